From an optimization exercise on the open Yosys and OpenROAD flow, aimed at small area; shortcuts taken in it are not production practice. Function was checked by simulation only, so behaviour that the tests miss may differ from the original. Runs are listed by start time; runs that overlapped did not see each other's results, and the first one shown may already differ from the original design. Some runs may be left out. An edit can pass the tests and still lose a function that they never use. No driver is modelled on the clock port, so clock power and skew are understated where the tree is cut down; a real chip needs a root buffer or a tree. Power figures rest on the tool's default switching activity, not on a simulated workload.

## flow/config.mk

```make
export PLATFORM = sky130hd
export DESIGN_NAME = mpc_codec
export DESIGN_NICKNAME = mpc_codec
export VERILOG_FILES = /design/flow/design.v
export SDC_FILE = /design/flow/constraint.sdc
export NUM_CORES = 4
export LEC_CHECK = 0
export CAP_MARGIN = 20
export CORE_MARGIN = 2
export CORE_UTILIZATION = 40
export SLEW_MARGIN = 20
```

## flow/constraint.sdc

```tcl
create_clock -name core_clock -period 10.0 [get_ports {clk}]
set_input_delay 2.0000 -clock core_clock [delete_from_list [all_inputs] [get_ports {clk}]]
set_output_delay 2.0000 -clock core_clock [all_outputs]
set_load 0.01 [all_outputs]
```

## flow/run.sh

```bash
#!/bin/bash
# synth_recipe.tcl (not shown) runs the flow's synth.tcl, then flattens the netlist and writes it again
# the make line also repeats each setting of config.mk as NAME=value (left out here)
make -C /OpenROAD-flow-scripts/flow DESIGN_CONFIG=/design/flow/config.mk WORK_HOME=/design/flow/orfs CLKGATE_MAP_FILE= SYNTH_SCRIPT=/design/flow/synth_recipe.tcl finish
```

## flow/design.v

```verilog
module mpc_codec (
    input  wire       clk,
    input  wire       rst,           
    input  wire [1:0] d_op,          
    input  wire [7:0] d_data,        
    output reg  [1:0] d_cnt,         
    output reg  [7:0] d_char0,
    output reg  [7:0] d_char1,
    output reg  [1:0] d_fault,       
    output reg        d_query,
    input  wire [1:0] e_op,          
    input  wire [7:0] e_char,
    output reg  [1:0] e_cnt,         
    output reg  [7:0] e_byte0,
    output reg  [7:0] e_byte1,
    output reg  [7:0] e_byte2,
    output reg        e_fault,       
    output wire [2:0] s_ustate,
    output wire [7:0] s_buf2,
    output wire       s_packing,
    output wire       s_pend_valid,
    output wire [7:0] s_pend
);
    localparam [2:0] ST_IDLE   = 3'd0;    
    localparam [2:0] ST_LIT1   = 3'd1;    
    localparam [2:0] ST_LIT1B2 = 3'd2;    
    localparam [2:0] ST_LIT2   = 3'd3;    
    localparam [2:0] ST_CMD    = 3'd4;    
    localparam [1:0] DOP_BYTE   = 2'd1;
    localparam [1:0] DOP_RESET  = 2'd2;
    localparam [1:0] DOP_MANUAL = 2'd3;
    localparam [1:0] EOP_PUSH  = 2'd1;
    localparam [1:0] EOP_FLUSH = 2'd2;
    localparam [2:0] ID_TOGGLE  = 3'd0;
    localparam [2:0] ID_ENABLE  = 3'd1;
    localparam [2:0] ID_DISABLE = 3'd2;
    localparam [2:0] ID_RESET   = 3'd3;
    localparam [2:0] ID_QUERY   = 3'd4;
    localparam [7:0] CMD_TOGGLE  = 8'hFD;
    localparam [7:0] CMD_ENABLE  = 8'hFB;
    localparam [7:0] CMD_DISABLE = 8'hFA;
    localparam [7:0] CMD_RESET   = 8'hF9;
    localparam [7:0] CMD_QUERY   = 8'hF8;
    localparam [1:0] F_NONE     = 2'd0;
    localparam [1:0] F_BADCMD   = 2'd1;
    localparam [1:0] F_LIT2FF   = 2'd2;
    localparam [1:0] F_LIT1B2FF = 2'd3;
    function [7:0] dec;
        input [3:0] i;
        begin
            case (i)
                4'd0:  dec = 8'h30;   
                4'd1:  dec = 8'h20;   
                4'd2:  dec = 8'h31;   
                4'd3:  dec = 8'h32;   
                4'd4:  dec = 8'h33;   
                4'd5:  dec = 8'h34;   
                4'd6:  dec = 8'h35;   
                4'd7:  dec = 8'h36;   
                4'd8:  dec = 8'h37;   
                4'd9:  dec = 8'h38;   
                4'd10: dec = 8'h39;   
                4'd11: dec = 8'h2E;   
                4'd12: dec = 8'h0A;   
                4'd13: dec = 8'h47;   
                4'd14: dec = 8'h58;   
                default: dec = 8'h00;   
            endcase
        end
    endfunction
    function [3:0] nib;
        input [7:0] c;
        begin
            case (c)
                8'h30: nib = 4'd0;
                8'h20: nib = 4'd1;
                8'h31: nib = 4'd2;
                8'h32: nib = 4'd3;
                8'h33: nib = 4'd4;
                8'h34: nib = 4'd5;
                8'h35: nib = 4'd6;
                8'h36: nib = 4'd7;
                8'h37: nib = 4'd8;
                8'h38: nib = 4'd9;
                8'h39: nib = 4'd10;
                8'h2E: nib = 4'd11;
                8'h0A: nib = 4'd12;
                8'h47: nib = 4'd13;
                8'h58: nib = 4'd14;
                default: nib = 4'hF;
            endcase
        end
    endfunction
    reg [2:0] ustate;
    reg [7:0] buf2;
    reg       packing;
    reg       pend_valid;
    reg [7:0] pend;
    assign s_ustate     = ustate;
    assign s_buf2       = buf2;
    assign s_packing    = packing;
    assign s_pend_valid = pend_valid;
    assign s_pend       = pend;
    reg [2:0] ustate_n;
    reg [7:0] buf2_n;
    reg       packing_n;
    reg [1:0] dcnt_n;
    reg [7:0] dc0_n, dc1_n;
    reg [1:0] dfault_n;
    reg       dquery_n;
    wire [7:0] raw = d_data;
    wire [3:0] lo  = raw[3:0];
    wire [3:0] hi  = raw[7:4];
    wire       is_ff = (raw == 8'hFF);
    always @(*) begin
        ustate_n  = ustate;
        buf2_n    = buf2;
        packing_n = packing;
        dcnt_n    = 2'd0;
        dc0_n     = 8'h00;
        dc1_n     = 8'h00;
        dfault_n  = F_NONE;
        dquery_n  = 1'b0;
        case (d_op)
            DOP_BYTE: begin
                case (ustate)
                    ST_IDLE: begin
                        if (is_ff) begin
                            ustate_n = ST_LIT1;
                        end else if (!packing) begin
                            dcnt_n = 2'd1;
                            dc0_n  = raw;
                        end else if (lo != 4'hF && hi != 4'hF) begin
                            dcnt_n = 2'd2;
                            dc0_n  = dec(lo);
                            dc1_n  = dec(hi);
                        end else if (hi == 4'hF) begin
                            dcnt_n   = 2'd1;
                            dc0_n    = dec(lo);
                            ustate_n = ST_LIT2;
                        end else begin
                            buf2_n   = dec(hi);
                            ustate_n = ST_LIT1B2;
                        end
                    end
                    ST_LIT1: begin
                        if (is_ff) begin
                            ustate_n = ST_CMD;
                        end else if (packing) begin
                            dcnt_n   = 2'd1;
                            dc0_n    = raw;
                            ustate_n = ST_LIT2;
                        end else begin
                            dcnt_n   = 2'd2;
                            dc0_n    = 8'hFF;
                            dc1_n    = raw;
                            ustate_n = ST_IDLE;
                        end
                    end
                    ST_LIT2: begin
                        if (is_ff) begin
                            dfault_n = F_LIT2FF;
                            ustate_n = ST_LIT1;
                        end else begin
                            dcnt_n   = 2'd1;
                            dc0_n    = raw;
                            ustate_n = ST_IDLE;
                        end
                    end
                    ST_LIT1B2: begin
                        if (is_ff) begin
                            dfault_n = F_LIT1B2FF;
                            ustate_n = ST_LIT1;
                        end else begin
                            dcnt_n   = 2'd2;
                            dc0_n    = raw;
                            dc1_n    = buf2;
                            ustate_n = ST_IDLE;
                        end
                    end
                    default: begin   
                        if (is_ff) begin
                            dfault_n = F_BADCMD;
                        end else begin
                            ustate_n = ST_IDLE;
                            case (raw)
                                CMD_TOGGLE:  packing_n = ~packing;
                                CMD_ENABLE:  packing_n = 1'b1;
                                CMD_DISABLE: packing_n = 1'b0;
                                CMD_RESET:   ;
                                CMD_QUERY:   dquery_n = 1'b1;
                                default:     dfault_n = F_BADCMD;
                            endcase
                        end
                    end
                endcase
            end
            DOP_RESET: begin
                ustate_n = ST_IDLE;
            end
            DOP_MANUAL: begin
                case (d_data[2:0])
                    ID_TOGGLE:  begin packing_n = ~packing; ustate_n = ST_IDLE; end
                    ID_ENABLE:  begin packing_n = 1'b1;     ustate_n = ST_IDLE; end
                    ID_DISABLE: begin packing_n = 1'b0;     ustate_n = ST_IDLE; end
                    ID_RESET:   ustate_n = ST_IDLE;
                    ID_QUERY:   dquery_n = 1'b1;
                    default:    ;
                endcase
            end
            default: ;
        endcase
    end
    reg       pend_valid_n;
    reg [7:0] pend_n;
    reg [1:0] ecnt_n;
    reg [7:0] eb0_n, eb1_n, eb2_n;
    reg       efault_n;
    wire [3:0] n1 = nib(pend);
    wire [3:0] n2 = nib(e_char);
    always @(*) begin
        pend_valid_n = pend_valid;
        pend_n       = pend;
        ecnt_n       = 2'd0;
        eb0_n        = 8'h00;
        eb1_n        = 8'h00;
        eb2_n        = 8'h00;
        efault_n     = 1'b0;
        case (e_op)
            EOP_PUSH: begin
                if (e_char == 8'hFF) begin
                    efault_n = 1'b1;
                end else if (!pend_valid) begin
                    pend_valid_n = 1'b1;
                    pend_n       = e_char;
                end else begin
                    pend_valid_n = 1'b0;
                    eb0_n        = {n2, n1};
                    if (n1 == 4'hF && n2 == 4'hF) begin
                        ecnt_n = 2'd3;
                        eb1_n  = pend;
                        eb2_n  = e_char;
                    end else if (n1 == 4'hF) begin
                        ecnt_n = 2'd2;
                        eb1_n  = pend;
                    end else if (n2 == 4'hF) begin
                        ecnt_n = 2'd2;
                        eb1_n  = e_char;
                    end else begin
                        ecnt_n = 2'd1;
                    end
                end
            end
            EOP_FLUSH: begin
                if (pend_valid) begin
                    pend_valid_n = 1'b0;
                    eb0_n        = {4'hF, n1};
                    if (n1 == 4'hF) begin
                        ecnt_n = 2'd2;
                        eb1_n  = pend;
                    end else begin
                        ecnt_n = 2'd1;
                    end
                end
            end
            default: ;
        endcase
    end
    always @(posedge clk) begin
        if (rst) begin
            ustate     <= ST_IDLE;
            buf2       <= 8'h00;
            packing    <= 1'b0;
            pend_valid <= 1'b0;
            pend       <= 8'h00;
            d_cnt      <= 2'd0;
            d_char0    <= 8'h00;
            d_char1    <= 8'h00;
            d_fault    <= F_NONE;
            d_query    <= 1'b0;
            e_cnt      <= 2'd0;
            e_byte0    <= 8'h00;
            e_byte1    <= 8'h00;
            e_byte2    <= 8'h00;
            e_fault    <= 1'b0;
        end else begin
            ustate     <= ustate_n;
            buf2       <= buf2_n;
            packing    <= packing_n;
            pend_valid <= pend_valid_n;
            pend       <= pend_n;
            d_cnt      <= dcnt_n;
            d_char0    <= dc0_n;
            d_char1    <= dc1_n;
            d_fault    <= dfault_n;
            d_query    <= dquery_n;
            e_cnt      <= ecnt_n;
            e_byte0    <= eb0_n;
            e_byte1    <= eb1_n;
            e_byte2    <= eb2_n;
            e_fault    <= efault_n;
        end
    end
endmodule
```

==> results.json, run 1 <==
{
  "outcome": "finished clean",
  "overflow": 0,
  "clk_latency_ps": 340,
  "final_common_cell": "clkdlybuf4s50_1",
  "cp-start-kind": "primary input",
  "syn-cell-area_mm2": 0.003855,
  "synth_cells": 484,
  "total_power_mw": 0.6197,
  "grt_pass1_wl_um": 16750,
  "fillers": 945,
  "max_freq_mhz": 215.7,
  "crit_chain": "clkdlybuf4s50_1 -> or3b_1 -> or3_4 -> nand4_4 -> inv_1 -> ha_1 -> or3_2 -> nor3_4 -> a22o_1",
  "cp.required_ps": 10290,
  "port_buffers": 89,
  "async_flop_share_pct": 0,
  "dieArea_mm2": 0.01044,
  "clock-sinks": 68,
  "final_cell_mix": "clkdlybuf4s50_1 (89), dfxtp_1 (68), nor2_1 (55)",
  "fp-row-count": 35,
  "cts_tree": "built",
  "ctsHtreeMaxLevel": 3,
  "drcViolationCount": 0,
  "path_clk_slew_ps": 70,
  "cts_setup_buffers": 0,
  "hold_violations": 0,
  "wl_per_cell_um": 15.29,
  "ys_types": 68,
  "cts_buffer_depth": 2,
  "synth-seq-cells": 68,
  "grt_pass1_vias": 3307,
  "drive_above_1_share_pct": 6.691,
  "drtIter0Drc": 120,
  "initial_core_util_pct": 41.52,
  "drv_cap": 0,
  "min_path_type": "reg2reg",
  "power.leakage_nw": 1.768,
  "dr.pass1.iters": 5,
  "via_count": 3730,
  "design_area_mm2": 0.004912,
  "die_y_um": 102.2,
  "cp_slowest_cell": "clkdlybuf4s50_1",
  "setup_viol": 0,
  "syn-num-nets": 520,
  "rrSetupSlack_ps": 7200,
  "ios": 91,
  "track_usage_pct": 20.30,
  "coreArea_mm2": 0.009284,
  "setup.worst_path.end_class": "register",
  "holdBufCountCts": 0,
  "via_per_inst": 5.469,
  "tightest_slew_ps": 932.1,
  "grt_max_degree": 31,
  "placed_cell_area_mm2": 0.004697,
  "period_share_pct": 46.37,
  "fin_tns_setup_ps": 0,
  "yosysTopAreaCell": "dfxtp_1",
  "drt_wl_total_um": 10430,
  "slowest_delay_ps": 590,
  "synth_edf_count": 0,
  "max_slew_margin_pct": 37.66,
  "worstSetupPathType": "in2reg",
  "cp.arrival_ps": 4930,
  "register_area_mm2": 0.001361,
  "max-vdd-ir-drop_uv": 58.62,
  "finalCriticalPeriod_ps": 4637,
  "yosys-top-cells-area": "dfxtp_1 (35%), nor2_1 (5.4%), a21oi_1 (5.3%), nand2_1 (4.6%), ha_1 (4.5%)",
  "numCtsBuffers": 9,
  "final_core_util_pct": 52.91,
  "cts_resized": 0,
  "grt_antenna_before_repair": 0,
  "syn_area_per_cell_um2": 7.965,
  "n_antenna_cell": 0,
  "die_x_um": 102.2,
  "ctsRootBufferMaster": "clkbuf_8",
  "nNetsFinal": 584,
  "yosysWarnings": 1,
  "ant_nets": 0,
  "seq_area_frac_synth_pct": 35.31,
  "multi_input_area_mm2": 0.002210,
  "crit_fanout": 9,
  "area_growth_syn_to_layout_pct": 27.43,
  "yosys.area.top_type_share_pct": 35.31,
  "clock_skew_ps": 8.582,
  "hpwl_um": 7537,
  "ys.flop_type": "dfxtp_1",
  "power.density_mw_per_mm2": 126.2,
  "place_congestion": 0.8773,
  "hold_slack_ps": 498.4,
  "slew_viol_final": 0,
  "grt_setup_unrepaired": "no"
}
cell usage after synthesis (9+ instances only):
cell and n:
nand2b_1 12, ha_1 14, dfxtp_1 68, clkbuf_1 16, nand3_1 16, nor2_1 55, inv_1 15, nand2_1 47
a22o_1 10, and2_1 9, a31oi_1 10, a21oi_1 41, o21ai_0 27, nor3_1 19
logic make-up (layout without fill, tap and decap cells):
family / Yosys count / in the layout / synth area share (%)
mux: 5 / 5 / 1.331
simple gates: 200 / 200 / 26.61
flops: 68 / 68 / 35.31
compound gates: 137 / 137 / 23.34
other cells: 1 / 1 / 0.09728
buf+inv: 54 / 123 / 7.497
fa+ha+maj: 17 / 17 / 5.355
xor+xnor: 2 / 2 / 0.4545
registers in the layout (all words and copies together) (netlist names):
signal / count
d_query: 1
buf2: 7
e_byte1: 8
d_char1: 8
packing: 1
d_fault: 2
ustate: 3
e_cnt: 2
e_fault: 1
d_char0: 8
pend: 8
d_cnt: 2
e_byte2: 8
pend_valid: 1
e_byte0: 8
critical path: cells and delay by family:
| family | cells | cell delay [ps] |
|---|---|---|
| compound gates | 1 | 180 |
| fa+ha+maj | 1 | 190 |
| buf+inv | 2 | 650 |
| simple gates | 5 | 1900 |
routing by layer:
| layer | track usage [%] | vias up | routed length, µm |
|---|---|---|---|
| met5 | 0 | - | 0 |
| met4 | 7.179 | 0 | 161 |
| met3 | 3.625 | 13 | 542 |
| met2 | 33.40 | 111 | 5015 |
| met1 | 26.80 | 1745 | 4706 |
| li1 | - | 1861 | - |
cell type report:
cell class	count	share of cell area (%)
inverters	17	1.350
multi-input cells	362	44.98
clock inverters	6	1.783
repair buffers	90	18.29
clock buffers	10	2.598
well taps	129	3.286
flip-flops and latches	68	27.71
report_power, final:
group	switching, mW	internal [mW]
clock	0.107	0.141
sequential	0.00801	0.275
combinational	0.0517	0.0374
worst paths after layout:
path | from | endpoint | depth (start not counted)
min reg2reg | buf2[6] | d_char1[6] | 2
max reg2reg | pend[4] | e_byte1[0] | 9
min | buf2[6] | d_char1[6] | 2
max | e_char[6] | e_byte1[0] | 9
metrics by stage:
| step | setup WS (ps) | cells |
|---|---|---|
| 2_1_floorplan | 5701 | 484 |
| 3_3_place_gp | 5061 | 666 |
| 4_1_cts | 5375 | 682 |
| 5_1_grt | 5188 | 682 |
| 3_5_place_dp | 4990 | 666 |
| 6_report | 5363 | 682 |
==> inputs of run 2 (changes only) <==
==> flow/design.v (replaced) <==
module mpc_codec (
    input  wire       clk,
    input  wire       rst,           
    input  wire [1:0] d_op,          
    input  wire [7:0] d_data,        
    output wire [1:0] d_cnt,         
    output wire [7:0] d_char0,
    output wire [7:0] d_char1,
    output wire [1:0] d_fault,       
    output wire       d_query,
    input  wire [1:0] e_op,          
    input  wire [7:0] e_char,
    output wire [1:0] e_cnt,         
    output wire [7:0] e_byte0,
    output wire [7:0] e_byte1,
    output wire [7:0] e_byte2,
    output wire       e_fault,       
    output wire [2:0] s_ustate,
    output wire [7:0] s_buf2,
    output wire       s_packing,
    output wire       s_pend_valid,
    output wire [7:0] s_pend
);
    localparam [2:0] ST_IDLE   = 3'd0;    
    localparam [2:0] ST_LIT1   = 3'd1;    
    localparam [2:0] ST_LIT1B2 = 3'd2;    
    localparam [2:0] ST_LIT2   = 3'd3;    
    localparam [2:0] ST_CMD    = 3'd4;    
    localparam [1:0] DOP_BYTE   = 2'd1;
    localparam [1:0] DOP_RESET  = 2'd2;
    localparam [1:0] DOP_MANUAL = 2'd3;
    localparam [1:0] EOP_PUSH  = 2'd1;
    localparam [1:0] EOP_FLUSH = 2'd2;
    localparam [2:0] ID_TOGGLE  = 3'd0;
    localparam [2:0] ID_ENABLE  = 3'd1;
    localparam [2:0] ID_DISABLE = 3'd2;
    localparam [2:0] ID_RESET   = 3'd3;
    localparam [2:0] ID_QUERY   = 3'd4;
    localparam [7:0] CMD_TOGGLE  = 8'hFD;
    localparam [7:0] CMD_ENABLE  = 8'hFB;
    localparam [7:0] CMD_DISABLE = 8'hFA;
    localparam [7:0] CMD_RESET   = 8'hF9;
    localparam [7:0] CMD_QUERY   = 8'hF8;
    localparam [127:0] DEC_TABLE = {
        8'h00, 8'h58, 8'h47, 8'h0A, 8'h2E, 8'h39, 8'h38, 8'h37,
        8'h36, 8'h35, 8'h34, 8'h33, 8'h32, 8'h31, 8'h20, 8'h30};
    function [7:0] dec;
        input [3:0] i;
        begin
            dec = DEC_TABLE[{i, 3'b000} +: 8];
        end
    endfunction
    function [3:0] nib;
        input [7:0] c;
        begin
            case (c)
                8'h30: nib = 4'd0;
                8'h20: nib = 4'd1;
                8'h31: nib = 4'd2;
                8'h32: nib = 4'd3;
                8'h33: nib = 4'd4;
                8'h34: nib = 4'd5;
                8'h35: nib = 4'd6;
                8'h36: nib = 4'd7;
                8'h37: nib = 4'd8;
                8'h38: nib = 4'd9;
                8'h39: nib = 4'd10;
                8'h2E: nib = 4'd11;
                8'h0A: nib = 4'd12;
                8'h47: nib = 4'd13;
                8'h58: nib = 4'd14;
                default: nib = 4'hF;
            endcase
        end
    endfunction
    reg [2:0] ustate;
    reg       packing;
    reg [7:0] draw;        
    reg [3:0] bufn;        
    reg [1:0] dk;
    reg       dx, dy;
    reg [2:0] ustate_n;
    reg       packing_n;
    reg [1:0] dk_n;
    reg       dx_n, dy_n;
    wire [7:0] raw = d_data;
    wire [3:0] lo  = raw[3:0];
    wire [3:0] hi  = raw[7:4];
    wire       is_ff = (raw == 8'hFF);
    always @(*) begin
        ustate_n  = ustate;
        packing_n = packing;
        dk_n      = 2'd0;
        dx_n      = 1'b0;
        dy_n      = 1'b0;
        case (d_op)
            DOP_BYTE: begin
                case (ustate)
                    ST_IDLE: begin
                        if (is_ff) begin
                            ustate_n = ST_LIT1;
                        end else if (!packing) begin
                            dk_n = 2'd1;                   
                        end else if (lo != 4'hF && hi != 4'hF) begin
                            dk_n = 2'd2; dy_n = 1'b1;      
                        end else if (hi == 4'hF) begin
                            dk_n = 2'd1; dy_n = 1'b1;      
                            ustate_n = ST_LIT2;
                        end else begin
                            ustate_n = ST_LIT1B2;          
                        end
                    end
                    ST_LIT1: begin
                        if (is_ff) begin
                            ustate_n = ST_CMD;
                        end else if (packing) begin
                            dk_n = 2'd1;                   
                            ustate_n = ST_LIT2;
                        end else begin
                            dk_n = 2'd2; dx_n = 1'b1;      
                            ustate_n = ST_IDLE;
                        end
                    end
                    ST_LIT2: begin
                        if (is_ff) begin
                            dx_n = 1'b1;                   
                            ustate_n = ST_LIT1;
                        end else begin
                            dk_n = 2'd1;                   
                            ustate_n = ST_IDLE;
                        end
                    end
                    ST_LIT1B2: begin
                        if (is_ff) begin
                            dx_n = 1'b1; dy_n = 1'b1;      
                            ustate_n = ST_LIT1;
                        end else begin
                            dk_n = 2'd2;                   
                            ustate_n = ST_IDLE;
                        end
                    end
                    default: begin   
                        if (is_ff) begin
                            dy_n = 1'b1;                   
                        end else begin
                            ustate_n = ST_IDLE;
                            case (raw)
                                CMD_TOGGLE:  packing_n = ~packing;
                                CMD_ENABLE:  packing_n = 1'b1;
                                CMD_DISABLE: packing_n = 1'b0;
                                CMD_RESET:   ;
                                CMD_QUERY:   dk_n = 2'd3;
                                default:     dy_n = 1'b1;  
                            endcase
                        end
                    end
                endcase
            end
            DOP_RESET: begin
                ustate_n = ST_IDLE;
            end
            DOP_MANUAL: begin
                case (d_data[2:0])
                    ID_TOGGLE:  begin packing_n = ~packing; ustate_n = ST_IDLE; end
                    ID_ENABLE:  begin packing_n = 1'b1;     ustate_n = ST_IDLE; end
                    ID_DISABLE: begin packing_n = 1'b0;     ustate_n = ST_IDLE; end
                    ID_RESET:   ustate_n = ST_IDLE;
                    ID_QUERY:   dk_n = 2'd3;
                    default:    ;
                endcase
            end
            default: ;
        endcase
    end
    always @(posedge clk) begin
        if (rst) begin
            ustate  <= ST_IDLE;
            packing <= 1'b0;
            dk      <= 2'd0;
            dx      <= 1'b0;
            dy      <= 1'b0;
        end else begin
            ustate  <= ustate_n;
            packing <= packing_n;
            dk      <= dk_n;
            dx      <= dx_n;
            dy      <= dy_n;
        end
    end
    always @(posedge clk) begin
        draw <= d_data;
        if (ustate != ST_LIT1B2)
            bufn <= d_data[7:4];
    end
    wire [3:0] n_sel = dy ? draw[7:4] : bufn;
    wire [7:0] dec_sel = dec(n_sel);
    assign d_cnt   = (dk == 2'd3) ? 2'd0 : dk;
    assign d_query = (dk == 2'd3);
    assign d_fault = (dk == 2'd0) ? {dx, dy} : 2'd0;
    assign d_char0 = dy ? dec(draw[3:0]) : (draw | {8{dx}});
    assign d_char1 = dx ? draw : dec_sel;
    assign s_ustate  = ustate;
    assign s_packing = packing;
    assign s_buf2    = dec_sel;
    reg       pend_valid;
    reg [7:0] pend;        
    reg [7:0] echr;        
    reg       e_emit;      
    reg       e_fl;        
    wire e_push  = (e_op == EOP_PUSH);
    wire e_flush = (e_op == EOP_FLUSH);
    wire c_is_ff = (e_char == 8'hFF);
    always @(posedge clk) begin
        if (rst) begin
            pend_valid <= 1'b0;
            e_emit     <= 1'b0;
            e_fl       <= 1'b0;
        end else begin
            if (e_push && !c_is_ff)
                pend_valid <= ~pend_valid;
            else if (e_flush)
                pend_valid <= 1'b0;
            e_emit <= pend_valid && ((e_push && !c_is_ff) || e_flush);
            e_fl   <= e_push ? c_is_ff : (e_flush && pend_valid);
        end
    end
    always @(posedge clk) begin
        echr <= e_char;
        if (!pend_valid)
            pend <= e_char;
    end
    wire [3:0] n1 = nib(pend);
    wire [3:0] n2 = nib(echr);
    wire       f1 = (n1 == 4'hF);
    wire       f2 = (n2 == 4'hF) && !e_fl;
    assign e_fault = !e_emit && e_fl;
    assign e_cnt   = {e_emit & (f1 | f2), e_emit & ~(f1 ^ f2)};
    assign e_byte0 = {n2 | {4{e_fl}}, n1};
    assign e_byte1 = f1 ? pend : echr;
    assign e_byte2 = echr;
    assign s_pend_valid = pend_valid;
    assign s_pend       = pend;
endmodule
--- a/flow/config.mk
+++ b/flow/config.mk
@@ -5,6 +5,7 @@
 export SDC_FILE = /design/flow/constraint.sdc
 export NUM_CORES = 4
 export LEC_CHECK = 0
+export ABC_AREA = 1
 export CAP_MARGIN = 20
 export CORE_MARGIN = 2
 export CORE_UTILIZATION = 40
==> run 2 against run 1 <==
  * Die area fell by 24%
  * Sequential share of layout area fell by 5.0 points
  * Clock skew fell by 1.4 ps
  * Critical path depth did not move
  * Combinational power rose by 73%
  * Flip-flop and latch count fell by 29
  * Global-route usage fell by 0.054 points
  * Via count fell by 17%
  * Fmax fell by 2.5%
  * Clock-buffer cell count fell by 5
  * Core utilization rose by 4.5 points
  * Critical path type is now reg2out
  * Critical endpoint is now d_char1[1]
  * Largest cell class unchanged
==> results.json, run 2 <==
{
  "grt_pass1_wl_um": 12950,
  "drtIter0Drc": 95,
  "cts_resized": 0,
  "nNetsFinal": 568,
  "track_usage_pct": 20.25,
  "dieArea_mm2": 0.007925,
  "numCtsBuffers": 5,
  "yosysWarnings": 1,
  "overflow": 0,
  "grt_antenna_before_repair": 0,
  "ctsRootBufferMaster": "clkbuf_8",
  "final_common_cell": "nand2_1",
  "setup.worst_path.end_class": "output port",
  "tightest_slew_ps": 722.0,
  "syn-cell-area_mm2": 0.002892,
  "max_slew_margin_pct": 51.69,
  "async_flop_share_pct": 0,
  "initial_core_util_pct": 41.87,
  "ys_top_cells_by_count": "nand2_1 (115), nor2_1 (60), inv_1 (59), nand3_1 (42)",
  "slew_viol_final": 0,
  "cp-start-kind": "register",
  "largestRegisters": "draw (8), echr (8), pend (8)",
  "n_antenna_cell": 0,
  "final_cells": 632,
  "area_growth_syn_to_layout_pct": 37.21,
  "grt_max_degree": 14,
  "placed_cells": 624,
  "yosys-top-cells-area": "dfxtp_1 (19%), nand2_1 (15%), edfxtp_1 (12%), nor2_1 (7.8%), inv_1 (7.7%)",
  "grt_setup_unrepaired": "no",
  "syn-num-nets": 478,
  "grtUsageMet3_pct": 2.401,
  "ios": 91,
  "synth_cells": 445,
  "cp.required_ps": 8000,
  "drt_wl_total_um": 7869,
  "coreArea_mm2": 0.006907,
  "fillers": 678,
  "yosysTopAreaCell": "dfxtp_1",
  "final_cell_mix": "nand2_1 (115), clkdlybuf4s50_1 (89), nor2_1 (60)",
  "via_count": 3093,
  "top_usage_layer": "met2",
  "synth-seq-cells": 39,
  "port_buffers": 89,
  "syn_area_per_cell_um2": 6.498,
  "period_share_pct": 47.54,
  "drcViolationCount": 0,
  "cts_tree": "built",
  "fp-row-count": 30,
  "setup_ws_ps": 5246,
  "seq_area_frac_synth_pct": 31.16,
  "dpl_worst_slack_ps": 5544,
  "cts_buffer_depth": 2,
  "yosys.area.top_type_share_pct": 18.69,
  "grt_use_met1_pct": 27.59,
  "r2r-start": "ustate[2]",
  "fin_tns_setup_ps": 0,
  "outcome": "finished clean",
  "hpwl_um": 6374,
  "clock-sinks": 39,
  "cp.arrival_ps": 2750,
  "die_x_um": 89.02,
  "worstSetupPathType": "reg2out",
  "drv_cap": 0,
  "clock_skew_ps": 7.218,
  "min_path_type": "reg2reg",
  "crit_start": "dy",
  "use_met2_pct": 34.46,
  "dr.pass1.iters": 4,
  "yosysMostFrequentCell": "nand2_1",
  "setup_viol": 0,
  "place_congestion": 0.9352,
  "ctsHtreeMaxLevel": 2,
  "holdBufCountCts": 0,
  "clk_latency_ps": 290,
  "hold_violations": 0,
  "die_y_um": 89.02,
  "crit_fanout": 13,
  "wl_per_cell_um": 12.45,
  "power.leakage_nw": 1.839,
  "synth_edf_count": 12,
  "hold_slack_ps": 561.3,
  "ys.flop_type": "dfxtp_1",
  "grt_pass1_vias": 2843,
  "via_per_inst": 4.894,
  "path_clk_slew_ps": 80,
  "max-vdd-ir-drop_uv": 74.92,
  "finalCriticalPeriod_ps": 4754,
  "ant_nets": 0,
  "max_freq_mhz": 210.3,
  "drive_above_1_share_pct": 7.276,
  "cts_setup_buffers": 0,
  "hold_start": "packing",
  "ys_types": 38,
  "power.density_mw_per_mm2": 119.2
}
run 2: cell types whose count changed in the layout (fill, tap and decap cells not counted), sizes merged, moves of 27 or more:
cell / before / now
nand2: 47 / 128
nand3: 17 / 44
inv: 18 / 64
a21oi: 42 / 14
dfxtp: 68 / 27
run 2: through the flow:
| stage | util [%] | power (mW) | area, µm² |
|---|---|---|---|
| after floorplan | - | 0.2693 | 2892 |
| after global placement | 55.82 | 0.3465 | 3855 |
| after detailed placement | 55.82 | 0.3470 | 3855 |
| after CTS | 57.45 | 0.4767 | 3968 |
| after global routing | 57.45 | 0.5029 | 3968 |
| final | 57.45 | 0.4729 | 3968 |
run 2: final timing paths:
| kind | endpoint | slack [ps] | depth (start not counted) |
|---|---|---|---|
| setup / recovery | d_char1[1] | 5250 | 9 |
| setup reg to reg | ustate[0] | 8700 | 7 |
| hold reg to reg | packing | 560 | 2 |
| hold / removal | packing | 560 | 2 |
run 2: cell families after synthesis:
family / Yosys count / synth area share (%)
flip-flops: 39 / 31.16
AND/OR/NAND/NOR: 262 / 41.80
adder cells (fa/ha/maj): 11 / 4.760
other: 1 / 0.1297
buffers and inverters: 70 / 9.952
AO/OA/AOI/OAI: 62 / 12.20
run 2: layout make-up:
| class | count | area, µm² | area share, % |
|---|---|---|---|
| multi-input cells | 336 | 1703 | 42.92 |
| clock inverters | 3 | 43.79 | 1.104 |
| well taps | 96 | 120.1 | 3.027 |
| inverters | 64 | 240.2 | 6.055 |
| clock buffers | 5 | 68.82 | 1.734 |
| repair buffers | 89 | 890.9 | 22.45 |
| flip-flops and latches | 39 | 900.9 | 22.71 |
run 2: worst max-delay path, cell delays in order (launching register included):
cell	delay [ps]
dfxtp_1	430
o21ai_0	490
inv_1	180
ha_1	330
nand2_1	50
nand3_1	90
a21boi_1	200
nand2_1	70
o21ai_0	70
clkdlybuf4s50_1	550
run 2: power by group:
part | total (mW) | switching (mW) | internal [mW]
Sequential | 0.189 | 0.0142 | 0.174
Combinational | 0.154 | 0.0785 | 0.0759
Clock | 0.130 | 0.0555 | 0.0743
run 2: metal layers:
layer	vias to the layer above	wire, µm	part of all wire [%]
li1	1626	-	-
met1	1364	3646	46
met2	97	3810	48
met3	6	340	4.3
met4	0	73	0.93
met5	-	0	0
==> inputs of run 3 (changes only) <==
--- a/flow/design.v
+++ b/flow/design.v
@@ -192,8 +192,7 @@
         if (ustate != ST_LIT1B2)
             bufn <= d_data[7:4];
     end
-    wire [3:0] n_sel = dy ? draw[7:4] : bufn;
-    wire [7:0] dec_sel = dec(n_sel);
+    wire [7:0] dec_sel = dec(bufn);
     assign d_cnt   = (dk == 2'd3) ? 2'd0 : dk;
     assign d_query = (dk == 2'd3);
     assign d_fault = (dk == 2'd0) ? {dx, dy} : 2'd0;
==> flow/flow/run.sh (new file) <==
#!/bin/bash
# Own layout flow: the standard synthesis, then the combinational logic
# re-mapped with a stronger ABC script (registers kept by name and cell type),
# then the standard layout with the smallest buffer on the ports.
set -euo pipefail
W=$PWD
R=$W/orfs/results/$FLOW_PLATFORM/mpc_codec/base
LIB=$FLOW_HOME/platforms/$FLOW_PLATFORM/lib/sky130_fd_sc_hd__tt_025C_1v80.lib

bash standard.sh synth > $W/1_standard_synth.log 2>&1
cp $R/1_2_yosys.v $W/standard_synth.v

REMAP_LIB=$LIB REMAP_IN=$W/standard_synth.v REMAP_OUT=$W/remapped.v REMAP_TOP=$FLOW_TOP \
REMAP_ABC=$W/flow/remap.abc REMAP_STAT=$W/remap_stat.txt \
  yosys -c $W/flow/remap.tcl > $W/2_remap.log 2>&1

cp $W/remapped.v $R/1_2_yosys.v
rm -f $R/1_synth.odb
export BUFFER_PORTS_ARGS="-buffer_cell sky130_fd_sc_hd__buf_1"
bash standard.sh > $W/3_standard_layout.log 2>&1
==> flow/flow/remap.abc (new file) <==
strash
&get -n
&st
&deepsyn -T 20
&dch -f
&nf -R 1000
&put
==> flow/flow/remap.tcl (new file) <==
# Re-map the combinational logic of the standard synthesis netlist with a
# stronger ABC script. Registers (and tie cells) are kept as instances, so
# their names and cell types stay those of the standard synthesis.
yosys -import
set lib $::env(REMAP_LIB)
read_liberty -ignore_miss_func $lib
set keep [list sky130_fd_sc_hd__dfxtp_1 sky130_fd_sc_hd__edfxtp_1 sky130_fd_sc_hd__dfrtp_1 \
             sky130_fd_sc_hd__dfstp_1 sky130_fd_sc_hd__sdfxtp_1 sky130_fd_sc_hd__conb_1]
foreach m $keep {
  catch {setattr -mod -set keep_hierarchy 1 $m}
}
read_verilog $::env(REMAP_IN)
hierarchy -top $::env(REMAP_TOP)
flatten
# wires inside the flattened library cells
yosys rename -hide w:*.*
opt -purge
set dont {-dont_use *probe* -dont_use *lpflow*}
abc -script $::env(REMAP_ABC) -liberty $lib {*}$dont
foreach m $keep { blackbox $m }
hierarchy -top $::env(REMAP_TOP)
opt_clean -purge
splitnets
opt_clean -purge
hilomap -singleton -hicell sky130_fd_sc_hd__conb_1 HI -locell sky130_fd_sc_hd__conb_1 LO
insbuf -buf sky130_fd_sc_hd__buf_1 A X
# the check refuses names with '/' or ':'
# left out here: hide names made inside functions
tee -o $::env(REMAP_STAT) stat -top $::env(REMAP_TOP) -liberty $lib
write_verilog -noattr -nohex -nodec $::env(REMAP_OUT)
==> flow/standard.sh (new file) <==
#!/bin/bash
# synth_recipe.tcl (not shown) runs the flow's synth.tcl, then flattens the netlist and writes it again
# the make line also repeats each setting of config.mk as NAME=value (left out here)
make -C /OpenROAD-flow-scripts/flow DESIGN_CONFIG=/design/flow/config.mk WORK_HOME=/design/flow/orfs CLKGATE_MAP_FILE= SYNTH_SCRIPT=/design/flow/synth_recipe.tcl "${@:-finish}"
removed: flow/run.sh
==> run 3 against run 2 <==
  * Register-to-register slack got worse by 130 ps
  * Flip-flop and latch count did not move
  * Clock power is 25% lower
  * Via count is 34% lower
  * Highest routed layer unchanged
==> results.json, run 3 <==
{
  "tightest_slew_ps": 767.3,
  "via_count": 2031,
  "design_area_mm2": 0.002551,
  "wl_per_cell_um": 12.60,
  "grt_max_degree": 19,
  "setup_viol": 0,
  "path_clk_slew_ps": 70,
  "clock-sinks": 39,
  "power.density_mw_per_mm2": 134.8,
  "syn-num-nets": 260,
  "drtIter0Drc": 76,
  "cts_setup_buffers": 0,
  "worstSetupPathType": "reg2out",
  "max-vdd-ir-drop_uv": 76.72,
  "r2r_cells": 5,
  "fp-row-count": 26,
  "place_congestion": 0.7421,
  "ant_nets": 0,
  "nNetsFinal": 355,
  "placed_cells": 396,
  "numCtsBuffers": 5,
  "overflow": 0,
  "syn-cell-area_mm2": 0.002052,
  "drv_cap": 0,
  "crit_chain": "nor2b_1 -> a221oi_1 -> o21ai_0 -> a21o_1 -> and2_0 -> or2_0 -> or3b_1 -> buf_1",
  "cts_tree": "built",
  "placed_cell_area_mm2": 0.002470,
  "dieArea_mm2": 0.005719,
  "hpwl_um": 4032,
  "hold_slack_ps": 581.4,
  "via_per_inst": 5.027,
  "holdPathStages": 2,
  "fillers": 520,
  "n_antenna_cell": 0,
  "holdBufCountCts": 0,
  "synth_cells": 238,
  "cts_buffer_depth": 2,
  "ctsRootBufferMaster": "clkbuf_8",
  "port_buffers": 89,
  "final_common_cell": "buf_1",
  "yosysWarnings": 1,
  "clock_skew_ps": 3.423,
  "final_cells": 404,
  "initial_core_util_pct": 40.69,
  "outcome": "finished clean",
  "drcViolationCount": 0,
  "cp.arrival_ps": 2750,
  "grt_pass1_vias": 1635,
  "grt_setup_unrepaired": "no",
  "die_x_um": 75.63,
  "clk_latency_ps": 280,
  "finalCriticalPeriod_ps": 4750,
  "cts_resized": 0,
  "coreArea_mm2": 0.005042,
  "drt_wl_total_um": 5091,
  "ios": 91,
  "grt_pass1_wl_um": 7396,
  "period_share_pct": 47.50,
  "track_usage_pct": 16.87,
  "hold_violations": 0,
  "cp.required_ps": 8000,
  "slew_viol_final": 0,
  "drive_above_1_share_pct": 1.796,
  "power.leakage_nw": 0.8589,
  "final_core_util_pct": 50.60,
  "final_cell_mix": "buf_1 (89), nor2_1 (30), dfxtp_1 (27)",
  "slowest_delay_ps": 470,
  "die_y_um": 75.63,
  "largestRegisters": "draw (8), echr (8), pend (8)",
  "min_path_type": "reg2reg",
  "crit_fanout": 12,
  "area_growth_syn_to_layout_pct": 24.33,
  "fin_tns_setup_ps": 0,
  "cp-start-kind": "register",
  "max_freq_mhz": 210.5,
  "dr.pass1.iters": 4,
  "cp_slowest_cell": "edfxtp_1",
  "grt_antenna_before_repair": 0,
  "setup.worst_path.end_class": "output port",
  "syn_area_per_cell_um2": 8.622,
  "max_slew_margin_pct": 48.85,
  "ctsHtreeMaxLevel": 2
}
[run 3: changes by cell type in the layout (fill, tap and decap cells not counted), moves of 30 or more]
cell             previous run  this run
nand2_1                   115        23
buf_1                       0        89
clkdlybuf4s50_1            89         0
inv_1                      59         0
nand3_1                    42         5
nor2_1                     60        30
[run 3: power breakdown]
group / internal [mW] / switching [mW]
Clock: 0.0489 / 0.0483
Sequential: 0.172 / 0.0123
Combinational: 0.0247 / 0.0375
[run 3: metal layers]
layer	track usage, %	vias up	wire, µm
li1	-	1054	-
met1	24.75	923	2523
met2	25.60	50	2290
met3	3.175	4	237
met4	4.483	0	40
met5	0	-	0
[run 3: path summary, 6_finish.rpt]
check | slack, ps | start | to
worst max-delay path | 5250 | pend[3] | e_byte0[3]
worst min-delay path | 580 | ustate[2] | ustate[2]
worst max register to register | 8570 | pend_valid | e_emit
worst min register to register | 580 | ustate[2] | ustate[2]
[run 3: per-stage QoR]
step | setup slack, ps | power [mW]
6_report | 5250 | 0.3438
5_1_grt | 4987 | 0.3639
4_1_cts | 5222 | 0.3474
3_5_place_dp | 5541 | 0.2504
3_3_place_gp | 5639 | 0.2499
2_1_floorplan | 5782 | 0.2244
[run 3: area by class of cell]
cell class                 count  area (µm²)  share of cell area (%)
tap                           70       87.58                   3.433
timing repair buffer          89       334.1                   13.09
clock inverter                 1       5.005                  0.1962
sequential                    39       900.9                   35.31
multi-input combinational    192        1125                   44.09
inverter                       6       22.52                  0.8828
clock buffer                   7       76.32                   2.992
[run 3: critical path, delay by kind of cell (launching register included)]
kind	cells	cell delay, ps
AOI/OAI and AO/OA	3	590
and+or+nand+nor	4	1270
DFF	1	470
buffers and inverters	1	130
==> inputs of run 4 (changes only) <==
--- a/flow/config.mk
+++ b/flow/config.mk
@@ -9,4 +9,6 @@
 export CAP_MARGIN = 20
 export CORE_MARGIN = 2
 export CORE_UTILIZATION = 40
+export CTS_BUF_LIST = sky130_fd_sc_hd__clkbuf_4
+export CTS_CLUSTER_SIZE = 20
 export SLEW_MARGIN = 20
==> run 4 against run 3 <==
  * Power decreased by 5.0%
  * Critical path depth unchanged
  * Core utilization decreased by 0.47 points
  * Fmax decreased by 1.5%
==> results.json, run 4 <==
{
  "drv_cap": 0,
  "cp.required_ps": 8000,
  "drt_wl_total_um": 5169,
  "drive_above_1_share_pct": 2.395,
  "slew_viol_final": 0,
  "final_common_cell": "buf_1",
  "tightest_slew_ps": 766.3,
  "die_x_um": 75.63,
  "finalCriticalPeriod_ps": 4823,
  "yosysWarnings": 1,
  "grt_pass1_vias": 1645,
  "via_count": 2041,
  "nNetsFinal": 355,
  "area_growth_syn_to_layout_pct": 23.17,
  "synth_cells": 238,
  "cts_tree": "built",
  "via_per_inst": 5.052,
  "cp-start-kind": "register",
  "cp.arrival_ps": 2820,
  "fillers": 520,
  "grt_setup_unrepaired": "no",
  "clock_skew_ps": 7.379,
  "syn-num-nets": 260,
  "slowest_delay_ps": 480,
  "grt_max_degree": 19,
  "worstSetupPathType": "reg2out",
  "ios": 91,
  "cts_resized": 0,
  "max-vdd-ir-drop_uv": 76.42,
  "fin_tns_setup_ps": 0,
  "grt_pass1_wl_um": 7431,
  "max_slew_margin_pct": 48.91,
  "cts_setup_buffers": 0,
  "path_buf_inv": 1,
  "numCtsBuffers": 5,
  "setup_viol": 0,
  "ant_nets": 0,
  "max_freq_mhz": 207.3,
  "min_path_type": "reg2reg",
  "overflow": 0,
  "path_clk_slew_ps": 100,
  "dr.pass1.iters": 4,
  "clk_latency_ps": 340,
  "multi_input_area_mm2": 0.001125,
  "holdBufCountCts": 0,
  "setup.worst_path.end_class": "output port",
  "register_area_um2": 900.9,
  "crit_fanout": 12,
  "ctsRootBufferMaster": "clkbuf_4",
  "power.leakage_nw": 0.8528,
  "crit_chain": "nor2b_1 -> a221oi_1 -> o21ai_0 -> a21o_1 -> and2_0 -> or2_0 -> or3b_1 -> buf_1",
  "place_congestion": 0.7421,
  "track_usage_pct": 17.19,
  "hold_slack_ps": 586.8,
  "hold_violations": 0,
  "cp_slowest_cell": "edfxtp_1",
  "grt_antenna_before_repair": 0,
  "largestRegisters": "draw (8), echr (8), pend (8)",
  "drtIter0Drc": 74,
  "hpwl_um": 4032,
  "cts_buffer_depth": 2,
  "port_buffers": 89,
  "n_antenna_cell": 0,
  "period_share_pct": 48.23,
  "drcViolationCount": 0,
  "wl_per_cell_um": 12.79,
  "syn-cell-area_mm2": 0.002052,
  "syn_area_per_cell_um2": 8.622,
  "dieArea_mm2": 0.005719,
  "clock-sinks": 39,
  "final_cell_mix": "buf_1 (89), nor2_1 (30), dfxtp_1 (27)",
  "path_delay_family": "simple AND/OR/NAND/NOR gates",
  "coreArea_mm2": 0.005042,
  "fp-row-count": 26,
  "initial_core_util_pct": 40.69,
  "power.density_mw_per_mm2": 129.3,
  "ctsHtreeMaxLevel": 2,
  "die_y_um": 75.63,
  "outcome": "finished clean",
  "final_core_util_pct": 50.12
}
-- run 4: worst paths after layout --
check	cells past startpoint	slack (ps)	end	from
hold / removal	2	590	ustate[2]	ustate[2]
hold reg to reg	2	590	ustate[2]	ustate[2]
setup reg to reg	5	8570	e_emit	pend_valid
setup / recovery	8	5180	e_byte0[3]	pend[3]
-- run 4: routing by layer --
layer  track usage [%]  up-vias  share of wire, %
li1                  -     1057                 -
met1             24.71      924                48
met2             25.51       56                45
met3             3.571        4               5.4
met4             6.433        0              0.93
met5                 0        -                 0
-- run 4: cell type report --
type	instances	area share, %
clock buffer	7	2.079
inverter	6	0.8911
multi-input combinational	192	44.51
sequential	39	35.64
timing repair buffer	89	13.22
tap	70	3.465
clock inverter	1	0.1980
-- run 4: power breakdown --
part           switching, mW  leakage [nW]  internal (mW)
registers             0.0123         0.350          0.172
logic                 0.0375         0.467         0.0247
clock network         0.0474        0.0361         0.0328
total                 0.0971         0.853          0.230
-- run 4: tightest hold or removal path, cell delays in order (launching register included) --
cell and delay (ps):
dfxtp_1 390, nor2_1 120, nor2_1 40
-- run 4: stage by stage --
step	setup slack, ps	instance area (µm²)	cells	power, mW
2_1_floorplan	5782	2052	238	0.2244
3_3_place_gp	5639	2470	396	0.2499
3_5_place_dp	5541	2470	396	0.2504
4_1_cts	5143	2527	404	0.3297
5_1_grt	4904	2527	404	0.3464
6_report	5177	2527	404	0.3268
==> inputs of run 5 (changes only) <==
--- a/flow/flow/run.sh
+++ b/flow/flow/run.sh
@@ -17,4 +17,5 @@
 cp $W/remapped.v $R/1_2_yosys.v
 rm -f $R/1_synth.odb
 export BUFFER_PORTS_ARGS="-buffer_cell sky130_fd_sc_hd__buf_1"
+export CTS_ARGS="-sink_clustering_enable -repair_clock_nets -buf_list sky130_fd_sc_hd__clkbuf_4 -sink_clustering_size 20 -dont_use_dummy_load"
 bash standard.sh > $W/3_standard_layout.log 2>&1
--- a/flow/config.mk
+++ b/flow/config.mk
@@ -9,6 +9,4 @@
 export CAP_MARGIN = 20
 export CORE_MARGIN = 2
 export CORE_UTILIZATION = 40
-export CTS_BUF_LIST = sky130_fd_sc_hd__clkbuf_4
-export CTS_CLUSTER_SIZE = 20
 export SLEW_MARGIN = 20
==> run 5 against run 4 <==
  * Largest cell class unchanged
  * Still clean on timing, DRC and antenna
  * Worst setup slack better by 8.7 ps
  * Combinational power hardly changed
  * Non-clock buffer count unchanged
  * Final cell count down 0.74%
  * Largest power group unchanged
==> results.json, run 5 <==
{
  "outcome": "finished clean",
  "tightest_slew_ps": 766.3,
  "setup.worst_path.end_class": "output port",
  "ios": 91,
  "final_cell_mix": "buf_1 (89), nor2_1 (30), dfxtp_1 (27)",
  "hold_start": "ustate[2]",
  "yosysWarnings": 1,
  "area_growth_syn_to_layout_pct": 22.19,
  "finalCriticalPeriod_ps": 4815,
  "fillers": 522,
  "max-vdd-ir-drop_uv": 76.32,
  "cp-start-kind": "register",
  "min_path_type": "reg2reg",
  "numCtsBuffers": 5,
  "port_buffers": 89,
  "overflow": 0,
  "cts_setup_buffers": 0,
  "via_count": 2027,
  "die_y_um": 75.63,
  "cp.required_ps": 8000,
  "fp-row-count": 26,
  "placed_cells": 396,
  "power.leakage_nw": 0.8397,
  "dieArea_mm2": 0.005719,
  "largestRegisters": "draw (8), echr (8), pend (8)",
  "hold_end": "ustate[2]",
  "wl_per_cell_um": 12.85,
  "placed_cell_area_mm2": 0.002470,
  "ctsHtreeMaxLevel": 2,
  "design_area_mm2": 0.002507,
  "slew_viol_final": 0,
  "place_congestion": 0.7421,
  "drive_above_1_share_pct": 1.511,
  "hold_violations": 0,
  "drcViolationCount": 0,
  "coreArea_mm2": 0.005042,
  "rr_endpoint": "e_emit",
  "max_freq_mhz": 207.7,
  "ant_nets": 0,
  "clk_latency_ps": 340,
  "clock_skew_ps": 14.40,
  "track_usage_pct": 17.19,
  "drv_cap": 0,
  "power.density_mw_per_mm2": 125.3,
  "grt_antenna_before_repair": 0,
  "path_clk_slew_ps": 100,
  "synth_cells": 238,
  "setup_viol": 0,
  "cts_tree": "built",
  "initial_core_util_pct": 40.69,
  "holdPathStages": 2,
  "final_cells": 401,
  "syn_area_per_cell_um2": 8.622,
  "grt_setup_unrepaired": "no",
  "cts_resized": 0,
  "drtIter0Drc": 53,
  "via_per_inst": 5.055,
  "grt_pass1_wl_um": 7424,
  "crit_start": "pend[3]",
  "cp.arrival_ps": 2810,
  "syn-num-nets": 260,
  "rrSetupSlack_ps": 8570,
  "period_share_pct": 48.15,
  "clock-sinks": 39,
  "grt_pass1_vias": 1644,
  "nNetsFinal": 355,
  "r2r-start": "pend_valid",
  "cts_buffer_depth": 2,
  "drt_wl_total_um": 5151,
  "crit_fanout": 12,
  "ctsRootBufferMaster": "clkbuf_4",
  "max_slew_margin_pct": 48.91,
  "fin_tns_setup_ps": 0,
  "die_x_um": 75.63,
  "n_antenna_cell": 0,
  "dr.pass1.iters": 4,
  "hpwl_um": 4032,
  "syn-cell-area_mm2": 0.002052,
  "final_common_cell": "buf_1",
  "r2r_cells": 5,
  "worstSetupPathType": "reg2out",
  "holdBufCountCts": 0,
  "grt_max_degree": 19
}
==> run 5: critical path, cell delays in order, from the launching register on <==
cell and delay [ps]:
edfxtp_1 480, nor2b_1 190, a221oi_1 250, o21ai_0 140
a21o_1 200, and2_0 150, or2_0 470, or3b_1 450
buf_1 130
==> run 5: layout make-up <==
type / instances / area (µm²) / area share (%)
multi-input cells: 192 / 1125 / 44.86
flip-flops and latches: 39 / 900.9 / 35.93
inverters: 6 / 22.52 / 0.8982
well taps: 70 / 87.58 / 3.493
clock buffers: 5 / 37.54 / 1.497
repair buffers: 89 / 334.1 / 13.32
==> run 5: how the worst max path moves through the flow <==
stage / cells past startpoint / slack [ps] / endpoint
detailed placement: 8 / 5540 / e_byte0[3]
floorplan: 7 / 5780 / e_byte0[3]
finish: 8 / 5190 / e_byte0[3]
global placement: 8 / 5640 / e_byte0[3]
global route: 9 / 4910 / e_cnt[0]
CTS: 8 / 5150 / e_byte0[3]
==> run 5: where the power goes <==
part | switching [mW] | leakage, nW | internal (mW)
Combinational | 0.0375 | 0.467 | 0.0247
Clock | 0.0440 | 0.0230 | 0.0235
Sequential | 0.0123 | 0.350 | 0.172
Total | 0.0938 | 0.840 | 0.220
==> run 5: per-layer routing <==
metal	global-route usage (%)	part of all wire, %
met2	25.51	44
met4	6.433	1.3
met3	3.571	5.0
met1	24.71	49
met5	0	0
==> run 5: metrics by stage <==
step                      utilization [%]  power (mW)  worst slack, ps  hold WS (ps)
after floorplan                         -      0.2244             5782         554.3
after global placement              48.98      0.2499             5639         575.3
after detailed placement            48.98      0.2504             5541         570.8
after CTS                           49.73      0.3167             5150         584.4
after global routing                49.73      0.3331             4913         617.2
final                               49.73      0.3141             5185         584.7
==> inputs of run 6 (changes only) <==
--- a/flow/flow/run.sh
+++ b/flow/flow/run.sh
@@ -17,5 +17,5 @@
 cp $W/remapped.v $R/1_2_yosys.v
 rm -f $R/1_synth.odb
 export BUFFER_PORTS_ARGS="-buffer_cell sky130_fd_sc_hd__buf_1"
-export CTS_ARGS="-sink_clustering_enable -repair_clock_nets -buf_list sky130_fd_sc_hd__clkbuf_4 -sink_clustering_size 20 -dont_use_dummy_load"
+export CTS_ARGS="-sink_clustering_enable -repair_clock_nets -buf_list sky130_fd_sc_hd__clkbuf_4 -sink_clustering_size 10 -dont_use_dummy_load"
 bash standard.sh > $W/3_standard_layout.log 2>&1
==> run 6 against run 5 <==
  * Final cell count stayed put
  * Core utilization stayed put
  * Worst setup slack stayed put
  * Register-to-register slack hardly changed
  * Combinational power hardly changed
  * Critical path type unchanged
  * Still clean on timing, DRC and antenna
  * Fmax stayed put
==> results.json, run 6 <==
{
  "outcome": "finished clean",
  "final_cells": 401,
  "wl_met1_um": 2537,
  "syn-num-nets": 260,
  "clk_latency_ps": 340,
  "cp.required_ps": 8000,
  "overflow": 0,
  "syn_area_per_cell_um2": 8.622,
  "dr.pass1.iters": 4,
  "synth_cells": 238,
  "n_antenna_cell": 0,
  "r2r_cells": 5,
  "area_growth_syn_to_layout_pct": 22.19,
  "place_congestion": 0.7421,
  "grt_max_degree": 19,
  "cts_buffer_depth": 2,
  "die_x_um": 75.63,
  "drtIter0Drc": 53,
  "nNetsFinal": 355,
  "die_y_um": 75.63,
  "path_clk_slew_ps": 100,
  "slew_viol_final": 0,
  "min_path_type": "reg2reg",
  "hold_violations": 0,
  "fp-row-count": 26,
  "port_buffers": 89,
  "power.leakage_nw": 0.8397,
  "ios": 91,
  "top_layer_used": "met4",
  "cp.arrival_ps": 2810,
  "worstSetupPathType": "reg2out",
  "total_power_mw": 0.3141,
  "met3_length_um": 257,
  "crit_chain": "nor2b_1 -> a221oi_1 -> o21ai_0 -> a21o_1 -> and2_0 -> or2_0 -> or3b_1 -> buf_1",
  "via_per_inst": 5.055,
  "tightest_slew_ps": 766.3,
  "rr_endpoint": "e_emit",
  "max_freq_mhz": 207.7,
  "rrSetupSlack_ps": 8570,
  "path_delay_family": "simple AND/OR/NAND/NOR gates",
  "numCtsBuffers": 5,
  "cts_setup_buffers": 0,
  "via_count": 2027,
  "syn-cell-area_mm2": 0.002052,
  "period_share_pct": 48.15,
  "drt_wl_total_um": 5151,
  "wl_per_cell_um": 12.85,
  "hpwl_um": 4032,
  "track_usage_pct": 17.19,
  "r2r-start": "pend_valid",
  "ctsHtreeMaxLevel": 2,
  "clock-sinks": 39,
  "setup_viol": 0,
  "path_buf_inv": 1,
  "power.density_mw_per_mm2": 125.3,
  "fin_tns_setup_ps": 0,
  "hold_end": "ustate[2]",
  "cp_slowest_cell": "edfxtp_1",
  "fillers": 522,
  "drv_cap": 0,
  "grt_pass1_vias": 1644,
  "grt_setup_unrepaired": "no",
  "max_slew_margin_pct": 48.91,
  "final_core_util_pct": 49.73,
  "grt_antenna_before_repair": 0,
  "dieArea_mm2": 0.005719,
  "holdPathStages": 2,
  "largestRegisters": "draw (8), echr (8), pend (8)",
  "ant_nets": 0,
  "holdBufCountCts": 0,
  "hold_start": "ustate[2]",
  "slowest_delay_ps": 480,
  "ctsRootBufferMaster": "clkbuf_4",
  "cts_resized": 0,
  "finalCriticalPeriod_ps": 4815,
  "cp.depth": 8,
  "wl_met2_um": 2289,
  "drive_above_1_share_pct": 1.511,
  "setup.worst_path.end_class": "output port",
  "grt_pass1_wl_um": 7424,
  "yosysWarnings": 1,
  "final_cell_mix": "buf_1 (89), nor2_1 (30), dfxtp_1 (27)",
  "final_common_cell": "buf_1",
  "cts_tree": "built",
  "placed_cells": 396,
  "drcViolationCount": 0,
  "crit_fanout": 12,
  "cp-start-kind": "register",
  "clock_skew_ps": 14.40,
  "initial_core_util_pct": 40.69,
  "coreArea_mm2": 0.005042,
  "max-vdd-ir-drop_uv": 76.32
}
[run 6: cell counts in the layout (fill, tap and decap cells not counted)]
Identical to the previous run, type by type.
[run 6: stage by stage]
step                hold slack [ps]  setup slack [ps]  cell area [µm²]
global placement              575.3              5639             2470
global route                  617.2              4913             2507
floorplan                     554.3              5782             2052
CTS                           584.4              5150             2507
detailed placement            570.8              5541             2470
finish                        584.7              5185             2507
[run 6: layout make-up]
type	instances	area (µm²)	area share, %
multi-input combinational	192	1125	44.86
sequential	39	900.9	35.93
timing repair buffer	89	334.1	13.32
tap	70	87.58	3.493
clock buffer	5	37.54	1.497
inverter	6	22.52	0.8982
[run 6: how the worst max path moves through the flow]
| stage | from | end |
|---|---|---|
| after global placement | pend[3] | e_byte0[3] |
| after CTS | pend[3] | e_byte0[3] |
| after floorplan | pend[3] | e_byte0[3] |
| final | pend[3] | e_byte0[3] |
| after detailed placement | pend[3] | e_byte0[3] |
| after global routing | pend[3] | e_cnt[0] |
[run 6: metal layers]
metal | global-route usage, % | up-vias
li1 | - | 1052
met5 | 0 | -
met1 | 24.71 | 920
met2 | 25.51 | 50
met3 | 3.571 | 5
met4 | 6.433 | 0
[run 6: power by group]
group / switching, mW / internal (mW) / leakage (nW)
clock: 0.0440 / 0.0235 / 0.0230
sequential: 0.0123 / 0.172 / 0.350
combinational: 0.0375 / 0.0247 / 0.467
[run 6: worst min-delay path, delay by kind of cell (launching register included)]
kind / cells / cell delay [ps]
and+or+nand+nor: 2 / 160
DFF: 1 / 380
==> inputs of run 7 (changes only) <==
--- a/flow/flow/run.sh
+++ b/flow/flow/run.sh
@@ -17,5 +17,5 @@
 cp $W/remapped.v $R/1_2_yosys.v
 rm -f $R/1_synth.odb
 export BUFFER_PORTS_ARGS="-buffer_cell sky130_fd_sc_hd__buf_1"
-export CTS_ARGS="-sink_clustering_enable -repair_clock_nets -buf_list sky130_fd_sc_hd__clkbuf_4 -sink_clustering_size 10 -dont_use_dummy_load"
+export CTS_ARGS="-sink_clustering_enable -repair_clock_nets -buf_list sky130_fd_sc_hd__clkbuf_8 -sink_clustering_size 40 -sink_clustering_max_diameter 200 -dont_use_dummy_load"
 bash standard.sh > $W/3_standard_layout.log 2>&1
==> run 7 against run 6 <==
  * Largest power group unchanged
  * Critical path depth is the same
  * Highest routed layer unchanged
  * Core utilization grew 0.62 points
  * Global-route usage shrank 0.30 points
  * Worst hold slack lost 4.6 ps
  * Final cell count unchanged
==> results.json, run 7 <==
{
  "outcome": "finished clean",
  "wl_per_cell_um": 12.64,
  "max_freq_mhz": 210.7,
  "cp.depth": 8,
  "register_area_um2": 900.9,
  "min_path_type": "reg2reg",
  "crit_fanout": 12,
  "grt_pass1_wl_um": 7383,
  "slowest_delay_ps": 470,
  "clock-sinks": 39,
  "tightest_slew_ps": 767.3,
  "holdBufCountCts": 0,
  "cp.arrival_ps": 2750,
  "ctsRootBufferMaster": "clkbuf_8",
  "initial_core_util_pct": 40.69,
  "die_x_um": 75.63,
  "nNetsFinal": 355,
  "numCtsBuffers": 5,
  "n_antenna_cell": 0,
  "power.leakage_nw": 0.8527,
  "clk_latency_ps": 270,
  "crit_chain": "nor2b_1 -> a221oi_1 -> o21ai_0 -> a21o_1 -> and2_0 -> or2_0 -> or3b_1 -> buf_1",
  "die_y_um": 75.63,
  "finalCriticalPeriod_ps": 4745,
  "cp-start-kind": "register",
  "overflow": 0,
  "wl_met2_um": 2296,
  "largestRegisters": "draw (8), echr (8), pend (8)",
  "hold_violations": 0,
  "hold_slack_ps": 580.2,
  "crit_start": "pend[3]",
  "drv_cap": 0,
  "cts_resized": 0,
  "final_cell_mix": "buf_1 (89), nor2_1 (30), dfxtp_1 (27)",
  "drt_wl_total_um": 5067,
  "drcViolationCount": 0,
  "fp-row-count": 26,
  "fillers": 516,
  "syn-cell-area_mm2": 0.002052,
  "power.density_mw_per_mm2": 132.3,
  "r2r_cells": 5,
  "cts_buffer_depth": 2,
  "cp.required_ps": 8000,
  "via_per_inst": 5.042,
  "area_growth_syn_to_layout_pct": 23.72,
  "slew_viol_final": 0,
  "cts_tree": "built",
  "grt_pass1_vias": 1636,
  "grt_setup_unrepaired": "no",
  "max_slew_margin_pct": 48.85,
  "path_delay_family": "simple AND/OR/NAND/NOR gates",
  "fin_tns_setup_ps": 0,
  "port_buffers": 89,
  "rr_endpoint": "e_emit",
  "cts_setup_buffers": 0,
  "max-vdd-ir-drop_uv": 78.32,
  "drive_above_1_share_pct": 1.511,
  "rrSetupSlack_ps": 8560,
  "cp_slowest_cell": "edfxtp_1",
  "dieArea_mm2": 0.005719,
  "top_layer_used": "met4",
  "coreArea_mm2": 0.005042,
  "dr.pass1.iters": 4,
  "clock_skew_ps": 8.036,
  "wl_met1_um": 2502,
  "final_common_cell": "buf_1",
  "ant_nets": 0,
  "track_usage_pct": 16.89,
  "met3_length_um": 250,
  "synth_cells": 238,
  "multi_input_area_mm2": 0.001125,
  "r2r-start": "pend_valid",
  "ios": 91,
  "ctsHtreeMaxLevel": 2,
  "path_clk_slew_ps": 70,
  "worstSetupPathType": "reg2out",
  "syn_area_per_cell_um2": 8.622,
  "syn-num-nets": 260,
  "drtIter0Drc": 63,
  "grt_max_degree": 19,
  "period_share_pct": 47.45,
  "setup.worst_path.end_class": "output port",
  "grt_antenna_before_repair": 0,
  "crit_end": "e_byte0[3]",
  "place_congestion": 0.7421,
  "yosysWarnings": 1,
  "hpwl_um": 4032,
  "via_count": 2022,
  "path_buf_inv": 1,
  "setup_viol": 0
}
[run 7: routing by layer]
| metal | up-vias | track usage [%] |
|---|---|---|
| li1 | 1051 | - |
| met1 | 918 | 24.73 |
| met2 | 51 | 25.31 |
| met3 | 2 | 3.571 |
| met4 | 0 | 4.678 |
| met5 | - | 0 |
[run 7: how the worst min path moves through the flow]
stage | cells past startpoint | end | from
global route | 1 | ustate[0] | ustate[0]
CTS | 1 | ustate[0] | ustate[0]
finish | 2 | ustate[2] | ustate[2]
detailed placement | 1 | ustate[0] | ustate[0]
floorplan | 2 | ustate[2] | ustate[2]
global placement | 1 | ustate[0] | ustate[0]
[run 7: stage by stage]
stage | total power, mW | utilization [%] | cell area (µm²) | instances | setup slack [ps]
6_report | 0.3359 | 50.35 | 2539 | 401 | 5255
5_1_grt | 0.3562 | 50.35 | 2539 | 401 | 4990
4_1_cts | 0.3399 | 50.35 | 2539 | 401 | 5222
3_5_place_dp | 0.2504 | 48.98 | 2470 | 396 | 5541
3_3_place_gp | 0.2499 | 48.98 | 2470 | 396 | 5639
2_1_floorplan | 0.2244 | - | 2052 | 238 | 5782
[run 7: worst register-to-register path, stage by stage, from the launching register on]
cell,delay (ps)
dfxtp_1,340
clkinv_1,330
nor3b_1,380
nand2_1,90
o31ai_1,100
nor3_1,80
[run 7: area by class of cell]
| type | count | area share [%] |
|---|---|---|
| well taps | 70 | 3.450 |
| inverters | 6 | 0.8871 |
| flip-flops and latches | 39 | 35.49 |
| repair buffers | 89 | 13.16 |
| multi-input cells | 192 | 44.31 |
| clock buffers | 5 | 2.711 |
[run 7: report_power, final]
group	total, mW	internal, mW	switching, mW
sequential	0.185	0.172	0.0123
combinational	0.0621	0.0247	0.0374
clock	0.0893	0.0448	0.0444
==> inputs of run 8 (changes only) <==
--- a/flow/flow/run.sh
+++ b/flow/flow/run.sh
@@ -17,5 +17,5 @@
 cp $W/remapped.v $R/1_2_yosys.v
 rm -f $R/1_synth.odb
 export BUFFER_PORTS_ARGS="-buffer_cell sky130_fd_sc_hd__buf_1"
-export CTS_ARGS="-sink_clustering_enable -repair_clock_nets -buf_list sky130_fd_sc_hd__clkbuf_8 -sink_clustering_size 40 -sink_clustering_max_diameter 200 -dont_use_dummy_load"
+export CTS_ARGS="-sink_clustering_enable -repair_clock_nets -buf_list sky130_fd_sc_hd__clkbuf_16 -sink_clustering_size 40 -sink_clustering_max_diameter 200 -dont_use_dummy_load"
 bash standard.sh > $W/3_standard_layout.log 2>&1
==> run 8 against run 7 <==
  * Cell area up 2.2%
  * Worst setup slack better by 13 ps
  * Clock-buffer cell count unchanged
  * Routed wire length up 1.6%
  * Non-clock buffer count unchanged
  * First-iteration DRC count up 29%
  * Power up 14%
  * Clock power up 53%
  * Fmax up 0.28%
  * Flip-flop and latch count unchanged
  * Largest power group unchanged
==> results.json, run 8 <==
{
  "slew_viol_final": 0,
  "die_x_um": 75.63,
  "die_y_um": 75.63,
  "setup_viol": 0,
  "drt_wl_total_um": 5149,
  "register_area_um2": 900.9,
  "cp_slowest_cell": "or2_0",
  "via_count": 2040,
  "initial_core_util_pct": 40.69,
  "grt_antenna_before_repair": 0,
  "final_core_util_pct": 51.46,
  "grt_pass1_vias": 1633,
  "outcome": "finished clean",
  "path_clk_slew_ps": 50,
  "final_cell_mix": "buf_1 (89), nor2_1 (30), dfxtp_1 (27)",
  "hold_slack_ps": 581.4,
  "tightest_slew_ps": 766.5,
  "dieArea_mm2": 0.005719,
  "port_buffers": 89,
  "yosysWarnings": 1,
  "hold_violations": 0,
  "ant_nets": 0,
  "syn-num-nets": 260,
  "cts_buffer_depth": 2,
  "ios": 91,
  "synth_cells": 238,
  "grt_setup_unrepaired": "no",
  "coreArea_mm2": 0.005042,
  "place_congestion": 0.7421,
  "nNetsFinal": 355,
  "cp-start-kind": "register",
  "cp.arrival_ps": 2730,
  "wl_per_cell_um": 12.84,
  "cp.required_ps": 8000,
  "slowest_delay_ps": 470,
  "fp-row-count": 26,
  "multi_input_area_mm2": 0.001125,
  "overflow": 0,
  "area_growth_syn_to_layout_pct": 26.46,
  "drive_above_1_share_pct": 1.511,
  "period_share_pct": 47.32,
  "syn-cell-area_mm2": 0.002052,
  "grt_max_degree": 19,
  "ctsRootBufferMaster": "clkbuf_16",
  "cts_tree": "built",
  "dpl_worst_slack_ps": 5541,
  "dr.pass1.iters": 4,
  "power.leakage_nw": 0.8783,
  "clk_latency_ps": 270,
  "n_antenna_cell": 0,
  "cts_setup_buffers": 0,
  "via_per_inst": 5.087,
  "finalCriticalPeriod_ps": 4732,
  "fillers": 515,
  "clock_skew_ps": 6.561,
  "crit_chain": "nor2b_1 -> a221oi_1 -> o21ai_0 -> a21o_1 -> and2_0 -> or2_0 -> or3b_1 -> buf_1",
  "path_delay_family": "simple AND/OR/NAND/NOR gates",
  "max_freq_mhz": 211.3,
  "track_usage_pct": 17.37,
  "final_common_cell": "buf_1",
  "cts_resized": 0,
  "worstSetupPathType": "reg2out",
  "min_path_type": "reg2reg",
  "setup.worst_path.end_class": "output port",
  "largestRegisters": "draw (8), echr (8), pend (8)",
  "drcViolationCount": 0,
  "clock-sinks": 39,
  "holdBufCountCts": 0,
  "max-vdd-ir-drop_uv": 100.3,
  "ctsHtreeMaxLevel": 2,
  "grt_pass1_wl_um": 7486,
  "power.density_mw_per_mm2": 148.1,
  "path_buf_inv": 1,
  "crit_fanout": 12,
  "setup_ws_ps": 5268,
  "syn_area_per_cell_um2": 8.622,
  "drv_cap": 0,
  "hpwl_um": 4032,
  "numCtsBuffers": 5,
  "max_slew_margin_pct": 48.90,
  "fin_tns_setup_ps": 0,
  "drtIter0Drc": 81
}
run 8: cell count changes in the layout (fill, tap and decap cells not counted):
cell	delta
clkbuf_8	-5
clkbuf_16	+5
run 8: cell type report:
type	count	share of cell area [%]
sequential	39	34.72
multi-input combinational	192	43.35
clock buffer	5	4.822
tap	70	3.375
inverter	6	0.8679
timing repair buffer	89	12.87
run 8: metrics by stage:
stage / power [mW] / std cells / area [µm²]
after CTS: 0.3889 / 401 / 2595
after detailed placement: 0.2504 / 396 / 2470
after global placement: 0.2499 / 396 / 2470
final: 0.3843 / 401 / 2595
after floorplan: 0.2244 / 238 / 2052
after global routing: 0.4051 / 401 / 2595
run 8: worst reg2reg max path: cells and delay by family (launching register included):
family	cells	cell delay, ps
XOR/XNOR	1	260
buffers and inverters	1	310
AND/OR/NAND/NOR	1	80
AO/OA/AOI/OAI	1	320
flip-flops	1	330
run 8: per-layer routing:
metal | wire, µm | track usage (%) | vias up | part of all wire [%]
met5 | 0 | 0 | - | 0
met4 | 61 | 5.653 | 0 | 1.2
met3 | 272 | 3.836 | 6 | 5.3
met2 | 2332 | 26.09 | 57 | 45
met1 | 2482 | 24.92 | 922 | 48
li1 | - | - | 1055 | -
run 8: final timing paths:
kind | slack (ps) | endpoint | start | cells after the start
max | 5270 | e_byte0[3] | pend[3] | 8
min | 580 | ustate[0] | ustate[0] | 1
max reg2reg | 8570 | e_emit | pend_valid | 4
min reg2reg | 580 | ustate[0] | ustate[0] | 1
run 8: power breakdown:
part	internal (mW)	total, mW	leakage (nW)	switching (mW)
clock	0.0877	0.137	0.0616	0.0495
combinational	0.0247	0.0622	0.467	0.0375
sequential	0.173	0.185	0.350	0.0123
==> inputs of run 9 (changes only) <==
==> flow/flow/run.sh (replaced) <==
#!/bin/bash
# Own layout flow: the standard synthesis, then the combinational logic
# re-mapped with a stronger ABC script (registers kept by name and cell type),
# then the standard layout with the smallest buffer on the ports.
set -euo pipefail
W=$PWD
R=$W/orfs/results/$FLOW_PLATFORM/mpc_codec/base
LIB=$FLOW_HOME/platforms/$FLOW_PLATFORM/lib/sky130_fd_sc_hd__tt_025C_1v80.lib

bash standard.sh synth > $W/1_standard_synth.log 2>&1
cp $R/1_2_yosys.v $W/standard_synth.v

# ABC's deep synthesis is randomised: run it with four seeds at once and keep
# the smallest netlist
for s in 1 2 3 4; do
  sed "s/@SEED@/$s/" $W/flow/remap.abc.in > $W/remap_$s.abc
  REMAP_LIB=$LIB REMAP_IN=$W/standard_synth.v REMAP_OUT=$W/remapped_$s.v REMAP_TOP=$FLOW_TOP \
  REMAP_ABC=$W/remap_$s.abc REMAP_STAT=$W/remap_stat_$s.txt \
    yosys -c $W/flow/remap.tcl > $W/2_remap_$s.log 2>&1 &
done
wait
best=$(for s in 1 2 3 4; do
  a=$(awk '/Chip area/ {print $NF}' $W/remap_stat_$s.txt 2>/dev/null || true)
  [[ -n "$a" ]] && echo "$a $s"
done | sort -g | head -1 | cut -d' ' -f2)
echo "remap: best seed ${best:-none}" > $W/2_remap_choice.log
if [[ -n "$best" ]]; then
  cp $W/remapped_$best.v $W/remapped.v
  cp $W/remapped.v $R/1_2_yosys.v
fi
rm -f $R/1_synth.odb
export BUFFER_PORTS_ARGS="-buffer_cell sky130_fd_sc_hd__buf_1"
export CTS_ARGS="-sink_clustering_enable -repair_clock_nets -buf_list sky130_fd_sc_hd__clkbuf_4 -sink_clustering_size 10 -dont_use_dummy_load"
bash standard.sh > $W/3_standard_layout.log 2>&1
==> flow/flow/remap.abc.in (new file) <==
strash
&get -n
&st
&deepsyn -T 30 -S @SEED@
&dch -f
&nf -R 1000
&put
removed: flow/flow/remap.abc
==> run 9 against run 8 <==
  * Still clean on timing, DRC and antenna
  * Via count rose by 0.59%
  * Critical path depth rose by 1
  * Clock-buffer cell count did not move
  * Power fell by 19%
  * Worst setup slack got worse by 41 ps
  * Critical endpoint is now e_cnt[0]
  * Largest power group unchanged
  * Highest routed layer unchanged
==> results.json, run 9 <==
{
  "wl_met1_um": 2497,
  "die_x_um": 75.41,
  "holdPathStages": 2,
  "top_layer_used": "met4",
  "r2r-start": "ustate[0]",
  "fin_tns_setup_ps": 0,
  "hold_start": "pend_valid",
  "final_cell_mix": "buf_1 (89), dfxtp_1 (27), nand2_1 (26), nor2_1 (26), a21oi_1 (16)",
  "max_slew_margin_pct": 61.36,
  "placed_cell_area_mm2": 0.002454,
  "outcome": "finished clean",
  "tightest_slew_ps": 578.8,
  "max-vdd-ir-drop_uv": 90.63,
  "initial_core_util_pct": 42.34,
  "grt_setup_unrepaired": "no",
  "ios": 91,
  "met3_length_um": 241,
  "cts_setup_buffers": 0,
  "path_buf_inv": 2,
  "clock-sinks": 39,
  "ant_nets": 0,
  "period_share_pct": 47.73,
  "track_usage_pct": 18.30,
  "fp-row-count": 25,
  "critPathMostFrequentCell": "nand3_1",
  "ctsHtreeMaxLevel": 2,
  "drcViolationCount": 0,
  "coreArea_mm2": 0.004817,
  "final_common_cell": "buf_1",
  "die_y_um": 75.41,
  "grt_max_degree": 18,
  "via_count": 2052,
  "cts_buffer_depth": 2,
  "path_delay_family": "simple AND/OR/NAND/NOR gates",
  "cp_slowest_cell": "or3_1",
  "setup.worst_path.end_class": "output port",
  "path_clk_slew_ps": 110,
  "cts_tree": "built",
  "r2r_cells": 7,
  "finalCriticalPeriod_ps": 4773,
  "place_congestion": 0.8381,
  "nNetsFinal": 350,
  "drive_above_1_share_pct": 1.534,
  "holdBufCountCts": 0,
  "area_growth_syn_to_layout_pct": 22.15,
  "rr_endpoint": "ustate[0]",
  "drt_wl_total_um": 5105,
  "power.leakage_nw": 0.8602,
  "cts_resized": 0,
  "crit_fanout": 15,
  "synth_cells": 233,
  "hold_violations": 0,
  "drtIter0Drc": 116,
  "wl_per_cell_um": 12.99,
  "ctsRootBufferMaster": "clkbuf_4",
  "syn-cell-area_mm2": 0.002039,
  "power.density_mw_per_mm2": 124.9,
  "hold_end": "pend_valid",
  "syn-num-nets": 255,
  "via_per_inst": 5.221,
  "clock_skew_ps": 14.07,
  "largestRegisters": "draw (8), echr (8), pend (8)",
  "crit_chain": "clkinv_1 -> nor2_1 -> a22o_1 -> nand3_1 -> o211ai_1 -> nand3_1 -> or3_1 -> a21boi_0 -> buf_1",
  "yosysWarnings": 1,
  "setup_viol": 0,
  "drv_cap": 0,
  "n_antenna_cell": 0,
  "cp.required_ps": 8000,
  "syn_area_per_cell_um2": 8.753,
  "grt_antenna_before_repair": 0,
  "worstSetupPathType": "reg2out",
  "max_freq_mhz": 209.5,
  "hpwl_um": 3969,
  "numCtsBuffers": 5,
  "grt_pass1_vias": 1704,
  "rrSetupSlack_ps": 8010,
  "cp.arrival_ps": 2770,
  "min_path_type": "reg2reg",
  "slowest_delay_ps": 490,
  "wl_met2_um": 2317,
  "port_buffers": 89,
  "dr.pass1.iters": 4,
  "dieArea_mm2": 0.005686,
  "slew_viol_final": 0,
  "clk_latency_ps": 330,
  "cp-start-kind": "register",
  "grt_pass1_wl_um": 8010,
  "overflow": 0,
  "design_area_mm2": 0.002491
}
==> run 9: worst reg2reg max path: stages, from the launching register on <==
cell	delay (ps)
dfxtp_1	470
and3b_1	230
a221oi_1	270
o41ai_1	120
or4_1	430
nor3b_1	250
o21ai_0	110
nand2b_1	80
==> run 9: metal layers <==
layer  global-route usage, %  up-vias
met5                       0        -
met4                   4.678        0
met3                   4.365        5
met2                   28.79       64
met1                   25.48      923
li1                        -     1060
==> run 9: report_power, final <==
| group | internal [mW] | total (mW) | leakage (nW) | switching, mW |
|---|---|---|---|---|
| clock | 0.0235 | 0.0669 | 0.0230 | 0.0434 |
| combinational | 0.0236 | 0.0593 | 0.488 | 0.0357 |
| sequential | 0.172 | 0.185 | 0.349 | 0.0127 |
| total | 0.219 | 0.311 | 0.860 | 0.0918 |
==> run 9: cell type report <==
type,instances,area (µm²)
inverters,6,22.52
repair buffers,89,334.1
clock buffers,5,37.54
well taps,67,83.83
fillers,511,2326
multi-input cells,187,1112
flip-flops and latches,39,900.9
==> run 9: worst max path at each step <==
stage               startpoint        to  cells past startpoint
floorplan              pend[4]  e_cnt[0]                      8
global placement       pend[4]  e_cnt[0]                      9
detailed placement     pend[4]  e_cnt[0]                      9
CTS                    pend[4]  e_cnt[0]                      9
global route           pend[4]  e_cnt[0]                      9
finish                 pend[4]  e_cnt[0]                      9
==> run 9: metrics by stage <==
step           setup WS, ps  hold WS (ps)  util [%]  total power, mW  cells
2_1_floorplan          5753         530.5         -           0.2227    233
3_3_place_gp           5686         518.6     50.94           0.2481    388
3_5_place_dp           5602         511.9     50.94           0.2482    388
4_1_cts                5209         531.8     51.71           0.3152    393
5_1_grt                4895         592.1     51.71           0.3304    393
6_report               5227         534.1     51.71           0.3112    393
==> inputs of run 10 (changes only) <==
--- a/flow/flow/run.sh
+++ b/flow/flow/run.sh
@@ -30,5 +30,5 @@
 fi
 rm -f $R/1_synth.odb
 export BUFFER_PORTS_ARGS="-buffer_cell sky130_fd_sc_hd__buf_1"
-export CTS_ARGS="-sink_clustering_enable -repair_clock_nets -buf_list sky130_fd_sc_hd__clkbuf_4 -sink_clustering_size 10 -dont_use_dummy_load"
+export CTS_ARGS="-sink_clustering_enable -repair_clock_nets -buf_list sky130_fd_sc_hd__clkbuf_4 -sink_clustering_size 20 -sink_clustering_max_diameter 100 -dont_use_dummy_load"
 bash standard.sh > $W/3_standard_layout.log 2>&1
==> run 10 against run 9 <==
  * Clock skew is essentially flat
  * Flip-flop and latch count is the same
  * Combinational power grew 5.7%
  * Critical path type unchanged
  * Worst hold slack lost 10 ps
  * Via count shrank 0.58%
==> results.json, run 10 <==
{
  "min_path_type": "reg2reg",
  "r2r-start": "ustate[2]",
  "clk_latency_ps": 330,
  "port_buffers": 89,
  "critPathMostFrequentCell": "o21ai_0",
  "max_freq_mhz": 210.3,
  "cts_tree": "built",
  "via_per_inst": 5.126,
  "n_antenna_cell": 0,
  "cp.required_ps": 8000,
  "yosysWarnings": 1,
  "crit_end": "e_cnt[0]",
  "die_x_um": 75.19,
  "area_growth_syn_to_layout_pct": 22.28,
  "path_clk_slew_ps": 110,
  "final_core_util_pct": 51.45,
  "period_share_pct": 47.55,
  "drtIter0Drc": 105,
  "worstSetupPathType": "reg2out",
  "hpwl_um": 4009,
  "clock-sinks": 39,
  "cts_resized": 0,
  "ios": 91,
  "drcViolationCount": 0,
  "clock_skew_ps": 14.45,
  "cp.arrival_ps": 2750,
  "hold_slack_ps": 524.0,
  "initial_core_util_pct": 42.08,
  "via_count": 2040,
  "fin_tns_setup_ps": 0,
  "crit_start": "pend[1]",
  "rrSetupSlack_ps": 8430,
  "grt_pass1_wl_um": 7431,
  "drt_wl_total_um": 5061,
  "syn_area_per_cell_um2": 8.517,
  "hold_violations": 0,
  "crit_fanout": 13,
  "grt_max_degree": 14,
  "overflow": 0,
  "track_usage_pct": 17.28,
  "r2r_cells": 5,
  "syn-num-nets": 260,
  "place_congestion": 0.8470,
  "cp-start-kind": "register",
  "slowest_delay_ps": 480,
  "syn-cell-area_mm2": 0.002027,
  "ctsHtreeMaxLevel": 2,
  "dieArea_mm2": 0.005653,
  "slew_viol_final": 0,
  "cts_buffer_depth": 2,
  "die_y_um": 75.19,
  "final_cell_mix": "buf_1 (89), nor2_1 (31), dfxtp_1 (27)",
  "finalCriticalPeriod_ps": 4755,
  "wl_per_cell_um": 12.72,
  "coreArea_mm2": 0.004817,
  "synth_cells": 238,
  "setup.worst_path.end_class": "output port",
  "rr_endpoint": "dk[0]",
  "grt_setup_unrepaired": "no",
  "cts_setup_buffers": 0,
  "final_common_cell": "buf_1",
  "ant_nets": 0,
  "crit_chain": "nor2b_1 -> or3_1 -> a21oi_1 -> o21ai_0 -> a31oi_1 -> a21o_1 -> o21ai_0 -> a21boi_0 -> buf_1",
  "dr.pass1.iters": 4,
  "power.density_mw_per_mm2": 126.4,
  "setup_viol": 0,
  "largestRegisters": "draw (8), echr (8), pend (8)",
  "ctsRootBufferMaster": "clkbuf_4",
  "holdBufCountCts": 0,
  "max-vdd-ir-drop_uv": 53.55,
  "power.leakage_nw": 0.8611,
  "total_power_mw": 0.3134,
  "grt_pass1_vias": 1565,
  "cp_slowest_cell": "edfxtp_1",
  "drv_cap": 0,
  "fp-row-count": 25,
  "numCtsBuffers": 5,
  "nNetsFinal": 355,
  "grt_antenna_before_repair": 0,
  "drive_above_1_share_pct": 1.511,
  "outcome": "finished clean"
}
## run 10: changes by cell type in the layout (fill, tap and decap cells not counted), sizes merged, moves of 4 or more
cell	delta
nor3	+4
o21ai	+8
nand3b	+4
nor2	+5
a21oi	-4
## run 10: layout make-up
class	count	area (µm²)
Fill cell	519	2338
Multi-Input combinational cell	189	1089
Sequential cell	39	900.9
Timing Repair Buffer	89	334.1
Tap cell	67	83.83
Clock buffer	5	37.54
Inverter	9	33.78
## run 10: worst min path at each step
stage,start,endpoint,slack (ps),cells past startpoint
6_report,pend_valid,pend_valid,520,2
3_5_place_dp,ustate[1],dx,510,2
3_3_place_gp,ustate[1],ustate[1],500,1
4_1_cts,ustate[1],dx,520,2
5_1_grt,ustate[1],dx,560,2
2_1_floorplan,ustate[1],dx,510,2
## run 10: metrics by stage
step | instances | worst slack [ps] | area, µm²
finish | 398 | 5245 | 2479
global route | 398 | 5007 | 2479
CTS | 398 | 5224 | 2479
detailed placement | 393 | 5615 | 2441
global placement | 393 | 5720 | 2441
floorplan | 238 | 5667 | 2027
## run 10: worst max-delay path, delay by kind of cell (launching register included)
kind            cells  cell delay, ps
buf+inv             1             170
compound gates      6            1270
simple gates        2             500
flops               1             480
## run 10: where the power goes
part	total (mW)	leakage (nW)	internal [mW]	switching, mW
Combinational	0.0627	0.489	0.0249	0.0378
Clock	0.0654	0.0230	0.0235	0.0419
Sequential	0.185	0.349	0.172	0.0130
## run 10: layer usage
layer / vias to the layer above / GRT usage [%] / wire length (µm)
met2: 59 / 24.66 / 2223
met5: - / 0 / 0
met1: 917 / 25.52 / 2496
li1: 1055 / - / -
met4: 0 / 6.043 / 84
met3: 9 / 4.150 / 256
==> inputs of run 11 (changes only) <==
--- a/flow/flow/run.sh
+++ b/flow/flow/run.sh
@@ -30,5 +30,5 @@
 fi
 rm -f $R/1_synth.odb
 export BUFFER_PORTS_ARGS="-buffer_cell sky130_fd_sc_hd__buf_1"
-export CTS_ARGS="-sink_clustering_enable -repair_clock_nets -buf_list sky130_fd_sc_hd__clkbuf_4 -sink_clustering_size 20 -sink_clustering_max_diameter 100 -dont_use_dummy_load"
+export CTS_ARGS="-sink_clustering_enable -repair_clock_nets -buf_list sky130_fd_sc_hd__clkbuf_4 -sink_clustering_size 14 -sink_clustering_max_diameter 100 -dont_use_dummy_load"
 bash standard.sh > $W/3_standard_layout.log 2>&1
==> run 11 against run 10 <==
  * Area after synthesis stayed put
  * Critical endpoint unchanged
  * Power is the same
  * Clock-buffer cell count unchanged
  * Critical path depth stayed put
  * Final cell count did not move
  * Largest cell class unchanged
  * Routed wire length unchanged
  * Worst setup slack unchanged
  * Highest routed layer unchanged
  * Fmax is the same
  * Core utilization is the same
  * Still clean
  * Clock power about the same
  * Cell area unchanged
==> results.json, run 11 <==
{
  "wl_per_cell_um": 12.72,
  "p_seq_share_pct": 59.1,
  "ios": 91,
  "hold_slack_ps": 524.0,
  "grt_antenna_before_repair": 0,
  "power_frac_clock_pct": 20.9,
  "combPwrFrac_pct": 20.0,
  "syn-num-nets": 260,
  "drcViolationCount": 0,
  "area_growth_syn_to_layout_pct": 22.28,
  "cp-start-kind": "register",
  "grt_max_degree": 14,
  "ctsRootBufferMaster": "clkbuf_4",
  "dr.pass1.iters": 4,
  "syn_area_per_cell_um2": 8.517,
  "clk_latency_ps": 330,
  "setup_viol": 0,
  "setup.worst_path.end_class": "output port",
  "p_int_mw": 0.2207,
  "path_clk_slew_ps": 110,
  "cts_setup_buffers": 0,
  "dieArea_mm2": 0.005653,
  "port_buffers": 89,
  "via_count": 2040,
  "drive_above_1_share_pct": 1.511,
  "drt_wl_total_um": 5061,
  "min_path_type": "reg2reg",
  "drtIter0Drc": 105,
  "n_antenna_cell": 0,
  "crit_fanout": 13,
  "period_share_pct": 47.55,
  "largestRegisters": "draw (8), echr (8), pend (8)",
  "cp.required_ps": 8000,
  "slew_viol_final": 0,
  "finalCriticalPeriod_ps": 4755,
  "die_y_um": 75.19,
  "total_power_mw": 0.3134,
  "rrSetupSlack_ps": 8430,
  "grt_setup_unrepaired": "no",
  "drv_cap": 0,
  "overflow": 0,
  "track_usage_pct": 17.28,
  "cts_buffer_depth": 2,
  "r2r-start": "ustate[2]",
  "worstSetupPathType": "reg2out",
  "hold_start": "pend_valid",
  "fin_tns_setup_ps": 0,
  "hold_violations": 0,
  "sw_frac_of_total_pct": 29.59,
  "coreArea_mm2": 0.004817,
  "final_common_cell": "buf_1",
  "cp.arrival_ps": 2750,
  "grt_pass1_vias": 1565,
  "die_x_um": 75.19,
  "max-vdd-ir-drop_uv": 53.55,
  "final_core_util_pct": 51.45,
  "nNetsFinal": 355,
  "hpwl_um": 4009,
  "initial_core_util_pct": 42.08,
  "ant_nets": 0,
  "ctsHtreeMaxLevel": 2,
  "cts_tree": "built",
  "final_cell_mix": "buf_1 (89), nor2_1 (31), dfxtp_1 (27)",
  "clock_skew_ps": 14.45,
  "max_freq_mhz": 210.3,
  "power.leakage_nw": 0.8611,
  "yosysWarnings": 1,
  "switchingPower_mw": 0.09274,
  "via_per_inst": 5.126,
  "holdBufCountCts": 0,
  "grt_pass1_wl_um": 7431,
  "cts_resized": 0,
  "syn-cell-area_mm2": 0.002027,
  "outcome": "finished clean",
  "clock-sinks": 39,
  "crit_start": "pend[1]",
  "fp-row-count": 25,
  "power.density_mw_per_mm2": 126.4,
  "numCtsBuffers": 5,
  "synth_cells": 238,
  "place_congestion": 0.8470
}
run 11: final timing paths:
check | end | cells after the start
worst max-delay path | e_cnt[0] | 9
worst min-delay path | pend_valid | 2
worst max register to register | dk[0] | 5
worst min register to register | pend_valid | 2
run 11: layer usage:
layer	routed length, µm	GRT usage, %
met4	84	6.043
met3	256	4.150
met2	2223	24.66
met1	2496	25.52
met5	0	0
run 11: layout make-up:
type | count | area (µm²)
clock buffer | 5 | 37.54
inverter | 9 | 33.78
sequential | 39 | 900.9
fill | 519 | 2338
timing repair buffer | 89 | 334.1
tap | 67 | 83.83
multi-input combinational | 189 | 1089
run 11: power by group through the flow:
| stage | registers (mW) | clock network [mW] | logic [mW] |
|---|---|---|---|
| 6_report | 0.185 | 0.0654 | 0.0627 |
| 3_5_place_dp | 0.189 | 0 | 0.0630 |
| 4_1_cts | 0.185 | 0.0685 | 0.0633 |
| 2_1_floorplan | 0.187 | 0 | 0.0379 |
| 5_1_grt | 0.187 | 0.0750 | 0.0706 |
| 3_3_place_gp | 0.189 | 0 | 0.0627 |
run 11: metrics by stage:
| step | setup WS [ps] | instance area [µm²] | instances |
|---|---|---|---|
| 2_1_floorplan | 5667 | 2027 | 238 |
| 3_3_place_gp | 5720 | 2441 | 393 |
| 3_5_place_dp | 5615 | 2441 | 393 |
| 4_1_cts | 5224 | 2479 | 398 |
| 5_1_grt | 5007 | 2479 | 398 |
| 6_report | 5245 | 2479 | 398 |
run 11: critical path, cell delays in order, from the launching register on:
cell,delay (ps)
edfxtp_1,480
nor2b_1,190
or3_1,310
a21oi_1,130
o21ai_0,120
a31oi_1,280
a21o_1,380
o21ai_0,180
a21boi_0,180
buf_1,170
==> inputs of run 12 (changes only) <==
--- a/flow/flow/run.sh
+++ b/flow/flow/run.sh
@@ -10,16 +10,18 @@
 bash standard.sh synth > $W/1_standard_synth.log 2>&1
 cp $R/1_2_yosys.v $W/standard_synth.v
 
-# ABC's deep synthesis is randomised: run it with four seeds at once and keep
-# the smallest netlist
-for s in 1 2 3 4; do
-  sed "s/@SEED@/$s/" $W/flow/remap.abc.in > $W/remap_$s.abc
-  REMAP_LIB=$LIB REMAP_IN=$W/standard_synth.v REMAP_OUT=$W/remapped_$s.v REMAP_TOP=$FLOW_TOP \
-  REMAP_ABC=$W/remap_$s.abc REMAP_STAT=$W/remap_stat_$s.txt \
-    yosys -c $W/flow/remap.tcl > $W/2_remap_$s.log 2>&1 &
+# ABC's deep synthesis is randomised: run it with eight seeds, four at a
+# time, and keep the smallest netlist
+for wave in "1 2 3 4" "5 6 7 8"; do
+  for s in $wave; do
+    sed "s/@SEED@/$s/" $W/flow/remap.abc.in > $W/remap_$s.abc
+    REMAP_LIB=$LIB REMAP_IN=$W/standard_synth.v REMAP_OUT=$W/remapped_$s.v REMAP_TOP=$FLOW_TOP \
+    REMAP_ABC=$W/remap_$s.abc REMAP_STAT=$W/remap_stat_$s.txt \
+      yosys -c $W/flow/remap.tcl > $W/2_remap_$s.log 2>&1 &
+  done
+  wait
 done
-wait
-best=$(for s in 1 2 3 4; do
+best=$(for s in 1 2 3 4 5 6 7 8; do
   a=$(awk '/Chip area/ {print $NF}' $W/remap_stat_$s.txt 2>/dev/null || true)
   [[ -n "$a" ]] && echo "$a $s"
 done | sort -g | head -1 | cut -d' ' -f2)
==> run 12 against run 11 <==
  * Still clean
  * Register-to-register slack is essentially flat
  * Global-route usage is the same
  * Sequential share of layout area did not move
  * Core utilization unchanged
  * Routed wire length stayed put
  * Via count did not move
  * Worst setup slack did not move
  * Largest cell class unchanged
==> results.json, run 12 <==
{
  "ctsRootBufferMaster": "clkbuf_4",
  "ctsHtreeMaxLevel": 2,
  "n_antenna_cell": 0,
  "wl_per_cell_um": 12.72,
  "fin_tns_setup_ps": 0,
  "port_buffers": 89,
  "outcome": "finished clean",
  "slew_viol_final": 0,
  "final_cells": 398,
  "setup.worst_path.end_class": "output port",
  "cts_setup_buffers": 0,
  "rr_endpoint": "dk[0]",
  "place_congestion": 0.8470,
  "synth_cells": 238,
  "sw_frac_of_total_pct": 29.59,
  "p_seq_share_pct": 59.1,
  "drt_wl_total_um": 5061,
  "setup_ws_ps": 5245,
  "nNetsFinal": 355,
  "cp-start-kind": "register",
  "dr.pass1.iters": 4,
  "grt_pass1_vias": 1565,
  "grt_max_degree": 14,
  "fp-row-count": 25,
  "drcViolationCount": 0,
  "numCtsBuffers": 5,
  "period_share_pct": 47.55,
  "drv_cap": 0,
  "syn-num-nets": 260,
  "via_per_inst": 5.126,
  "yosysWarnings": 1,
  "hold_start": "pend_valid",
  "ios": 91,
  "final_common_cell": "buf_1",
  "power_frac_clock_pct": 20.9,
  "hold_end": "pend_valid",
  "path_clk_slew_ps": 110,
  "r2r-start": "ustate[2]",
  "die_y_um": 75.19,
  "syn_area_per_cell_um2": 8.517,
  "path_delay_family": "compound AO/OA/AOI/OAI gates",
  "critPathMostFrequentCell": "o21ai_0",
  "fillers": 519,
  "cts_buffer_depth": 2,
  "hold_violations": 0,
  "final_cell_mix": "buf_1 (89), nor2_1 (31), dfxtp_1 (27)",
  "initial_core_util_pct": 42.08,
  "cp.depth": 9,
  "rrSetupSlack_ps": 8430,
  "max-vdd-ir-drop_uv": 53.55,
  "r2r_cells": 5,
  "slowest_delay_ps": 480,
  "ant_nets": 0,
  "area_growth_syn_to_layout_pct": 22.28,
  "finalCriticalPeriod_ps": 4755,
  "crit_fanout": 13,
  "cp.arrival_ps": 2750,
  "hpwl_um": 4009,
  "coreArea_mm2": 0.004817,
  "setup_viol": 0,
  "clock_skew_ps": 14.45,
  "die_x_um": 75.19,
  "placed_cell_area_mm2": 0.002441,
  "path_buf_inv": 1,
  "dpl_worst_slack_ps": 5615,
  "design_area_mm2": 0.002479,
  "grt_setup_unrepaired": "no",
  "syn-cell-area_mm2": 0.002027,
  "largestRegisters": "draw (8), echr (8), pend (8)",
  "max_freq_mhz": 210.3,
  "cts_tree": "built",
  "drtIter0Drc": 105,
  "power.leakage_nw": 0.8611,
  "grt_antenna_before_repair": 0,
  "holdPathStages": 2,
  "drive_above_1_share_pct": 1.511,
  "switchingPower_mw": 0.09274,
  "clk_latency_ps": 330,
  "via_count": 2040,
  "track_usage_pct": 17.28,
  "overflow": 0,
  "worstSetupPathType": "reg2out",
  "crit_chain": "nor2b_1 -> or3_1 -> a21oi_1 -> o21ai_0 -> a31oi_1 -> a21o_1 -> o21ai_0 -> a21boi_0 -> buf_1",
  "holdBufCountCts": 0,
  "grt_pass1_wl_um": 7431,
  "cts_resized": 0,
  "cp.required_ps": 8000,
  "placed_cells": 393,
  "cp_slowest_cell": "edfxtp_1",
  "p_int_mw": 0.2207,
  "min_path_type": "reg2reg",
  "combPwrFrac_pct": 20.0,
  "clock-sinks": 39,
  "dieArea_mm2": 0.005653,
  "power.density_mw_per_mm2": 126.4
}
-- run 12: cell type report --
class	instances	area, µm²	area share (%)
multi-input cells	189	1089	43.92
flip-flops and latches	39	900.9	36.35
repair buffers	89	334.1	13.48
well taps	67	83.83	3.382
clock buffers	5	37.54	1.514
inverters	9	33.78	1.363
-- run 12: per-stage QoR --
| stage | hold WS, ps | power (mW) | util, % |
|---|---|---|---|
| 6_report | 524.0 | 0.3134 | 51.45 |
| 5_1_grt | 563.5 | 0.3326 | 51.45 |
| 4_1_cts | 520.1 | 0.3168 | 51.45 |
| 3_5_place_dp | 505.2 | 0.2518 | 50.68 |
| 3_3_place_gp | 502.5 | 0.2513 | 50.68 |
| 2_1_floorplan | 506.8 | 0.2253 | - |
-- run 12: per-layer routing --
metal	wire length [µm]	vias up	track usage, %
met4	84	0	6.043
met3	256	9	4.150
li1	-	1055	-
met1	2496	917	25.52
met2	2223	59	24.66
met5	0	-	0
-- run 12: worst max path at each step --
stage	slack [ps]	start	to
after floorplan	5670	pend[4]	e_cnt[0]
after global placement	5720	pend[1]	e_cnt[0]
after detailed placement	5610	pend[1]	e_cnt[0]
after CTS	5220	pend[1]	e_cnt[0]
after global routing	5010	pend[1]	e_cnt[0]
final	5250	pend[1]	e_cnt[0]
-- run 12: worst register-to-register path: stages (launching register included) --
cell and delay (ps):
dfxtp_1 420, nand3_1 80, o21ai_0 250, nand3b_1 130
or4_1 510, o21ai_0 100
-- run 12: power groups by stage --
stage	clock network [mW]	registers [mW]	logic, mW
after floorplan	0	0.187	0.0379
after global placement	0	0.189	0.0627
after detailed placement	0	0.189	0.0630
after CTS	0.0685	0.185	0.0633
after global routing	0.0750	0.187	0.0706
final	0.0654	0.185	0.0627
==> inputs of run 13 (changes only) <==
--- a/flow/flow/run.sh
+++ b/flow/flow/run.sh
@@ -32,5 +32,5 @@
 fi
 rm -f $R/1_synth.odb
 export BUFFER_PORTS_ARGS="-buffer_cell sky130_fd_sc_hd__buf_1"
-export CTS_ARGS="-sink_clustering_enable -repair_clock_nets -buf_list sky130_fd_sc_hd__clkbuf_4 -sink_clustering_size 14 -sink_clustering_max_diameter 100 -dont_use_dummy_load"
+export CTS_ARGS="-sink_clustering_enable -repair_clock_nets -buf_list sky130_fd_sc_hd__clkbuf_4 -sink_clustering_size 14 -sink_clustering_max_diameter 400 -dont_use_dummy_load"
 bash standard.sh > $W/3_standard_layout.log 2>&1
==> run 13 against run 12 <==
  * Clock-buffer cell count stayed put
  * Sequential share of layout area fell by 0.18 points
  * Register-to-register slack worse by 420 ps
  * Clock power up 2%
  * Die area is 0.59% higher
  * Synthesized cell count is 2.1% lower
  * Power is 0.70% lower
  * Clock skew about the same
  * Global-route usage rose by 1.0 points
  * Routed wire length grew 0.87%
  * First-iteration DRC count increased by 10%
  * Combinational power fell by 5.4%
==> results.json, run 13 <==
{
  "outcome": "finished clean",
  "area_growth_syn_to_layout_pct": 22.15,
  "cts_buffer_depth": 2,
  "fp-row-count": 25,
  "holdPathStages": 2,
  "place_congestion": 0.8381,
  "setup.worst_path.end_class": "output port",
  "register_area_um2": 900.9,
  "via_per_inst": 5.221,
  "critPathMostFrequentCell": "nand3_1",
  "power.leakage_nw": 0.8602,
  "cp.required_ps": 8000,
  "ios": 91,
  "max_slew_margin_pct": 61.36,
  "multi_input_area_mm2": 0.001112,
  "crit_chain": "clkinv_1 -> nor2_1 -> a22o_1 -> nand3_1 -> o211ai_1 -> nand3_1 -> or3_1 -> a21boi_0 -> buf_1",
  "hold_start": "pend_valid",
  "fillers": 511,
  "slowest_delay_ps": 490,
  "r2r-start": "ustate[0]",
  "max-vdd-ir-drop_uv": 90.63,
  "cts_resized": 0,
  "nNetsFinal": 350,
  "grt_max_degree": 18,
  "largestRegisters": "draw (8), echr (8), pend (8)",
  "path_clk_slew_ps": 110,
  "clock_skew_ps": 14.07,
  "final_core_util_pct": 51.71,
  "hold_violations": 0,
  "track_usage_pct": 18.30,
  "ctsHtreeMaxLevel": 2,
  "syn-cell-area_mm2": 0.002039,
  "drt_wl_total_um": 5105,
  "grt_pass1_wl_um": 8010,
  "n_antenna_cell": 0,
  "cp-start-kind": "register",
  "hpwl_um": 3969,
  "overflow": 0,
  "cp_slowest_cell": "or3_1",
  "cp.arrival_ps": 2770,
  "die_x_um": 75.41,
  "numCtsBuffers": 5,
  "placed_cells": 388,
  "fin_tns_setup_ps": 0,
  "grt_pass1_vias": 1704,
  "dr.pass1.iters": 4,
  "max_freq_mhz": 209.5,
  "final_cells": 393,
  "coreArea_mm2": 0.004817,
  "port_buffers": 89,
  "r2r_cells": 7,
  "slew_viol_final": 0,
  "syn-num-nets": 255,
  "synth_cells": 233,
  "ant_nets": 0,
  "tightest_slew_ps": 578.8,
  "final_common_cell": "buf_1",
  "grt_setup_unrepaired": "no",
  "yosysWarnings": 1,
  "syn_area_per_cell_um2": 8.753,
  "dpl_worst_slack_ps": 5602,
  "worstSetupPathType": "reg2out",
  "drtIter0Drc": 116,
  "drv_cap": 0,
  "via_count": 2052,
  "clock-sinks": 39,
  "grt_antenna_before_repair": 0,
  "die_y_um": 75.41,
  "period_share_pct": 47.73,
  "finalCriticalPeriod_ps": 4773,
  "setup_ws_ps": 5227,
  "min_path_type": "reg2reg",
  "holdBufCountCts": 0,
  "final_cell_mix": "buf_1 (89), dfxtp_1 (27), nand2_1 (26), nor2_1 (26), a21oi_1 (16)",
  "initial_core_util_pct": 42.34,
  "total_power_mw": 0.3112,
  "drcViolationCount": 0,
  "crit_fanout": 15,
  "ctsRootBufferMaster": "clkbuf_4",
  "crit_start": "pend[4]",
  "power.density_mw_per_mm2": 124.9,
  "clk_latency_ps": 330,
  "dieArea_mm2": 0.005686,
  "setup_viol": 0,
  "cts_setup_buffers": 0,
  "wl_per_cell_um": 12.99,
  "drive_above_1_share_pct": 1.534,
  "cts_tree": "built"
}
## run 13: worst max-delay path: cells and delay by family (launching register included)
| kind | cells | cell delay (ps) |
|---|---|---|
| compound gates | 3 | 500 |
| simple gates | 4 | 1200 |
| flops | 1 | 440 |
| buf+inv | 2 | 300 |
## run 13: power by group
part / switching [mW] / internal, mW / total, mW
Clock: 0.0434 / 0.0235 / 0.0669
Sequential: 0.0127 / 0.172 / 0.185
Combinational: 0.0357 / 0.0236 / 0.0593
## run 13: stage by stage
| stage | hold WS (ps) | area [µm²] |
|---|---|---|
| 2_1_floorplan | 530.5 | 2039 |
| 3_3_place_gp | 518.6 | 2454 |
| 3_5_place_dp | 511.9 | 2454 |
| 4_1_cts | 531.8 | 2491 |
| 5_1_grt | 592.1 | 2491 |
| 6_report | 534.1 | 2491 |
## run 13: path summary, 6_finish.rpt
| path | endpoint | slack (ps) |
|---|---|---|
| worst max-delay path | e_cnt[0] | 5230 |
| worst min-delay path | pend_valid | 530 |
| worst max register to register | ustate[0] | 8010 |
| worst min register to register | pend_valid | 530 |
## run 13: layout make-up
class / instances / area share (%)
multi-input cells: 187 / 44.65
flip-flops and latches: 39 / 36.16
repair buffers: 89 / 13.41
well taps: 67 / 3.365
clock buffers: 5 / 1.507
inverters: 6 / 0.9041
## run 13: layer usage
metal / global-route usage (%) / up-vias / share of wire (%)
li1: - / 1060 / -
met1: 25.48 / 923 / 49
met2: 28.79 / 64 / 45
met3: 4.365 / 5 / 4.7
met4: 4.678 / 0 / 0.94
met5: 0 / - / 0
==> inputs of run 14 (changes only) <==
--- a/flow/flow/run.sh
+++ b/flow/flow/run.sh
@@ -32,5 +32,11 @@
 fi
 rm -f $R/1_synth.odb
 export BUFFER_PORTS_ARGS="-buffer_cell sky130_fd_sc_hd__buf_1"
-export CTS_ARGS="-sink_clustering_enable -repair_clock_nets -buf_list sky130_fd_sc_hd__clkbuf_4 -sink_clustering_size 14 -sink_clustering_max_diameter 400 -dont_use_dummy_load"
-bash standard.sh > $W/3_standard_layout.log 2>&1
+export CTS_ARGS="-sink_clustering_enable -repair_clock_nets -buf_list sky130_fd_sc_hd__clkbuf_4 -sink_clustering_size 14 -sink_clustering_max_diameter 100 -dont_use_dummy_load"
+bash standard.sh cts > $W/3_standard_to_cts.log 2>&1
+cp $R/4_1_cts.odb $W/cts_with_root.odb
+DROP_IN=$W/cts_with_root.odb DROP_OUT=$R/4_1_cts.odb DROP_CLK=clk \
+  openroad -no_init -exit $W/flow/drop_root.tcl > $W/4_drop_root.log 2>&1
+cp $R/4_1_cts.odb $R/4_cts.odb
+touch $R/4_cts.sdc
+bash standard.sh > $W/5_standard_layout.log 2>&1
==> flow/flow/drop_root.tcl (new file) <==
read_db $::env(DROP_IN)
set block [ord::get_db_block]
set port_net [$block findNet $::env(DROP_CLK)]
set root "NULL"
if { $port_net ne "NULL" } {
  set its [$port_net getITerms]
  if { [llength $its] == 1 } {
    set root [[lindex $its 0] getInst]
  }
}
if { $root ne "NULL" && [string match "*clkbuf*" [[$root getMaster] getName]] } {
  set out_net [[$root findITerm X] getNet]
  set loads [list]
  foreach it [$out_net getITerms] {
    if { [$it isInputSignal] } { lappend loads $it }
  }
  set ok 1
  foreach it $loads {
    if { ![string match "*clkbuf*" [[[$it getInst] getMaster] getName]] } { set ok 0 }
  }
  if { $ok && [llength $loads] >= 1 && [llength $loads] <= 4 } {
    puts "dropping root buffer [$root getName], [llength $loads] leaf buffers"
    foreach it $loads {
      $it disconnect
      $it connect $port_net
    }
    [$root findITerm A] disconnect
    [$root findITerm X] disconnect
    odb::dbInst_destroy $root
    odb::dbNet_destroy $out_net
  } else {
    puts "root buffer kept"
  }
} else {
  puts "no root buffer found"
}
write_db $::env(DROP_OUT)
==> run 14 against run 13 <==
  * Core utilization down 0.42 points
  * First-iteration DRC count down 10%
  * Routed wire length down 1.7%
  * Register-to-register slack better by 420 ps
  * Flip-flop and latch count unchanged
  * Via count down 0.34%
  * Final cell count up 1.0%
  * Combinational power up 5.9%
  * Synthesized cell count up 2.1%
  * Still clean
==> results.json, run 14 <==
{
  "holdBufCountCts": 0,
  "setup_viol": 0,
  "n_antenna_cell": 0,
  "grt_antenna_before_repair": 0,
  "final_common_cell": "buf_1",
  "overflow": 0,
  "holdPathStages": 2,
  "hold_slack_ps": 524.0,
  "track_usage_pct": 17.02,
  "finalCriticalPeriod_ps": 4582,
  "largestRegisters": "draw (8), echr (8), pend (8)",
  "register_area_um2": 900.9,
  "via_count": 2045,
  "worstSetupPathType": "reg2out",
  "nNetsFinal": 354,
  "initial_core_util_pct": 42.08,
  "cp_slowest_cell": "edfxtp_1",
  "place_congestion": 0.8470,
  "syn-num-nets": 260,
  "power.density_mw_per_mm2": 122.6,
  "clk_latency_ps": 170,
  "power.leakage_nw": 0.8565,
  "drv_cap": 0,
  "placed_cells": 393,
  "total_power_mw": 0.3030,
  "hold_violations": 0,
  "cp.arrival_ps": 2580,
  "syn-cell-area_mm2": 0.002027,
  "slowest_delay_ps": 480,
  "port_buffers": 89,
  "grt_max_degree": 14,
  "area_growth_syn_to_layout_pct": 21.91,
  "drt_wl_total_um": 5019,
  "max-vdd-ir-drop_uv": 53.53,
  "cp-start-kind": "register",
  "hpwl_um": 4009,
  "ios": 91,
  "setup.worst_path.end_class": "output port",
  "cp.required_ps": 8000,
  "final_cells": 397,
  "outcome": "finished clean",
  "min_path_type": "reg2reg",
  "die_x_um": 75.19,
  "multi_input_area_mm2": 0.001089,
  "die_y_um": 75.19,
  "grt_pass1_vias": 1562,
  "clock_skew_ps": 14.30,
  "drive_above_1_share_pct": 1.212,
  "crit_chain": "nor2b_1 -> or3_1 -> a21oi_1 -> o21ai_0 -> a31oi_1 -> a21o_1 -> o21ai_0 -> a21boi_0 -> buf_1",
  "yosysWarnings": 1,
  "wl_per_cell_um": 12.64,
  "dr.pass1.iters": 4,
  "final_cell_mix": "buf_1 (89), nor2_1 (31), dfxtp_1 (27)",
  "setup_ws_ps": 5418,
  "max_freq_mhz": 218.2,
  "grt_pass1_wl_um": 7383,
  "clock-sinks": 39,
  "dieArea_mm2": 0.005653,
  "drcViolationCount": 0,
  "r2r_cells": 5,
  "fillers": 519,
  "via_per_inst": 5.151,
  "slew_viol_final": 0,
  "fp-row-count": 25,
  "grt_setup_unrepaired": "no",
  "dpl_worst_slack_ps": 5615,
  "synth_cells": 238,
  "coreArea_mm2": 0.004817,
  "fin_tns_setup_ps": 0,
  "ant_nets": 0,
  "critPathMostFrequentCell": "o21ai_0",
  "cts_resized": 0,
  "path_clk_slew_ps": 110,
  "drtIter0Drc": 104,
  "cts_setup_buffers": 0,
  "period_share_pct": 45.82,
  "syn_area_per_cell_um2": 8.517,
  "crit_fanout": 13
}
[run 14: layer usage]
layer | track usage [%] | share of wire (%) | up-vias
li1 | - | - | 1056
met2 | 24.66 | 45 | 66
met3 | 3.748 | 6.0 | 2
met1 | 25.52 | 49 | 921
met5 | 0 | 0 | -
met4 | 4.873 | 0.30 | 0
[run 14: critical path: cells and delay by family (launching register included)]
kind | cells | cell delay (ps)
buffers and inverters | 1 | 170
DFF | 1 | 480
AOI/OAI and AO/OA | 6 | 1260
and+or+nand+nor | 2 | 500
[run 14: cell type report]
| type | instances | area share [%] |
|---|---|---|
| Tap cell | 67 | 3.392 |
| Multi-Input combinational cell | 189 | 44.05 |
| Sequential cell | 39 | 36.46 |
| Clock buffer | 4 | 1.215 |
| Timing Repair Buffer | 89 | 13.52 |
| Inverter | 9 | 1.367 |
[run 14: power breakdown]
group	internal (mW)	leakage (nW)	switching, mW
logic	0.0249	0.489	0.0379
registers	0.172	0.349	0.0129
clock network	0.0192	0.0184	0.0358
[run 14: path summary, 6_finish.rpt]
check        startpoint    endpoint  slack, ps
max             pend[1]    e_cnt[0]       5420
min          pend_valid  pend_valid        520
max reg2reg   ustate[2]       dk[0]       8430
min reg2reg  pend_valid  pend_valid        520
[run 14: stage by stage]
stage                     area (µm²)  util (%)
final                           2471     51.30
after CTS                       2479     51.45
after floorplan                 2027         -
after global routing            2471     51.30
after global placement          2441     50.68
after detailed placement        2441     50.68
==> inputs of run 15 (changes only) <==
==> flow/flow/run.sh (replaced) <==
#!/bin/bash
# Own layout flow: the standard synthesis, then the combinational logic
# re-mapped with a stronger ABC script (registers kept by name and cell type),
# then the standard layout with the smallest buffer on the ports and the
# clock tree's root buffer dropped.
set -euo pipefail
W=$PWD
R=$W/orfs/results/$FLOW_PLATFORM/mpc_codec/base
LIB=$FLOW_HOME/platforms/$FLOW_PLATFORM/lib/sky130_fd_sc_hd__tt_025C_1v80.lib

bash standard.sh synth > $W/1_standard_synth.log 2>&1
cp $R/1_2_yosys.v $W/standard_synth.v

# The two channels share no logic, so each is re-mapped on its own: first
# the decoder's gates (stage 1), then the rest (stage 2). ABC's deep
# synthesis is randomised: each stage runs eight seeds, four at a time, and
# keeps the smallest result.
run_stage() {  # stage input output-prefix
  local stage=$1 in=$2 pre=$3 wave s
  for wave in "1 2 3 4" "5 6 7 8"; do
    for s in $wave; do
      sed "s/@SEED@/$s/" $W/flow/remap.abc.in > $W/remap_${stage}_$s.abc
      REMAP_STAGE=$stage REMAP_LIB=$LIB REMAP_IN=$in REMAP_OUT=$W/${pre}_$s REMAP_TOP=$FLOW_TOP \
      REMAP_PART_OUTS="o:d_* o:s_ustate o:s_buf2 o:s_packing" \
      REMAP_ABC=$W/remap_${stage}_$s.abc REMAP_STAT=$W/remap_stat_${stage}_$s.txt \
        yosys -c $W/flow/remap_part.tcl > $W/2_remap_${stage}_$s.log 2>&1 &
    done
    wait
  done
  for s in 1 2 3 4 5 6 7 8; do
    a=$(awk '/Chip area/ {print $NF}' $W/remap_stat_${stage}_$s.txt 2>/dev/null || true)
    [[ -n "$a" && -s $W/${pre}_$s ]] && echo "$a $s"
  done | sort -g | head -1 | cut -d' ' -f2
}
best1=$(run_stage 1 $W/standard_synth.v stage1.il)
best2=""
if [[ -n "$best1" ]]; then
  best2=$(run_stage 2 $W/stage1.il_$best1 stage2.v)
fi
echo "remap: stage 1 seed ${best1:-none}, stage 2 seed ${best2:-none}" > $W/2_remap_choice.log
if [[ -n "$best2" ]]; then
  cp $W/stage2.v_$best2 $W/remapped.v
  cp $W/remapped.v $R/1_2_yosys.v
fi
rm -f $R/1_synth.odb
export BUFFER_PORTS_ARGS="-buffer_cell sky130_fd_sc_hd__buf_1"
export CTS_ARGS="-sink_clustering_enable -repair_clock_nets -buf_list sky130_fd_sc_hd__clkbuf_4 -sink_clustering_size 14 -sink_clustering_max_diameter 100 -dont_use_dummy_load"
bash standard.sh cts > $W/3_standard_to_cts.log 2>&1
cp $R/4_1_cts.odb $W/cts_with_root.odb
DROP_IN=$W/cts_with_root.odb DROP_OUT=$R/4_1_cts.odb DROP_CLK=clk \
  openroad -no_init -exit $W/flow/drop_root.tcl > $W/4_drop_root.log 2>&1
cp $R/4_1_cts.odb $R/4_cts.odb
touch $R/4_cts.sdc
bash standard.sh > $W/5_standard_layout.log 2>&1
==> flow/flow/remap_part.tcl (new file) <==
# Re-map one part of the standard synthesis netlist with ABC.
#   REMAP_STAGE 1: read the standard netlist (REMAP_IN), keep registers and tie
#     cells as instances, flatten the rest into gates and map only the gates
#     that feed the outputs named in REMAP_PART_OUTS (one channel of the
#     design, through its registers); save the design as RTLIL.
#   REMAP_STAGE 2: read that RTLIL and map the remaining gates, then write the
#     netlist (REMAP_OUT).
# Either stage writes the mapped cell area to REMAP_STAT.
yosys -import
set lib $::env(REMAP_LIB)
set keep [list sky130_fd_sc_hd__dfxtp_1 sky130_fd_sc_hd__edfxtp_1 sky130_fd_sc_hd__dfrtp_1 \
             sky130_fd_sc_hd__dfstp_1 sky130_fd_sc_hd__sdfxtp_1 sky130_fd_sc_hd__conb_1]
set dont {-dont_use *probe* -dont_use *lpflow*}
if { $::env(REMAP_STAGE) == 1 } {
  read_liberty -ignore_miss_func $lib
  foreach m $keep {
    catch {setattr -mod -set keep_hierarchy 1 $m}
  }
  read_verilog $::env(REMAP_IN)
  hierarchy -top $::env(REMAP_TOP)
  flatten
  # wires inside the flattened library cells
  yosys rename -hide w:*.*
  opt -purge
  yosys cd $::env(REMAP_TOP)
  set pats [list]
  foreach o $::env(REMAP_PART_OUTS) {
    lappend pats $o
    if { [llength $pats] > 1 } { lappend pats %u }
  }
  select -set part {*}$pats %ci*
  select -set gates @part {t:$_*} %i
  abc -script $::env(REMAP_ABC) -liberty $lib {*}$dont @gates
  yosys cd ..
  opt_clean -purge
  write_rtlil $::env(REMAP_OUT)
  tee -o $::env(REMAP_STAT) stat -liberty $lib $::env(REMAP_TOP)
} else {
  read_rtlil $::env(REMAP_IN)
  yosys cd $::env(REMAP_TOP)
  select -set gates {t:$_*}
  abc -script $::env(REMAP_ABC) -liberty $lib {*}$dont @gates
  yosys cd ..
  foreach m $keep { blackbox $m }
  hierarchy -top $::env(REMAP_TOP)
  opt_clean -purge
  splitnets
  opt_clean -purge
  hilomap -singleton -hicell sky130_fd_sc_hd__conb_1 HI -locell sky130_fd_sc_hd__conb_1 LO
  insbuf -buf sky130_fd_sc_hd__buf_1 A X
  # the check refuses names with '/' or ':'
# left out here: hide names made inside functions
  tee -o $::env(REMAP_STAT) stat -top $::env(REMAP_TOP) -liberty $lib
  write_verilog -noattr -nohex -nodec $::env(REMAP_OUT)
}
removed: flow/flow/remap.tcl
==> run 15 against run 14 <==
  * Still clean
  * Non-clock buffer count is the same
  * Sequential power hardly changed
  * Critical path type unchanged
  * Register-to-register slack got worse by 130 ps
  * Via count shrank 0.98%
  * Synthesized cell count shrank 3.4%
==> results.json, run 15 <==
{
  "overflow": 0,
  "grt_setup_unrepaired": "no",
  "initial_core_util_pct": 42.14,
  "grt_antenna_before_repair": 0,
  "fp-row-count": 25,
  "track_usage_pct": 17.61,
  "drv_cap": 0,
  "power.density_mw_per_mm2": 120.8,
  "clock-sinks": 39,
  "clk_latency_ps": 160,
  "path_clk_slew_ps": 100,
  "n_antenna_cell": 0,
  "fin_tns_setup_ps": 0,
  "yosysWarnings": 1,
  "die_x_um": 75.01,
  "power.leakage_nw": 0.8326,
  "drive_above_1_share_pct": 1.242,
  "coreArea_mm2": 0.004786,
  "port_buffers": 89,
  "syn-cell-area_mm2": 0.002017,
  "setup_viol": 0,
  "final_common_cell": "buf_1",
  "syn-num-nets": 252,
  "synth_cells": 230,
  "cp-start-kind": "register",
  "period_share_pct": 46.33,
  "worstSetupPathType": "reg2out",
  "setup.worst_path.end_class": "output port",
  "max_freq_mhz": 215.8,
  "area_growth_syn_to_layout_pct": 22.02,
  "r2r_cells": 5,
  "place_congestion": 0.8572,
  "holdPathStages": 2,
  "dr.pass1.iters": 5,
  "via_per_inst": 5.206,
  "grt_pass1_vias": 1710,
  "cts_resized": 0,
  "max_slew_margin_pct": 41.18,
  "ios": 91,
  "dieArea_mm2": 0.005627,
  "wl_per_cell_um": 12.99,
  "hold_violations": 0,
  "finalCriticalPeriod_ps": 4633,
  "holdBufCountCts": 0,
  "cp.required_ps": 8000,
  "cp.arrival_ps": 2630,
  "largestRegisters": "draw (8), echr (8), pend (8)",
  "hold_slack_ps": 515.7,
  "drtIter0Drc": 49,
  "final_cell_mix": "buf_1 (89), nand2_1 (28), dfxtp_1 (27)",
  "hpwl_um": 4008,
  "syn_area_per_cell_um2": 8.769,
  "fillers": 498,
  "clock_skew_ps": 5.701,
  "outcome": "finished clean",
  "crit_fanout": 11,
  "die_y_um": 75.01,
  "nNetsFinal": 346,
  "min_path_type": "reg2reg",
  "grt_pass1_wl_um": 7672,
  "slew_viol_final": 0,
  "grt_max_degree": 18,
  "ant_nets": 0,
  "drt_wl_total_um": 5055,
  "max-vdd-ir-drop_uv": 52.06,
  "via_count": 2025,
  "drcViolationCount": 0,
  "cts_setup_buffers": 0,
  "tightest_slew_ps": 879.1
}
## run 15: routing by layer
layer	global-route usage (%)	share of wire, %
met1	25.17	47
met2	27.00	46
met3	3.748	6.9
met4	4.960	0.14
met5	0	0
## run 15: layout make-up
type / instances / area (µm²) / area share (%)
Timing Repair Buffer: 89 / 334.1 / 13.57
Clock buffer: 4 / 30.03 / 1.220
Inverter: 9 / 33.78 / 1.373
Tap cell: 67 / 83.83 / 3.406
Multi-Input combinational cell: 181 / 1079 / 43.82
Sequential cell: 39 / 900.9 / 36.60
## run 15: worst max-delay path, stage by stage (launching register included)
cell and delay, ps:
edfxtp_1 490, nor2b_1 210, o22ai_1 160, a21oi_1 90, o221ai_1 180, nor2_1 100
nor2_1 690, clkinv_1 210, a21o_1 220, buf_1 120
## run 15: per-stage QoR
stage	power [mW]	cell area [µm²]	setup slack, ps	util, %	instances
after floorplan	0.2216	2017	5976	-	230
after global placement	0.2465	2431	5613	50.80	385
after detailed placement	0.2466	2431	5548	50.80	385
after CTS	0.3120	2469	5173	51.58	390
after global routing	0.3145	2461	5098	51.42	389
final	0.2973	2461	5367	51.42	389
## run 15: worst paths after layout
path                   start         end  slack (ps)
setup / recovery     pend[4]  e_byte1[7]        5370
hold / removal    pend_valid  pend_valid         520
setup reg to reg   ustate[2]     packing        8300
hold reg to reg   pend_valid  pend_valid         520
## run 15: where the power goes
group          leakage (nW)  switching (mW)  internal (mW)  total [mW]
Clock                0.0184          0.0353         0.0192      0.0544
Sequential            0.349          0.0126          0.172       0.185
Combinational         0.465          0.0350         0.0230      0.0580
Total                 0.833          0.0829          0.214       0.297
==> inputs of run 16 (changes only) <==
==> flow/flow/run.sh (replaced) <==
#!/bin/bash
# Own layout flow: the standard synthesis, then the combinational logic
# re-mapped with a stronger ABC script (registers kept by name and cell type),
# then the standard layout with the smallest buffer on the ports and the
# clock tree's root buffer dropped.
set -euo pipefail
W=$PWD
R=$W/orfs/results/$FLOW_PLATFORM/mpc_codec/base
LIB=$FLOW_HOME/platforms/$FLOW_PLATFORM/lib/sky130_fd_sc_hd__tt_025C_1v80.lib

bash standard.sh synth > $W/1_standard_synth.log 2>&1
cp $R/1_2_yosys.v $W/standard_synth.v

# The combinational logic is re-mapped in four parts, one after the other:
# the logic in front of the decoder's outputs (after its registers), the rest
# of the decoder's logic (before its registers), the same for the encoder,
# then anything left. ABC's deep synthesis is randomised: each part runs
# eight seeds, four at a time, and keeps the smallest result.
FF_STOP=":-sky130_fd_sc_hd__dfxtp_1[D]:-sky130_fd_sc_hd__edfxtp_1[D,DE]"
DEC_OUTS="o:d_* o:s_ustate %u o:s_buf2 %u o:s_packing %u"
ENC_OUTS="o:e_* o:s_pend %u o:s_pend_valid %u"
run_part() {  # part first last input selection
  local part=$1 first=$2 last=$3 in=$4 sel=$5 wave s ext
  ext=il; [[ $last == 1 ]] && ext=v
  for wave in "1 2 3 4" "5 6 7 8"; do
    for s in $wave; do
      sed "s/@SEED@/$s/" $W/flow/remap.abc.in > $W/remap_${part}_$s.abc
      REMAP_FIRST=$first REMAP_LAST=$last REMAP_LIB=$LIB REMAP_IN=$in \
      REMAP_OUT=$W/part${part}_$s.$ext REMAP_TOP=$FLOW_TOP REMAP_SEL="$sel" \
      REMAP_ABC=$W/remap_${part}_$s.abc REMAP_STAT=$W/remap_stat_${part}_$s.txt \
        yosys -c $W/flow/remap_part.tcl > $W/2_remap_${part}_$s.log 2>&1 &
    done
    wait
  done
  for s in 1 2 3 4 5 6 7 8; do
    a=$(awk '/Chip area/ {print $NF}' $W/remap_stat_${part}_$s.txt 2>/dev/null || true)
    [[ -n "$a" && -s $W/part${part}_$s.$ext ]] && echo "$a $s"
  done | sort -g | head -1 | cut -d' ' -f2
}
b1=$(run_part 1 1 0 $W/standard_synth.v "$DEC_OUTS %ci*$FF_STOP")
b2=""; b3=""; b4=""
[[ -n "$b1" ]] && b2=$(run_part 2 0 0 $W/part1_$b1.il "$DEC_OUTS %ci*")
[[ -n "$b2" ]] && b3=$(run_part 3 0 0 $W/part2_$b2.il "$ENC_OUTS %ci*$FF_STOP")
[[ -n "$b3" ]] && b4=$(run_part 4 0 1 $W/part3_$b3.il "*")
echo "remap: seeds ${b1:-none} ${b2:-none} ${b3:-none} ${b4:-none}" > $W/2_remap_choice.log
if [[ -n "$b4" ]]; then
  cp $W/part4_$b4.v $W/remapped.v
  cp $W/remapped.v $R/1_2_yosys.v
fi
rm -f $R/1_synth.odb
export BUFFER_PORTS_ARGS="-buffer_cell sky130_fd_sc_hd__buf_1"
export CTS_ARGS="-sink_clustering_enable -repair_clock_nets -buf_list sky130_fd_sc_hd__clkbuf_4 -sink_clustering_size 14 -sink_clustering_max_diameter 100 -dont_use_dummy_load"
bash standard.sh cts > $W/3_standard_to_cts.log 2>&1
cp $R/4_1_cts.odb $W/cts_with_root.odb
DROP_IN=$W/cts_with_root.odb DROP_OUT=$R/4_1_cts.odb DROP_CLK=clk \
  openroad -no_init -exit $W/flow/drop_root.tcl > $W/4_drop_root.log 2>&1
cp $R/4_1_cts.odb $R/4_cts.odb
touch $R/4_cts.sdc
bash standard.sh > $W/5_standard_layout.log 2>&1
==> flow/flow/remap_part.tcl (replaced) <==
# Re-map one part of the standard synthesis netlist with ABC.
# REMAP_FIRST 1: read the standard netlist (REMAP_IN, Verilog), keep registers
#   and tie cells as instances and flatten the rest into gates; otherwise read
#   the RTLIL a previous part wrote.
# Map the gates in the selection REMAP_SEL that are not mapped yet.
# REMAP_LAST 1: finish the netlist and write it as Verilog; otherwise write
#   RTLIL for the next part. Writes the mapped cell area to REMAP_STAT.
yosys -import
set lib $::env(REMAP_LIB)
set keep [list sky130_fd_sc_hd__dfxtp_1 sky130_fd_sc_hd__edfxtp_1 sky130_fd_sc_hd__dfrtp_1 \
             sky130_fd_sc_hd__dfstp_1 sky130_fd_sc_hd__sdfxtp_1 sky130_fd_sc_hd__conb_1]
set dont {-dont_use *probe* -dont_use *lpflow*}
if { $::env(REMAP_FIRST) } {
  read_liberty -ignore_miss_func $lib
  foreach m $keep {
    catch {setattr -mod -set keep_hierarchy 1 $m}
  }
  read_verilog $::env(REMAP_IN)
  hierarchy -top $::env(REMAP_TOP)
  flatten
  # wires inside the flattened library cells
  yosys rename -hide w:*.*
  opt -purge
} else {
  read_rtlil $::env(REMAP_IN)
}
yosys cd $::env(REMAP_TOP)
select -set part {*}$::env(REMAP_SEL)
select -set gates @part {t:$_*} %i
abc -script $::env(REMAP_ABC) -liberty $lib {*}$dont @gates
yosys cd ..
if { $::env(REMAP_LAST) } {
  foreach m $keep { catch {blackbox $m} }
  hierarchy -top $::env(REMAP_TOP)
  opt_clean -purge
  splitnets
  opt_clean -purge
  hilomap -singleton -hicell sky130_fd_sc_hd__conb_1 HI -locell sky130_fd_sc_hd__conb_1 LO
  insbuf -buf sky130_fd_sc_hd__buf_1 A X
  # the check refuses names with '/' or ':'
# left out here: hide names made inside functions
  write_verilog -noattr -nohex -nodec $::env(REMAP_OUT)
  tee -o $::env(REMAP_STAT) stat -liberty $lib $::env(REMAP_TOP)
} else {
  opt_clean -purge
  write_rtlil $::env(REMAP_OUT)
  tee -o $::env(REMAP_STAT) stat -liberty $lib $::env(REMAP_TOP)
}
==> run 16 against run 15 <==
  * Still clean on timing, DRC and antenna
  * Sequential power about the same
  * Global-route usage is 0.59 points higher
  * Worst setup slack got worse by 120 ps
  * Clock power grew 3%
  * Final cell count increased by 4.9%
  * Critical path depth stayed put
  * Critical endpoint unchanged
==> results.json, run 16 <==
{
  "p_seq_share_pct": 61.5,
  "drcViolationCount": 0,
  "port_buffers": 89,
  "combPwrFrac_pct": 19.8,
  "place_congestion": 0.8430,
  "overflow": 0,
  "setup_viol": 0,
  "path_buf_inv": 3,
  "power.leakage_nw": 0.8805,
  "track_usage_pct": 18.20,
  "fp-row-count": 26,
  "grt_pass1_vias": 1888,
  "syn_area_per_cell_um2": 8.448,
  "path_delay_family": "simple AND/OR/NAND/NOR gates",
  "slew_viol_final": 0,
  "drive_above_1_share_pct": 1.183,
  "area_growth_syn_to_layout_pct": 21.55,
  "register_area_um2": 900.9,
  "syn-cell-area_mm2": 0.002078,
  "hpwl_um": 4228,
  "holdPathStages": 2,
  "hold_start": "ustate[1]",
  "setup.worst_path.end_class": "output port",
  "dr.pass1.iters": 4,
  "max-vdd-ir-drop_uv": 61.95,
  "final_common_cell": "buf_1",
  "synth_cells": 246,
  "placed_cells": 404,
  "yosysWarnings": 1,
  "syn-num-nets": 268,
  "rrSetupSlack_ps": 8450,
  "max_slew_margin_pct": 38.09,
  "path_clk_slew_ps": 110,
  "holdBufCountCts": 0,
  "final_cells": 408,
  "ant_nets": 0,
  "largestRegisters": "draw (8), echr (8), pend (8)",
  "switchingPower_mw": 0.08534,
  "fillers": 548,
  "clock-sinks": 39,
  "crit_chain": "clkinv_1 -> a21oi_1 -> nor3_1 -> a221oi_1 -> nor4b_1 -> nor2_1 -> clkinv_1 -> a21o_1 -> buf_1",
  "drt_wl_total_um": 5392,
  "initial_core_util_pct": 40.95,
  "max_freq_mhz": 210.4,
  "final_cell_mix": "buf_1 (89), nor2_1 (32), dfxtp_1 (27)",
  "p_int_mw": 0.2139,
  "min_path_type": "reg2reg",
  "clk_latency_ps": 160,
  "period_share_pct": 47.53,
  "coreArea_mm2": 0.005075,
  "die_x_um": 76.08,
  "worstSetupPathType": "reg2out",
  "cp-start-kind": "register",
  "tightest_slew_ps": 925.2,
  "n_antenna_cell": 0,
  "power_frac_clock_pct": 18.7,
  "grt_pass1_wl_um": 8832,
  "cp.required_ps": 8000,
  "grt_setup_unrepaired": "no",
  "wl_per_cell_um": 13.22,
  "crit_fanout": 15,
  "cts_resized": 0,
  "critPathMostFrequentCell": "clkinv_1",
  "fin_tns_setup_ps": 0,
  "cp.arrival_ps": 2750,
  "slowest_delay_ps": 710,
  "r2r_cells": 6,
  "hold_end": "ustate[1]",
  "clock_skew_ps": 12.88,
  "dieArea_mm2": 0.005788,
  "via_count": 2117,
  "outcome": "finished clean",
  "nNetsFinal": 362,
  "sw_frac_of_total_pct": 28.52,
  "power.density_mw_per_mm2": 118.5,
  "cts_setup_buffers": 0,
  "ios": 91,
  "grt_antenna_before_repair": 0,
  "rr_endpoint": "ustate[2]",
  "drtIter0Drc": 87,
  "die_y_um": 76.08,
  "r2r-start": "packing",
  "grt_max_degree": 17,
  "finalCriticalPeriod_ps": 4753,
  "drv_cap": 0,
  "hold_violations": 0,
  "multi_input_area_mm2": 0.001110,
  "via_per_inst": 5.189,
  "cp_slowest_cell": "nor2_1"
}
[run 16: worst register-to-register path, delay by kind of cell, from the launching register on]
family | cells | cell delay (ps)
and+or+nand+nor | 3 | 600
DFF | 1 | 380
AOI/OAI and AO/OA | 2 | 300
buffers and inverters | 1 | 170
[run 16: area by class of cell]
| type | count | share of cell area (%) |
|---|---|---|
| timing repair buffer | 89 | 13.22 |
| sequential | 39 | 35.66 |
| tap | 70 | 3.467 |
| inverter | 17 | 2.526 |
| clock buffer | 4 | 1.189 |
| multi-input combinational | 189 | 43.93 |
[run 16: worst max path at each step]
stage / startpoint / end / slack (ps) / cells past startpoint
2_1_floorplan: pend[3] / e_byte1[4] / 5850 / 7
3_3_place_gp: pend[3] / e_byte1[7] / 5570 / 9
3_5_place_dp: pend[3] / e_byte1[7] / 5480 / 9
4_1_cts: pend[3] / e_byte1[7] / 5090 / 9
5_1_grt: pend[0] / e_byte1[7] / 4970 / 9
6_report: pend[3] / e_byte1[7] / 5250 / 9
[run 16: layer usage]
metal	vias up	wire [µm]	track usage, %
met5	-	0	0
met4	0	99	6.364
met3	10	329	4.621
met2	77	2401	29.11
met1	940	2562	23.99
li1	1090	-	-
[run 16: power by group through the flow]
| stage | registers, mW | clock network (mW) | logic (mW) |
|---|---|---|---|
| CTS | 0.184 | 0.0701 | 0.0594 |
| finish | 0.184 | 0.0559 | 0.0592 |
| global route | 0.186 | 0.0636 | 0.0658 |
| global placement | 0.188 | 0 | 0.0587 |
| detailed placement | 0.188 | 0 | 0.0591 |
| floorplan | 0.187 | 0 | 0.0348 |
[run 16: through the flow]
stage	setup slack [ps]	power, mW	hold WS, ps	instance area [µm²]	util (%)
final	5247	0.2993	510.6	2526	49.78
after detailed placement	5481	0.2469	494.2	2496	49.19
after floorplan	5852	0.2213	510.4	2078	-
after global placement	5569	0.2463	489.8	2496	49.19
after CTS	5092	0.3137	512.8	2534	49.93
after global routing	4973	0.3153	538.1	2526	49.78
==> inputs of run 17 (changes only) <==
--- a/flow/flow/run.sh
+++ b/flow/flow/run.sh
@@ -11,14 +11,13 @@
 bash standard.sh synth > $W/1_standard_synth.log 2>&1
 cp $R/1_2_yosys.v $W/standard_synth.v
 
-# The combinational logic is re-mapped in four parts, one after the other:
+# The combinational logic is re-mapped in three parts, one after the other:
 # the logic in front of the decoder's outputs (after its registers), the rest
-# of the decoder's logic (before its registers), the same for the encoder,
-# then anything left. ABC's deep synthesis is randomised: each part runs
+# of the decoder's logic (before its registers), then the rest (the encoder,
+# which shares no logic with the decoder). ABC's deep synthesis is randomised: each part runs
 # eight seeds, four at a time, and keeps the smallest result.
 FF_STOP=":-sky130_fd_sc_hd__dfxtp_1[D]:-sky130_fd_sc_hd__edfxtp_1[D,DE]"
 DEC_OUTS="o:d_* o:s_ustate %u o:s_buf2 %u o:s_packing %u"
-ENC_OUTS="o:e_* o:s_pend %u o:s_pend_valid %u"
 run_part() {  # part first last input selection
   local part=$1 first=$2 last=$3 in=$4 sel=$5 wave s ext
   ext=il; [[ $last == 1 ]] && ext=v
@@ -38,13 +37,12 @@
   done | sort -g | head -1 | cut -d' ' -f2
 }
 b1=$(run_part 1 1 0 $W/standard_synth.v "$DEC_OUTS %ci*$FF_STOP")
-b2=""; b3=""; b4=""
+b2=""; b3=""
 [[ -n "$b1" ]] && b2=$(run_part 2 0 0 $W/part1_$b1.il "$DEC_OUTS %ci*")
-[[ -n "$b2" ]] && b3=$(run_part 3 0 0 $W/part2_$b2.il "$ENC_OUTS %ci*$FF_STOP")
-[[ -n "$b3" ]] && b4=$(run_part 4 0 1 $W/part3_$b3.il "*")
-echo "remap: seeds ${b1:-none} ${b2:-none} ${b3:-none} ${b4:-none}" > $W/2_remap_choice.log
-if [[ -n "$b4" ]]; then
-  cp $W/part4_$b4.v $W/remapped.v
+[[ -n "$b2" ]] && b3=$(run_part 3 0 1 $W/part2_$b2.il "*")
+echo "remap: seeds ${b1:-none} ${b2:-none} ${b3:-none}" > $W/2_remap_choice.log
+if [[ -n "$b3" ]]; then
+  cp $W/part3_$b3.v $W/remapped.v
   cp $W/remapped.v $R/1_2_yosys.v
 fi
 rm -f $R/1_synth.odb
==> run 17 against run 16 <==
  * Die area increased by 0.86%
  * Worst setup slack improved by 400 ps
  * Clock skew down 0.99 ps
  * Via count is 1.3% lower
  * Critical endpoint is now e_byte1[1]
  * Largest power group unchanged
==> results.json, run 17 <==
{
  "hold_violations": 0,
  "n_antenna_cell": 0,
  "combPwrFrac_pct": 19.3,
  "drv_cap": 0,
  "outcome": "finished clean",
  "track_usage_pct": 17.24,
  "switchingPower_mw": 0.08315,
  "finalCriticalPeriod_ps": 4355,
  "power_frac_clock_pct": 18.5,
  "cp-start-kind": "register",
  "coreArea_mm2": 0.005075,
  "cp.required_ps": 8000,
  "setup_viol": 0,
  "largestRegisters": "draw (8), echr (8), pend (8)",
  "multi_input_area_mm2": 0.001129,
  "die_y_um": 76.41,
  "sw_frac_of_total_pct": 27.99,
  "dieArea_mm2": 0.005838,
  "rrSetupSlack_ps": 8420,
  "via_per_inst": 5.061,
  "holdBufCountCts": 0,
  "final_common_cell": "buf_1",
  "drtIter0Drc": 48,
  "initial_core_util_pct": 41.32,
  "overflow": 0,
  "power.density_mw_per_mm2": 116.7,
  "area_growth_syn_to_layout_pct": 21.36,
  "cts_setup_buffers": 0,
  "ios": 91,
  "crit_fanout": 11,
  "dr.pass1.iters": 4,
  "max_slew_margin_pct": 49.49,
  "register_area_um2": 900.9,
  "ant_nets": 0,
  "syn-cell-area_mm2": 0.002097,
  "p_seq_share_pct": 62.2,
  "cp.arrival_ps": 2360,
  "max_freq_mhz": 229.6,
  "fillers": 529,
  "slew_viol_final": 0,
  "holdPathStages": 2,
  "clock_skew_ps": 11.89,
  "placed_cells": 409,
  "syn-num-nets": 273,
  "grt_setup_unrepaired": "no",
  "port_buffers": 89,
  "place_congestion": 0.8376,
  "crit_end": "e_byte1[1]",
  "drt_wl_total_um": 5058,
  "tightest_slew_ps": 754.9,
  "grt_pass1_vias": 1854,
  "drcViolationCount": 0,
  "yosysWarnings": 1,
  "final_cells": 413,
  "period_share_pct": 43.55,
  "cts_resized": 0,
  "die_x_um": 76.41,
  "nNetsFinal": 367,
  "wl_per_cell_um": 12.25,
  "grt_pass1_wl_um": 8424,
  "clock-sinks": 39,
  "crit_start": "pend[1]",
  "hpwl_um": 4006,
  "setup.worst_path.end_class": "output port",
  "fp-row-count": 26,
  "power.leakage_nw": 0.8782,
  "worstSetupPathType": "reg2out",
  "rr_endpoint": "ustate[2]",
  "p_int_mw": 0.2139,
  "max-vdd-ir-drop_uv": 81.52,
  "grt_max_degree": 17,
  "syn_area_per_cell_um2": 8.355,
  "grt_antenna_before_repair": 0,
  "path_clk_slew_ps": 100,
  "final_cell_mix": "buf_1 (89), nor2_1 (43), dfxtp_1 (27)",
  "min_path_type": "reg2reg",
  "r2r-start": "packing",
  "drive_above_1_share_pct": 1.166,
  "synth_cells": 251,
  "r2r_cells": 6,
  "via_count": 2090,
  "clk_latency_ps": 160,
  "fin_tns_setup_ps": 0
}
-- run 17: layout make-up --
| cell class | instances | area share (%) |
|---|---|---|
| inverter | 17 | 2.507 |
| multi-input combinational | 194 | 44.35 |
| timing repair buffer | 89 | 13.13 |
| clock buffer | 4 | 1.180 |
| tap | 70 | 3.441 |
| sequential | 39 | 35.40 |
-- run 17: worst min path at each step --
stage,start,end,slack [ps]
detailed placement,ustate[1],ustate[1],490
global placement,ustate[1],ustate[1],490
global route,ustate[1],ustate[1],520
CTS,ustate[1],ustate[1],500
finish,ustate[1],ustate[1],500
floorplan,ustate[1],ustate[1],510
-- run 17: per-stage QoR --
stage	hold slack (ps)	util, %	power (mW)	area (µm²)	setup slack, ps
2_1_floorplan	510.4	-	0.2212	2097	6087
3_3_place_gp	487.9	49.56	0.2456	2515	5880
3_5_place_dp	490.2	49.56	0.2458	2515	5815
4_1_cts	503.7	50.30	0.3116	2552	5437
5_1_grt	521.0	50.15	0.3127	2545	5396
6_report	498.6	50.15	0.2971	2545	5645
-- run 17: power by group through the flow --
| stage | sequential (mW) | combinational [mW] | clock (mW) |
|---|---|---|---|
| 4_1_cts | 0.184 | 0.0579 | 0.0693 |
| 3_3_place_gp | 0.188 | 0.0574 | 0 |
| 6_report | 0.185 | 0.0574 | 0.0551 |
| 3_5_place_dp | 0.188 | 0.0576 | 0 |
| 5_1_grt | 0.187 | 0.0642 | 0.0619 |
| 2_1_floorplan | 0.187 | 0.0342 | 0 |
-- run 17: worst max-delay path: stages, from the launching register on --
cell,delay [ps]
edfxtp_1,500
nor2_1,100
nor2_1,90
nor2_1,40
o211ai_1,190
a31oi_1,120
nor2_1,620
mux2_1,390
buf_1,130
-- run 17: metal layers --
layer | GRT usage (%) | share of wire (%)
met1 | 23.87 | 50
met2 | 26.90 | 43
met3 | 4.147 | 5.4
met4 | 4.727 | 1.0
met5 | 0 | 0
==> inputs of run 18 (changes only) <==
--- a/flow/flow/run.sh
+++ b/flow/flow/run.sh
@@ -11,13 +11,14 @@
 bash standard.sh synth > $W/1_standard_synth.log 2>&1
 cp $R/1_2_yosys.v $W/standard_synth.v
 
-# The combinational logic is re-mapped in three parts, one after the other:
+# The combinational logic is re-mapped in four parts, one after the other:
 # the logic in front of the decoder's outputs (after its registers), the rest
-# of the decoder's logic (before its registers), then the rest (the encoder,
-# which shares no logic with the decoder). ABC's deep synthesis is randomised: each part runs
+# of the decoder's logic (before its registers), the same for the encoder
+# (which shares no logic with the decoder), then anything left. ABC's deep synthesis is randomised: each part runs
 # eight seeds, four at a time, and keeps the smallest result.
 FF_STOP=":-sky130_fd_sc_hd__dfxtp_1[D]:-sky130_fd_sc_hd__edfxtp_1[D,DE]"
 DEC_OUTS="o:d_* o:s_ustate %u o:s_buf2 %u o:s_packing %u"
+ENC_OUTS="o:e_* o:s_pend %u o:s_pend_valid %u"
 run_part() {  # part first last input selection
   local part=$1 first=$2 last=$3 in=$4 sel=$5 wave s ext
   ext=il; [[ $last == 1 ]] && ext=v
@@ -37,12 +38,13 @@
   done | sort -g | head -1 | cut -d' ' -f2
 }
 b1=$(run_part 1 1 0 $W/standard_synth.v "$DEC_OUTS %ci*$FF_STOP")
-b2=""; b3=""
+b2=""; b3=""; b4=""
 [[ -n "$b1" ]] && b2=$(run_part 2 0 0 $W/part1_$b1.il "$DEC_OUTS %ci*")
-[[ -n "$b2" ]] && b3=$(run_part 3 0 1 $W/part2_$b2.il "*")
-echo "remap: seeds ${b1:-none} ${b2:-none} ${b3:-none}" > $W/2_remap_choice.log
-if [[ -n "$b3" ]]; then
-  cp $W/part3_$b3.v $W/remapped.v
+[[ -n "$b2" ]] && b3=$(run_part 3 0 0 $W/part2_$b2.il "$ENC_OUTS %ci*$FF_STOP")
+[[ -n "$b3" ]] && b4=$(run_part 4 0 1 $W/part3_$b3.il "*")
+echo "remap: seeds ${b1:-none} ${b2:-none} ${b3:-none} ${b4:-none}" > $W/2_remap_choice.log
+if [[ -n "$b4" ]]; then
+  cp $W/part4_$b4.v $W/remapped.v
   cp $W/remapped.v $R/1_2_yosys.v
 fi
 rm -f $R/1_synth.odb
--- a/flow/flow/remap_part.tcl
+++ b/flow/flow/remap_part.tcl
@@ -21,6 +21,9 @@
   # wires inside the flattened library cells
   yosys rename -hide w:*.*
   opt -purge
+  # the library's cells as black boxes, so that selections can follow the
+  # cells ABC places through their pins
+  read_liberty -lib -ignore_redef $lib
 } else {
   read_rtlil $::env(REMAP_IN)
 }
==> run 18 against run 17 <==
  * Clock skew increased by 6.9 ps
  * Combinational power barely moved
  * Worst hold slack improved by 20 ps
  * Global-route usage rose by 0.37 points
  * Worst setup slack lost 390 ps
  * Die area shrank 3.9%
  * Non-clock buffer count unchanged
  * Synthesized cell count down 8.0%
  * Core utilization grew 1.1 points
  * Cell area fell by 3.5%
  * Critical path type unchanged
  * Critical endpoint is now e_cnt[0]
==> results.json, run 18 <==
{
  "outcome": "finished clean",
  "ios": 91,
  "grt_max_degree": 17,
  "cp.required_ps": 8000,
  "dr.pass1.iters": 4,
  "holdBufCountCts": 0,
  "drv_cap": 0,
  "max_slew_margin_pct": 29.95,
  "setup.worst_path.end_class": "output port",
  "final_core_util_pct": 51.29,
  "slowest_delay_ps": 530,
  "die_x_um": 74.90,
  "path_clk_slew_ps": 100,
  "combPwrFrac_pct": 19.3,
  "worstSetupPathType": "reg2out",
  "clock_skew_ps": 18.75,
  "via_count": 2063,
  "crit_chain": "o21bai_1 -> nor3b_1 -> a221oi_1 -> nor4b_1 -> o21bai_1 -> o21ai_0 -> a21boi_0 -> buf_1",
  "cp_slowest_cell": "edfxtp_1",
  "grt_setup_unrepaired": "no",
  "nNetsFinal": 347,
  "dpl_worst_slack_ps": 5439,
  "largestRegisters": "draw (8), echr (8), pend (8)",
  "p_seq_share_pct": 62.4,
  "clock-sinks": 39,
  "setup_ws_ps": 5256,
  "final_common_cell": "buf_1",
  "slew_viol_final": 0,
  "hold_violations": 0,
  "initial_core_util_pct": 42.01,
  "p_int_mw": 0.2141,
  "wl_per_cell_um": 12.82,
  "cp-start-kind": "register",
  "ant_nets": 0,
  "r2r_cells": 7,
  "grt_antenna_before_repair": 0,
  "period_share_pct": 47.44,
  "min_path_type": "reg2reg",
  "synth_cells": 231,
  "switchingPower_mw": 0.08220,
  "path_buf_inv": 1,
  "grt_pass1_vias": 1652,
  "die_y_um": 74.90,
  "syn_area_per_cell_um2": 8.704,
  "finalCriticalPeriod_ps": 4744,
  "cp.arrival_ps": 2740,
  "fp-row-count": 25,
  "drtIter0Drc": 69,
  "path_delay_family": "compound AO/OA/AOI/OAI gates",
  "fillers": 488,
  "via_per_inst": 5.290,
  "yosysWarnings": 1,
  "track_usage_pct": 17.61,
  "final_cell_mix": "buf_1 (89), nand2_1 (32), nor2_1 (29)",
  "dieArea_mm2": 0.005610,
  "clk_latency_ps": 160,
  "holdPathStages": 2,
  "max-vdd-ir-drop_uv": 63.44,
  "hpwl_um": 3964,
  "tightest_slew_ps": 1049,
  "syn-cell-area_mm2": 0.002011,
  "port_buffers": 89,
  "power.leakage_nw": 0.8645,
  "power_frac_clock_pct": 18.3,
  "critPathMostFrequentCell": "o21bai_1",
  "max_freq_mhz": 210.8,
  "drt_wl_total_um": 4999,
  "drcViolationCount": 0,
  "power.density_mw_per_mm2": 120.7,
  "coreArea_mm2": 0.004786,
  "grt_pass1_wl_um": 7700,
  "overflow": 0,
  "crit_fanout": 13,
  "fin_tns_setup_ps": 0,
  "place_congestion": 0.8616,
  "sw_frac_of_total_pct": 27.74,
  "setup_viol": 0,
  "hold_slack_ps": 518.2,
  "cts_setup_buffers": 0,
  "drive_above_1_share_pct": 1.238,
  "cp.depth": 8,
  "n_antenna_cell": 0,
  "area_growth_syn_to_layout_pct": 22.09,
  "syn-num-nets": 253,
  "cts_resized": 0
}
==> run 18: cell types whose count changed in the layout (fill, tap and decap cells not counted), sizes merged, moves of 3 or more <==
cell    delta
nand2b     -3
nand2     +12
nor2b      +3
nor2      -14
clkinv    -12
==> run 18: power by group through the flow <==
stage / logic [mW] / registers, mW / clock network [mW]
global route: 0.0649 / 0.187 / 0.0632
floorplan: 0.0336 / 0.187 / 0
finish: 0.0571 / 0.185 / 0.0542
detailed placement: 0.0575 / 0.188 / 0
CTS: 0.0578 / 0.185 / 0.0685
global placement: 0.0576 / 0.188 / 0
==> run 18: per-stage QoR <==
stage | std cells | power (mW) | area (µm²)
after floorplan | 231 | 0.2208 | 2011
after global placement | 386 | 0.2459 | 2425
after detailed placement | 386 | 0.2459 | 2425
after CTS | 391 | 0.3110 | 2462
after global routing | 390 | 0.3150 | 2455
final | 390 | 0.2963 | 2455
==> run 18: routing by layer <==
layer,GRT usage (%),share of wire [%]
met1,26.81,50
met2,25.93,44
met3,2.410,5.6
met4,5.357,0.54
met5,0,0
==> run 18: worst min-delay path, stage by stage (launching register included) <==
cell and delay, ps:
dfxtp_1 350, nand2_1 70, a21oi_1 60
==> run 18: final timing paths <==
check | slack (ps) | startpoint | endpoint
setup / recovery | 5260 | pend[0] | e_cnt[0]
hold / removal | 520 | pend_valid | pend_valid
setup reg to reg | 8410 | ustate[2] | ustate[0]
hold reg to reg | 520 | pend_valid | pend_valid
==> run 18: layout make-up <==
cell class,count,area (µm²),area share (%)
multi-input combinational,186,1087,44.29
inverter,5,18.77,0.7645
sequential,39,900.9,36.70
clock buffer,4,30.03,1.223
timing repair buffer,89,334.1,13.61
tap,67,83.83,3.415
==> inputs of run 19 (changes only) <==
--- a/flow/flow/run.sh
+++ b/flow/flow/run.sh
@@ -11,14 +11,13 @@
 bash standard.sh synth > $W/1_standard_synth.log 2>&1
 cp $R/1_2_yosys.v $W/standard_synth.v
 
-# The combinational logic is re-mapped in four parts, one after the other:
+# The combinational logic is re-mapped in three parts, one after the other:
 # the logic in front of the decoder's outputs (after its registers), the rest
-# of the decoder's logic (before its registers), the same for the encoder
-# (which shares no logic with the decoder), then anything left. ABC's deep synthesis is randomised: each part runs
+# of the decoder's logic (before its registers), then the rest (the encoder,
+# which shares no logic with the decoder). ABC's deep synthesis is randomised: each part runs
 # eight seeds, four at a time, and keeps the smallest result.
 FF_STOP=":-sky130_fd_sc_hd__dfxtp_1[D]:-sky130_fd_sc_hd__edfxtp_1[D,DE]"
 DEC_OUTS="o:d_* o:s_ustate %u o:s_buf2 %u o:s_packing %u"
-ENC_OUTS="o:e_* o:s_pend %u o:s_pend_valid %u"
 run_part() {  # part first last input selection
   local part=$1 first=$2 last=$3 in=$4 sel=$5 wave s ext
   ext=il; [[ $last == 1 ]] && ext=v
@@ -38,13 +37,12 @@
   done | sort -g | head -1 | cut -d' ' -f2
 }
 b1=$(run_part 1 1 0 $W/standard_synth.v "$DEC_OUTS %ci*$FF_STOP")
-b2=""; b3=""; b4=""
+b2=""; b3=""
 [[ -n "$b1" ]] && b2=$(run_part 2 0 0 $W/part1_$b1.il "$DEC_OUTS %ci*")
-[[ -n "$b2" ]] && b3=$(run_part 3 0 0 $W/part2_$b2.il "$ENC_OUTS %ci*$FF_STOP")
-[[ -n "$b3" ]] && b4=$(run_part 4 0 1 $W/part3_$b3.il "*")
-echo "remap: seeds ${b1:-none} ${b2:-none} ${b3:-none} ${b4:-none}" > $W/2_remap_choice.log
-if [[ -n "$b4" ]]; then
-  cp $W/part4_$b4.v $W/remapped.v
+[[ -n "$b2" ]] && b3=$(run_part 3 0 1 $W/part2_$b2.il "*")
+echo "remap: seeds ${b1:-none} ${b2:-none} ${b3:-none}" > $W/2_remap_choice.log
+if [[ -n "$b3" ]]; then
+  cp $W/part3_$b3.v $W/remapped.v
   cp $W/remapped.v $R/1_2_yosys.v
 fi
 rm -f $R/1_synth.odb
==> run 19 against run 18 <==
  * Clock power rose by 1%
  * Largest cell class unchanged
  * Combinational power increased by 4.7%
  * Routed wire length increased by 0.40%
  * Sequential power about the same
  * Final cell count increased by 1.5%
  * Critical path depth rose by 1
  * Via count shrank 2.6%
  * Critical endpoint unchanged
  * Die area stayed put
  * Sequential share of layout area stayed put
==> results.json, run 19 <==
{
  "grt_setup_unrepaired": "no",
  "min_path_type": "reg2reg",
  "grt_pass1_wl_um": 7548,
  "top_usage_layer": "met1",
  "final_cell_mix": "buf_1 (89), nor2_1 (31), nand2_1 (30)",
  "placed_cells": 392,
  "via_per_inst": 5.073,
  "crit_fanout": 16,
  "hold_violations": 0,
  "outcome": "finished clean",
  "holdBufCountCts": 0,
  "nNetsFinal": 353,
  "coreArea_mm2": 0.004786,
  "setup_viol": 0,
  "max-vdd-ir-drop_uv": 105.1,
  "drive_above_1_share_pct": 1.216,
  "max_freq_mhz": 228.7,
  "dieArea_mm2": 0.005610,
  "cp.required_ps": 8000,
  "hpwl_um": 3946,
  "fin_tns_setup_ps": 0,
  "initial_core_util_pct": 42.01,
  "die_y_um": 74.90,
  "ios": 91,
  "r2r-start": "ustate[2]",
  "wl_per_cell_um": 12.67,
  "port_buffers": 89,
  "rr_endpoint": "ustate[0]",
  "grt_antenna_before_repair": 0,
  "cts_resized": 0,
  "power.leakage_nw": 0.8670,
  "place_congestion": 0.8565,
  "clk_latency_ps": 160,
  "overflow": 0,
  "clock-sinks": 39,
  "holdPathStages": 2,
  "path_clk_slew_ps": 100,
  "drv_cap": 0,
  "worstSetupPathType": "reg2out",
  "largestRegisters": "draw (8), echr (8), pend (8)",
  "track_usage_pct": 17.21,
  "grt_use_met1_pct": 27.44,
  "period_share_pct": 43.72,
  "cts_setup_buffers": 0,
  "multi_input_area_mm2": 0.001076,
  "syn-cell-area_mm2": 0.002011,
  "drcViolationCount": 0,
  "finalCriticalPeriod_ps": 4372,
  "clock_skew_ps": 12.26,
  "tightest_slew_ps": 642.3,
  "fp-row-count": 25,
  "ant_nets": 0,
  "grtUsageMet3_pct": 2.008,
  "syn-num-nets": 259,
  "grt_max_degree": 17,
  "syn_area_per_cell_um2": 8.484,
  "yosysWarnings": 1,
  "final_cells": 396,
  "power.density_mw_per_mm2": 122.0,
  "synth_cells": 237,
  "cp.arrival_ps": 2370,
  "cp-start-kind": "register",
  "r2r_cells": 7,
  "final_common_cell": "buf_1",
  "use_met2_pct": 24.66,
  "max_slew_margin_pct": 56.78,
  "die_x_um": 74.90,
  "drtIter0Drc": 99,
  "dr.pass1.iters": 4,
  "hold_end": "pend_valid",
  "setup.worst_path.end_class": "output port",
  "grt_pass1_vias": 1569,
  "drt_wl_total_um": 5019,
  "rrSetupSlack_ps": 8430,
  "n_antenna_cell": 0,
  "via_count": 2009,
  "register_area_um2": 900.9,
  "area_growth_syn_to_layout_pct": 22.09,
  "fillers": 488,
  "slew_viol_final": 0,
  "hold_start": "pend_valid"
}
run 19: cell types whose count changed in the layout (fill, tap and decap cells not counted), moves of 2 or more:
cell | before | now
a21oi_1 | 12 | 18
nor2_1 | 29 | 31
nor3_1 | 8 | 10
clkinv_1 | 5 | 8
nand3b_1 | 3 | 1
nand2_1 | 32 | 30
mux2_1 | 11 | 8
o21bai_1 | 2 | 0
nand2b_1 | 5 | 7
run 19: worst max-delay path by stage:
stage / to / startpoint / depth (start not counted)
3_3_place_gp: e_cnt[0] / pend[3] / 9
3_5_place_dp: e_cnt[0] / pend[1] / 9
4_1_cts: e_cnt[0] / pend[1] / 9
6_report: e_cnt[0] / pend[1] / 9
2_1_floorplan: e_cnt[0] / pend[1] / 8
5_1_grt: e_cnt[0] / pend[1] / 9
run 19: critical path, cell delays in order (launching register included):
cell      delay [ps]
edfxtp_1         540
nand2_1          130
nor2_1            50
a21oi_1          150
o21ai_0           90
and3_1           200
a21o_1           350
or3_1            380
a21boi_0         170
buf_1            170
run 19: area by class of cell:
class / count / area share, %
sequential: 39 / 36.70
timing repair buffer: 89 / 13.61
clock buffer: 4 / 1.223
inverter: 8 / 1.223
tap: 67 / 3.415
multi-input combinational: 189 / 43.83
run 19: metal layers:
layer / up-vias / wire, µm / part of all wire [%]
li1: 1062 / - / -
met1: 885 / 2544 / 51
met2: 59 / 2207 / 44
met5: - / 0 / 0
met4: 0 / 34 / 0.68
met3: 3 / 233 / 4.6
run 19: through the flow:
stage	area, µm²	setup WS, ps	power, mW	hold slack (ps)	utilization, %
6_report	2455	5628	0.2994	511.2	51.29
5_1_grt	2455	5403	0.3175	550.1	51.29
4_1_cts	2462	5458	0.3134	514.8	51.45
3_5_place_dp	2425	5821	0.2481	500.2	50.67
3_3_place_gp	2425	5891	0.2482	494.5	50.67
2_1_floorplan	2011	6032	0.2227	510.6	-
run 19: report_power, final:
group	internal, mW	switching, mW	leakage (nW)
sequential	0.172	0.0125	0.349
combinational	0.0233	0.0365	0.500
clock	0.0192	0.0358	0.0184
total	0.215	0.0847	0.867

==> re-timing with driven ports <==
No port has a modelled driver above. Below, the same layouts with a new extraction and two added sets of constraints.
Step 1 sets driving cells, clkbuf_16 on the clock port and buf_2 on the other inputs (assumed; they add their load-dependent delay and slew).
Step 2 times the ports against the registers' clock, not the clock port: input delays grow and output delays shrink by t, the midpoint of the rising clock arrivals with the driver on.
Slacks: no drivers / after step 1 / after step 2; pairs: no drivers / after step 1.
run	shift t [ns]	setup slack, ns	worst slew at a driven data input, ns
run 1	0.371	5.363 / 5.365 / 4.994	0.05
run 2	0.310	5.246 / 5.218 / 5.528	0.05
run 3	0.299	5.250 / 5.225 / 5.524	0.04
run 4	0.358	5.177 / 5.152 / 5.511	0.04
run 5	0.353	5.185 / 5.161 / 5.515	0.04
run 6	0.353	5.185 / 5.161 / 5.515	0.04
run 7	0.295	5.255 / 5.230 / 5.525	0.04
run 8	0.298	5.268 / 5.238 / 5.537	0.04
run 9	0.347	5.227 / 5.205 / 5.552	0.03
run 10	0.346	5.245 / 5.223 / 5.568	0.03
run 11	0.346	5.245 / 5.223 / 5.568	0.03
run 12	0.346	5.245 / 5.223 / 5.568	0.03
run 13	0.347	5.227 / 5.205 / 5.552	0.03
run 14	0.197	5.418 / 5.379 / 5.575	0.03
run 15	0.195	5.367 / 5.327 / 5.522	0.04
run 16	0.199	5.247 / 5.204 / 5.403	0.05
run 17	0.199	5.645 / 5.602 / 5.800	0.04
run 18	0.190	5.256 / 5.218 / 5.407	0.04
run 19	0.196	5.628 / 5.589 / 5.785	0.04
After both steps every run listed still meets setup and hold. The setup slack of run 1, which loses most, moves by +0.002 ns with the drivers and by -0.369 ns with both steps.
